This is an optimization exercise on Yosys and OpenROAD, whose aim is small area, a short achievable clock period and few clock cycles per item, not a production implementation.
Only simulation tests tie the RTL to the original design; equivalence was not proved.
Order is by start time. A run may have started before the one above it ended, and the first run may already hold edits.
Some runs may be left out. An edit can pass the tests and still lose a function that they never use.
No activity file was given, so power comes from the tool's default toggle rates.

===== design/flow/design.v =====
module fc_codec (
    input  wire       clk,
    input  wire       rst,         
    input  wire       req_valid,
    output wire       req_ready,
    input  wire [7:0] req_data,
    output wire       res_valid,
    input  wire       res_ready,
    output wire [7:0] res_data
);
    localparam [7:0] ST_OK  = 8'd0;
    localparam [7:0] ST_IPS = 8'd1;    
    localparam [7:0] ST_NSC = 8'd2;    
    localparam [7:0] ST_CKM = 8'd3;    
    localparam [7:0] ST_REF = 8'd8;    
    localparam [7:0] OP_ENCODE = 8'h01;
    localparam [7:0] OP_DECODE = 8'h02;
    localparam [3:0] S_OP    = 4'd0,
                     S_E_N0  = 4'd1,
                     S_E_N1  = 4'd2,
                     S_E_PAY = 4'd3,
                     S_SKIP  = 4'd4,
                     S_D_M0  = 4'd5,
                     S_D_M1  = 4'd6,
                     S_D_R0  = 4'd7,
                     S_D_R1  = 4'd8,
                     S_D_RAW = 4'd9,
                     S_OUT   = 4'd10;
    localparam [2:0] SC_FIRST = 3'd0,    
                     SC_ZEROS = 3'd1,    
                     SC_LEN   = 3'd2,
                     SC_LCS   = 3'd3,
                     SC_PAY   = 3'd4,
                     SC_DCS   = 3'd5,
                     SC_RES   = 3'd6;    
    reg [3:0]  state;
    reg [2:0]  scan;
    reg [7:0]  op;
    reg [7:0]  status;
    reg [15:0] len16;       
    reg [15:0] rawlen;
    reg [16:0] win;         
    reg [15:0] idx;         
    reg [7:0]  plen;        
    reg [7:0]  cnt;         
    reg [7:0]  sum;         
    reg [8:0]  dlen;        
    reg [8:0]  oidx;        
    reg [7:0]  pbuf [0:255];
    wire take = req_valid && req_ready;
    wire [7:0] b = req_data;
    assign req_ready = (state != S_OUT);
    wire [8:0] k = oidx - 9'd4;      
    reg  [7:0] out_byte;
    always @(*) begin
        case (oidx)
            9'd0: out_byte = op;
            9'd1: out_byte = status;
            9'd2: out_byte = dlen[7:0];
            9'd3: out_byte = {7'd0, dlen[8]};
            default: begin
                if (op == OP_ENCODE) begin
                    if (k == 9'd0 || k == 9'd1)
                        out_byte = 8'h00;
                    else if (k == 9'd2)
                        out_byte = 8'hFF;
                    else if (k == 9'd3)
                        out_byte = plen;
                    else if (k == 9'd4)
                        out_byte = 8'd0 - plen;                  
                    else if (k == {1'b0, plen} + 9'd5)
                        out_byte = 8'd0 - sum;                   
                    else if (k == {1'b0, plen} + 9'd6)
                        out_byte = 8'h00;                        
                    else
                        out_byte = pbuf[k[7:0] - 8'd5];
                end else begin
                    out_byte = pbuf[k[7:0]];
                end
            end
        endcase
    end
    assign res_valid = (state == S_OUT);
    assign res_data  = out_byte;
    wire last_out = (oidx == dlen + 9'd3);
    wire [16:0] maxw     = {1'b0, len16} + 17'd7;
    wire [16:0] rawlen_n = {1'b0, b, rawlen[7:0]};
    wire [16:0] win_next = (maxw < rawlen_n) ? maxw : rawlen_n;
    wire in_win   = ({1'b0, idx} < win);
    wire raw_last = (idx == rawlen - 16'd1);
    reg [2:0] scan_n;
    reg [7:0] stat_n;
    always @(*) begin
        scan_n = scan;
        stat_n = ST_OK;
        case (scan)
            SC_FIRST:
                if (b == 8'h00)
                    scan_n = SC_ZEROS;
                else begin
                    scan_n = SC_RES;
                    stat_n = ST_NSC;
                end
            SC_ZEROS:
                if (b == 8'hFF)
                    scan_n = SC_LEN;
                else if (b != 8'h00) begin
                    scan_n = SC_RES;
                    stat_n = ST_NSC;
                end
            SC_LEN:
                scan_n = SC_LCS;
            SC_LCS:
                if (plen + b != 8'd0) begin
                    scan_n = SC_RES;
                    stat_n = ST_CKM;
                end else if (plen == 8'd0)
                    scan_n = SC_DCS;
                else
                    scan_n = SC_PAY;
            SC_PAY:
                if (cnt == plen - 8'd1)
                    scan_n = SC_DCS;
            SC_DCS: begin
                scan_n = SC_RES;
                stat_n = (sum + b == 8'd0) ? ST_OK : ST_CKM;
            end
            default: ;
        endcase
    end
    wire [2:0] scan_end   = in_win ? scan_n : scan;
    wire [7:0] cut_status = (scan_end == SC_FIRST || scan_end == SC_ZEROS) ? ST_NSC : ST_CKM;
    always @(posedge clk) begin
        if (rst) begin
            state <= S_OP;
            scan  <= SC_FIRST;
            oidx  <= 9'd0;
        end else begin
            case (state)
                S_OP: if (take) begin
                    op    <= b;
                    oidx  <= 9'd0;
                    sum   <= 8'd0;
                    cnt   <= 8'd0;
                    plen  <= 8'd0;
                    dlen  <= 9'd0;
                    if (b == OP_ENCODE)
                        state <= S_E_N0;
                    else if (b == OP_DECODE)
                        state <= S_D_M0;
                    else begin
                        status <= ST_REF;
                        state  <= S_OUT;
                    end
                end
                S_E_N0: if (take) begin
                    len16[7:0] <= b;
                    state      <= S_E_N1;
                end
                S_E_N1: if (take) begin
                    len16[15:8] <= b;
                    if ({b, len16[7:0]} == 16'd0) begin
                        status <= ST_IPS;
                        state  <= S_OUT;
                    end else if ({b, len16[7:0]} > 16'd254) begin
                        status <= ST_IPS;
                        idx    <= {b, len16[7:0]};
                        state  <= S_SKIP;
                    end else begin
                        plen  <= len16[7:0];
                        state <= S_E_PAY;
                    end
                end
                S_E_PAY: if (take) begin
                    pbuf[cnt] <= b;
                    sum       <= sum + b;
                    cnt       <= cnt + 8'd1;
                    if (cnt == plen - 8'd1) begin
                        status <= ST_OK;
                        dlen   <= {1'b0, plen} + 9'd7;
                        state  <= S_OUT;
                    end
                end
                S_SKIP: if (take) begin
                    idx <= idx - 16'd1;
                    if (idx == 16'd1)
                        state <= S_OUT;
                end
                S_D_M0: if (take) begin
                    len16[7:0] <= b;
                    state      <= S_D_M1;
                end
                S_D_M1: if (take) begin
                    len16[15:8] <= b;
                    state       <= S_D_R0;
                end
                S_D_R0: if (take) begin
                    rawlen[7:0] <= b;
                    state       <= S_D_R1;
                end
                S_D_R1: if (take) begin
                    rawlen[15:8] <= b;
                    win          <= win_next;
                    idx          <= 16'd0;
                    scan         <= SC_FIRST;
                    if ({b, rawlen[7:0]} == 16'd0) begin
                        status <= ST_NSC;
                        state  <= S_OUT;
                    end else begin
                        state  <= S_D_RAW;
                    end
                end
                S_D_RAW: if (take) begin
                    idx <= idx + 16'd1;
                    if (in_win) begin
                        scan <= scan_n;
                        if (scan == SC_LEN)
                            plen <= b;
                        if (scan == SC_PAY) begin
                            pbuf[cnt] <= b;
                            sum       <= sum + b;
                            cnt       <= cnt + 8'd1;
                        end
                        if (scan == SC_DCS && scan_n == SC_RES && stat_n == ST_OK)
                            dlen <= {1'b0, plen};
                    end
                    if (in_win && scan != SC_RES && scan_n == SC_RES)
                        status <= stat_n;
                    if (raw_last) begin
                        state <= S_OUT;
                        if (!(in_win && scan_n == SC_RES) && scan != SC_RES)
                            status <= cut_status;
                    end
                end
                S_OUT: if (res_ready) begin
                    oidx <= oidx + 9'd1;
                    if (last_out) begin
                        oidx  <= 9'd0;
                        state <= S_OP;
                    end
                end
                default: state <= S_OP;
            endcase
        end
    end
endmodule

===== design/flow/run.sh =====
#!/bin/bash
# synth_recipe.tcl (not shown) runs the flow's synth.tcl, then flattens the netlist and writes it again
# the make line also repeats each setting of config.mk as NAME=value (left out here)
make -C /OpenROAD-flow-scripts/flow DESIGN_CONFIG=/design/flow/config.mk WORK_HOME=/design/flow/orfs CLKGATE_MAP_FILE= SYNTH_SCRIPT=/design/flow/synth_recipe.tcl finish

===== design/flow/config.mk =====
export PLATFORM = sky130hd
export DESIGN_NAME = fc_codec
export DESIGN_NICKNAME = fc_codec
export VERILOG_FILES = /design/flow/design.v
export SDC_FILE = /design/flow/constraint.sdc
export NUM_CORES = 4
export LEC_CHECK = 0
export CAP_MARGIN = 20
export CORE_MARGIN = 2
export CORE_UTILIZATION = 40
export SLEW_MARGIN = 20

===== design/flow/constraint.sdc =====
create_clock -name core_clock -period 10.0 [get_ports {clk}]
set_input_delay 2.0000 -clock core_clock [delete_from_list [all_inputs] [get_ports {clk}]]
set_output_delay 2.0000 -clock core_clock [all_outputs]
set_load 0.01 [all_outputs]

==> results of run 1 <==
[per-layer routing]
metal,global-route usage (%),vias up
li1,-,25900
met1,35.0,35300
met2,39.9,4326
met3,6.27,671
met4,11.3,8
met5,0,-
[metrics by stage]
stage               setup WS [ns]  total power (W)  instances
floorplan                    3.04           0.0173       6087
global placement             1.83           0.0209       9475
detailed placement           2.04           0.0209       9478
CTS                          1.06           0.0293       9894
global route                0.606           0.0301       9898
finish                      0.804           0.0293       9906
[sequential cells by signal, summed over array words and instances (netlist names), 4 cells and up]
name and cells:
op 8, status 8, len16 16, oidx 9, cnt 8, rawlen 16, win 17, plen 8
idx 16, dlen 9, state 4, pbuf 2048, sum 8
[path summary, 6_finish.rpt]
| check | startpoint | cells past startpoint | endpoint | slack, ns |
|---|---|---|---|---|
| setup / recovery | oidx[3] | 12 | res_data[0] | 0.80 |
| setup reg to reg | idx[2] | 9 | pbuf[63][1] | 4.14 |
| hold reg to reg | scan[1] | 2 | scan[1] | 0.57 |
| hold / removal | scan[1] | 2 | scan[1] | 0.57 |
[logic make-up (layout without fill, tap and decap cells)]
family,Yosys count,in the layout,synth area share (%)
buffers and inverters,567,825,2.55
multiplexers,1303,1303,24.8
flip-flops,2178,2178,60.8
other,1,10,0.00350
adder cells (fa/ha/maj),75,75,0.889
AO/OA/AOI/OAI,775,775,5.02
XOR/XNOR,133,133,1.14
AND/OR/NAND/NOR,1055,1055,4.73
[layout make-up]
type | count | area (um^2)
Timing Repair Buffer | 333 | 3000
Sequential cell | 2178 | 65300
Clock buffer | 253 | 5740
Inverter | 76 | 290
Clock inverter | 163 | 1630
Multi-Input combinational cell | 3342 | 39600
Tap cell | 3552 | 4440
Antenna cell | 9 | 22.5
Fill cell | 22800 | 147000
[where the power goes]
part / total (W) / internal [W] / switching [W]
registers: 0.0104 / 0.0102 / 0.000237
clock network: 0.00846 / 0.00479 / 0.00367
logic: 0.0105 / 0.00445 / 0.00603
[critical path, delay by kind of cell, from the launching register on]
kind | cells | cell delay [ns]
buf+inv | 3 | 1.49
compound gates | 4 | 1.82
flops | 1 | 0.66
fa+ha+maj | 1 | 0.67
simple gates | 4 | 1.60
[layout by cell type, fill, tap and decap left out, types with 71 or more instances in the layout]
cell type	netlist	routed
a21oi_1	157	154
buf_4	65	276
clkbuf_16	0	225
edfxtp_1	2162	2162
ha_1	73	71
inv_1	74	74
mux2i_1	214	214
mux4_2	1086	1086
nand2_1	241	239
nand3_1	74	74
nor2_1	295	274
nor3_1	207	193
o21ai_0	117	116
o221ai_1	71	71
o22ai_1	71	71
==> flow_summary.yaml, run 1 <==
critical_path:
  worst_ep_required_time_ns: 8.00
  cp_cell_sequence: "inv_1 > ha_4 > buf_4 > nand2_1 > o31ai_1 > nand2_2 > nor2_1 > a32oi_1 > nand4_1 > a41oi_1 > o21ai_0 > clkdlybuf4s50_1"
  worstSetupEndpointType: "primary output"
  crit_type: "flop to primary output"
  critPathArrivalTime_ns: 7.20
  critPathMaxFanout: 36
  cp_slowest_stage_delay_ns: 0.79
  slowest_stage: "nand2_2"
  cp-start-kind: "flop"
synth:
  yosysSeqAreaShare_pct: 60.8
  synthTopCellsByCount: "edfxtp_1, mux4_2, nor2_1"
  synth_nets: 6174
  synth_top_area_cell: "edfxtp_1"
  syn_area_um2: 107000
  synthDistinctLibCells: 94
  synth_top_area_share_pct: 60.5
  syn_inst: 6087
  synth.most_common_cell: "edfxtp_1"
  synth_area_leaders: "edfxtp_1, mux4_2, mux2i_1"
  yosysWarnings: 1
  synth_ff_type: "edfxtp_1"
  synth_edf_count: 2162
  synth-seq-cells: 2178
  ys_async_sr_fraction_pct: 0
  avgSynthCellArea_um2: 17.6
routing:
  drc: 0
  top_layer_used: "met5"
  antenna_left: 0
  viasPerCell: 6.69
  drt_wl_total_um: 357000
  wl_per_cell_um: 36.0
  vias: 66300
  wl_met3_um: 38800
  dr.pass1.iters: 6
  wl_met1_um: 136000
  drt-initial-drc-count: 10100
  route.met2.wl_um: 165000
global_routing:
  track_usage_pct: 25.9
  grt_pass1_vias: 64200
  grt_pass1_wl_um: 500000
  grt-ovfl-total: 0
  antenna_found_initial: 20
  grt_max_degree: 188
floorplan:
  fp-row-count: 190
  start_util_pct: 40.1
  top_level_ports: 22
  die_area_um2: 272000
  dieHeight_um: 522
  core_area_um2: 267000
  die_w_um: 522
clock_tree:
  postCtsResizedCells: 0
  clk_pin_slew_ns: 0.08
  cts_buffers: 224
  htreeDepth: 4
  clock_path_buffers: 3
  cts_tree: "done"
  cts_setup_buffers: 0
  cts_hold_buffers: 0
  clock_sinks: 2178
  root_buffer: "clkbuf_16"
  clk-insertion-delay-late_ns: 0.91
timing:
  finalSetupViolations: 0
  clock_skew_ns: 0.0782
  slew_headroom_pct: 15.2
  hold_violations: 0
  worstMarginPinSlew_ns: 1.27
  fin_tns_setup_ns: 0
  slew_viol_final: 0
  period_needed_ns: 9.20
  holdWs_ns: 0.570
  rsz0062_at_grt: "no"
  max_clock_freq_mhz: 109
  period_share_pct: 92.0
place:
  port-buffer-count: 21
  placed_cell_area_um2: 113000
  dp.final_hpwl_um: 237000
  place_congestion: 0.948
job:
  maxCapViolations: 0
final_layout:
  final_cell_area_um2: 120000
  syn2layout_area_growth_pct: 11.9
  fin_util_pct: 44.9
  fin_nets: 6242
  drive_above_1_share_pct: 29.0
power:
  powerDensity_nw_per_um2: 245
  ir_drop_uv: 230
  p_leak_nw: 36.3
worst_hold_path:
  hold_class: "flop to flop"
outcome:
  status: "timing/DRC/antenna clean"
Testbench counts, summed over its fixed seeds: cycles 67,921, items 1,280.
==> inputs of run 2 (changes only) <==
==> design/flow/design.v (replaced) <==
module fc_codec (
    input  wire       clk,
    input  wire       rst,         
    input  wire       req_valid,
    output wire       req_ready,
    input  wire [7:0] req_data,
    output wire       res_valid,
    input  wire       res_ready,
    output wire [7:0] res_data
);
    localparam [7:0] ST_OK  = 8'd0;
    localparam [7:0] ST_IPS = 8'd1;    
    localparam [7:0] ST_NSC = 8'd2;    
    localparam [7:0] ST_CKM = 8'd3;    
    localparam [1:0] K_RES  = 2'd0,    
                     K_ENC  = 2'd1,    
                     K_DEC  = 2'd2,    
                     K_FAIL = 2'd3;    
    localparam [3:0] W_OP   = 4'd0,
                     W_EN0  = 4'd1,
                     W_EN1  = 4'd2,
                     W_EPAY = 4'd3,
                     W_SKIP = 4'd4,
                     W_DM0  = 4'd5,
                     W_DM1  = 4'd6,
                     W_DR0  = 4'd7,
                     W_DR1  = 4'd8,
                     W_DRAW = 4'd9;
    localparam [2:0] SC_FIRST = 3'd0,
                     SC_ZEROS = 3'd1,
                     SC_LEN   = 3'd2,
                     SC_LCS   = 3'd3,
                     SC_PAY   = 3'd4,
                     SC_DCS   = 3'd5,
                     SC_RES   = 3'd6;
    localparam [2:0] R_NEXT = 3'd0,
                     R_HDR  = 3'd1,
                     R_PAY  = 3'd2,
                     R_DCS  = 3'd3,
                     R_END  = 3'd4;
    reg [7:0] now;
    always @(posedge clk)
        if (rst) now <= 8'd0;
        else     now <= now + 8'd1;
    reg       iv, sv;
    reg [7:0] ib, sb;
    wire      go;                        
    wire      take = req_valid && !sv;
    assign req_ready = !sv;
    always @(posedge clk) begin
        if (rst) begin
            iv <= 1'b0;
            sv <= 1'b0;
        end else if (go || !iv) begin
            if (sv) begin
                iv <= 1'b1;
                ib <= sb;
                sv <= 1'b0;
            end else begin
                iv <= take;
                ib <= req_data;
            end
        end else if (take) begin
            sv <= 1'b1;
            sb <= req_data;
        end
    end
    wire [7:0] b = ib;
    wire       we;                       
    wire [1:0] wsel;                     
    wire [7:0] wdin = b;
    wire [7:0] rq [0:255];
    genvar g;
    generate
        for (g = 0; g < 256; g = g + 1) begin : st
            reg [7:0] q;
            if (g % 64 == 0) begin : wt
                always @(posedge clk)
                    q <= (we && wsel == g / 64) ? wdin : rq[(g + 255) % 256];
            end else begin : sh
                always @(posedge clk)
                    q <= rq[g - 1];
            end
            assign rq[g] = q;
        end
    endgenerate
    reg  [1:0] qk [0:3];
    reg  [7:0] qa [0:3];
    reg  [1:0] qh, qt;
    reg  [2:0] qn;
    wire       push, pop;
    reg  [1:0] pk;
    reg  [7:0] pa;
    wire       q_full  = qn[2];
    wire       q_empty = (qn == 3'd0);
    wire [1:0] hk = qk[qh];
    wire [7:0] ha = qa[qh];
    always @(posedge clk) begin
        if (rst) begin
            qh <= 2'd0;
            qt <= 2'd0;
            qn <= 3'd0;
        end else begin
            if (push) begin
                qk[qt] <= pk;
                qa[qt] <= pa;
                qt     <= qt + 2'd1;
            end
            if (pop)
                qh <= qh + 2'd1;
            qn <= qn + {2'd0, push} - {2'd0, pop};
        end
    end
    reg  [7:0] sx [0:3];
    reg  [1:0] sh_, st_;
    reg  [2:0] sn;
    wire       spush, spop;
    wire [7:0] px;
    wire       s_full  = sn[2];
    wire       s_empty = (sn == 3'd0);
    wire [7:0] hx = sx[sh_];
    always @(posedge clk) begin
        if (rst) begin
            sh_ <= 2'd0;
            st_ <= 2'd0;
            sn  <= 3'd0;
        end else begin
            if (spush) begin
                sx[st_] <= px;
                st_     <= st_ + 2'd1;
            end
            if (spop)
                sh_ <= sh_ + 2'd1;
            sn <= sn + {2'd0, spush} - {2'd0, spop};
        end
    end
    reg  [8:0] cnt;                      
    reg  [7:0] wa;                       
    reg  [7:0] cur_start;                
    reg        wany;                     
    reg  [7:0] wcnt;                     
    reg  [7:0] rp;                       
    reg  [2:0] rs;                       
    reg  [1:0] rk;                       
    reg  [7:0] ra;                       
    wire       rd_byte;                  
    wire       rewind;                   
    wire       cnt0 = (cnt == 9'd0);
    wire       r_has = (rs == R_HDR || rs == R_PAY) && (rk == K_ENC || rk == K_DEC);
    wire [7:0] base = r_has ? rp : (!s_empty ? hx : cur_start);
    wire [7:0] free_sp = base - wa;
    wire [7:0] jdist   = now - wa;
    wire       jump_ok = cnt0 || (jdist < free_sp);
    wire       room    = cnt0 || (wa != base);
    wire       wtap    = (jdist[5:0] == 6'd0);
    reg [3:0]  ws;
    reg [2:0]  scan;
    reg [7:0]  nlo;
    reg [15:0] len16;        
    reg [15:0] rawlen;
    reg [16:0] win;
    reg [15:0] idx;          
    reg [7:0]  plen;         
    reg [7:0]  pcnt;         
    reg [7:0]  wsum;         
    wire [15:0] n16      = {b, nlo};
    wire [16:0] maxw     = {1'b0, len16} + 17'd7;
    wire [16:0] rawlen_n = {1'b0, b, rawlen[7:0]};
    wire [16:0] win_next = (maxw < rawlen_n) ? maxw : rawlen_n;
    wire in_win   = ({1'b0, idx} < win);
    wire raw_last = (idx == rawlen - 16'd1);
    reg [2:0] scan_n;
    reg [7:0] stat_n;
    always @(*) begin
        scan_n = scan;
        stat_n = ST_OK;
        case (scan)
            SC_FIRST:
                if (b == 8'h00)
                    scan_n = SC_ZEROS;
                else begin
                    scan_n = SC_RES;
                    stat_n = ST_NSC;
                end
            SC_ZEROS:
                if (b == 8'hFF)
                    scan_n = SC_LEN;
                else if (b != 8'h00) begin
                    scan_n = SC_RES;
                    stat_n = ST_NSC;
                end
            SC_LEN:
                scan_n = SC_LCS;
            SC_LCS:
                if (plen + b != 8'd0) begin
                    scan_n = SC_RES;
                    stat_n = ST_CKM;
                end else if (plen == 8'd0)
                    scan_n = SC_DCS;
                else
                    scan_n = SC_PAY;
            SC_PAY:
                if (pcnt == plen - 8'd1)
                    scan_n = SC_DCS;
            SC_DCS: begin
                scan_n = SC_RES;
                stat_n = (wsum + b == 8'd0) ? ST_OK : ST_CKM;
            end
            default: ;
        endcase
    end
    wire [2:0] scan_end   = in_win ? scan_n : scan;
    wire [7:0] cut_status = (scan_end == SC_FIRST || scan_end == SC_ZEROS) ? ST_NSC : ST_CKM;
    wire d_live    = (scan != SC_RES);
    wire d_decide  = in_win && d_live && (scan_n == SC_RES);
    wire d_resolve = d_live && (d_decide || raw_last);
    wire [7:0] d_status = d_decide ? stat_n : cut_status;
    wire d_pay     = in_win && (scan == SC_PAY) && !raw_last;
    wire want_w  = (ws == W_EPAY) || (ws == W_DRAW && d_pay);
    wire first_w = !wany;
    wire can_w   = first_w ? (jump_ok || (wtap && room)) : (wtap && room);
    wire use_jump = first_w && jump_ok;
    reg  want_p;
    always @(*) begin
        want_p = 1'b0;
        pk = K_RES;
        pa = b;
        case (ws)
            W_OP:
                if (b != 8'h01 && b != 8'h02)
                    want_p = 1'b1;
            W_EN1:
                if (n16 == 16'd0 || n16 > 16'd254) begin
                    want_p = 1'b1;
                    pk = K_FAIL;
                    pa = ST_IPS;
                end
            W_EPAY:
                if (first_w) begin
                    want_p = 1'b1;
                    pk = K_ENC;
                    pa = plen;
                end
            W_DR1:
                if ({b, rawlen[7:0]} == 16'd0) begin
                    want_p = 1'b1;
                    pk = K_FAIL;
                    pa = ST_NSC;
                end
            W_DRAW:
                if (d_resolve) begin
                    want_p = 1'b1;
                    if (d_status == ST_OK && plen != 8'd0) begin
                        pk = K_DEC;
                        pa = plen;
                    end else begin
                        pk = K_FAIL;         
                        pa = d_status;
                    end
                end
            default: ;
        endcase
    end
    wire want_s = want_p && (pk == K_ENC || pk == K_DEC);
    wire stall = (want_p && q_full) || (want_s && s_full) || (want_w && !can_w);
    assign go   = iv && !stall;
    assign push = go && want_p;
    assign spush = go && want_s;
    assign px   = (ws == W_EPAY) ? waddr : cur_start;
    assign we   = go && want_w;
    wire [7:0] waddr = use_jump ? now : wa;
    assign wsel = use_jump ? 2'd0 : jdist[7:6];
    assign rewind = push && (ws == W_DRAW) && (d_status != ST_OK) && wany;
    always @(posedge clk) begin
        if (rst) begin
            ws   <= W_OP;
            scan <= SC_FIRST;
            wany <= 1'b0;
        end else begin
            if (we) begin
                wa   <= waddr + 8'd1;
                wany <= 1'b1;
                wcnt <= wcnt + 8'd1;
                if (first_w) begin
                    cur_start <= waddr;
                    wcnt      <= 8'd1;
                end
            end
            if (rewind)
                wa <= cur_start;
            if (go) begin
                case (ws)
                    W_OP: begin
                        pcnt <= 8'd0;
                        wsum <= 8'd0;
                        plen <= 8'd0;
                        wany <= 1'b0;
                        if (b == 8'h01)
                            ws <= W_EN0;
                        else if (b == 8'h02)
                            ws <= W_DM0;
                    end
                    W_EN0: begin
                        nlo <= b;
                        ws  <= W_EN1;
                    end
                    W_EN1: begin
                        if (n16 == 16'd0)
                            ws <= W_OP;
                        else if (n16 > 16'd254) begin
                            idx <= n16;
                            ws  <= W_SKIP;
                        end else begin
                            plen <= nlo;
                            ws   <= W_EPAY;
                        end
                    end
                    W_EPAY: begin
                        pcnt <= pcnt + 8'd1;
                        if (pcnt == plen - 8'd1)
                            ws <= W_OP;
                    end
                    W_SKIP: begin
                        idx <= idx - 16'd1;
                        if (idx == 16'd1)
                            ws <= W_OP;
                    end
                    W_DM0: begin
                        len16[7:0] <= b;
                        ws         <= W_DM1;
                    end
                    W_DM1: begin
                        len16[15:8] <= b;
                        ws          <= W_DR0;
                    end
                    W_DR0: begin
                        rawlen[7:0] <= b;
                        ws          <= W_DR1;
                    end
                    W_DR1: begin
                        rawlen[15:8] <= b;
                        win          <= win_next;
                        idx          <= 16'd0;
                        scan         <= SC_FIRST;
                        if ({b, rawlen[7:0]} == 16'd0)
                            ws <= W_OP;
                        else
                            ws <= W_DRAW;
                    end
                    W_DRAW: begin
                        idx <= idx + 16'd1;
                        if (in_win) begin
                            scan <= scan_n;
                            if (scan == SC_LEN)
                                plen <= b;
                            if (scan == SC_PAY) begin
                                wsum <= wsum + b;
                                pcnt <= pcnt + 8'd1;
                            end
                        end
                        if (d_resolve)
                            scan <= SC_RES;
                        if (raw_last)
                            ws <= W_OP;
                    end
                    default: ws <= W_OP;
                endcase
            end
        end
    end
    reg [3:0] rh;            
    reg [7:0] rleft;         
    reg [7:0] rdist;         
    reg [7:0] rsum;          
    reg       o0v, o1v;
    reg [7:0] o0, o1;
    wire      o0_free = !o0v || res_ready;
    assign res_valid = o0v;
    assign res_data  = o0;
    wire       rtap = (rdist[2:0] == 3'd7) && !rdist[7];
    wire [7:0] tapv [0:15];
    generate
        for (g = 0; g < 16; g = g + 1) begin : tp
            assign tapv[g] = rq[8 * g + 7];
        end
    endgenerate
    wire [7:0] ring_byte = tapv[rdist[6:3]];
    wire       can_out = !o1v;
    wire [8:0] n7 = {1'b0, ra} + 9'd7;
    reg [7:0] hbyte;
    reg       hlast;
    always @(*) begin
        hbyte = 8'h00;
        hlast = 1'b0;
        case (rh)
            4'd1: hbyte = (rk == K_RES) ? 8'h08 : (rk == K_FAIL) ? ra : 8'h00;
            4'd2: hbyte = (rk == K_ENC) ? n7[7:0] : (rk == K_DEC) ? ra : 8'h00;
            4'd3: begin
                hbyte = {7'd0, (rk == K_ENC) && n7[8]};
                hlast = (rk != K_ENC);
            end
            4'd6: hbyte = 8'hFF;
            4'd7: hbyte = ra;
            4'd8: begin
                hbyte = 8'd0 - ra;
                hlast = 1'b1;
            end
            default: hbyte = 8'h00;
        endcase
    end
    wire [7:0] op_byte = (hk == K_RES) ? ha :
                         (hk == K_ENC) ? 8'h01 :
                         (hk == K_DEC) ? 8'h02 :
                         ((ha == ST_IPS) ? 8'h01 : 8'h02);
    assign spop = pop && (hk == K_ENC || hk == K_DEC);
    reg       newv;
    reg [7:0] newb;
    assign pop     = (rs == R_NEXT) && !q_empty && can_out;
    assign rd_byte = (rs == R_PAY) && can_out && !cnt0 && rtap;
    always @(*) begin
        newv = 1'b0;
        newb = ring_byte;
        case (rs)
            R_NEXT: begin
                newv = pop;
                newb = op_byte;
            end
            R_HDR: begin
                newv = can_out;
                newb = hbyte;
            end
            R_PAY: begin
                newv = rd_byte;
                newb = ring_byte;
            end
            R_DCS: begin
                newv = can_out;
                newb = 8'd0 - rsum;
            end
            R_END: begin
                newv = can_out;
                newb = 8'h00;
            end
            default: ;
        endcase
    end
    always @(posedge clk) begin
        if (rst) begin
            rs  <= R_NEXT;
            o0v <= 1'b0;
            o1v <= 1'b0;
        end else begin
            if (o0_free) begin
                if (o1v) begin
                    o0  <= o1;
                    o0v <= 1'b1;
                    o1  <= newb;
                    o1v <= newv;
                end else begin
                    o0  <= newb;
                    o0v <= newv;
                end
            end else if (newv) begin
                o1  <= newb;
                o1v <= 1'b1;
            end
            rdist <= rd_byte ? rdist : rdist + 8'd1;
            case (rs)
                R_NEXT: if (pop) begin
                    rk    <= hk;
                    ra    <= ha;
                    rp    <= hx;
                    rdist <= now - hx;
                    rleft <= ha;
                    rsum  <= 8'd0;
                    rh    <= 4'd1;
                    rs    <= R_HDR;
                end
                R_HDR: if (can_out) begin
                    rh <= rh + 4'd1;
                    if (hlast) begin
                        if (rk == K_ENC || rk == K_DEC)
                            rs <= R_PAY;
                        else
                            rs <= R_NEXT;
                    end
                end
                R_PAY: if (rd_byte) begin
                    rp    <= rp + 8'd1;
                    rsum  <= rsum + ring_byte;
                    rleft <= rleft - 8'd1;
                    if (rleft == 8'd1)
                        rs <= (rk == K_ENC) ? R_DCS : R_NEXT;
                end
                R_DCS: if (can_out)
                    rs <= R_END;
                R_END: if (can_out)
                    rs <= R_NEXT;
                default: rs <= R_NEXT;
            endcase
        end
    end
    always @(posedge clk) begin
        if (rst)
            cnt <= 9'd0;
        else
            cnt <= cnt + {8'd0, we} - {8'd0, rd_byte} - (rewind ? {1'b0, wcnt} : 9'd0);
    end
endmodule
==> flow_summary.yaml, run 2 <==
clock_tree:
  cts_tree: "done"
  root_buffer: "clkbuf_16"
  cts_hold_buffers: 0
  postCtsResizedCells: 0
  clk_pin_slew_ns: 0.06
  clock_path_buffers: 3
  cts_setup_buffers: 0
  cts_buffers: 201
  clock_sinks: 2369
  clk-insertion-delay-late_ns: 0.80
  htreeDepth: 4
final_layout:
  drive_above_1_share_pct: 11.1
  final_cell_mix: "dfxtp_1, edfxtp_1, clkbuf_16"
  regMostFlops: "st.q"
  fin_nets: 4553
  multi_input_area_um2: 11900
  seq_area_um2: 50100
  fin_cells: 6613
  fillCellCount: 13400
  layout_commonest_cell: "dfxtp_1"
  syn2layout_area_growth_pct: 15.0
  largest_register_ffs: 2048
floorplan:
  die_w_um: 401
  start_util_pct: 40.3
  fp-row-count: 145
  core_area_um2: 156000
  die_area_um2: 161000
  dieHeight_um: 401
  top_level_ports: 22
place:
  port-buffer-count: 21
  dp_cells: 6245
  place_congestion: 0.841
  dp.final_hpwl_um: 66200
power:
  p_leak_nw: 28.3
  ir_drop_uv: 268
  powerDensity_nw_per_um2: 273
critical_path:
  cp_slowest_stage_delay_ns: 0.72
  cp_common_cell: "a21oi_1"
  cp-start-kind: "flop"
  worstSetupEndpointType: "flop"
  critPathMaxFanout: 16
  worst_ep_required_time_ns: 10.64
  critPathArrivalTime_ns: 8.66
  crit_type: "flop to flop"
  crit_family: "compound AO/OA/AOI/OAI gates"
  slowest_stage: "or3_1"
  cp_num_buf_inv: 0
global_routing:
  track_usage_pct: 13.0
  grt-ovfl-total: 0
  grt_pass1_vias: 29300
  grt_max_degree: 65
  grt_pass1_wl_um: 166000
  antenna_found_initial: 4
synth:
  synth_top_area_share_pct: 66.7
  synth_comb_area_leader: "simple AND/OR/NAND/NOR gates"
  synth-seq-cells: 2369
  synth_ff_type: "dfxtp_1"
  syn_area_um2: 63000
  synth_simple_gate_area_share_pct: 5.66
  syn_inst: 4236
  synth_area_leaders: "dfxtp_1, edfxtp_1, ha_1"
  synthDistinctLibCells: 93
  synth_xor_xnor_area_share_pct: 2.16
  synthTopCellsByCount: "dfxtp_1, edfxtp_1, nor2_1"
  ys_async_sr_fraction_pct: 0
  synthAdderAreaFrac_pct: 3.13
  synth_nets: 4398
  synth.most_common_cell: "dfxtp_1"
  synth_compound_area_share_pct: 5.10
  synth_mux_area_share_pct: 2.81
  yosysWarnings: 1
  avgSynthCellArea_um2: 14.9
  yosysSeqAreaShare_pct: 79.6
  synth_edf_count: 271
  synth_top_area_cell: "dfxtp_1"
routing:
  drt_wl_total_um: 105000
  dr.pass1.iters: 5
  vias: 29800
  drt-initial-drc-count: 1820
  viasPerCell: 4.51
  wl_per_cell_um: 15.9
  drc: 0
  antenna_left: 0
outcome:
  status: "timing/DRC/antenna clean"
timing:
  slew_headroom_pct: 31.8
  rsz0062_at_grt: "no"
  period_needed_ns: 8.02
  slew_viol_final: 0
  period_share_pct: 80.2
  worstMarginPinSlew_ns: 1.02
  fin_tns_setup_ns: 0
  hold_violations: 0
  clock_skew_ns: 0.0239
  max_clock_freq_mhz: 125
  finalSetupViolations: 0
worst_hold_path:
  hold_class: "flop to flop"
job:
  maxCapViolations: 0
## run 2: cell types whose count changed in the layout (fill, tap and decap cells not counted), sizes merged, moves of 117 or more
| cell | previous run | this run |
|---|---|---|
| mux2i | 214 | 43 |
| mux4 | 1086 | 20 |
| nor3 | 209 | 51 |
| buf | 314 | 39 |
| edfxtp | 2162 | 271 |
| nor2 | 295 | 178 |
| dfxtp | 16 | 2098 |
## run 2: stage by stage
stage               setup slack, ns  area, um^2  hold WS, ns  utilization (%)  power (W)
floorplan                      2.88       63000        0.310                -     0.0116
global placement               1.89       65700        0.309             42.0     0.0123
detailed placement             1.95       65700        0.312             42.0     0.0123
CTS                            1.89       72400        0.305             46.4     0.0200
global route                   1.36       72400        0.306             46.4     0.0207
finish                         1.98       72400        0.306             46.4     0.0198
## run 2: path summary, 6_finish.rpt
check	startpoint	endpoint	slack, ns	cells after the start
setup / recovery	flop	cnt[8]	1.98	32
hold reg to reg	st[73].q[2]	st[74].q[2]	0.31	0
hold / removal	st[73].q[2]	st[74].q[2]	0.31	0
setup reg to reg	flop	cnt[8]	1.98	32
## run 2: cells by family (layout without fill, tap and decap cells)
family | Yosys count | after routing
buf+inv | 246 | 564
fa+ha+maj | 151 | 151
simple gates | 700 | 700
xor+xnor | 154 | 154
mux | 141 | 141
flops | 2369 | 2369
other cells | 1 | 2
compound gates | 474 | 474
## run 2: where the power goes
part           switching (W)  internal [W]
clock network        0.00331       0.00440
logic                0.00130      0.000821
registers           0.000149       0.00983
total                0.00476        0.0150
## run 2: layer usage
metal	up-vias	routed length [um]	GRT usage [%]
met4	2	2400	4.75
met3	190	4410	2.54
li1	14800	-	-
met2	547	43700	18.9
met5	-	13	0
met1	14300	54300	19.3
## run 2: area by class of cell
| type | instances | area share [%] |
|---|---|---|
| Tap cell | 2058 | 3.56 |
| Clock inverter | 75 | 1.16 |
| Clock buffer | 291 | 8.17 |
| Timing Repair Buffer | 59 | 0.674 |
| Inverter | 139 | 0.720 |
| Multi-Input combinational cell | 1621 | 16.5 |
| Sequential cell | 2369 | 69.2 |
| Antenna cell | 1 | 0.00346 |
Testbench counts for the RTL of run 2, summed over its fixed seeds: cycles 38,863, items 1,280.
==> inputs of run 3 (changes only) <==
--- a/design/flow/design.v
+++ b/design/flow/design.v
@@ -135,9 +135,7 @@
         end
     end
-    reg  [8:0] cnt;                      
     reg  [7:0] wa;                       
     reg  [7:0] cur_start;                
     reg        wany;                     
-    reg  [7:0] wcnt;                     
     reg  [7:0] rp;                       
     reg  [2:0] rs;                       
@@ -146,28 +144,25 @@
     wire       rd_byte;                  
     wire       rewind;                   
-    wire       cnt0 = (cnt == 9'd0);
+    wire       dany;                     
     wire       r_has = (rs == R_HDR || rs == R_PAY) && (rk == K_ENC || rk == K_DEC);
-    wire [7:0] base = r_has ? rp : (!s_empty ? hx : cur_start);
-    wire [7:0] free_sp = base - wa;
+    wire [7:0] base = r_has ? rp : (!s_empty ? hx : (dany ? cur_start : wa));
+    reg  [8:0] free_r;
+    reg        jo_r;
     wire [7:0] jdist   = now - wa;
-    wire       jump_ok = cnt0 || (jdist < free_sp);
-    wire       room    = cnt0 || (wa != base);
+    wire       room    = (free_r[8:1] != 8'd0);
     wire       wtap    = (jdist[5:0] == 6'd0);
     reg [3:0]  ws;
     reg [2:0]  scan;
-    reg [7:0]  nlo;
-    reg [15:0] len16;        
-    reg [15:0] rawlen;
-    reg [16:0] win;
-    reg [15:0] idx;          
-    reg [7:0]  plen;         
-    reg [7:0]  pcnt;         
+    reg [7:0]  c8;           
+    reg [15:0] wrem;         
+    reg [15:0] rrem;         
     reg [7:0]  wsum;         
-    wire [15:0] n16      = {b, nlo};
-    wire [16:0] maxw     = {1'b0, len16} + 17'd7;
-    wire [16:0] rawlen_n = {1'b0, b, rawlen[7:0]};
-    wire [16:0] win_next = (maxw < rawlen_n) ? maxw : rawlen_n;
-    wire in_win   = ({1'b0, idx} < win);
-    wire raw_last = (idx == rawlen - 16'd1);
+    wire [15:0] n16      = {b, c8};
+    wire [16:0] maxw     = {1'b0, b, c8} + 17'd7;
+    reg  inw;                
+    reg  rl;                 
+    wire in_win   = inw;
+    wire raw_last = rl;
+    wire [7:0] wlen = wa - cur_start;    
     reg [2:0] scan_n;
     reg [7:0] stat_n;
@@ -193,13 +188,13 @@
                 scan_n = SC_LCS;
             SC_LCS:
-                if (plen + b != 8'd0) begin
+                if (c8 + b != 8'd0) begin
                     scan_n = SC_RES;
                     stat_n = ST_CKM;
-                end else if (plen == 8'd0)
+                end else if (c8 == 8'd0)
                     scan_n = SC_DCS;
                 else
                     scan_n = SC_PAY;
             SC_PAY:
-                if (pcnt == plen - 8'd1)
+                if (c8 == 8'd1)
                     scan_n = SC_DCS;
             SC_DCS: begin
@@ -219,6 +214,6 @@
     wire want_w  = (ws == W_EPAY) || (ws == W_DRAW && d_pay);
     wire first_w = !wany;
-    wire can_w   = first_w ? (jump_ok || (wtap && room)) : (wtap && room);
-    wire use_jump = first_w && jump_ok;
+    wire can_w   = first_w ? (jo_r || (wtap && room)) : (wtap && room);
+    wire use_jump = first_w && jo_r;
     reg  want_p;
     always @(*) begin
@@ -231,5 +226,5 @@
                     want_p = 1'b1;
             W_EN1:
-                if (n16 == 16'd0 || n16 > 16'd254) begin
+                if (n16 == 16'd0 || b != 8'd0 || c8 == 8'd255) begin
                     want_p = 1'b1;
                     pk = K_FAIL;
@@ -240,8 +235,8 @@
                     want_p = 1'b1;
                     pk = K_ENC;
-                    pa = plen;
+                    pa = c8;
                 end
             W_DR1:
-                if ({b, rawlen[7:0]} == 16'd0) begin
+                if (n16 == 16'd0) begin
                     want_p = 1'b1;
                     pk = K_FAIL;
@@ -251,7 +246,7 @@
                 if (d_resolve) begin
                     want_p = 1'b1;
-                    if (d_status == ST_OK && plen != 8'd0) begin
+                    if (d_status == ST_OK && wany) begin
                         pk = K_DEC;
-                        pa = plen;
+                        pa = wlen;
                     end else begin
                         pk = K_FAIL;         
@@ -263,5 +258,24 @@
     end
     wire want_s = want_p && (pk == K_ENC || pk == K_DEC);
-    wire stall = (want_p && q_full) || (want_s && s_full) || (want_w && !can_w);
+    reg  need_q, need_s;
+    always @(*) begin
+        need_q = 1'b0;
+        need_s = 1'b0;
+        case (ws)
+            W_OP:   need_q = (b != 8'h01 && b != 8'h02);
+            W_EN1:  need_q = 1'b1;
+            W_EPAY: begin
+                need_q = first_w;
+                need_s = first_w;
+            end
+            W_DR1:  need_q = 1'b1;
+            W_DRAW: begin
+                need_q = d_live && (raw_last || (in_win && scan != SC_LEN && scan != SC_PAY));
+                need_s = d_live && (scan == SC_DCS);
+            end
+            default: ;
+        endcase
+    end
+    wire stall = (need_q && q_full) || (need_s && s_full) || (want_w && !can_w);
     assign go   = iv && !stall;
     assign push = go && want_p;
@@ -272,4 +286,17 @@
     assign wsel = use_jump ? 2'd0 : jdist[7:6];
     assign rewind = push && (ws == W_DRAW) && (d_status != ST_OK) && wany;
+    assign dany   = wany && (ws == W_DRAW) && d_live;
+    reg rw;                  
+    always @(posedge clk) begin
+        if (rst) begin
+            free_r <= 9'd256;
+            jo_r   <= 1'b0;
+            rw     <= 1'b0;
+        end else begin
+            free_r <= {(base == wa), base - wa} - {8'd0, we};
+            jo_r   <= ({2'b0, jdist} + 10'd4 <= {1'b0, free_r});
+            rw     <= rewind;
+        end
+    end
     always @(posedge clk) begin
         if (rst) begin
@@ -281,18 +308,13 @@
                 wa   <= waddr + 8'd1;
                 wany <= 1'b1;
-                wcnt <= wcnt + 8'd1;
-                if (first_w) begin
+                if (first_w)
                     cur_start <= waddr;
-                    wcnt      <= 8'd1;
-                end
             end
-            if (rewind)
+            if (rw)
                 wa <= cur_start;
             if (go) begin
                 case (ws)
                     W_OP: begin
-                        pcnt <= 8'd0;
                         wsum <= 8'd0;
-                        plen <= 8'd0;
                         wany <= 1'b0;
                         if (b == 8'h01)
@@ -302,46 +324,46 @@
                     end
                     W_EN0: begin
-                        nlo <= b;
-                        ws  <= W_EN1;
+                        c8 <= b;
+                        ws <= W_EN1;
                     end
                     W_EN1: begin
+                        rrem <= n16;
+                        rl   <= 1'b0;
                         if (n16 == 16'd0)
                             ws <= W_OP;
-                        else if (n16 > 16'd254) begin
-                            idx <= n16;
-                            ws  <= W_SKIP;
-                        end else begin
-                            plen <= nlo;
-                            ws   <= W_EPAY;
-                        end
+                        else if (b != 8'd0 || c8 == 8'd255)
+                            ws <= W_SKIP;
+                        else
+                            ws <= W_EPAY;
                     end
                     W_EPAY: begin
-                        pcnt <= pcnt + 8'd1;
-                        if (pcnt == plen - 8'd1)
+                        c8 <= c8 - 8'd1;
+                        if (c8 == 8'd1)
                             ws <= W_OP;
                     end
                     W_SKIP: begin
-                        idx <= idx - 16'd1;
-                        if (idx == 16'd1)
+                        rrem <= rrem - 16'd1;
+                        rl   <= (rrem == 16'd2);
+                        if (raw_last)
                             ws <= W_OP;
                     end
                     W_DM0: begin
-                        len16[7:0] <= b;
-                        ws         <= W_DM1;
+                        c8 <= b;
+                        ws <= W_DM1;
                     end
                     W_DM1: begin
-                        len16[15:8] <= b;
-                        ws          <= W_DR0;
+                        wrem <= maxw[16] ? 16'hFFFF : maxw[15:0];
+                        inw  <= 1'b1;
+                        ws   <= W_DR0;
                     end
                     W_DR0: begin
-                        rawlen[7:0] <= b;
-                        ws          <= W_DR1;
+                        c8 <= b;
+                        ws <= W_DR1;
                     end
                     W_DR1: begin
-                        rawlen[15:8] <= b;
-                        win          <= win_next;
-                        idx          <= 16'd0;
-                        scan         <= SC_FIRST;
-                        if ({b, rawlen[7:0]} == 16'd0)
+                        rrem <= n16;
+                        rl   <= (n16 == 16'd1);
+                        scan <= SC_FIRST;
+                        if (n16 == 16'd0)
                             ws <= W_OP;
                         else
@@ -349,12 +371,15 @@
                     end
                     W_DRAW: begin
-                        idx <= idx + 16'd1;
+                        rrem <= rrem - 16'd1;
+                        rl   <= (rrem == 16'd2);
                         if (in_win) begin
+                            wrem <= wrem - 16'd1;
+                            inw  <= (wrem != 16'd1);
                             scan <= scan_n;
                             if (scan == SC_LEN)
-                                plen <= b;
+                                c8 <= b;
                             if (scan == SC_PAY) begin
                                 wsum <= wsum + b;
-                                pcnt <= pcnt + 8'd1;
+                                c8   <= c8 - 8'd1;
                             end
                         end
@@ -370,5 +395,4 @@
     end
     reg [3:0] rh;            
-    reg [7:0] rleft;         
     reg [7:0] rdist;         
     reg [7:0] rsum;          
@@ -417,5 +441,5 @@
     reg [7:0] newb;
     assign pop     = (rs == R_NEXT) && !q_empty && can_out;
-    assign rd_byte = (rs == R_PAY) && can_out && !cnt0 && rtap;
+    assign rd_byte = (rs == R_PAY) && can_out && (rp != wa) && rtap;
     always @(*) begin
         newv = 1'b0;
@@ -472,5 +496,4 @@
                     rp    <= hx;
                     rdist <= now - hx;
-                    rleft <= ha;
                     rsum  <= 8'd0;
                     rh    <= 4'd1;
@@ -489,6 +512,6 @@
                     rp    <= rp + 8'd1;
                     rsum  <= rsum + ring_byte;
-                    rleft <= rleft - 8'd1;
-                    if (rleft == 8'd1)
+                    ra    <= ra - 8'd1;
+                    if (ra == 8'd1)
                         rs <= (rk == K_ENC) ? R_DCS : R_NEXT;
                 end
@@ -501,9 +524,3 @@
         end
     end
-    always @(posedge clk) begin
-        if (rst)
-            cnt <= 9'd0;
-        else
-            cnt <= cnt + {8'd0, we} - {8'd0, rd_byte} - (rewind ? {1'b0, wcnt} : 9'd0);
-    end
 endmodule
==> flow_summary.yaml, run 3 <==
outcome:
  status: "timing/DRC/antenna clean"
critical_path:
  worstSetupEndpointType: "flop"
  cp_cell_sequence: "inv_1 > ha_1 > nor2b_1 > o21a_1 > nor2_1 > xnor2_1 > inv_1 > ha_1 > nand2_1 > a211oi_1 > o21ai_0 > o31ai_1 > nand2_1 > nor2_1 > ha_1 > ha_1 > nand2_1 > nor4_1 > mux2i_1 > o21ai_0"
  crit_path_start: "wa[1]"
  regToRegSetupSlack_ns: 4.75
  worstReg2RegStart: "wa[1]"
  cp_slowest_stage_delay_ns: 0.65
  crit_type: "flop to flop"
  worst_ep_required_time_ns: 10.65
  rr_worst_depth: 20
  critPathArrivalTime_ns: 5.90
  r2r-end: "free_r[8]"
  critPathMaxFanout: 12
  cp_common_cell: "ha_1"
  slowest_stage: "nand2_1"
  cp-start-kind: "flop"
timing:
  setup_slack_ns: 4.75
  fin_tns_setup_ns: 0
  period_needed_ns: 5.25
  worstMarginPinSlew_ns: 1.15
  rsz0062_at_grt: "no"
  finalSetupViolations: 0
  hold_violations: 0
  period_share_pct: 52.5
  slew_viol_final: 0
  clock_skew_ns: 0.0388
  max_clock_freq_mhz: 190
  slew_headroom_pct: 22.5
routing:
  drc: 0
  vias: 27600
  wl_per_cell_um: 16.2
  viasPerCell: 4.47
  antenna_left: 0
  dr.pass1.iters: 5
  drt_wl_total_um: 100000
  drt-initial-drc-count: 1534
final_layout:
  fin_nets: 4213
  fillCellCount: 12800
  layout_commonest_cell: "dfxtp_1"
  drive_above_1_share_pct: 11.0
  fin_cells: 6184
  regMostFlops: "st.q"
  largest_register_ffs: 2048
  final_cell_mix: "dfxtp_1, edfxtp_1, clkbuf_16"
  syn2layout_area_growth_pct: 15.7
synth:
  synth_top_area_cell: "dfxtp_1"
  synth.most_common_cell: "dfxtp_1"
  synthTopCellsByCount: "dfxtp_1, edfxtp_1, nor2_1"
  yosysSeqAreaShare_pct: 81.4
  synth_edf_count: 208
  syn_area_um2: 59400
  synth_nets: 4065
  synth_xor_xnor_area_share_pct: 2.03
  syn_inst: 3944
  ys_async_sr_fraction_pct: 0
  synthDistinctLibCells: 91
  yosysWarnings: 1
  synth_mux_area_share_pct: 2.38
  synth_comb_area_leader: "simple AND/OR/NAND/NOR gates"
  synth_compound_area_share_pct: 4.87
  synth_area_leaders: "dfxtp_1, edfxtp_1, ha_1"
  synth-seq-cells: 2308
  synth_simple_gate_area_share_pct: 5.68
  avgSynthCellArea_um2: 15.0
  synthAdderAreaFrac_pct: 2.43
  synth_ff_type: "dfxtp_1"
  synth_top_area_share_pct: 70.8
job:
  maxCapViolations: 0
clock_tree:
  clock_sinks: 2308
  root_buffer: "clkbuf_16"
  clock_path_buffers: 3
  htreeDepth: 4
  cts_tree: "done"
  cts_hold_buffers: 0
  cts_setup_buffers: 0
  clk-insertion-delay-late_ns: 0.79
  postCtsResizedCells: 0
  clk_pin_slew_ns: 0.07
  cts_buffers: 193
floorplan:
  start_util_pct: 40.2
  top_level_ports: 22
  die_area_um2: 151000
  dieHeight_um: 389
  die_w_um: 389
  fp-row-count: 141
  core_area_um2: 147000
global_routing:
  grt_pass1_wl_um: 157000
  grt_max_degree: 52
  antenna_found_initial: 4
  grt_pass1_vias: 27100
  grt-ovfl-total: 0
  track_usage_pct: 13.3
place:
  port-buffer-count: 21
  place_ws_ns: 4.78
  dp_cells: 5827
  place_congestion: 0.889
  dp.final_hpwl_um: 62100
worst_hold_path:
  hold_class: "flop to flop"
  whs_endpoint: "st[235].q[2]"
  hp-start: "st[234].q[2]"
  holdPathStages: 0
power:
  powerDensity_nw_per_um2: 278
  ir_drop_uv: 169
  total_power_w: 0.0191
  p_leak_nw: 26.6
run 3: cell count changes in the layout (fill, tap and decap cells not counted), sizes merged, moves of 10 or more:
cell and change:
edfxtp -63, nand2 -47, inv -43, ha -39, mux2 -20, clkbuf -19, nand4 -14, xnor2 -13
a21o -10, a22o -10, mux2i -10
run 3: logic make-up (layout without fill, tap and decap cells):
group                      count (synthesis)  after routing
muxes                                    110            110
xor gates and xnor gates                 136            136
DFF                                     2308           2308
AOI/OAI and AO/OA                        436            436
other                                      0              3
buffers and inverters                    198            505
and+or+nand+nor                          646            646
adders and majority gates                110            110
run 3: where the power goes:
part,internal [W],leakage [nW],switching (W)
logic,0.000667,4.50,0.00104
clock network,0.00445,3.31,0.00327
registers,0.00950,18.8,0.000158
total,0.0146,26.6,0.00447
run 3: worst max path at each step:
stage / end / slack [ns] / depth (start not counted)
3_5_place_dp: free_r[8] / 4.78 / 20
4_1_cts: qn[2] / 4.77 / 21
5_1_grt: qn[2] / 4.35 / 21
6_report: free_r[8] / 4.75 / 20
2_1_floorplan: ra[0] / 4.96 / 2
3_3_place_gp: qn[2] / 4.90 / 21
run 3: layer usage:
layer	global-route usage [%]	part of all wire (%)	vias to the layer above
met5	0	0	-
met4	5.02	2.4	0
met3	2.73	5.0	190
met2	18.8	41	566
met1	19.8	51	13200
li1	-	-	13700
run 3: worst max-delay path: cells and delay by family, from the launching register on:
| kind | cells | cell delay [ns] |
|---|---|---|
| and+or+nand+nor | 7 | 2.04 |
| xor gates and xnor gates | 1 | 0.12 |
| adders and majority gates | 4 | 0.84 |
| buffers and inverters | 2 | 0.25 |
| AOI/OAI and AO/OA | 5 | 1.09 |
| DFF | 1 | 0.56 |
| muxes | 1 | 0.23 |
run 3: area by class of cell:
| class | instances | area, um^2 | share of cell area [%] |
|---|---|---|---|
| Sequential cell | 2308 | 48300 | 70.3 |
| Multi-Input combinational cell | 1438 | 10400 | 15.1 |
| Clock buffer | 272 | 5610 | 8.17 |
| Tap cell | 1930 | 2410 | 3.52 |
| Clock inverter | 82 | 1140 | 1.67 |
| Timing Repair Buffer | 56 | 465 | 0.678 |
| Inverter | 95 | 357 | 0.519 |
| Antenna cell | 3 | 7.51 | 0.0109 |
run 3: per-stage QoR:
stage	util (%)	hold WS, ns	instance area [um^2]
final	46.5	0.288	68600
after global routing	46.5	0.300	68600
after CTS	46.5	0.291	68600
after detailed placement	42.0	0.312	61900
after global placement	42.0	0.310	61900
after floorplan	-	0.310	59400
Testbench counts for the RTL of run 3, summed over its fixed seeds: cycles 38,902, items 1,280.
==> inputs of run 4 (changes only) <==
==> design/flow/design.v (replaced) <==
module fc_codec (
    input  wire       clk,
    input  wire       rst,         
    input  wire       req_valid,
    output wire       req_ready,
    input  wire [7:0] req_data,
    output wire       res_valid,
    input  wire       res_ready,
    output wire [7:0] res_data
);
    localparam [7:0] ST_OK  = 8'd0;
    localparam [7:0] ST_IPS = 8'd1;    
    localparam [7:0] ST_NSC = 8'd2;    
    localparam [7:0] ST_CKM = 8'd3;    
    localparam [1:0] K_RES  = 2'd0,    
                     K_ENC  = 2'd1,    
                     K_DEC  = 2'd2,    
                     K_FAIL = 2'd3;    
    localparam W_OP = 0, W_EN0 = 1, W_EN1 = 2, W_EPAY = 3, W_SKIP = 4,
               W_DM0 = 5, W_DM1 = 6, W_DR0 = 7, W_DR1 = 8, W_DRAW = 9;
    localparam SC_FIRST = 0, SC_ZEROS = 1, SC_LEN = 2, SC_LCS = 3,
               SC_PAY = 4, SC_DCS = 5, SC_RES = 6;
    localparam R_NEXT = 0, R_HDR = 1, R_PAY = 2, R_DCS = 3, R_END = 4;
    reg [7:0] now;
    always @(posedge clk)
        if (rst) now <= 8'd0;
        else     now <= now + 8'd1;
    reg       iv, sv;
    reg [7:0] ib, sb;
    reg       ib_z, ib_ff, ib_op;
    reg       sb_z, sb_ff, sb_op;
    wire      go;                        
    wire      take = req_valid && !sv;
    wire      in_z  = (req_data == 8'h00);
    wire      in_ff = (req_data == 8'hFF);
    wire      in_op = (req_data == 8'h01) || (req_data == 8'h02);
    assign req_ready = !sv;
    always @(posedge clk) begin
        if (rst) begin
            iv <= 1'b0;
            sv <= 1'b0;
        end else if (go || !iv) begin
            if (sv) begin
                iv    <= 1'b1;
                ib    <= sb;
                ib_z  <= sb_z;
                ib_ff <= sb_ff;
                ib_op <= sb_op;
                sv    <= 1'b0;
            end else begin
                iv    <= take;
                ib    <= req_data;
                ib_z  <= in_z;
                ib_ff <= in_ff;
                ib_op <= in_op;
            end
        end else if (take) begin
            sv    <= 1'b1;
            sb    <= req_data;
            sb_z  <= in_z;
            sb_ff <= in_ff;
            sb_op <= in_op;
        end
    end
    wire [7:0] b = ib;
    wire       we;                       
    wire [1:0] wsel;                     
    wire [7:0] rq [0:255];
    genvar g;
    generate
        for (g = 0; g < 256; g = g + 1) begin : st
            reg [7:0] q;
            if (g % 64 == 0) begin : wt
                always @(posedge clk)
                    q <= (we && wsel == g / 64) ? b : rq[(g + 255) % 256];
            end else begin : sh
                always @(posedge clk)
                    q <= rq[g - 1];
            end
            assign rq[g] = q;
        end
    endgenerate
    reg  [1:0] qk [0:3];
    reg  [7:0] qa [0:3];
    reg  [1:0] qh, qt;
    reg  [2:0] qn;
    wire       push, pop;
    reg  [1:0] pk;
    reg  [7:0] pa;
    wire       q_full  = qn[2];
    wire       q_empty = (qn == 3'd0);
    wire [1:0] hk = qk[qh];
    wire [7:0] ha = qa[qh];
    always @(posedge clk) begin
        if (rst) begin
            qh <= 2'd0;
            qt <= 2'd0;
            qn <= 3'd0;
        end else begin
            if (push) begin
                qk[qt] <= pk;
                qa[qt] <= pa;
                qt     <= qt + 2'd1;
            end
            if (pop)
                qh <= qh + 2'd1;
            qn <= qn + {2'd0, push} - {2'd0, pop};
        end
    end
    reg  [7:0] sx [0:3];
    reg  [1:0] sh_, st_;
    reg  [2:0] sn;
    wire       spush, spop;
    wire [7:0] px;
    wire       s_full  = sn[2];
    wire       s_empty = (sn == 3'd0);
    wire [7:0] hx = sx[sh_];
    always @(posedge clk) begin
        if (rst) begin
            sh_ <= 2'd0;
            st_ <= 2'd0;
            sn  <= 3'd0;
        end else begin
            if (spush) begin
                sx[st_] <= px;
                st_     <= st_ + 2'd1;
            end
            if (spop)
                sh_ <= sh_ + 2'd1;
            sn <= sn + {2'd0, spush} - {2'd0, spop};
        end
    end
    reg  [7:0] wa;                       
    reg  [7:0] cur_start;                
    reg        wany;                     
    reg  [7:0] rp;                       
    reg  [4:0] rs;                       
    reg  [1:0] rk;                       
    reg  [7:0] ra;                       
    reg  [9:0] ws;                       
    reg  [6:0] sc;                       
    wire       dany;                     
    wire       r_has = (rs[R_HDR] || rs[R_PAY]) && (rk == K_ENC || rk == K_DEC);
    wire [7:0] base = r_has ? rp : (!s_empty ? hx : (dany ? cur_start : wa));
    reg  [8:0] free_r;
    reg        wrote_r;
    reg        jo_r;
    wire [7:0] jdist = now - wa;
    wire       room  = wrote_r ? (free_r[8:1] != 8'd0) : (free_r != 9'd0);
    wire       wtap  = (now[5:0] == wa[5:0]);
    reg        rw;                       
    always @(posedge clk) begin
        if (rst) begin
            free_r  <= 9'd255;
            wrote_r <= 1'b0;
            jo_r    <= 1'b0;
        end else begin
            free_r  <= {(base == wa), base - wa} - 9'd1;
            wrote_r <= we;
            jo_r    <= ({2'b0, jdist} + 10'd4 <= {1'b0, free_r});
        end
    end
    reg [7:0]  c8;           
    reg [15:0] wrem;         
    reg [15:0] rrem;         
    reg [7:0]  wsum;         
    reg        inw;          
    reg        rl;           
    wire [16:0] maxw   = {1'b0, b, c8} + 17'd7;
    wire        c8z    = (c8 == 8'd0);
    wire        c8one  = (c8 == 8'd1);
    wire        c8ff   = (c8 == 8'd255);
    wire [7:0]  wlen   = wa - cur_start;          
    wire [7:0]  sum_n  = wsum + b;
    wire        lcs_ok = (c8 + b == 8'd0);
    wire d_live   = !sc[SC_RES];
    wire dec_nsc  = inw && ((sc[SC_FIRST] && !ib_z) || (sc[SC_ZEROS] && !ib_z && !ib_ff));
    wire dec_lcs  = inw && sc[SC_LCS] && !lcs_ok;
    wire dec_dcs  = inw && sc[SC_DCS];
    wire dec_ok   = dec_dcs && (sum_n == 8'd0);
    wire cut_nsc  = (sc[SC_FIRST] || sc[SC_ZEROS]) && (ib_z || !inw);
    wire d_decide = dec_nsc || dec_lcs || dec_dcs;
    wire d_resolve = d_live && (d_decide || rl);
    wire [7:0] d_status = dec_ok ? ST_OK :
                          (dec_nsc || (!d_decide && cut_nsc)) ? ST_NSC : ST_CKM;
    wire d_pay    = inw && sc[SC_PAY] && !rl;
    wire want_w   = ws[W_EPAY] || (ws[W_DRAW] && d_pay);
    wire first_w  = !wany;
    wire can_w    = first_w ? (jo_r || (wtap && room)) : (wtap && room);
    wire use_jump = first_w && jo_r;
    wire [7:0] waddr = use_jump ? now : wa;
    assign wsel = use_jump ? 2'd0 : (now[7:6] - wa[7:6]);
    wire enc_bad = !ib_z || c8z || c8ff;           
    reg  want_p;
    always @(*) begin
        want_p = 1'b0;
        pk = K_FAIL;
        pa = b;
        if (ws[W_OP]) begin
            want_p = !ib_op;
            pk = K_RES;
        end
        if (ws[W_EN1]) begin
            want_p = enc_bad;
            pa = ST_IPS;
        end
        if (ws[W_EPAY]) begin
            want_p = first_w;
            pk = K_ENC;
            pa = c8;
        end
        if (ws[W_DR1]) begin
            want_p = ib_z && c8z;
            pa = ST_NSC;
        end
        if (ws[W_DRAW]) begin
            want_p = d_resolve;
            if (dec_ok && wany) begin
                pk = K_DEC;
                pa = wlen;
            end else
                pa = d_status;                      
        end
    end
    wire need_q = (ws[W_OP] && !ib_op) || ws[W_EN1] || (ws[W_EPAY] && first_w) || ws[W_DR1] ||
                  (ws[W_DRAW] && d_live && (rl || (inw && !sc[SC_LEN] && !sc[SC_PAY])));
    wire need_s = (ws[W_EPAY] && first_w) || (ws[W_DRAW] && sc[SC_DCS]);
    wire stall  = (need_q && q_full) || (need_s && s_full) || (want_w && !can_w);
    assign go    = iv && !stall;
    assign push  = go && want_p;
    assign spush = go && want_p && (pk == K_ENC || pk == K_DEC);
    assign px    = ws[W_EPAY] ? waddr : cur_start;
    assign we    = go && want_w;
    assign dany  = wany && ws[W_DRAW] && d_live;
    always @(posedge clk) begin
        if (rst) begin
            ws   <= 10'd1 << W_OP;
            sc   <= 7'd1 << SC_FIRST;
            wany <= 1'b0;
            rw   <= 1'b0;
        end else begin
            rw <= go && ws[W_DRAW] && d_resolve && !dec_ok && wany;
            if (we) begin
                wa   <= waddr + 8'd1;
                wany <= 1'b1;
                if (first_w)
                    cur_start <= waddr;
            end
            if (rw)
                wa <= cur_start;
            if (go) begin
                if (ws[W_OP]) begin
                    wsum <= 8'd0;
                    wany <= 1'b0;
                    if (ib_op) begin
                        ws[W_OP] <= 1'b0;
                        if (b[0])
                            ws[W_EN0] <= 1'b1;
                        else
                            ws[W_DM0] <= 1'b1;
                    end
                end
                if (ws[W_EN0]) begin
                    c8 <= b;
                    ws[W_EN0] <= 1'b0;
                    ws[W_EN1] <= 1'b1;
                end
                if (ws[W_EN1]) begin
                    rrem <= {b, c8};
                    rl   <= 1'b0;
                    ws[W_EN1] <= 1'b0;
                    if (ib_z && c8z)
                        ws[W_OP] <= 1'b1;
                    else if (enc_bad)
                        ws[W_SKIP] <= 1'b1;
                    else
                        ws[W_EPAY] <= 1'b1;
                end
                if (ws[W_EPAY]) begin
                    c8 <= c8 - 8'd1;
                    if (c8one) begin
                        ws[W_EPAY] <= 1'b0;
                        ws[W_OP]   <= 1'b1;
                    end
                end
                if (ws[W_SKIP]) begin
                    rrem <= rrem - 16'd1;
                    rl   <= (rrem == 16'd2);
                    if (rl) begin
                        ws[W_SKIP] <= 1'b0;
                        ws[W_OP]   <= 1'b1;
                    end
                end
                if (ws[W_DM0]) begin
                    c8 <= b;
                    ws[W_DM0] <= 1'b0;
                    ws[W_DM1] <= 1'b1;
                end
                if (ws[W_DM1]) begin
                    wrem <= maxw[16] ? 16'hFFFF : maxw[15:0];
                    inw  <= 1'b1;
                    ws[W_DM1] <= 1'b0;
                    ws[W_DR0] <= 1'b1;
                end
                if (ws[W_DR0]) begin
                    c8 <= b;
                    ws[W_DR0] <= 1'b0;
                    ws[W_DR1] <= 1'b1;
                end
                if (ws[W_DR1]) begin
                    rrem <= {b, c8};
                    rl   <= ib_z && c8one;
                    sc   <= 7'd1 << SC_FIRST;
                    ws[W_DR1] <= 1'b0;
                    if (ib_z && c8z)
                        ws[W_OP] <= 1'b1;
                    else
                        ws[W_DRAW] <= 1'b1;
                end
                if (ws[W_DRAW]) begin
                    rrem <= rrem - 16'd1;
                    rl   <= (rrem == 16'd2);
                    if (inw) begin
                        wrem <= wrem - 16'd1;
                        inw  <= (wrem != 16'd1);
                        if (sc[SC_FIRST] && ib_z)
                            sc <= 7'd1 << SC_ZEROS;
                        if (sc[SC_ZEROS] && ib_ff)
                            sc <= 7'd1 << SC_LEN;
                        if (sc[SC_LEN]) begin
                            c8 <= b;
                            sc <= 7'd1 << SC_LCS;
                        end
                        if (sc[SC_LCS])
                            sc <= c8z ? (7'd1 << SC_DCS) : (7'd1 << SC_PAY);
                        if (sc[SC_PAY]) begin
                            wsum <= sum_n;
                            c8   <= c8 - 8'd1;
                            if (c8one)
                                sc <= 7'd1 << SC_DCS;
                        end
                    end
                    if (d_resolve)
                        sc <= 7'd1 << SC_RES;
                    if (rl) begin
                        ws[W_DRAW] <= 1'b0;
                        ws[W_OP]   <= 1'b1;
                    end
                end
            end
        end
    end
    reg [3:0] rh;            
    reg [7:0] rdist;         
    reg [7:0] rsum;          
    reg       o0v, o1v;
    reg [7:0] o0, o1;
    wire      o0_free = !o0v || res_ready;
    assign res_valid = o0v;
    assign res_data  = o0;
    wire       rtap = (rdist[2:0] == 3'd7) && !rdist[7];
    wire [7:0] tapv [0:15];
    generate
        for (g = 0; g < 16; g = g + 1) begin : tp
            assign tapv[g] = rq[8 * g + 7];
        end
    endgenerate
    wire [7:0] ring_byte = tapv[rdist[6:3]];
    wire       can_out = !o1v;
    wire [8:0] n7 = {1'b0, ra} + 9'd7;
    reg [7:0] hbyte;
    reg       hlast;
    always @(*) begin
        hbyte = 8'h00;
        hlast = 1'b0;
        case (rh)
            4'd1: hbyte = (rk == K_RES) ? 8'h08 : (rk == K_FAIL) ? ra : 8'h00;
            4'd2: hbyte = (rk == K_ENC) ? n7[7:0] : (rk == K_DEC) ? ra : 8'h00;
            4'd3: begin
                hbyte = {7'd0, (rk == K_ENC) && n7[8]};
                hlast = (rk != K_ENC);
            end
            4'd6: hbyte = 8'hFF;
            4'd7: hbyte = ra;
            4'd8: begin
                hbyte = 8'd0 - ra;
                hlast = 1'b1;
            end
            default: hbyte = 8'h00;
        endcase
    end
    wire [7:0] op_byte = (hk == K_RES) ? ha :
                         (hk == K_ENC) ? 8'h01 :
                         (hk == K_DEC) ? 8'h02 :
                         ((ha == ST_IPS) ? 8'h01 : 8'h02);
    assign pop  = rs[R_NEXT] && !q_empty && can_out;
    assign spop = pop && (hk == K_ENC || hk == K_DEC);
    wire rd_byte = rs[R_PAY] && can_out && (rp != wa) && rtap;
    reg       newv;
    reg [7:0] newb;
    always @(*) begin
        newv = 1'b0;
        newb = ring_byte;
        if (rs[R_NEXT]) begin
            newv = pop;
            newb = op_byte;
        end
        if (rs[R_HDR]) begin
            newv = can_out;
            newb = hbyte;
        end
        if (rs[R_PAY])
            newv = rd_byte;
        if (rs[R_DCS]) begin
            newv = can_out;
            newb = 8'd0 - rsum;
        end
        if (rs[R_END]) begin
            newv = can_out;
            newb = 8'h00;
        end
    end
    always @(posedge clk) begin
        if (rst) begin
            rs  <= 5'd1 << R_NEXT;
            o0v <= 1'b0;
            o1v <= 1'b0;
        end else begin
            if (o0_free) begin
                if (o1v) begin
                    o0  <= o1;
                    o0v <= 1'b1;
                    o1  <= newb;
                    o1v <= newv;
                end else begin
                    o0  <= newb;
                    o0v <= newv;
                end
            end else if (newv) begin
                o1  <= newb;
                o1v <= 1'b1;
            end
            if (!rd_byte)
                rdist <= rdist + 8'd1;
            if (pop) begin
                rk    <= hk;
                ra    <= ha;
                rp    <= hx;
                rdist <= now - hx;
                rsum  <= 8'd0;
                rh    <= 4'd1;
                rs    <= 5'd1 << R_HDR;
            end
            if (rs[R_HDR] && can_out) begin
                rh <= rh + 4'd1;
                if (hlast)
                    rs <= (rk == K_ENC || rk == K_DEC) ? (5'd1 << R_PAY) : (5'd1 << R_NEXT);
            end
            if (rd_byte) begin
                rp   <= rp + 8'd1;
                rsum <= rsum + ring_byte;
                ra   <= ra - 8'd1;
                if (ra == 8'd1)
                    rs <= (rk == K_ENC) ? (5'd1 << R_DCS) : (5'd1 << R_NEXT);
            end
            if (rs[R_DCS] && can_out)
                rs <= 5'd1 << R_END;
            if (rs[R_END] && can_out)
                rs <= 5'd1 << R_NEXT;
        end
    end
endmodule
--- a/design/flow/config.mk
+++ b/design/flow/config.mk
@@ -6,6 +6,8 @@
 export NUM_CORES = 4
 export LEC_CHECK = 0
+export ABC_CLOCK_PERIOD_IN_PS = 3000
 export CAP_MARGIN = 20
 export CORE_MARGIN = 2
 export CORE_UTILIZATION = 40
+export SETUP_SLACK_MARGIN = 5
 export SLEW_MARGIN = 20
==> flow_summary.yaml, run 4 <==
power:
  p_sw_w: 0.00458
  p_leak_nw: 27.1
  ir_drop_uv: 180
  p_comb_share_pct: 9.4
  powerDensity_nw_per_um2: 280
  power_frac_seq_pct: 50.5
  pwr-share-clk_pct: 40.1
  switching_share_pct: 23.7
  p_int_w: 0.0148
timing:
  rsz0062_at_grt: "no"
  hold_violations: 0
  fin_tns_setup_ns: 0
  slew_headroom_pct: 27.9
  clock_skew_ns: 0.0328
  period_needed_ns: 4.74
  slew_viol_final: 0
  holdWs_ns: 0.311
  worstMarginPinSlew_ns: 1.08
  period_share_pct: 47.4
  finalSetupViolations: 0
  max_clock_freq_mhz: 211
final_layout:
  largest_register_ffs: 2048
  layout_commonest_cell: "dfxtp_1"
  fillCellCount: 12900
  diodes: 0
  fin_nets: 4282
  final_cell_mix: "dfxtp_1, edfxtp_1, clkbuf_16"
  drive_above_1_share_pct: 10.9
  syn2layout_area_growth_pct: 15.4
  final_cell_area_um2: 69200
  regMostFlops: "st.q"
synth:
  synth_mux_area_share_pct: 2.47
  synth_top_area_share_pct: 70.6
  synth_edf_count: 214
  avgSynthCellArea_um2: 14.9
  synth_top_area_cell: "dfxtp_1"
  syn_inst: 4018
  ys_async_sr_fraction_pct: 0
  synthTopCellsByCount: "dfxtp_1, edfxtp_1, nor2_1"
  synth_nets: 4138
  synthDistinctLibCells: 93
  synth_compound_area_share_pct: 5.18
  synth_comb_area_leader: "simple AND/OR/NAND/NOR gates"
  yosysSeqAreaShare_pct: 81.3
  synth_ff_type: "dfxtp_1"
  synth_xor_xnor_area_share_pct: 1.98
  synth.most_common_cell: "dfxtp_1"
  synth-seq-cells: 2327
  synthAdderAreaFrac_pct: 2.37
  yosysWarnings: 1
  syn_area_um2: 59900
  synth_area_leaders: "dfxtp_1, edfxtp_1, ha_1"
  synth_simple_gate_area_share_pct: 5.35
global_routing:
  grt_pass1_wl_um: 156000
  antenna_found_initial: 4
  grt_pass1_vias: 27500
  track_usage_pct: 13.1
  grt_max_degree: 67
  grt-ovfl-total: 0
floorplan:
  die_w_um: 391
  fp-row-count: 142
  top_level_ports: 22
  dieHeight_um: 391
  die_area_um2: 153000
  start_util_pct: 40.2
  core_area_um2: 149000
job:
  maxCapViolations: 0
worst_hold_path:
  holdPathStages: 0
  hp-start: "st[38].q[0]"
  whs_endpoint: "st[39].q[0]"
  hold_class: "flop to flop"
critical_path:
  cp_num_buf_inv: 2
  critPathMaxFanout: 35
  crit_type: "flop to flop"
  slowest_stage: "and4_1"
  cp_cell_sequence: "and2_4 > a31oi_4 > a211o_2 > and4_1 > nand2b_1 > inv_1 > buf_4 > o21ai_0 > a21oi_1 > and2_1"
  worstSetupEndpointType: "flop"
  worstReg2RegStart: "inw"
  rr_worst_depth: 10
  cp-start-kind: "flop"
  path_depth: 10
  worst_ep_required_time_ns: 10.45
  r2r-end: "sx[0][2]"
  cp_slowest_stage_delay_ns: 0.65
  regToRegSetupSlack_ns: 5.26
  crit_family: "simple AND/OR/NAND/NOR gates"
  critPathArrivalTime_ns: 5.18
place:
  place_congestion: 0.832
  port-buffer-count: 21
  dp.final_hpwl_um: 62500
  placed_cell_area_um2: 62300
routing:
  dr.pass1.iters: 6
  vias: 28000
  antenna_left: 0
  viasPerCell: 4.47
  drt_wl_total_um: 99700
  drc: 0
  wl_per_cell_um: 15.9
  drt-initial-drc-count: 1810
clock_tree:
  cts_tree: "done"
  clock_path_buffers: 3
  cts_buffers: 198
  clk-insertion-delay-late_ns: 0.80
  root_buffer: "clkbuf_16"
  clock_sinks: 2327
  clk_pin_slew_ns: 0.07
  htreeDepth: 4
outcome:
  status: "timing/DRC/antenna clean"
==> run 4: final cells by class <==
class                   instances  area (um^2)  share of cell area, %
flip-flops and latches       2327        48700                   70.4
inverters                     100          375                  0.543
well taps                    1944         2430                   3.52
clock buffers                 281         5760                   8.33
multi-input cells            1490        10400                   15.1
repair buffers                 45          385                  0.557
clock inverters                83         1070                   1.55
==> run 4: power by group through the flow <==
stage                     Clock, W  Sequential, W  Combinational [W]
after floorplan                  0        0.00989            0.00132
after detailed placement         0        0.00998            0.00182
after global routing       0.00835        0.00979            0.00202
final                      0.00775        0.00977            0.00182
after global placement           0        0.00997            0.00179
after CTS                  0.00797        0.00977            0.00183
==> run 4: worst max path at each step <==
stage                           to  start
final                     sx[0][2]    inw
after global routing      sx[0][2]    inw
after CTS                 sx[0][2]    inw
after detailed placement  sx[0][2]    rst
after global placement       sn[2]  ib[0]
after floorplan           qa[0][0]    rst
==> run 4: cells by family after synthesis <==
family                     count (synthesis)
adders and majority gates                108
AOI/OAI and AO/OA                        485
muxes                                    115
DFF                                     2327
xor gates and xnor gates                 134
buffers and inverters                    201
and+or+nand+nor                          648
==> run 4: through the flow <==
| step | setup WS, ns | power [W] | instances | utilization, % |
|---|---|---|---|---|
| 3_3_place_gp | 5.34 | 0.0118 | 5902 | 41.7 |
| 2_1_floorplan | 5.66 | 0.0112 | 4018 | - |
| 5_1_grt | 5.03 | 0.0202 | 6270 | 46.3 |
| 3_5_place_dp | 5.28 | 0.0118 | 5902 | 41.7 |
| 6_report | 5.26 | 0.0193 | 6270 | 46.3 |
| 4_1_cts | 5.34 | 0.0196 | 6266 | 46.3 |
==> run 4: per-layer routing <==
layer / wire (um) / up-vias / GRT usage [%]
met5: 10 / - / 0
met4: 2910 / 2 / 5.48
met3: 4770 / 202 / 2.74
met2: 40100 / 624 / 18.2
met1: 51900 / 13300 / 19.6
li1: - / 13900 / -
==> run 4: timing repair <==
action / in CTS / in global routing
endpoints found under the hold margin: 0 / 0
setup endpoints to repair: 0 / 2
setup buffers: 0 / 4
hold buffers: 0 / 0
gates resized for setup: 0 / 1
Testbench counts for the RTL of run 4, summed over its fixed seeds: cycles 38,902, items 1,280.
==> inputs of run 5 (changes only) <==
--- a/design/flow/design.v
+++ b/design/flow/design.v
@@ -134,5 +134,5 @@
     reg  [7:0] cur_start;                
     reg        wany;                     
-    reg  [7:0] rp;                       
+    reg  [7:0] rdist;                    
     reg  [4:0] rs;                       
     reg  [1:0] rk;                       
@@ -142,6 +142,8 @@
     wire       dany;                     
     wire       r_has = (rs[R_HDR] || rs[R_PAY]) && (rk == K_ENC || rk == K_DEC);
+    wire [7:0] rp   = now - rdist - 8'd1;
     wire [7:0] base = r_has ? rp : (!s_empty ? hx : (dany ? cur_start : wa));
     reg  [8:0] free_r;
+    reg  [7:0] base_r;       
     reg        wrote_r;
     reg        jo_r;
@@ -153,10 +155,12 @@
         if (rst) begin
             free_r  <= 9'd255;
+            base_r  <= 8'd0;
             wrote_r <= 1'b0;
             jo_r    <= 1'b0;
         end else begin
-            free_r  <= {(base == wa), base - wa} - 9'd1;
+            base_r  <= base;
+            free_r  <= {(base_r == wa), base_r - wa} - 9'd1;
             wrote_r <= we;
-            jo_r    <= ({2'b0, jdist} + 10'd4 <= {1'b0, free_r});
+            jo_r    <= (base_r == wa) || ({2'b0, jdist} + 10'd4 <= {1'b0, free_r});
         end
     end
@@ -173,10 +177,13 @@
     wire [7:0]  wlen   = wa - cur_start;          
     wire [7:0]  sum_n  = wsum + b;
-    wire        lcs_ok = (c8 + b == 8'd0);
+    wire [7:0]  lx     = c8 | b;
+    wire [7:0]  sx_    = wsum | b;
+    wire        lcs_ok = ((c8 ^ b) == {lx[6:0], 1'b0});
+    wire        dcs_ok = ((wsum ^ b) == {sx_[6:0], 1'b0});
     wire d_live   = !sc[SC_RES];
     wire dec_nsc  = inw && ((sc[SC_FIRST] && !ib_z) || (sc[SC_ZEROS] && !ib_z && !ib_ff));
     wire dec_lcs  = inw && sc[SC_LCS] && !lcs_ok;
     wire dec_dcs  = inw && sc[SC_DCS];
-    wire dec_ok   = dec_dcs && (sum_n == 8'd0);
+    wire dec_ok   = dec_dcs && dcs_ok;
     wire cut_nsc  = (sc[SC_FIRST] || sc[SC_ZEROS]) && (ib_z || !inw);
     wire d_decide = dec_nsc || dec_lcs || dec_dcs;
@@ -235,4 +242,5 @@
     always @(posedge clk) begin
         if (rst) begin
+            wa   <= 8'd0;
             ws   <= 10'd1 << W_OP;
             sc   <= 7'd1 << SC_FIRST;
@@ -352,5 +360,4 @@
     end
     reg [3:0] rh;            
-    reg [7:0] rdist;         
     reg [7:0] rsum;          
     reg       o0v, o1v;
@@ -396,5 +403,6 @@
     assign pop  = rs[R_NEXT] && !q_empty && can_out;
     assign spop = pop && (hk == K_ENC || hk == K_DEC);
-    wire rd_byte = rs[R_PAY] && can_out && (rp != wa) && rtap;
+    wire r_avail = !(ws[W_EPAY] && wany && s_empty) || (ra != c8);
+    wire rd_byte = rs[R_PAY] && can_out && r_avail && rtap;
     reg       newv;
     reg [7:0] newb;
@@ -446,5 +454,4 @@
                 rk    <= hk;
                 ra    <= ha;
-                rp    <= hx;
                 rdist <= now - hx;
                 rsum  <= 8'd0;
@@ -458,5 +465,4 @@
             end
             if (rd_byte) begin
-                rp   <= rp + 8'd1;
                 rsum <= rsum + ring_byte;
                 ra   <= ra - 8'd1;
--- a/design/flow/config.mk
+++ b/design/flow/config.mk
@@ -6,8 +6,6 @@
 export NUM_CORES = 4
 export LEC_CHECK = 0
-export ABC_CLOCK_PERIOD_IN_PS = 3000
 export CAP_MARGIN = 20
 export CORE_MARGIN = 2
 export CORE_UTILIZATION = 40
-export SETUP_SLACK_MARGIN = 5
 export SLEW_MARGIN = 20
==> flow_summary.yaml, run 5 <==
timing:
  worstMarginPinSlew_ns: 1.05
  finalSetupViolations: 0
  period_share_pct: 48.9
  fin_tns_setup_ns: 0
  max_clock_freq_mhz: 205
  slew_headroom_pct: 29.8
  slew_viol_final: 0
  rsz0062_at_grt: "no"
  period_needed_ns: 4.89
  hold_violations: 0
  clock_skew_ns: 0.0484
  holdWs_ns: 0.294
place:
  dp.final_hpwl_um: 69700
  place_congestion: 0.854
  port-buffer-count: 21
synth:
  yosysWarnings: 1
  synth_area_leaders: "dfxtp_1, edfxtp_1, ha_1"
  synth_ff_type: "dfxtp_1"
  syn_inst: 4117
  avgSynthCellArea_um2: 14.6
  synth-seq-cells: 2327
  synth_comb_area_leader: "simple AND/OR/NAND/NOR gates"
  synth.most_common_cell: "dfxtp_1"
  ys_async_sr_fraction_pct: 0
  synth_top_area_cell: "dfxtp_1"
  syn_area_um2: 60200
  synth_xor_xnor_area_share_pct: 1.95
  synthDistinctLibCells: 90
  synth_simple_gate_area_share_pct: 5.82
  yosysSeqAreaShare_pct: 80.6
  synth_mux_area_share_pct: 1.79
  synthAdderAreaFrac_pct: 2.63
  synth_edf_count: 198
  synth_top_area_share_pct: 70.8
  synthTopCellsByCount: "dfxtp_1, edfxtp_1, nand2_1"
  synth_nets: 4250
  synth_compound_area_share_pct: 5.63
final_layout:
  fin_nets: 4391
  layout_commonest_cell: "dfxtp_1"
  largest_register_ffs: 2048
  regMostFlops: "st.q"
  final_cell_mix: "dfxtp_1, clkbuf_16, edfxtp_1"
  drive_above_1_share_pct: 10.2
  fin_util_pct: 46.7
  syn2layout_area_growth_pct: 16.0
critical_path:
  cp-start-kind: "flop"
  critPathMaxFanout: 13
  worstSetupEndpointType: "flop"
  critPathArrivalTime_ns: 5.54
  rr_worst_depth: 16
  worst_ep_required_time_ns: 10.66
  crit_type: "flop to flop"
floorplan:
  die_w_um: 392
  die_area_um2: 154000
  fp-row-count: 142
  start_util_pct: 40.3
  dieHeight_um: 392
  top_level_ports: 22
  core_area_um2: 150000
routing:
  viasPerCell: 4.51
  drt_wl_total_um: 107000
  drc: 0
  antenna_left: 0
  wl_per_cell_um: 16.7
  vias: 29000
  drt-initial-drc-count: 1886
  dr.pass1.iters: 6
global_routing:
  grt_pass1_vias: 28300
  track_usage_pct: 14.1
  grt-ovfl-total: 0
  antenna_found_initial: 3
  grt_max_degree: 64
  grt_pass1_wl_um: 166000
clock_tree:
  clock_path_buffers: 3
  cts_buffers: 205
  cts_tree: "done"
  cts_setup_buffers: 0
  root_buffer: "clkbuf_16"
  cts_hold_buffers: 0
  postCtsResizedCells: 0
  clock_sinks: 2327
  htreeDepth: 4
  clk_pin_slew_ns: 0.07
  clk-insertion-delay-late_ns: 0.81
worst_hold_path:
  holdPathStages: 0
  hold_class: "flop to flop"
job:
  maxCapViolations: 0
power:
  powerDensity_nw_per_um2: 275
  ir_drop_uv: 166
  p_leak_nw: 27.3
outcome:
  status: "timing/DRC/antenna clean"
==> run 5: cell count changes after synthesis, sizes merged, moves of 15 or more <==
cell    previous run  this run
clkbuf            67        86
dfxtp           2113      2129
edfxtp           214       198
inv               98       124
mux2              65        38
nand2            151       190
nand3             49        64
nor2             190       171
nor2b             25        40
==> run 5: cells by family after synthesis <==
logic type / Yosys count
AND/OR/NAND/NOR: 699
multiplexers: 79
adder cells (fa/ha/maj): 121
buffers and inverters: 243
XOR/XNOR: 134
AO/OA/AOI/OAI: 514
flip-flops: 2327
==> run 5: layout make-up <==
type | instances | area [um^2]
clock buffer | 289 | 5920
inverter | 128 | 480
clock inverter | 84 | 1180
timing repair buffer | 49 | 415
antenna | 3 | 7.51
fill | 13100 | 79700
tap | 2016 | 2520
multi-input combinational | 1547 | 10800
sequential | 2327 | 48600
==> run 5: critical path, cell delays in order (launching register included) <==
cell      delay [ns]
edfxtp_1        0.73
inv_1           0.27
ha_1            0.46
xor2_1          0.20
nand3_1         0.10
nor3_1          0.72
nand3_1         0.49
a21oi_2         0.40
inv_2           0.09
ha_1            0.27
inv_1           0.06
ha_1            0.14
inv_1           0.05
fa_1            0.37
xor2_1          0.18
xnor2_1         0.14
nor2_1          0.05
==> run 5: power breakdown <==
group | total, W | internal, W | switching [W]
Combinational | 0.00153 | 0.000589 | 0.000943
Clock | 0.00794 | 0.00457 | 0.00338
Sequential | 0.00970 | 0.00955 | 0.000153
==> run 5: worst paths after layout <==
check	start	to	slack [ns]
worst min-delay path	st[8].q[6]	st[9].q[6]	0.29
worst max-delay path	ib[4]	sn[2]	5.11
worst max register to register	ib[4]	sn[2]	5.11
worst min register to register	st[8].q[6]	st[9].q[6]	0.29
==> run 5: through the flow <==
step	power [W]	std cells	instance area, um^2	worst slack (ns)
6_report	0.0192	6443	69900	5.11
5_1_grt	0.0200	6440	69800	4.89
4_1_cts	0.0194	6440	69800	5.14
3_5_place_dp	0.0114	6067	62700	5.19
3_3_place_gp	0.0114	6067	62700	5.20
2_1_floorplan	0.0109	4117	60200	5.94
==> run 5: routing by layer <==
layer,track usage [%],share of wire (%)
met3,3.29,5.9
met5,0,0
met2,19.7,40
met4,4.83,2.6
met1,21.2,51
Testbench counts for the RTL of run 5, summed over its fixed seeds: cycles 38,902, items 1,280.
==> inputs of run 6 (changes only) <==
--- a/design/flow/config.mk
+++ b/design/flow/config.mk
@@ -8,4 +8,5 @@
 export CAP_MARGIN = 20
 export CORE_MARGIN = 2
-export CORE_UTILIZATION = 40
+export CORE_UTILIZATION = 70
+export SETUP_SLACK_MARGIN = 5
 export SLEW_MARGIN = 20
==> flow_summary.yaml, run 6 <==
outcome:
  status: "timing/DRC/antenna clean"
worst_hold_path:
  hp-start: "st[5].q[0]"
  holdPathStages: 0
  whs_endpoint: "st[6].q[0]"
  hold_class: "flop to flop"
clock_tree:
  clk-insertion-delay-late_ns: 0.82
  cts_buffers: 195
  cts_hold_buffers: 0
  cts_tree: "done"
  root_buffer: "clkbuf_16"
  clk_pin_slew_ns: 0.07
  clock_sinks: 2327
  htreeDepth: 4
  clock_path_buffers: 3
final_layout:
  fillCellCount: 4208
  drive_above_1_share_pct: 9.97
  fin_nets: 4375
  largest_register_ffs: 2048
  final_cell_area_um2: 68300
  final_cell_mix: "dfxtp_1, clkbuf_16, edfxtp_1"
  syn2layout_area_growth_pct: 13.4
  layout_commonest_cell: "dfxtp_1"
  regMostFlops: "st.q"
synth:
  synth_top_area_cell: "dfxtp_1"
  synth_nets: 4250
  synth_area_leaders: "dfxtp_1, edfxtp_1, ha_1"
  ys_async_sr_fraction_pct: 0
  synthDistinctLibCells: 90
  yosysWarnings: 1
  synth.most_common_cell: "dfxtp_1"
  synthTopCellsByCount: "dfxtp_1, edfxtp_1, nand2_1"
  avgSynthCellArea_um2: 14.6
  synth_ff_type: "dfxtp_1"
  synth-seq-cells: 2327
  synth_edf_count: 198
  syn_inst: 4117
  yosysSeqAreaShare_pct: 80.6
  syn_area_um2: 60200
  synth_top_area_share_pct: 70.8
floorplan:
  fp-row-count: 107
  top_level_ports: 22
  die_area_um2: 88400
  dieHeight_um: 297
  start_util_pct: 70.6
  die_w_um: 297
  core_area_um2: 85300
timing:
  slew_headroom_pct: 26.2
  fin_tns_setup_ns: 0
  max_clock_freq_mhz: 208
  rsz0062_at_grt: "no"
  finalSetupViolations: 0
  period_share_pct: 48.1
  period_needed_ns: 4.81
  hold_violations: 0
  slew_viol_final: 0
  holdWs_ns: 0.290
  worstMarginPinSlew_ns: 1.08
  clock_skew_ns: 0.0570
critical_path:
  rr_worst_depth: 13
  worstReg2RegStart: "rdist[4]"
  r2r-end: "rsum[5]"
  regToRegSetupSlack_ns: 5.19
  critPathMaxFanout: 51
  cp-start-kind: "flop"
  crit_type: "flop to flop"
  worst_ep_required_time_ns: 10.54
  worstSetupEndpointType: "flop"
  critPathArrivalTime_ns: 5.36
global_routing:
  grt_pass1_wl_um: 201000
  antenna_found_initial: 7
  grt_max_degree: 52
  grt_pass1_vias: 32500
  grt-ovfl-total: 0
  track_usage_pct: 30.2
place:
  port-buffer-count: 21
  placed_cell_area_um2: 61600
  dp.final_hpwl_um: 71700
  place_congestion: 0.935
power:
  p_leak_nw: 27.1
  ir_drop_uv: 213
  powerDensity_nw_per_um2: 281
routing:
  vias: 31000
  dr.pass1.iters: 6
  drc: 0
  antenna_left: 0
  viasPerCell: 5.57
  drt-initial-drc-count: 2729
  drt_wl_total_um: 131000
  wl_per_cell_um: 23.6
job:
  maxCapViolations: 0
-- run 6: cell types whose count changed in the layout (fill, tap and decap cells not counted), moves of 2 or more --
| cell | change |
|---|---|
| inv_16 | +2 |
| clkbuf_8 | -7 |
| clkinv_4 | -2 |
| inv_6 | +2 |
| clkinv_1 | +2 |
| clkinvlp_4 | -3 |
| clkinv_2 | +15 |
| clkinv_16 | -5 |
| buf_4 | -6 |
| diode_2 | -2 |
| bufinv_16 | -2 |
| clkbuf_16 | -7 |
-- run 6: layout make-up --
cell class	count	area (um^2)	area share, %
Inverter	128	480	0.703
Sequential cell	2327	48600	71.1
Clock inverter	93	1070	1.57
Clock buffer	274	5640	8.26
Timing Repair Buffer	43	370	0.542
Antenna cell	1	2.50	0.00366
Multi-Input combinational cell	1547	10800	15.8
Tap cell	1144	1430	2.09
-- run 6: timing repair --
item	4_1_cts	5_1_grt
setup endpoints to repair	0	1
resized for setup	0	1
setup buffers	0	0
-- run 6: per-stage QoR --
stage               util, %  worst slack, ns  power (W)  instances
floorplan                 -             5.94     0.0109       4117
global placement       72.2             5.42     0.0114       5189
detailed placement     72.2             5.41     0.0114       5189
CTS                    80.1             5.31     0.0193       5556
global route           80.1             5.11     0.0198       5556
finish                 80.1             5.19     0.0192       5557
-- run 6: worst max path at each step --
stage                   from  endpoint  cells after the start
global placement         rst  qk[0][0]                      6
floorplan                rst     sb[0]                      3
global route        rdist[4]   rsum[5]                     13
CTS                 rdist[4]   rsum[5]                     13
finish              rdist[4]   rsum[5]                     13
detailed placement       rst  qk[0][1]                      6
-- run 6: report_power, final --
part	internal (W)	switching, W
logic	0.000586	0.00102
clock network	0.00434	0.00355
registers	0.00954	0.000157
total	0.0145	0.00472
-- run 6: logic make-up after synthesis --
family                   after synthesis  synth area share [%]
flip-flops                          2327                  80.6
AND/OR/NAND/NOR                      699                  5.82
AO/OA/AOI/OAI                        514                  5.63
buffers and inverters                243                  1.56
XOR/XNOR                             134                  1.95
adder cells (fa/ha/maj)              121                  2.63
multiplexers                          79                  1.79
-- run 6: worst max-delay path, cell delays in order (launching register included) --
cell	delay (ns)
edfxtp_1	0.32
buf_4	0.51
inv_1	0.64
nor4_1	0.49
a2111oi_0	0.15
a31oi_1	0.72
ha_1	0.38
a21o_1	0.20
a21oi_1	0.23
nor2b_1	0.11
o21ai_0	0.29
nor2b_1	0.21
xor2_1	0.22
nor2_1	0.06
-- run 6: layer usage --
metal | wire [um] | up-vias | part of all wire [%] | track usage (%)
li1 | - | 14200 | - | -
met2 | 64600 | 1356 | 49 | 50.4
met1 | 52700 | 15100 | 40 | 38.9
met4 | 5230 | 8 | 4.0 | 12.6
met5 | 46 | - | 0.035 | 0
met3 | 8770 | 342 | 6.7 | 5.78
==> inputs of run 7 (changes only) <==
--- a/design/flow/design.v
+++ b/design/flow/design.v
@@ -27,4 +27,5 @@
         else     now <= now + 8'd1;
     reg       iv, sv;
+    reg       rdy_q;                     
     reg [7:0] ib, sb;
     reg       ib_z, ib_ff, ib_op;
@@ -35,10 +36,12 @@
     wire      in_ff = (req_data == 8'hFF);
     wire      in_op = (req_data == 8'h01) || (req_data == 8'h02);
-    assign req_ready = !sv;
+    assign req_ready = rdy_q;
     always @(posedge clk) begin
         if (rst) begin
-            iv <= 1'b0;
-            sv <= 1'b0;
+            iv    <= 1'b0;
+            sv    <= 1'b0;
+            rdy_q <= 1'b1;
         end else if (go || !iv) begin
+            rdy_q <= 1'b1;
             if (sv) begin
                 iv    <= 1'b1;
@@ -56,4 +59,5 @@
             end
         end else if (take) begin
+            rdy_q <= 1'b0;
             sv    <= 1'b1;
             sb    <= req_data;
@@ -149,9 +153,15 @@
     reg        jo_r;
     wire [7:0] jdist = now - wa;
-    wire       room  = wrote_r ? (free_r[8:1] != 8'd0) : (free_r != 9'd0);
-    wire       wtap  = (now[5:0] == wa[5:0]);
+    reg        f1_r, f2_r;               
+    reg        wt_r;                     
+    wire       room  = wrote_r ? f2_r : f1_r;
+    wire       wtap  = wt_r;
     reg        rw;                       
+    wire [8:0] fr_n = {(base_r == wa), base_r - wa} - 9'd1;
     always @(posedge clk) begin
         if (rst) begin
+            f1_r    <= 1'b1;
+            f2_r    <= 1'b1;
+            wt_r    <= 1'b1;
             free_r  <= 9'd255;
             base_r  <= 8'd0;
@@ -160,5 +170,8 @@
         end else begin
             base_r  <= base;
-            free_r  <= {(base_r == wa), base_r - wa} - 9'd1;
+            wt_r    <= we || ((now[5:0] + 6'd1) == (rw ? cur_start[5:0] : wa[5:0]));
+            free_r  <= fr_n;
+            f1_r    <= (fr_n != 9'd0);
+            f2_r    <= (fr_n[8:1] != 8'd0);
             wrote_r <= we;
             jo_r    <= (base_r == wa) || ({2'b0, jdist} + 10'd4 <= {1'b0, free_r});
@@ -230,8 +243,6 @@
         end
     end
-    wire need_q = (ws[W_OP] && !ib_op) || ws[W_EN1] || (ws[W_EPAY] && first_w) || ws[W_DR1] ||
-                  (ws[W_DRAW] && d_live && (rl || (inw && !sc[SC_LEN] && !sc[SC_PAY])));
-    wire need_s = (ws[W_EPAY] && first_w) || (ws[W_DRAW] && sc[SC_DCS]);
-    wire stall  = (need_q && q_full) || (need_s && s_full) || (want_w && !can_w);
+    wire need_q = ws[W_OP];
+    wire stall  = (need_q && (q_full || s_full)) || (want_w && !can_w);
     assign go    = iv && !stall;
     assign push  = go && want_p;
@@ -362,6 +373,7 @@
     reg [7:0] rsum;          
     reg       o0v, o1v;
+    reg       o0e;                       
     reg [7:0] o0, o1;
-    wire      o0_free = !o0v || res_ready;
+    wire      o0_free = o0e || res_ready;
     assign res_valid = o0v;
     assign res_data  = o0;
@@ -433,4 +445,5 @@
             rs  <= 5'd1 << R_NEXT;
             o0v <= 1'b0;
+            o0e <= 1'b1;
             o1v <= 1'b0;
         end else begin
@@ -439,4 +452,5 @@
                     o0  <= o1;
                     o0v <= 1'b1;
+                    o0e <= 1'b0;
                     o1  <= newb;
                     o1v <= newv;
@@ -444,4 +458,5 @@
                     o0  <= newb;
                     o0v <= newv;
+                    o0e <= !newv;
                 end
             end else if (newv) begin
==> flow_summary.yaml, run 7 <==
power:
  ir_drop_uv: 220
  total_power_w: 0.0198
  powerDensity_nw_per_um2: 289
  p_leak_nw: 27.0
routing:
  vias: 31500
  drc: 0
  drt-initial-drc-count: 3194
  dr.pass1.iters: 6
  wl_per_cell_um: 24.0
  drt_wl_total_um: 134000
  viasPerCell: 5.66
  antenna_left: 0
final_layout:
  largest_register_ffs: 2048
  drive_above_1_share_pct: 9.72
  final_cell_mix: "dfxtp_1, edfxtp_1, clkbuf_16"
  layout_commonest_cell: "dfxtp_1"
  fin_nets: 4386
  diodes: 0
  regMostFlops: "st.q"
  syn2layout_area_growth_pct: 13.0
floorplan:
  top_level_ports: 22
  start_util_pct: 70.9
  dieHeight_um: 298
  core_area_um2: 85500
  die_w_um: 298
  die_area_um2: 89000
  fp-row-count: 107
synth:
  synth_ff_type: "dfxtp_1"
  synthTopCellsByCount: "dfxtp_1, edfxtp_1, nand2_1"
  synth_edf_count: 198
  avgSynthCellArea_um2: 14.6
  synth-seq-cells: 2332
  synth.most_common_cell: "dfxtp_1"
  synth_area_leaders: "dfxtp_1, edfxtp_1, ha_1"
  syn_inst: 4146
  synth_top_area_cell: "dfxtp_1"
  synth_top_area_share_pct: 70.5
  yosysWarnings: 1
  ys_async_sr_fraction_pct: 0
  synthDistinctLibCells: 88
  synth_nets: 4280
  syn_area_um2: 60600
  yosysSeqAreaShare_pct: 80.3
timing:
  clock_skew_ns: 0.0494
  worstMarginPinSlew_ns: 0.924
  holdWs_ns: 0.298
  slew_viol_final: 0
  period_needed_ns: 4.53
  slew_headroom_pct: 36.8
  period_share_pct: 45.3
  fin_tns_setup_ns: 0
  max_clock_freq_mhz: 221
  finalSetupViolations: 0
  rsz0062_at_grt: "no"
  hold_violations: 0
global_routing:
  grt_pass1_wl_um: 204000
  antenna_found_initial: 9
  grt_pass1_vias: 32800
  grt_max_degree: 52
  grt-ovfl-total: 0
  track_usage_pct: 30.5
clock_tree:
  htreeDepth: 4
  cts_hold_buffers: 0
  clk_pin_slew_ns: 0.07
  cts_buffers: 193
  cts_tree: "done"
  clock_sinks: 2332
  cts_setup_buffers: 0
  clk-insertion-delay-late_ns: 0.79
  root_buffer: "clkbuf_16"
  postCtsResizedCells: 0
  clock_path_buffers: 3
critical_path:
  rr_worst_depth: 17
  crit_type: "flop to flop"
  critPathArrivalTime_ns: 5.19
  worst_ep_required_time_ns: 10.66
  cp-start-kind: "flop"
  worstSetupEndpointType: "flop"
  critPathMaxFanout: 10
place:
  port-buffer-count: 21
  dp.final_hpwl_um: 70200
  place_congestion: 0.896
outcome:
  status: "timing/DRC/antenna clean"
job:
  maxCapViolations: 0
worst_hold_path:
  holdPathStages: 0
  hold_class: "flop to flop"
==> run 7: per-stage QoR <==
step | instances | util [%] | worst slack [ns] | instance area, um^2
final | 5558 | 80.1 | 5.47 | 68500
after global routing | 5558 | 80.1 | 5.18 | 68500
after CTS | 5558 | 80.0 | 5.46 | 68500
after detailed placement | 5201 | 72.3 | 5.44 | 61900
after global placement | 5201 | 72.3 | 5.47 | 61900
after floorplan | 4146 | - | 5.46 | 60600
==> run 7: cell type report <==
type,instances,area (um^2)
clock buffer,281,5720
inverter,120,450
tap,1144,1430
multi-input combinational,1566,11000
clock inverter,76,897
sequential,2332,48700
timing repair buffer,39,340
fill,4071,17100
==> run 7: metal layers <==
metal,up-vias,global-route usage (%),wire (um)
met3,381,5.86,8770
met5,-,0,36
li1,14200,-,-
met1,15400,40.3,55100
met2,1491,50.1,64400
met4,6,11.8,5160
==> run 7: logic make-up after synthesis <==
group           Yosys count  share of synthesized area [%]
buf+inv                 248                           1.62
flops                  2332                           80.3
mux                      94                           2.09
simple gates            690                           5.71
fa+ha+maj               122                           2.63
compound gates          513                           5.53
xor+xnor                147                           2.12
==> run 7: worst max-delay path, cell delays in order, from the launching register on <==
cell and delay [ns]:
edfxtp_1 0.75, inv_1 0.32, ha_1 0.42, xnor2_1 0.15, nor2_1 0.13, nand3_1 0.10
nor4_1 0.45, nand3_1 0.41, a21oi_2 0.37, inv_1 0.07, ha_1 0.29, inv_1 0.06
ha_1 0.13, inv_1 0.05, fa_1 0.37, xor2_1 0.17, xnor2_1 0.13, nor2_1 0.05
==> run 7: power by group <==
part           leakage [nW]  total (W)  switching, W  internal, W
logic                  4.76    0.00212       0.00135     0.000770
clock network          3.25    0.00785       0.00351      0.00434
registers              19.0    0.00981      0.000194      0.00961
total                  27.0     0.0198       0.00505       0.0147
==> run 7: worst paths after layout <==
| path | startpoint | end | slack, ns |
|---|---|---|---|
| worst max-delay path | ib[6] | sn[2] | 5.47 |
| worst min-delay path | st[64].q[0] | st[65].q[0] | 0.30 |
| worst max register to register | ib[6] | sn[2] | 5.47 |
| worst min register to register | st[64].q[0] | st[65].q[0] | 0.30 |
Testbench counts for the RTL of run 7, summed over its fixed seeds: cycles 38,935, items 1,280.
==> inputs of run 8 (changes only) <==
==> design/flow/flow/run.sh (new file) <==
#!/bin/bash
# The standard layout (standard.sh: standard synthesis, floorplan,
# power grid, placement, CTS and routing, all unchanged) with timing repair
# told to keep 6.7 ns of setup slack on the 10 ns clock, i.e. to aim at a
# 3.3 ns cycle, instead of stopping once paths fit in the clock.
set -euo pipefail
bash standard.sh SETUP_SLACK_MARGIN=6.7 finish > standard_flow.log 2>&1
==> design/flow/standard.sh (new file) <==
#!/bin/bash
# synth_recipe.tcl (not shown) runs the flow's synth.tcl, then flattens the netlist and writes it again
# the make line also repeats each setting of config.mk as NAME=value (left out here)
make -C /OpenROAD-flow-scripts/flow DESIGN_CONFIG=/design/flow/config.mk WORK_HOME=/design/flow/orfs CLKGATE_MAP_FILE= SYNTH_SCRIPT=/design/flow/synth_recipe.tcl "${@:-finish}"
--- a/design/flow/config.mk
+++ b/design/flow/config.mk
@@ -9,4 +9,3 @@
 export CORE_MARGIN = 2
 export CORE_UTILIZATION = 70
-export SETUP_SLACK_MARGIN = 5
 export SLEW_MARGIN = 20
removed: design/flow/run.sh
==> flow_summary.yaml, run 8 <==
synth:
  synth_area_leaders: "dfxtp_1, edfxtp_1, ha_1"
  yosysWarnings: 1
  syn_inst: 4146
  avgSynthCellArea_um2: 14.6
  synthTopCellsByCount: "dfxtp_1, edfxtp_1, nand2_1"
  synth_ff_type: "dfxtp_1"
  syn_area_um2: 60600
  ys_async_sr_fraction_pct: 0
  synthDistinctLibCells: 88
  synth_top_area_cell: "dfxtp_1"
  synth_top_area_share_pct: 70.5
  synth.most_common_cell: "dfxtp_1"
  synth_edf_count: 198
  synth-seq-cells: 2332
  yosysSeqAreaShare_pct: 80.3
  synth_nets: 4280
critical_path:
  rr_worst_depth: 15
  worstSetupEndpointType: "flop"
  worstReg2RegStart: "rdist[4]"
  regToRegSetupSlack_ns: 5.83
  worst_ep_required_time_ns: 10.66
  crit_end: "rsum[7]"
  r2r-end: "rsum[7]"
  critPathMaxFanout: 5
  critPathArrivalTime_ns: 4.82
  cp-start-kind: "flop"
  crit_path_start: "rdist[4]"
  crit_type: "flop to flop"
routing:
  vias: 34200
  drc: 0
  dr.pass1.iters: 12
  drt-initial-drc-count: 4627
  antenna_left: 0
  drt_wl_total_um: 168000
  wl_per_cell_um: 29.5
  viasPerCell: 6.00
power:
  ir_drop_uv: 266
  p_leak_nw: 28.0
  powerDensity_nw_per_um2: 298
  total_power_w: 0.0211
timing:
  slew_viol_final: 0
  holdWs_ns: 0.290
  period_needed_ns: 4.17
  fin_tns_setup_ns: 0
  clock_skew_ns: 0.0720
  finalSetupViolations: 0
  slew_headroom_pct: 24.0
  max_clock_freq_mhz: 240
  hold_violations: 0
  worstMarginPinSlew_ns: 1.14
  period_share_pct: 41.7
  rsz0062_at_grt: "yes"
final_layout:
  syn2layout_area_growth_pct: 16.9
  fin_cells: 5698
  drive_above_1_share_pct: 16.3
  regMostFlops: "st.q"
  fillCellCount: 3741
  layout_commonest_cell: "dfxtp_1"
  largest_register_ffs: 2048
  final_cell_mix: "dfxtp_1, edfxtp_1, clkbuf_16"
  fin_nets: 4519
global_routing:
  grt-ovfl-total: 0
  antenna_found_initial: 18
  track_usage_pct: 35.4
  grt_pass1_wl_um: 232000
  grt_max_degree: 59
  grt_pass1_vias: 35000
clock_tree:
  cts_tree: "done"
  cts_buffers: 194
  clk-insertion-delay-late_ns: 0.84
  clock_path_buffers: 3
  htreeDepth: 4
  clk_pin_slew_ns: 0.08
  clock_sinks: 2332
  root_buffer: "clkbuf_16"
job:
  maxCapViolations: 0
place:
  dp.final_hpwl_um: 71300
  dp_cells: 5196
  port-buffer-count: 21
  place_congestion: 0.886
floorplan:
  core_area_um2: 85500
  dieHeight_um: 298
  die_w_um: 298
  die_area_um2: 89000
  start_util_pct: 70.9
  top_level_ports: 22
  fp-row-count: 107
outcome:
  status: "timing/DRC/antenna clean"
worst_hold_path:
  hold_class: "flop to flop"
## run 8: area by class of cell
| class | instances | area, um^2 | area share, % |
|---|---|---|---|
| flip-flops and latches | 2332 | 48700 | 68.7 |
| clock buffers | 278 | 5640 | 7.95 |
| repair buffers | 170 | 1560 | 2.20 |
| diodes | 2 | 5.00 | 0.00706 |
| clock inverters | 85 | 1140 | 1.61 |
| multi-input cells | 1567 | 11900 | 16.8 |
| well taps | 1144 | 1430 | 2.02 |
| inverters | 120 | 487 | 0.687 |
## run 8: worst min-delay path by stage
stage | from | end | slack (ns) | depth (start not counted)
after floorplan | st[99].q[0] | st[100].q[0] | 0.31 | 0
after global placement | st[88].q[3] | st[89].q[3] | 0.31 | 0
after detailed placement | st[162].q[4] | st[163].q[4] | 0.31 | 0
after CTS | st[146].q[4] | st[147].q[4] | 0.29 | 0
after global routing | st[243].q[2] | st[244].q[2] | 0.27 | 0
final | st[243].q[2] | st[244].q[2] | 0.29 | 0
## run 8: power by group
group	internal (W)	total [W]	switching [W]
Combinational	0.00113	0.00297	0.00184
Sequential	0.00961	0.00983	0.000217
Clock	0.00445	0.00830	0.00385
## run 8: per-stage QoR
step / util [%] / setup slack, ns / cell area [um^2]
6_report: 82.8 / 5.83 / 70900
5_1_grt: 82.8 / 5.81 / 70900
4_1_cts: 82.0 / 6.56 / 70100
3_5_place_dp: 72.4 / 5.82 / 61900
3_3_place_gp: 72.4 / 5.88 / 61900
2_1_floorplan: - / 6.64 / 60700
## run 8: kinds of logic (layout without fill, tap and decap cells)
| logic type | Yosys count | after routing | synth area share [%] |
|---|---|---|---|
| flip-flops | 2332 | 2332 | 80.3 |
| AND/OR/NAND/NOR | 690 | 691 | 5.71 |
| AO/OA/AOI/OAI | 513 | 513 | 5.53 |
| buffers and inverters | 248 | 653 | 1.62 |
| XOR/XNOR | 147 | 147 | 2.12 |
| adder cells (fa/ha/maj) | 122 | 122 | 2.63 |
| multiplexers | 94 | 94 | 2.09 |
| other | 0 | 2 | 0 |
## run 8: what timing repair did
action,4_1_cts,5_1_grt
gates cloned,7,1
setup buffers,100,29
gates resized for setup,169,104
hold buffers,0,0
pin swaps,40,46
setup endpoints to repair,142,97
## run 8: critical path, stage by stage (launching register included)
cell and delay [ns]:
edfxtp_1 0.44, buf_6 0.17, buf_6 0.12, buf_16 0.14
and2_4 0.20, buf_4 0.16, a221oi_2 0.53, o21ai_1 0.34
a21oi_1 0.27, o21ai_2 0.22, ha_1 0.38, inv_1 0.19
o21bai_1 0.12, a21o_1 0.24, a21o_1 0.21, a21oi_2 0.26
## run 8: routing by layer
metal	up-vias	GRT usage (%)	routed length, um	part of all wire (%)
met5	-	0	126	0.075
met4	18	19.6	12100	7.2
met3	853	8.77	15100	9.0
met2	2262	57.3	78900	47
met1	16600	43.9	61700	37
li1	14500	-	-	-
==> inputs of run 9 (changes only) <==
--- a/design/flow/design.v
+++ b/design/flow/design.v
@@ -87,50 +87,44 @@
     reg  [1:0] qk [0:3];
     reg  [7:0] qa [0:3];
-    reg  [1:0] qh, qt;
-    reg  [2:0] qn;
+    reg  [2:0] qh, qt;                   
     wire       push, pop;
     reg  [1:0] pk;
     reg  [7:0] pa;
-    wire       q_full  = qn[2];
-    wire       q_empty = (qn == 3'd0);
-    wire [1:0] hk = qk[qh];
-    wire [7:0] ha = qa[qh];
+    wire       q_empty = (qh == qt);
+    wire       q_full  = (qh == {!qt[2], qt[1:0]});
+    wire [1:0] hk = qk[qh[1:0]];
+    wire [7:0] ha = qa[qh[1:0]];
     always @(posedge clk) begin
         if (rst) begin
-            qh <= 2'd0;
-            qt <= 2'd0;
-            qn <= 3'd0;
+            qh <= 3'd0;
+            qt <= 3'd0;
         end else begin
             if (push) begin
-                qk[qt] <= pk;
-                qa[qt] <= pa;
-                qt     <= qt + 2'd1;
+                qk[qt[1:0]] <= pk;
+                qa[qt[1:0]] <= pa;
+                qt <= qt + 3'd1;
             end
             if (pop)
-                qh <= qh + 2'd1;
-            qn <= qn + {2'd0, push} - {2'd0, pop};
+                qh <= qh + 3'd1;
         end
     end
     reg  [7:0] sx [0:3];
-    reg  [1:0] sh_, st_;
-    reg  [2:0] sn;
+    reg  [2:0] sh_, st_;
     wire       spush, spop;
     wire [7:0] px;
-    wire       s_full  = sn[2];
-    wire       s_empty = (sn == 3'd0);
-    wire [7:0] hx = sx[sh_];
+    wire       s_empty = (sh_ == st_);
+    wire       s_full  = (sh_ == {!st_[2], st_[1:0]});
+    wire [7:0] hx = sx[sh_[1:0]];
     always @(posedge clk) begin
         if (rst) begin
-            sh_ <= 2'd0;
-            st_ <= 2'd0;
-            sn  <= 3'd0;
+            sh_ <= 3'd0;
+            st_ <= 3'd0;
         end else begin
             if (spush) begin
-                sx[st_] <= px;
-                st_     <= st_ + 2'd1;
+                sx[st_[1:0]] <= px;
+                st_ <= st_ + 3'd1;
             end
             if (spop)
-                sh_ <= sh_ + 2'd1;
-            sn <= sn + {2'd0, spush} - {2'd0, spop};
+                sh_ <= sh_ + 3'd1;
         end
     end
@@ -372,4 +366,7 @@
     reg [3:0] rh;            
     reg [7:0] rsum;          
+    reg [7:0] lastb;         
+    reg       lastv;         
+    wire [7:0] rsum_all = rsum + (lastv ? lastb : 8'd0);
     reg       o0v, o1v;
     reg       o0e;                       
@@ -434,5 +431,5 @@
         if (rs[R_DCS]) begin
             newv = can_out;
-            newb = 8'd0 - rsum;
+            newb = 8'd0 - rsum_all;
         end
         if (rs[R_END]) begin
@@ -466,4 +463,9 @@
             if (!rd_byte)
                 rdist <= rdist + 8'd1;
+            if (rd_byte || lastv) begin
+                rsum  <= rsum_all;
+                lastb <= ring_byte;
+                lastv <= rd_byte;
+            end
             if (pop) begin
                 rk    <= hk;
@@ -471,4 +473,5 @@
                 rdist <= now - hx;
                 rsum  <= 8'd0;
+                lastv <= 1'b0;
                 rh    <= 4'd1;
                 rs    <= 5'd1 << R_HDR;
@@ -480,5 +483,4 @@
             end
             if (rd_byte) begin
-                rsum <= rsum + ring_byte;
                 ra   <= ra - 8'd1;
                 if (ra == 8'd1)
--- a/design/flow/config.mk
+++ b/design/flow/config.mk
@@ -8,4 +8,4 @@
 export CAP_MARGIN = 20
 export CORE_MARGIN = 2
-export CORE_UTILIZATION = 70
+export CORE_UTILIZATION = 50
 export SLEW_MARGIN = 20
==> flow_summary.yaml, run 9 <==
outcome:
  status: "timing/DRC/antenna clean"
global_routing:
  grt_pass1_vias: 28500
  track_usage_pct: 16.9
  grt_pass1_wl_um: 163000
  grt-ovfl-total: 0
  antenna_found_initial: 3
  grt_max_degree: 56
power:
  pwr-share-clk_pct: 40.1
  powerDensity_nw_per_um2: 275
  ir_drop_uv: 200
  switching_share_pct: 23.5
  p_comb_share_pct: 8.8
  p_int_w: 0.0146
  p_sw_w: 0.00450
  power_frac_seq_pct: 51.1
  p_leak_nw: 27.4
  total_power_w: 0.0191
final_layout:
  regMostFlops: "st.q"
  fin_util_pct: 58.0
  fin_nets: 4412
  syn2layout_area_growth_pct: 14.9
  largest_register_ffs: 2048
  final_cell_area_um2: 69600
  layout_commonest_cell: "dfxtp_1"
  drive_above_1_share_pct: 11.4
  final_cell_mix: "dfxtp_1, clkbuf_16, edfxtp_1"
critical_path:
  crit_path_start: "o0[0]"
  crit_type: "flop to primary output"
  critPathArrivalTime_ns: 1.49
  crit_family: "flip-flops"
  critPathMaxFanout: 1
  cp_num_buf_inv: 1
  cp_slowest_stage_delay_ns: 0.50
  worstSetupEndpointType: "primary output"
  slowest_stage: "edfxtp_1"
  worst_ep_required_time_ns: 8.00
  cp-start-kind: "flop"
  cp_cell_sequence: "buf_6"
  worstReg2RegStart: "c8[5]"
place:
  dp.final_hpwl_um: 65700
  place_congestion: 0.880
  placed_cell_area_um2: 62500
  port-buffer-count: 21
floorplan:
  start_util_pct: 50.5
  dieHeight_um: 352
  fp-row-count: 127
  core_area_um2: 120000
  top_level_ports: 22
  die_w_um: 352
  die_area_um2: 124000
timing:
  max_clock_freq_mhz: 286
  worstMarginPinSlew_ns: 1.02
  clock_skew_ns: 0.0366
  holdWs_ns: 0.295
  rsz0062_at_grt: "yes"
  fin_tns_setup_ns: 0
  slew_headroom_pct: 31.2
  slew_viol_final: 0
  period_share_pct: 34.9
  period_needed_ns: 3.49
  hold_violations: 0
  finalSetupViolations: 0
synth:
  syn_inst: 4125
  avgSynthCellArea_um2: 14.7
  synth.most_common_cell: "dfxtp_1"
  synth_area_leaders: "dfxtp_1, edfxtp_1, ha_1"
  synth_ff_type: "dfxtp_1"
  synth-seq-cells: 2339
  yosysSeqAreaShare_pct: 80.7
  synth_edf_count: 207
  synth_top_area_cell: "dfxtp_1"
  ys_async_sr_fraction_pct: 0
  yosysWarnings: 1
  synthTopCellsByCount: "dfxtp_1, edfxtp_1, nor2_1"
  synth_top_area_share_pct: 70.5
  syn_area_um2: 60600
  synth_nets: 4256
  synthDistinctLibCells: 91
clock_tree:
  clock_sinks: 2339
  cts_tree: "done"
  clk_pin_slew_ns: 0.06
  cts_hold_buffers: 0
  htreeDepth: 4
  cts_buffers: 205
  root_buffer: "clkbuf_16"
  clk-insertion-delay-late_ns: 0.81
  clock_path_buffers: 3
routing:
  drt-initial-drc-count: 2276
  viasPerCell: 4.78
  drc: 0
  wl_per_cell_um: 17.2
  drt_wl_total_um: 104000
  antenna_left: 0
  vias: 29000
  dr.pass1.iters: 6
worst_hold_path:
  hp-start: "st[64].q[1]"
  hold_class: "flop to flop"
job:
  maxCapViolations: 0
==> run 9: kinds of logic after synthesis <==
group / after synthesis / synth area share (%)
multiplexers: 99 / 2.14
AO/OA/AOI/OAI: 510 / 5.43
XOR/XNOR: 155 / 2.24
AND/OR/NAND/NOR: 670 / 5.33
adder cells (fa/ha/maj): 119 / 2.55
buffers and inverters: 233 / 1.58
flip-flops: 2339 / 80.7
==> run 9: cell type report <==
class | instances | area [um^2]
diodes | 2 | 5.00
clock buffers | 282 | 5850
clock inverters | 86 | 913
fillers | 9432 | 50400
inverters | 118 | 448
multi-input cells | 1553 | 10900
flip-flops and latches | 2339 | 48900
well taps | 1612 | 2020
repair buffers | 64 | 542
==> run 9: per-stage QoR <==
| step | std cells | setup slack, ns |
|---|---|---|
| 6_report | 6056 | 6.51 |
| 5_1_grt | 6054 | 6.45 |
| 4_1_cts | 6049 | 6.45 |
| 3_5_place_dp | 5664 | 5.87 |
| 3_3_place_gp | 5664 | 5.90 |
| 2_1_floorplan | 4125 | 6.69 |
==> run 9: final timing paths <==
kind	depth (start not counted)	slack (ns)	endpoint
worst max register to register	7	6.72	sx[3][3]
worst min register to register	0	0.30	st[65].q[1]
worst max-delay path	1	6.51	res_data[0]
worst min-delay path	0	0.30	st[65].q[1]
==> run 9: routing by layer <==
metal / share of wire (%) / GRT usage, % / routed length, um / up-vias
met4: 2.6 / 6.29 / 2700 / 0
li1: - / - / - / 14200
met1: 50 / 25.0 / 52300 / 13900
met2: 42 / 24.7 / 44300 / 702
met3: 4.8 / 3.22 / 5020 / 199
met5: 0 / 0 / 0 / -
==> run 9: power by group through the flow <==
| stage | registers (W) | clock network, W | logic, W |
|---|---|---|---|
| after floorplan | 0.00989 | 0 | 0.00115 |
| after global placement | 0.00998 | 0 | 0.00160 |
| after detailed placement | 0.00998 | 0 | 0.00162 |
| after CTS | 0.00977 | 0.00788 | 0.00164 |
| after global routing | 0.00978 | 0.00826 | 0.00183 |
| final | 0.00977 | 0.00766 | 0.00168 |
==> run 9: timing repair <==
action | 4_1_cts | 5_1_grt
setup buffers | 17 | 5
endpoints found under the setup margin | 214 | 135
resized for setup | 75 | 25
pin swaps | 0 | 2
Testbench counts for the RTL of run 9, summed over its fixed seeds: cycles 38,935, items 1,280.
==> inputs of run 10 (changes only) <==
--- a/design/flow/design.v
+++ b/design/flow/design.v
@@ -379,8 +379,10 @@
     generate
         for (g = 0; g < 16; g = g + 1) begin : tp
-            assign tapv[g] = rq[8 * g + 7];
+            assign tapv[g] = rq[8 * g + 6];
         end
     endgenerate
-    wire [7:0] ring_byte = tapv[rdist[6:3]];
+    reg  [7:0] ring_byte;
+    always @(posedge clk)
+        ring_byte <= tapv[rdist[6:3]];
     wire       can_out = !o1v;
     wire [8:0] n7 = {1'b0, ra} + 9'd7;
==> flow_summary.yaml, run 10 <==
synth:
  avgSynthCellArea_um2: 14.6
  synth_edf_count: 207
  synth_top_area_cell: "dfxtp_1"
  synth_ff_type: "dfxtp_1"
  synth.most_common_cell: "dfxtp_1"
  synthDistinctLibCells: 87
  synth_top_area_share_pct: 70.5
  syn_inst: 4154
  synth-seq-cells: 2347
  ys_async_sr_fraction_pct: 0
  yosysSeqAreaShare_pct: 80.7
  yosysWarnings: 1
  synth_nets: 4285
  syn_area_um2: 60800
  synthTopCellsByCount: "dfxtp_1, edfxtp_1, nor2_1"
  synth_area_leaders: "dfxtp_1, edfxtp_1, ha_1"
clock_tree:
  htreeDepth: 4
  clk-insertion-delay-late_ns: 0.80
  clk_pin_slew_ns: 0.06
  clock_sinks: 2347
  cts_buffers: 204
  cts_tree: "done"
  clock_path_buffers: 3
  root_buffer: "clkbuf_16"
place:
  place_congestion: 0.918
  place_ws_ns: 5.87
  dp.final_hpwl_um: 67000
  dp_cells: 5693
  port-buffer-count: 21
routing:
  antenna_left: 0
  wl_per_cell_um: 17.5
  drc: 0
  drt_wl_total_um: 106000
  drt-initial-drc-count: 1878
  dr.pass1.iters: 5
  vias: 29400
  viasPerCell: 4.83
worst_hold_path:
  hold_class: "flop to flop"
final_layout:
  multi_input_area_um2: 11100
  fin_cells: 6098
  seq_area_um2: 49100
  syn2layout_area_growth_pct: 14.9
  fin_nets: 4447
  layout_commonest_cell: "dfxtp_1"
  largest_register_ffs: 2048
  drive_above_1_share_pct: 11.6
  fillCellCount: 9430
  final_cell_mix: "dfxtp_1, clkbuf_16, edfxtp_1"
  regMostFlops: "st.q"
power:
  p_int_w: 0.0146
  pwr-share-clk_pct: 40.2
  total_power_w: 0.0190
  p_comb_share_pct: 8.3
  switching_share_pct: 23.3
  powerDensity_nw_per_um2: 272
  p_sw_w: 0.00443
  ir_drop_uv: 185
  power_frac_seq_pct: 51.5
  p_leak_nw: 27.3
floorplan:
  die_area_um2: 124000
  core_area_um2: 120000
  start_util_pct: 50.5
  top_level_ports: 22
  dieHeight_um: 353
  die_w_um: 353
  fp-row-count: 127
timing:
  holdWs_ns: 0.308
  period_needed_ns: 3.43
  period_share_pct: 34.3
  slew_viol_final: 0
  clock_skew_ns: 0.0208
  slew_headroom_pct: 33.7
  setup_slack_ns: 6.57
  worstMarginPinSlew_ns: 0.989
  fin_tns_setup_ns: 0
  rsz0062_at_grt: "yes"
  hold_violations: 0
  finalSetupViolations: 0
  max_clock_freq_mhz: 292
critical_path:
  critPathArrivalTime_ns: 1.43
  critPathMaxFanout: 1
  cp-start-kind: "flop"
  crit_family: "flip-flops"
  cp_cell_sequence: "buf_6"
  worst_ep_required_time_ns: 8.00
  cp_slowest_stage_delay_ns: 0.47
  crit_type: "flop to primary output"
  slowest_stage: "edfxtp_1"
  worstSetupEndpointType: "primary output"
  cp_num_buf_inv: 1
job:
  maxCapViolations: 0
outcome:
  status: "timing/DRC/antenna clean"
global_routing:
  track_usage_pct: 17.1
  grt_max_degree: 47
  grt-ovfl-total: 0
  grt_pass1_vias: 28900
  grt_pass1_wl_um: 166000
  antenna_found_initial: 11
==> run 10: changes by cell type after synthesis, sizes merged, moves of 8 or more <==
cell,previous run,this run
o21a,12,21
dfxtp,2132,2140
xor2,65,57
o22ai,13,22
a211oi,19,9
o211ai,5,14
and2,22,33
a221oi,15,24
==> run 10: power groups by stage <==
stage | clock [W] | combinational (W) | sequential, W
after global routing | 0.00823 | 0.00174 | 0.00981
final | 0.00765 | 0.00158 | 0.00980
after CTS | 0.00784 | 0.00157 | 0.00980
after detailed placement | 0 | 0.00156 | 0.0100
after floorplan | 0 | 0.00110 | 0.00992
after global placement | 0 | 0.00155 | 0.0100
==> run 10: layout make-up <==
| cell class | count | area share (%) |
|---|---|---|
| Sequential cell | 2347 | 70.2 |
| Multi-Input combinational cell | 1573 | 15.8 |
| Clock buffer | 299 | 8.50 |
| Tap cell | 1612 | 2.89 |
| Clock inverter | 74 | 1.07 |
| Timing Repair Buffer | 72 | 0.815 |
| Inverter | 118 | 0.652 |
| Antenna cell | 3 | 0.0107 |
==> run 10: cell families after synthesis <==
logic type | Yosys count | synth area share (%)
fa+ha+maj | 119 | 2.54
compound gates | 522 | 5.64
buf+inv | 235 | 1.48
mux | 94 | 2.03
simple gates | 691 | 5.53
xor+xnor | 146 | 2.10
flops | 2347 | 80.7
==> run 10: metal layers <==
metal / vias up / GRT usage [%] / wire (um)
met5: - / 0 / 0
met3: 229 / 3.90 / 5700
met2: 738 / 24.5 / 44500
met4: 0 / 6.95 / 3190
li1: 14400 / - / -
met1: 14100 / 25.1 / 53100
==> run 10: metrics by stage <==
stage	cell area [um^2]	util, %
after global placement	62800	52.2
after CTS	69600	57.9
after global routing	69900	58.1
after detailed placement	62800	52.2
after floorplan	60900	-
final	69900	58.1
==> run 10: worst paths after layout <==
check / from / end / slack, ns / cells after the start
setup / recovery: o0[4] / res_data[4] / 6.57 / 1
hold reg to reg: st[124].q[2] / st[125].q[2] / 0.31 / 0
hold / removal: st[124].q[2] / st[125].q[2] / 0.31 / 0
setup reg to reg: now[0] / jo_r / 6.86 / 17
==> run 10: timing repair <==
| item | in CTS | in global routing |
|---|---|---|
| setup endpoints to repair | 164 | 124 |
| pin swaps | 2 | 3 |
| cloned | 1 | 0 |
| gates resized for setup | 65 | 33 |
| setup buffers | 8 | 20 |
| hold endpoints to repair | 0 | 0 |
| hold buffers | 0 | 0 |
Testbench counts for the RTL of run 10, summed over its fixed seeds: cycles 38,935, items 1,280.
==> inputs of run 11 (changes only) <==
--- a/design/flow/design.v
+++ b/design/flow/design.v
@@ -29,6 +29,6 @@
     reg       rdy_q;                     
     reg [7:0] ib, sb;
-    reg       ib_z, ib_ff, ib_op;
-    reg       sb_z, sb_ff, sb_op;
+    reg       ib_z, ib_ff, ib_op, ib_1;
+    reg       sb_z, sb_ff, sb_op, sb_1;
     wire      go;                        
     wire      take = req_valid && !sv;
@@ -36,4 +36,5 @@
     wire      in_ff = (req_data == 8'hFF);
     wire      in_op = (req_data == 8'h01) || (req_data == 8'h02);
+    wire      in_1  = (req_data == 8'h01);
     assign req_ready = rdy_q;
     always @(posedge clk) begin
@@ -50,4 +51,5 @@
                 ib_ff <= sb_ff;
                 ib_op <= sb_op;
+                ib_1  <= sb_1;
                 sv    <= 1'b0;
             end else begin
@@ -57,4 +59,5 @@
                 ib_ff <= in_ff;
                 ib_op <= in_op;
+                ib_1  <= in_1;
             end
         end else if (take) begin
@@ -65,4 +68,5 @@
             sb_ff <= in_ff;
             sb_op <= in_op;
+            sb_1  <= in_1;
         end
     end
@@ -70,4 +74,12 @@
     wire       we;                       
     wire [1:0] wsel;                     
+    reg        wq;
+    reg  [1:0] wselq;
+    reg  [7:0] wdq;
+    always @(posedge clk) begin
+        wq    <= we && !rst;
+        wselq <= wsel;
+        wdq   <= b;
+    end
     wire [7:0] rq [0:255];
     genvar g;
@@ -75,10 +87,10 @@
         for (g = 0; g < 256; g = g + 1) begin : st
             reg [7:0] q;
-            if (g % 64 == 0) begin : wt
+            if (g % 64 == 1) begin : wt
                 always @(posedge clk)
-                    q <= (we && wsel == g / 64) ? b : rq[(g + 255) % 256];
+                    q <= (wq && wselq == g / 64) ? wdq : rq[g - 1];
             end else begin : sh
                 always @(posedge clk)
-                    q <= rq[g - 1];
+                    q <= rq[(g + 255) % 256];
             end
             assign rq[g] = q;
@@ -146,5 +158,7 @@
     reg        wrote_r;
     reg        jo_r;
-    wire [7:0] jdist = now - wa;
+    reg  [7:0] jdist;                    
+    reg  [7:0] fm4_r;                    
+    reg        f4ok_r;                   
     reg        f1_r, f2_r;               
     reg        wt_r;                     
@@ -162,4 +176,7 @@
             wrote_r <= 1'b0;
             jo_r    <= 1'b0;
+            fm4_r   <= 8'd251;
+            f4ok_r  <= 1'b1;
+            jdist   <= 8'd0;
         end else begin
             base_r  <= base;
@@ -169,5 +186,9 @@
             f2_r    <= (fr_n[8:1] != 8'd0);
             wrote_r <= we;
-            jo_r    <= (base_r == wa) || ({2'b0, jdist} + 10'd4 <= {1'b0, free_r});
+            fm4_r   <= fr_n[7:0] - 8'd4;
+            f4ok_r  <= (fr_n >= 9'd4);
+            jo_r    <= (base_r == wa) || (f4ok_r && (jdist <= fm4_r));
+            jdist   <= we ? (use_jump ? 8'd0 : jdist) :
+                       rw ? (now + 8'd1 - cur_start) : (jdist + 8'd1);
         end
     end
@@ -179,7 +200,5 @@
     reg        rl;           
     wire [16:0] maxw   = {1'b0, b, c8} + 17'd7;
-    wire        c8z    = (c8 == 8'd0);
-    wire        c8one  = (c8 == 8'd1);
-    wire        c8ff   = (c8 == 8'd255);
+    reg         c8z, c8one, c8ff;         
     wire [7:0]  wlen   = wa - cur_start;          
     wire [7:0]  sum_n  = wsum + b;
@@ -204,5 +223,5 @@
     wire use_jump = first_w && jo_r;
     wire [7:0] waddr = use_jump ? now : wa;
-    assign wsel = use_jump ? 2'd0 : (now[7:6] - wa[7:6]);
+    assign wsel = use_jump ? 2'd0 : jdist[7:6];
     wire enc_bad = !ib_z || c8z || c8ff;           
     reg  want_p;
@@ -276,4 +295,5 @@
                 if (ws[W_EN0]) begin
                     c8 <= b;
+                    {c8z, c8one, c8ff} <= {ib_z, ib_1, ib_ff};
                     ws[W_EN0] <= 1'b0;
                     ws[W_EN1] <= 1'b1;
@@ -292,4 +312,5 @@
                 if (ws[W_EPAY]) begin
                     c8 <= c8 - 8'd1;
+                    {c8z, c8one, c8ff} <= {c8one, (c8 == 8'd2), c8z};
                     if (c8one) begin
                         ws[W_EPAY] <= 1'b0;
@@ -307,4 +328,5 @@
                 if (ws[W_DM0]) begin
                     c8 <= b;
+                    {c8z, c8one, c8ff} <= {ib_z, ib_1, ib_ff};
                     ws[W_DM0] <= 1'b0;
                     ws[W_DM1] <= 1'b1;
@@ -318,4 +340,5 @@
                 if (ws[W_DR0]) begin
                     c8 <= b;
+                    {c8z, c8one, c8ff} <= {ib_z, ib_1, ib_ff};
                     ws[W_DR0] <= 1'b0;
                     ws[W_DR1] <= 1'b1;
@@ -343,4 +366,5 @@
                         if (sc[SC_LEN]) begin
                             c8 <= b;
+                            {c8z, c8one, c8ff} <= {ib_z, ib_1, ib_ff};
                             sc <= 7'd1 << SC_LCS;
                         end
@@ -350,4 +374,5 @@
                             wsum <= sum_n;
                             c8   <= c8 - 8'd1;
+                            {c8z, c8one, c8ff} <= {c8one, (c8 == 8'd2), c8z};
                             if (c8one)
                                 sc <= 7'd1 << SC_DCS;
@@ -372,7 +397,13 @@
     reg       o0e;                       
     reg [7:0] o0, o1;
+    reg [7:0] ro;                        
+    reg       newv;                      
+    reg [7:0] newb;
     wire      o0_free = o0e || res_ready;
+    wire [7:0] o0_n   = o1v ? o1 : newb;
     assign res_valid = o0v;
-    assign res_data  = o0;
+    assign res_data  = ro;
+    always @(posedge clk)
+        ro <= o0_free ? o0_n : o0;
     wire       rtap = (rdist[2:0] == 3'd7) && !rdist[7];
     wire [7:0] tapv [0:15];
@@ -416,6 +447,4 @@
     wire r_avail = !(ws[W_EPAY] && wany && s_empty) || (ra != c8);
     wire rd_byte = rs[R_PAY] && can_out && r_avail && rtap;
-    reg       newv;
-    reg [7:0] newb;
     always @(*) begin
         newv = 1'b0;
==> flow_summary.yaml, run 11 <==
synth:
  synthTopCellsByCount: "dfxtp_1, nor2_1, edfxtp_1"
  avgSynthCellArea_um2: 14.5
  synth-seq-cells: 2379
  synth_top_area_share_pct: 69.9
  ys_async_sr_fraction_pct: 0
  yosysSeqAreaShare_pct: 80.2
  synth_top_area_cell: "dfxtp_1"
  yosysWarnings: 1
  synthDistinctLibCells: 81
  synth.most_common_cell: "dfxtp_1"
  synth_ff_type: "dfxtp_1"
  synth_nets: 4404
  syn_area_um2: 62000
  synth_area_leaders: "dfxtp_1, edfxtp_1, ha_1"
  synth_edf_count: 212
  syn_inst: 4273
routing:
  antenna_left: 0
  dr.pass1.iters: 6
  drc: 0
  vias: 30300
  wl_per_cell_um: 17.4
  drt-initial-drc-count: 1952
  drt_wl_total_um: 109000
  viasPerCell: 4.86
timing:
  rsz0062_at_grt: "yes"
  clock_skew_ns: 0.0442
  max_clock_freq_mhz: 298
  period_needed_ns: 3.35
  finalSetupViolations: 0
  slew_headroom_pct: 31.2
  worstMarginPinSlew_ns: 1.03
  period_share_pct: 33.5
  setup_slack_ns: 6.65
  slew_viol_final: 0
  fin_tns_setup_ns: 0
  hold_violations: 0
power:
  power_frac_seq_pct: 50.0
  switching_share_pct: 23.9
  p_int_w: 0.0152
  powerDensity_nw_per_um2: 279
  ir_drop_uv: 206
  pwr-share-clk_pct: 40.7
  p_leak_nw: 28.2
  p_sw_w: 0.00479
  p_comb_share_pct: 9.2
clock_tree:
  cts_buffers: 208
  root_buffer: "clkbuf_16"
  cts_hold_buffers: 0
  cts_tree: "done"
  clk-insertion-delay-late_ns: 0.83
  clk_pin_slew_ns: 0.06
  clock_sinks: 2379
  clock_path_buffers: 3
  htreeDepth: 4
final_layout:
  largest_register_ffs: 2048
  diodes: 0
  seq_area_um2: 49800
  fillCellCount: 9688
  regMostFlops: "st.q"
  drive_above_1_share_pct: 12.2
  fin_nets: 4558
  syn2layout_area_growth_pct: 15.7
  layout_commonest_cell: "dfxtp_1"
  fin_cells: 6238
  final_cell_mix: "dfxtp_1, clkbuf_16, nor2_1"
  multi_input_area_um2: 11600
critical_path:
  worst_ep_required_time_ns: 8.00
  crit_family: "flip-flops"
  slowest_stage: "dfxtp_4"
  cp-start-kind: "flop"
  critPathArrivalTime_ns: 1.35
  crit_type: "flop to primary output"
  path_depth: 1
  cp_num_buf_inv: 1
  cp_cell_sequence: "buf_6"
  worstSetupEndpointType: "primary output"
  rr_worst_depth: 9
  critPathMaxFanout: 1
  cp_slowest_stage_delay_ns: 0.41
place:
  place_congestion: 0.850
  dp.final_hpwl_um: 68900
  place_ws_ns: 5.69
  port-buffer-count: 21
  dp_cells: 5827
job:
  maxCapViolations: 0
outcome:
  status: "timing/DRC/antenna clean"
floorplan:
  start_util_pct: 50.2
  die_area_um2: 127000
  top_level_ports: 22
  die_w_um: 356
  core_area_um2: 123000
  fp-row-count: 129
  dieHeight_um: 356
global_routing:
  grt_pass1_vias: 29900
  grt-ovfl-total: 0
  grt_max_degree: 52
  track_usage_pct: 17.4
  grt_pass1_wl_um: 171000
  antenna_found_initial: 1
worst_hold_path:
  hold_class: "flop to flop"
  holdPathStages: 0
==> run 11: cell count changes after synthesis, moves of 7 or more <==
cell / change
o21ai_2: -8
mux2_2: +18
xnor2_1: +7
a211oi_1: +8
nand3_1: +16
a21oi_1: +7
inv_1: +9
nand2_1: -7
clkbuf_1: +13
nor3b_1: +11
nor2_1: +23
dfxtp_1: +27
==> run 11: final timing paths <==
| path | start | to | slack [ns] |
|---|---|---|---|
| worst max-delay path | ro[2] | res_data[2] | 6.65 |
| worst max register to register | ib[1] | sx[1][5] | 6.88 |
| worst min register to register | st[76].q[5] | st[77].q[5] | 0.28 |
| worst min-delay path | st[76].q[5] | st[77].q[5] | 0.28 |
==> run 11: cells by family after synthesis <==
family / Yosys count / share of synthesized area [%]
adders and majority gates: 120 / 2.50
xor gates and xnor gates: 149 / 2.10
DFF: 2379 / 80.2
buffers and inverters: 246 / 1.49
and+or+nand+nor: 724 / 5.63
muxes: 113 / 2.35
AOI/OAI and AO/OA: 542 / 5.73
==> run 11: power by group through the flow <==
| stage | logic [W] | clock network, W | registers (W) |
|---|---|---|---|
| 2_1_floorplan | 0.00129 | 0 | 0.0101 |
| 3_3_place_gp | 0.00178 | 0 | 0.0102 |
| 3_5_place_dp | 0.00179 | 0 | 0.0102 |
| 4_1_cts | 0.00182 | 0.00839 | 0.0100 |
| 5_1_grt | 0.00205 | 0.00876 | 0.0100 |
| 6_report | 0.00185 | 0.00816 | 0.0100 |
==> run 11: area by class of cell <==
class	count	share of cell area (%)
Clock inverter	88	1.61
Clock buffer	296	8.56
Inverter	123	0.649
Tap cell	1637	2.85
Timing Repair Buffer	65	0.816
Sequential cell	2379	69.4
Timing Repair inverter	1	0.0105
Multi-Input combinational cell	1649	16.1
==> run 11: per-layer routing <==
metal / track usage [%] / wire length, um
met5: 0 / 12
met3: 3.68 / 5230
met2: 26.3 / 47700
met1: 24.7 / 53000
met4: 6.44 / 2790
==> run 11: stage by stage <==
stage	hold WS [ns]	total power, W	area [um^2]	util, %
5_1_grt	0.299	0.0209	71800	58.1
4_1_cts	0.290	0.0202	71600	57.9
3_5_place_dp	0.312	0.0120	64000	51.9
3_3_place_gp	0.310	0.0120	64000	51.9
6_report	0.282	0.0200	71800	58.1
2_1_floorplan	0.310	0.0114	62100	-
==> run 11: what timing repair did <==
item,in CTS,in global routing
pin swaps,2,4
resized for setup,86,13
setup endpoints to repair,202,156
setup buffers,9,16
gates cloned,2,0
Testbench counts for the RTL of run 11, summed over its fixed seeds: cycles 38,935, items 1,280.
==> inputs of run 12 (changes only) <==
--- a/design/flow/design.v
+++ b/design/flow/design.v
@@ -391,7 +391,4 @@
     reg [3:0] rh;            
     reg [7:0] rsum;          
-    reg [7:0] lastb;         
-    reg       lastv;         
-    wire [7:0] rsum_all = rsum + (lastv ? lastb : 8'd0);
     reg       o0v, o1v;
     reg       o0e;                       
@@ -462,5 +459,5 @@
         if (rs[R_DCS]) begin
             newv = can_out;
-            newb = 8'd0 - rsum_all;
+            newb = 8'd0 - rsum;
         end
         if (rs[R_END]) begin
@@ -494,9 +491,4 @@
             if (!rd_byte)
                 rdist <= rdist + 8'd1;
-            if (rd_byte || lastv) begin
-                rsum  <= rsum_all;
-                lastb <= ring_byte;
-                lastv <= rd_byte;
-            end
             if (pop) begin
                 rk    <= hk;
@@ -504,5 +496,4 @@
                 rdist <= now - hx;
                 rsum  <= 8'd0;
-                lastv <= 1'b0;
                 rh    <= 4'd1;
                 rs    <= 5'd1 << R_HDR;
@@ -514,4 +505,5 @@
             end
             if (rd_byte) begin
+                rsum <= rsum + ring_byte;
                 ra   <= ra - 8'd1;
                 if (ra == 8'd1)
--- a/design/flow/config.mk
+++ b/design/flow/config.mk
@@ -9,3 +9,5 @@
 export CORE_MARGIN = 2
 export CORE_UTILIZATION = 50
+export CTS_CLUSTER_DIAMETER = 80
+export CTS_CLUSTER_SIZE = 20
 export SLEW_MARGIN = 20
==> flow_summary.yaml, run 12 <==
outcome:
  status: "timing/DRC/antenna clean"
routing:
  drt_wl_total_um: 110000
  dr.pass1.iters: 5
  vias: 30100
  drt-initial-drc-count: 2387
  antenna_left: 0
  wl_per_cell_um: 18.2
  viasPerCell: 4.98
  drc: 0
timing:
  setup_slack_ns: 6.70
  period_needed_ns: 3.30
  worstMarginPinSlew_ns: 1.05
  slew_viol_final: 0
  clock_skew_ns: 0.0331
  fin_tns_setup_ns: 0
  slew_headroom_pct: 29.8
  hold_violations: 0
  max_clock_freq_mhz: 303
  finalSetupViolations: 0
  period_share_pct: 33.0
  rsz0062_at_grt: "yes"
critical_path:
  cp_num_buf_inv: 1
  cp_slowest_stage_delay_ns: 0.41
  worstReg2RegStart: "ib[6]"
  worst_ep_required_time_ns: 8.00
  slowest_stage: "dfxtp_4"
  crit_type: "flop to primary output"
  cp-start-kind: "flop"
  r2r-end: "qa[0][7]"
  cp_cell_sequence: "buf_6"
  regToRegSetupSlack_ns: 6.87
  critPathMaxFanout: 1
  worstSetupEndpointType: "primary output"
  crit_path_start: "ro[2]"
  crit_family: "flip-flops"
  critPathArrivalTime_ns: 1.30
  rr_worst_depth: 8
floorplan:
  top_level_ports: 22
  core_area_um2: 123000
  die_w_um: 356
  start_util_pct: 50.2
  fp-row-count: 129
  die_area_um2: 127000
  dieHeight_um: 356
synth:
  syn_inst: 4280
  synth.most_common_cell: "dfxtp_1"
  synth-seq-cells: 2370
  ys_async_sr_fraction_pct: 0
  synthTopCellsByCount: "dfxtp_1, edfxtp_1, nor2_1"
  synth_top_area_share_pct: 69.9
  yosysSeqAreaShare_pct: 79.8
  synth_top_area_cell: "dfxtp_1"
  synth_area_leaders: "dfxtp_1, edfxtp_1, ha_1"
  avgSynthCellArea_um2: 14.5
  synth_nets: 4411
  synth_ff_type: "dfxtp_1"
  synthDistinctLibCells: 84
  yosysWarnings: 1
  syn_area_um2: 62000
  synth_edf_count: 203
place:
  port-buffer-count: 21
  place_ws_ns: 5.74
  dp.final_hpwl_um: 71600
  place_congestion: 0.859
global_routing:
  antenna_found_initial: 10
  grt_pass1_vias: 29400
  grt-ovfl-total: 0
  grt_pass1_wl_um: 171000
  grt_max_degree: 48
  track_usage_pct: 17.6
clock_tree:
  htreeDepth: 4
  clk_pin_slew_ns: 0.08
  clock_sinks: 2370
  cts_hold_buffers: 0
  cts_tree: "done"
  clock_path_buffers: 3
  clk-insertion-delay-late_ns: 0.76
  cts_buffers: 143
  root_buffer: "clkbuf_16"
final_layout:
  fin_util_pct: 55.5
  largest_register_ffs: 2048
  fillCellCount: 9945
  regMostFlops: "st.q"
  syn2layout_area_growth_pct: 10.4
  layout_commonest_cell: "dfxtp_1"
  diodes: 0
  drive_above_1_share_pct: 8.60
  final_cell_mix: "dfxtp_1, edfxtp_1, nand2_1"
  fin_nets: 4499
job:
  maxCapViolations: 0
worst_hold_path:
  whs_endpoint: "st[248].q[7]"
  holdPathStages: 0
  hp-start: "st[247].q[7]"
  hold_class: "flop to flop"
power:
  powerDensity_nw_per_um2: 254
  ir_drop_uv: 222
  p_leak_nw: 26.5
run 12: cell count changes after synthesis, moves of 11 or more:
cell     delta
and2_1     -18
nand2_1    +11
nor4_1     +11
nor2_1     -26
o21ai_0    -14
and3_1     +13
xor2_1     -17
run 12: cell type report:
cell class | instances | area [um^2] | share of cell area (%)
Sequential cell | 2370 | 49500 | 72.3
Multi-Input combinational cell | 1651 | 11700 | 17.1
Clock inverter | 30 | 454 | 0.663
Inverter | 136 | 510 | 0.746
Timing Repair Buffer | 66 | 574 | 0.839
Clock buffer | 155 | 3680 | 5.37
Tap cell | 1637 | 2050 | 2.99
run 12: repair_timing:
action	4_1_cts	5_1_grt
setup buffers	4	14
gates resized for setup	77	17
pin swaps	2	1
endpoints found under the setup margin	95	136
run 12: kinds of logic (layout without fill, tap and decap cells):
| kind of cell | after synthesis | in the layout | share of synthesized area (%) |
|---|---|---|---|
| flip-flops | 2370 | 2370 | 79.8 |
| AND/OR/NAND/NOR | 736 | 736 | 5.88 |
| AO/OA/AOI/OAI | 543 | 543 | 5.88 |
| buffers and inverters | 259 | 387 | 1.60 |
| XOR/XNOR | 132 | 132 | 1.89 |
| multiplexers | 121 | 121 | 2.49 |
| adder cells (fa/ha/maj) | 119 | 119 | 2.49 |
run 12: per-layer routing:
layer	global-route usage [%]	up-vias	wire length [um]
met5	0	-	27
met4	6.87	4	3530
met3	4.00	209	6710
met2	25.1	755	45600
met1	26.0	14500	54400
li1	-	14700	-
run 12: where the power goes:
group	internal, W	switching [W]
logic	0.000667	0.00113
registers	0.00974	0.000176
clock network	0.00271	0.00297
run 12: worst max path at each step:
stage | end | slack (ns) | depth (start not counted)
2_1_floorplan | rl | 6.57 | 3
3_3_place_gp | qa[1][1] | 5.79 | 4
3_5_place_dp | qa[1][0] | 5.74 | 4
4_1_cts | res_data[3] | 6.62 | 1
5_1_grt | res_data[2] | 6.65 | 1
6_report | res_data[2] | 6.70 | 1
run 12: stage by stage:
step	area [um^2]	instances	total power (W)	hold WS, ns
final	68500	6045	0.0174	0.314
after global routing	68500	6045	0.0182	0.321
after CTS	68300	6031	0.0176	0.316
after detailed placement	64100	5842	0.0119	0.312
after global placement	64100	5842	0.0119	0.310
after floorplan	62100	4280	0.0113	0.310
Testbench counts for the RTL of run 12, summed over its fixed seeds: cycles 38,935, items 1,280.
==> inputs of run 13 (changes only) <==
--- a/design/flow/config.mk
+++ b/design/flow/config.mk
@@ -10,4 +10,4 @@
 export CORE_UTILIZATION = 50
 export CTS_CLUSTER_DIAMETER = 80
-export CTS_CLUSTER_SIZE = 20
+export CTS_CLUSTER_SIZE = 30
 export SLEW_MARGIN = 20
==> flow_summary.yaml, run 13 <==
outcome:
  status: "timing/DRC/antenna clean"
routing:
  viasPerCell: 4.97
  wl_per_cell_um: 18.2
  drt_wl_total_um: 109000
  vias: 29800
  drt-initial-drc-count: 2347
  drc: 0
  dr.pass1.iters: 5
  antenna_left: 0
final_layout:
  fin_util_pct: 54.6
  largest_register_ffs: 2048
  syn2layout_area_growth_pct: 8.66
  drive_above_1_share_pct: 7.50
  layout_commonest_cell: "dfxtp_1"
  regMostFlops: "st.q"
  final_cell_mix: "dfxtp_1, edfxtp_1, nand2_1"
  fin_nets: 4454
clock_tree:
  htreeDepth: 3
  clk-insertion-delay-late_ns: 0.72
  clock_sinks: 2370
  clock_path_buffers: 3
  cts_tree: "done"
  cts_buffers: 100
  root_buffer: "clkbuf_16"
  clk_pin_slew_ns: 0.10
  cts_hold_buffers: 0
timing:
  setup_slack_ns: 6.76
  slew_headroom_pct: 30.1
  max_clock_freq_mhz: 309
  period_share_pct: 32.4
  slew_viol_final: 0
  period_needed_ns: 3.24
  rsz0062_at_grt: "yes"
  fin_tns_setup_ns: 0
  finalSetupViolations: 0
  hold_violations: 0
  worstMarginPinSlew_ns: 1.05
  clock_skew_ns: 0.0291
floorplan:
  dieHeight_um: 356
  fp-row-count: 129
  start_util_pct: 50.2
  die_w_um: 356
  die_area_um2: 127000
  core_area_um2: 123000
  top_level_ports: 22
global_routing:
  grt_pass1_wl_um: 169000
  grt-ovfl-total: 0
  track_usage_pct: 17.2
  grt_max_degree: 48
  antenna_found_initial: 10
  grt_pass1_vias: 28800
power:
  p_int_w: 0.0124
  p_leak_nw: 26.0
  powerDensity_nw_per_um2: 245
  p_comb_share_pct: 10.8
  ir_drop_uv: 211
  pwr-share-clk_pct: 29.2
  power_frac_seq_pct: 60.0
  switching_share_pct: 25.1
  p_sw_w: 0.00414
critical_path:
  cp_slowest_stage_delay_ns: 0.42
  worstSetupEndpointType: "primary output"
  cp-start-kind: "flop"
  cp_num_buf_inv: 1
  crit_family: "flip-flops"
  regToRegSetupSlack_ns: 6.83
  worst_ep_required_time_ns: 8.00
  crit_path_start: "ro[2]"
  critPathMaxFanout: 1
  slowest_stage: "dfxtp_4"
  cp_cell_sequence: "buf_6"
  critPathArrivalTime_ns: 1.24
  crit_type: "flop to primary output"
  worstReg2RegStart: "rdist[4]"
job:
  maxCapViolations: 0
place:
  dp.final_hpwl_um: 71600
  place_ws_ns: 5.74
  port-buffer-count: 21
  place_congestion: 0.859
synth:
  syn_inst: 4280
  synth_ff_type: "dfxtp_1"
  synth_top_area_share_pct: 69.9
  synth_nets: 4411
  syn_area_um2: 62000
  ys_async_sr_fraction_pct: 0
  yosysWarnings: 1
  avgSynthCellArea_um2: 14.5
  synth_edf_count: 203
  synth.most_common_cell: "dfxtp_1"
  synthTopCellsByCount: "dfxtp_1, edfxtp_1, nor2_1"
  synth_area_leaders: "dfxtp_1, edfxtp_1, ha_1"
  synth_top_area_cell: "dfxtp_1"
  yosysSeqAreaShare_pct: 79.8
  synthDistinctLibCells: 84
  synth-seq-cells: 2370
worst_hold_path:
  hold_class: "flop to flop"
  hp-start: "st[206].q[7]"
==> run 13: per-stage QoR <==
stage,cell area (um^2),std cells,hold WS [ns],power [W]
2_1_floorplan,62100,4280,0.310,0.0113
3_5_place_dp,64100,5842,0.312,0.0119
6_report,67400,5996,0.320,0.0165
5_1_grt,67400,5995,0.321,0.0173
4_1_cts,67200,5984,0.316,0.0167
3_3_place_gp,64100,5842,0.310,0.0119
==> run 13: path summary, 6_finish.rpt <==
path                  endpoint  cells past startpoint
setup / recovery   res_data[2]                      1
hold / removal    st[207].q[7]                      0
setup reg to reg     base_r[7]                      8
hold reg to reg   st[207].q[7]                      0
==> run 13: worst reg2reg max path, delay by kind of cell (launching register included) <==
family          cells  cell delay, ns
compound gates      3            0.41
buf+inv             2            1.07
fa+ha+maj           1            0.67
simple gates        2            0.58
flops               1            0.33
==> run 13: area by class of cell <==
cell class	instances	area, um^2
Inverter	136	510
Antenna cell	1	2.50
Multi-Input combinational cell	1651	11700
Sequential cell	2370	49500
Clock inverter	30	543
Timing Repair Buffer	64	529
Tap cell	1637	2050
Fill cell	10000	56100
Clock buffer	107	2570
==> run 13: routing by layer <==
layer / routed length [um] / track usage [%] / share of wire [%]
met5: 22 / 0 / 0.020
met4: 3570 / 5.77 / 3.3
met1: 53900 / 25.8 / 49
met2: 45100 / 24.9 / 41
met3: 6430 / 3.48 / 5.9
==> run 13: cells by family (layout without fill, tap and decap cells) <==
group	after synthesis	count (layout)	share of synthesized area, %
adders and majority gates	119	119	2.49
other	0	1	0
AOI/OAI and AO/OA	543	543	5.88
DFF	2370	2370	79.8
buffers and inverters	259	337	1.60
and+or+nand+nor	736	736	5.88
xor gates and xnor gates	132	132	1.89
muxes	121	121	2.49
==> run 13: power by group through the flow <==
stage | Sequential, W | Clock [W] | Combinational (W)
global placement | 0.0101 | 0 | 0.00174
detailed placement | 0.0101 | 0 | 0.00175
finish | 0.00992 | 0.00482 | 0.00179
floorplan | 0.0100 | 0 | 0.00124
global route | 0.00994 | 0.00534 | 0.00197
CTS | 0.00992 | 0.00499 | 0.00176
==> run 13: repair_timing <==
| item | in CTS | in global routing |
|---|---|---|
| gates resized for setup | 62 | 17 |
| pin swaps | 2 | 1 |
| endpoints found under the setup margin | 93 | 123 |
| setup buffers | 5 | 11 |
==> inputs of run 14 (changes only) <==
--- a/design/flow/config.mk
+++ b/design/flow/config.mk
@@ -8,5 +8,5 @@
 export CAP_MARGIN = 20
 export CORE_MARGIN = 2
-export CORE_UTILIZATION = 50
+export CORE_UTILIZATION = 60
 export CTS_CLUSTER_DIAMETER = 80
 export CTS_CLUSTER_SIZE = 30
==> flow_summary.yaml, run 14 <==
outcome:
  status: "timing/DRC/antenna clean"
final_layout:
  regMostFlops: "st.q"
  fin_nets: 4440
  drive_above_1_share_pct: 7.12
  syn2layout_area_growth_pct: 7.42
  layout_commonest_cell: "dfxtp_1"
  largest_register_ffs: 2048
  fillCellCount: 7618
  fin_util_pct: 65.2
  final_cell_mix: "dfxtp_1, edfxtp_1, nand2_1"
  fin_cells: 5705
  diodes: 0
synth:
  syn_area_um2: 62000
  yosysSeqAreaShare_pct: 79.8
  synth_top_area_share_pct: 69.9
  synthDistinctLibCells: 84
  synthTopCellsByCount: "dfxtp_1, edfxtp_1, nor2_1"
  avgSynthCellArea_um2: 14.5
  synth.most_common_cell: "dfxtp_1"
  synth_nets: 4411
  synth_ff_type: "dfxtp_1"
  synth_area_leaders: "dfxtp_1, edfxtp_1, ha_1"
  yosysWarnings: 1
  syn_inst: 4280
  synth-seq-cells: 2370
  ys_async_sr_fraction_pct: 0
  synth_edf_count: 203
  synth_top_area_cell: "dfxtp_1"
global_routing:
  track_usage_pct: 19.9
  grt_max_degree: 61
  grt_pass1_vias: 28400
  antenna_found_initial: 6
  grt_pass1_wl_um: 164000
  grt-ovfl-total: 0
clock_tree:
  htreeDepth: 3
  clk_pin_slew_ns: 0.12
  clk-insertion-delay-late_ns: 0.72
  clock_path_buffers: 3
  root_buffer: "clkbuf_16"
  cts_buffers: 93
  cts_tree: "done"
  clock_sinks: 2370
worst_hold_path:
  hold_class: "flop to flop"
critical_path:
  regToRegSetupSlack_ns: 6.81
  cp-start-kind: "flop"
  worstSetupEndpointType: "primary output"
  worstReg2RegStart: "wa[1]"
  worst_ep_required_time_ns: 8.00
  cp_num_buf_inv: 1
  critPathArrivalTime_ns: 1.26
  crit_type: "flop to primary output"
  crit_end: "res_data[1]"
  crit_family: "flip-flops"
  critPathMaxFanout: 1
  cp_cell_sequence: "buf_6"
  r2r-end: "fm4_r[6]"
  rr_worst_depth: 11
  slowest_stage: "dfxtp_4"
  cp_slowest_stage_delay_ns: 0.43
  crit_path_start: "ro[1]"
  path_depth: 1
timing:
  slew_viol_final: 0
  period_share_pct: 32.6
  period_needed_ns: 3.26
  rsz0062_at_grt: "yes"
  slew_headroom_pct: 32.1
  max_clock_freq_mhz: 307
  hold_violations: 0
  fin_tns_setup_ns: 0
  worstMarginPinSlew_ns: 1.02
  finalSetupViolations: 0
  clock_skew_ns: 0.0359
place:
  dp_cells: 5564
  dp.final_hpwl_um: 69000
  place_congestion: 0.872
  port-buffer-count: 21
floorplan:
  fp-row-count: 117
  core_area_um2: 102000
  die_w_um: 326
  dieHeight_um: 326
  start_util_pct: 60.7
  top_level_ports: 22
  die_area_um2: 106000
routing:
  antenna_left: 0
  drt_wl_total_um: 106000
  vias: 29600
  wl_per_cell_um: 18.5
  drt-initial-drc-count: 2211
  viasPerCell: 5.18
  dr.pass1.iters: 5
  drc: 0
power:
  ir_drop_uv: 208
  p_leak_nw: 25.8
  powerDensity_nw_per_um2: 243
  total_power_w: 0.0162
job:
  maxCapViolations: 0
run 14: worst register-to-register path, delay by kind of cell, from the launching register on:
kind / cells / cell delay, ns
and+or+nand+nor: 4 / 0.94
adders and majority gates: 2 / 0.55
xor gates and xnor gates: 2 / 0.55
DFF: 1 / 0.54
buffers and inverters: 2 / 0.30
AOI/OAI and AO/OA: 1 / 0.18
run 14: cell families after synthesis:
kind of cell	count (synthesis)	synth area share [%]
flops	2370	79.8
xor+xnor	132	1.89
fa+ha+maj	119	2.49
buf+inv	259	1.60
mux	121	2.49
simple gates	736	5.88
compound gates	543	5.88
run 14: where the power goes:
part           leakage [nW]  switching (W)  internal [W]  total (W)
sequential             19.3       0.000191       0.00975    0.00994
clock                  1.33        0.00270       0.00181    0.00451
combinational          5.10        0.00109      0.000649    0.00174
run 14: repair_timing:
action                                  4_1_cts  5_1_grt
gates cloned                                  0        0
hold buffers                                  0        0
setup buffers                                 4       14
pin swaps                                     2        1
gates resized for setup                      77       11
endpoints found under the setup margin       97      135
run 14: routing by layer:
layer	global-route usage [%]	vias up	part of all wire, %
met5	0	-	0.038
met2	29.0	676	42
met3	3.62	187	5.1
met4	6.14	6	3.0
li1	-	14500	-
met1	30.4	14200	50
run 14: how the worst min path moves through the flow:
stage	start	endpoint	slack, ns	cells after the start
finish	st[34].q[4]	st[35].q[4]	0.31	0
global route	st[34].q[4]	st[35].q[4]	0.32	0
CTS	st[34].q[4]	st[35].q[4]	0.30	0
detailed placement	st[116].q[7]	st[117].q[7]	0.31	0
global placement	st[105].q[0]	st[106].q[0]	0.31	0
floorplan	st[255].q[0]	st[0].q[0]	0.31	0
run 14: final cells by class:
cell class,instances,area (um^2),area share [%]
clock buffer,104,2420,3.63
clock inverter,19,290,0.436
inverter,136,514,0.772
multi-input combinational,1651,11700,17.5
sequential,2370,49500,74.3
tap,1368,1710,2.57
timing repair buffer,57,503,0.755
run 14: through the flow:
| step | area, um^2 | hold slack, ns | worst slack, ns |
|---|---|---|---|
| 3_5_place_dp | 63700 | 0.312 | 5.81 |
| 5_1_grt | 66600 | 0.322 | 6.66 |
| 2_1_floorplan | 62100 | 0.310 | 6.57 |
| 3_3_place_gp | 63700 | 0.310 | 5.80 |
| 6_report | 66600 | 0.305 | 6.74 |
| 4_1_cts | 66500 | 0.301 | 6.65 |
==> inputs of run 15 (changes only) <==
--- a/design/flow/config.mk
+++ b/design/flow/config.mk
@@ -8,5 +8,5 @@
 export CAP_MARGIN = 20
 export CORE_MARGIN = 2
-export CORE_UTILIZATION = 60
+export CORE_UTILIZATION = 65
 export CTS_CLUSTER_DIAMETER = 80
 export CTS_CLUSTER_SIZE = 30
==> flow_summary.yaml, run 15 <==
timing:
  hold_violations: 0
  setup_slack_ns: 6.72
  finalSetupViolations: 0
  period_needed_ns: 3.28
  fin_tns_setup_ns: 0
  slew_viol_final: 0
  slew_headroom_pct: 23.4
  holdWs_ns: 0.313
  rsz0062_at_grt: "yes"
  worstMarginPinSlew_ns: 1.15
  period_share_pct: 32.8
  max_clock_freq_mhz: 305
  clock_skew_ns: 0.0452
job:
  maxCapViolations: 0
worst_hold_path:
  hold_class: "flop to flop"
  hp-start: "st[35].q[1]"
clock_tree:
  clock_sinks: 2370
  clock_path_buffers: 3
  clk_pin_slew_ns: 0.11
  htreeDepth: 3
  cts_hold_buffers: 0
  cts_buffers: 92
  cts_tree: "done"
  root_buffer: "clkbuf_16"
  clk-insertion-delay-late_ns: 0.72
synth:
  synth_edf_count: 203
  synth_top_area_share_pct: 69.9
  ys_async_sr_fraction_pct: 0
  synth_nets: 4411
  synth-seq-cells: 2370
  synth.most_common_cell: "dfxtp_1"
  synthTopCellsByCount: "dfxtp_1, edfxtp_1, nor2_1"
  avgSynthCellArea_um2: 14.5
  synth_top_area_cell: "dfxtp_1"
  synth_area_leaders: "dfxtp_1, edfxtp_1, ha_1"
  syn_inst: 4280
  yosysSeqAreaShare_pct: 79.8
  syn_area_um2: 62000
  yosysWarnings: 1
  synth_ff_type: "dfxtp_1"
  synthDistinctLibCells: 84
critical_path:
  cp_num_buf_inv: 1
  slowest_stage: "dfxtp_4"
  crit_path_start: "ro[5]"
  critPathArrivalTime_ns: 1.28
  cp_slowest_stage_delay_ns: 0.44
  worstSetupEndpointType: "primary output"
  crit_family: "flip-flops"
  cp-start-kind: "flop"
  worst_ep_required_time_ns: 8.00
  cp_cell_sequence: "buf_6"
  critPathMaxFanout: 1
  worstReg2RegStart: "wa[1]"
  crit_type: "flop to primary output"
global_routing:
  grt-ovfl-total: 0
  grt_max_degree: 45
  grt_pass1_vias: 28600
  antenna_found_initial: 4
  track_usage_pct: 21.8
  grt_pass1_wl_um: 165000
power:
  powerDensity_nw_per_um2: 243
  p_comb_share_pct: 10.7
  p_leak_nw: 25.7
  switching_share_pct: 24.7
  ir_drop_uv: 208
  power_frac_seq_pct: 61.5
  p_int_w: 0.0122
  pwr-share-clk_pct: 27.8
  p_sw_w: 0.00399
floorplan:
  start_util_pct: 65.5
  core_area_um2: 94700
  die_area_um2: 97900
  fp-row-count: 113
  top_level_ports: 22
  dieHeight_um: 313
  die_w_um: 313
routing:
  viasPerCell: 5.29
  wl_per_cell_um: 19.2
  drc: 0
  antenna_left: 0
  drt-initial-drc-count: 2481
  vias: 29600
  dr.pass1.iters: 7
  drt_wl_total_um: 107000
place:
  dp_cells: 5465
  place_ws_ns: 5.84
  port-buffer-count: 21
  place_congestion: 0.884
  dp.final_hpwl_um: 69000
  placed_cell_area_um2: 63600
final_layout:
  syn2layout_area_growth_pct: 7.01
  layout_commonest_cell: "dfxtp_1"
  final_cell_area_um2: 66400
  diodes: 0
  fin_nets: 4434
  drive_above_1_share_pct: 6.91
  largest_register_ffs: 2048
  final_cell_mix: "dfxtp_1, edfxtp_1, nand2_1"
  regMostFlops: "st.q"
  fin_cells: 5594
outcome:
  status: "timing/DRC/antenna clean"
[run 15: cell types whose count changed in the layout (fill, tap and decap cells not counted), moves of 3 or more]
| cell | previous run | this run |
|---|---|---|
| buf_2 | 2 | 5 |
| buf_4 | 36 | 32 |
| clkbuf_1 | 8 | 12 |
| dfxtp_4 | 6 | 9 |
| inv_16 | 2 | 5 |
[run 15: cells by family (layout without fill, tap and decap cells)]
| family | Yosys count | after routing | synth area share [%] |
|---|---|---|---|
| AO/OA/AOI/OAI | 543 | 543 | 5.88 |
| XOR/XNOR | 132 | 132 | 1.89 |
| adder cells (fa/ha/maj) | 119 | 119 | 2.49 |
| buffers and inverters | 259 | 308 | 1.60 |
| flip-flops | 2370 | 2370 | 79.8 |
| multiplexers | 121 | 121 | 2.49 |
| AND/OR/NAND/NOR | 736 | 736 | 5.88 |
[run 15: power groups by stage]
stage	logic (W)	clock network, W	registers [W]
2_1_floorplan	0.00124	0	0.0100
3_3_place_gp	0.00168	0	0.0101
3_5_place_dp	0.00170	0	0.0101
4_1_cts	0.00171	0.00459	0.00993
5_1_grt	0.00191	0.00491	0.00996
6_report	0.00173	0.00449	0.00993
[run 15: path summary, 6_finish.rpt]
path / to / slack, ns / cells past startpoint
worst min-delay path: st[36].q[1] / 0.31 / 0
worst min register to register: st[36].q[1] / 0.31 / 0
worst max register to register: fm4_r[6] / 6.77 / 11
worst max-delay path: res_data[5] / 6.72 / 1
[run 15: layout make-up]
| cell class | count | area [um^2] |
|---|---|---|
| Sequential cell | 2370 | 49500 |
| Fill cell | 6524 | 28400 |
| Multi-Input combinational cell | 1651 | 11700 |
| Clock buffer | 105 | 2370 |
| Tap cell | 1265 | 1580 |
| Inverter | 136 | 510 |
| Timing Repair Buffer | 52 | 430 |
| Clock inverter | 15 | 279 |
[run 15: routing by layer]
metal	vias up	part of all wire, %	GRT usage (%)
li1	14500	-	-
met3	177	4.5	3.08
met4	4	2.7	6.15
met5	-	0.024	0
met2	655	43	33.0
met1	14200	50	33.1
[run 15: what timing repair did]
action | CTS | global route
setup buffers | 7 | 2
gates cloned | 0 | 0
setup endpoints to repair | 100 | 82
pin swaps | 1 | 2
gates resized for setup | 65 | 16
[run 15: through the flow]
step | util [%] | total power (W)
after CTS | 70.0 | 0.0162
final | 70.1 | 0.0162
after floorplan | - | 0.0113
after detailed placement | 67.1 | 0.0118
after global placement | 67.1 | 0.0118
after global routing | 70.1 | 0.0168
==> inputs of run 16 (changes only) <==
==> design/flow/flow/run.sh (replaced) <==
#!/bin/bash
# The standard layout (standard.sh: standard synthesis, floorplan,
# power grid, placement, CTS and routing, all unchanged) with timing repair
# told to keep 6.75 ns of setup slack on the 10 ns clock, i.e. to aim at a
# 3.25 ns cycle, instead of stopping once paths fit in the clock.
set -euo pipefail
bash standard.sh SETUP_SLACK_MARGIN=6.75 finish > standard_flow.log 2>&1
--- a/design/flow/config.mk
+++ b/design/flow/config.mk
@@ -8,5 +8,5 @@
 export CAP_MARGIN = 20
 export CORE_MARGIN = 2
-export CORE_UTILIZATION = 65
+export CORE_UTILIZATION = 60
 export CTS_CLUSTER_DIAMETER = 80
 export CTS_CLUSTER_SIZE = 30
==> flow_summary.yaml, run 16 <==
outcome:
  status: "timing/DRC/antenna clean"
clock_tree:
  clk_pin_slew_ns: 0.10
  cts_hold_buffers: 0
  clock_sinks: 2370
  cts_tree: "done"
  htreeDepth: 3
  clock_path_buffers: 3
  clk-insertion-delay-late_ns: 0.72
  cts_buffers: 93
  root_buffer: "clkbuf_16"
worst_hold_path:
  hold_class: "flop to flop"
  holdPathStages: 0
place:
  place_congestion: 0.859
  port-buffer-count: 21
  place_ws_ns: 5.93
  dp.final_hpwl_um: 70700
timing:
  rsz0062_at_grt: "yes"
  finalSetupViolations: 0
  hold_violations: 0
  max_clock_freq_mhz: 305
  fin_tns_setup_ns: 0
  period_share_pct: 32.8
  clock_skew_ns: 0.0330
  worstMarginPinSlew_ns: 1.16
  setup_slack_ns: 6.72
  slew_headroom_pct: 22.4
  period_needed_ns: 3.28
  slew_viol_final: 0
floorplan:
  fp-row-count: 117
  die_w_um: 326
  core_area_um2: 102000
  top_level_ports: 22
  start_util_pct: 60.7
  die_area_um2: 106000
  dieHeight_um: 326
critical_path:
  rr_worst_depth: 8
  crit_family: "flip-flops"
  critPathArrivalTime_ns: 1.28
  path_depth: 1
  crit_type: "flop to primary output"
  cp-start-kind: "flop"
  worstSetupEndpointType: "primary output"
  worst_ep_required_time_ns: 8.00
  slowest_stage: "dfxtp_4"
  cp_cell_sequence: "buf_6"
  cp_slowest_stage_delay_ns: 0.44
  cp_num_buf_inv: 1
  critPathMaxFanout: 1
global_routing:
  grt_pass1_wl_um: 167000
  track_usage_pct: 20.4
  grt-ovfl-total: 0
  grt_pass1_vias: 28100
  antenna_found_initial: 3
  grt_max_degree: 47
final_layout:
  drive_above_1_share_pct: 7.13
  seq_area_um2: 49500
  syn2layout_area_growth_pct: 7.44
  regMostFlops: "st.q"
  final_cell_mix: "dfxtp_1, edfxtp_1, nand2_1"
  multi_input_area_um2: 11700
  fillCellCount: 7571
  layout_commonest_cell: "dfxtp_1"
  largest_register_ffs: 2048
  fin_nets: 4436
routing:
  wl_per_cell_um: 19.0
  vias: 29600
  drt-initial-drc-count: 2287
  drc: 0
  viasPerCell: 5.19
  dr.pass1.iters: 5
  antenna_left: 0
  drt_wl_total_um: 108000
synth:
  synth_top_area_cell: "dfxtp_1"
  synth_edf_count: 203
  synth_area_leaders: "dfxtp_1, edfxtp_1, ha_1"
  avgSynthCellArea_um2: 14.5
  synth.most_common_cell: "dfxtp_1"
  synth_nets: 4411
  syn_inst: 4280
  yosysSeqAreaShare_pct: 79.8
  synth_top_area_share_pct: 69.9
  ys_async_sr_fraction_pct: 0
  synthTopCellsByCount: "dfxtp_1, edfxtp_1, nor2_1"
  yosysWarnings: 1
  syn_area_um2: 62000
  synth_ff_type: "dfxtp_1"
  synth-seq-cells: 2370
  synthDistinctLibCells: 84
power:
  ir_drop_uv: 188
  p_leak_nw: 25.7
  powerDensity_nw_per_um2: 243
job:
  maxCapViolations: 0
run 16: cell counts after synthesis:
Identical to the previous run, type by type.
run 16: cell type report:
cell class / instances / share of cell area (%)
Antenna cell: 1 / 0.00376
Multi-Input combinational cell: 1651 / 17.6
Sequential cell: 2370 / 74.3
Timing Repair Buffer: 53 / 0.712
Inverter: 136 / 0.774
Tap cell: 1368 / 2.57
Clock inverter: 16 / 0.443
Clock buffer: 106 / 3.66
run 16: cells by family after synthesis:
family          Yosys count  share of synthesized area (%)
xor+xnor                132                           1.89
buf+inv                 259                           1.60
simple gates            736                           5.88
mux                     121                           2.49
fa+ha+maj               119                           2.49
flops                  2370                           79.8
compound gates          543                           5.88
run 16: worst paths after layout:
kind	from	slack [ns]	to
setup / recovery	ro[3]	6.72	res_data[3]
hold reg to reg	st[147].q[4]	0.31	st[148].q[4]
hold / removal	st[147].q[4]	0.31	st[148].q[4]
setup reg to reg	ib[3]	6.92	st_[2]
run 16: repair_timing:
item                                    in CTS  in global routing
pin swaps                                    1                  1
hold endpoints to repair                     0                  0
endpoints found under the setup margin     136                107
setup buffers                                7                  7
resized for setup                           79                 14
run 16: through the flow:
step / instances / hold WS, ns / util, % / total power (W) / instance area (um^2)
3_3_place_gp: 5564 / 0.310 / 62.3 / 0.0118 / 63700
4_1_cts: 5693 / 0.313 / 65.1 / 0.0163 / 66500
6_report: 5701 / 0.315 / 65.2 / 0.0162 / 66600
2_1_floorplan: 4280 / 0.310 / - / 0.0113 / 62100
3_5_place_dp: 5564 / 0.312 / 62.3 / 0.0119 / 63700
5_1_grt: 5700 / 0.314 / 65.2 / 0.0169 / 66600
run 16: worst register-to-register path: stages, from the launching register on:
cell and delay [ns]:
edfxtp_1 0.45, inv_1 0.19, ha_1 0.31, xnor2_1 0.15, or4_4 0.52, nor4_4 0.37
nand3_4 0.24, a2111oi_4 0.42, mux2_1 0.34
run 16: per-layer routing:
| metal | GRT usage [%] | vias up | share of wire, % |
|---|---|---|---|
| li1 | - | 14500 | - |
| met1 | 32.3 | 14200 | 51 |
| met2 | 29.1 | 689 | 41 |
| met3 | 2.91 | 169 | 4.9 |
| met4 | 5.95 | 0 | 2.7 |
| met5 | 0 | - | 0 |
run 16: where the power goes:
group | leakage (nW) | switching, W | internal (W)
registers | 19.3 | 0.000187 | 0.00974
clock network | 1.32 | 0.00272 | 0.00180
logic | 5.09 | 0.00109 | 0.000652
==> inputs of run 17 (changes only) <==
==> design/flow/flow/run.sh (replaced) <==
#!/bin/bash
# The standard layout (standard.sh: standard synthesis, floorplan,
# power grid, placement, CTS and routing, all unchanged) with timing repair
# told to keep 6.7 ns of setup slack on the 10 ns clock, i.e. to aim at a
# 3.3 ns cycle, instead of stopping once paths fit in the clock.
set -euo pipefail
bash standard.sh SETUP_SLACK_MARGIN=6.7 finish > standard_flow.log 2>&1
--- a/design/flow/config.mk
+++ b/design/flow/config.mk
@@ -10,4 +10,4 @@
 export CORE_UTILIZATION = 60
 export CTS_CLUSTER_DIAMETER = 80
-export CTS_CLUSTER_SIZE = 30
+export CTS_CLUSTER_SIZE = 24
 export SLEW_MARGIN = 20
==> flow_summary.yaml, run 17 <==
routing:
  wl_per_cell_um: 18.6
  drc: 0
  drt-initial-drc-count: 2191
  vias: 29700
  antenna_left: 0
  drt_wl_total_um: 106000
  viasPerCell: 5.18
  dr.pass1.iters: 8
power:
  total_power_w: 0.0165
  ir_drop_uv: 235
  powerDensity_nw_per_um2: 247
  p_leak_nw: 26.0
critical_path:
  regToRegSetupSlack_ns: 6.71
  worstSetupEndpointType: "flop"
  worstReg2RegStart: "wa[1]"
  crit_type: "input port to flop"
  rr_worst_depth: 11
  cp-start-kind: "input port"
  critPathMaxFanout: 60
  worst_ep_required_time_ns: 10.60
  critPathArrivalTime_ns: 3.95
  r2r-end: "fm4_r[6]"
final_layout:
  largest_register_ffs: 2048
  diodes: 0
  fin_util_pct: 65.6
  layout_commonest_cell: "dfxtp_1"
  syn2layout_area_growth_pct: 8.09
  final_cell_mix: "dfxtp_1, edfxtp_1, nand2_1"
  regMostFlops: "st.q"
  drive_above_1_share_pct: 7.34
  fin_nets: 4458
  fillCellCount: 7586
synth:
  synth_top_area_cell: "dfxtp_1"
  yosysSeqAreaShare_pct: 79.8
  synth-seq-cells: 2370
  ys_async_sr_fraction_pct: 0
  syn_area_um2: 62000
  synth_nets: 4411
  syn_inst: 4280
  synth_area_leaders: "dfxtp_1, edfxtp_1, ha_1"
  synthDistinctLibCells: 84
  avgSynthCellArea_um2: 14.5
  synthTopCellsByCount: "dfxtp_1, edfxtp_1, nor2_1"
  synth_edf_count: 203
  synth.most_common_cell: "dfxtp_1"
  synth_top_area_share_pct: 69.9
  synth_ff_type: "dfxtp_1"
  yosysWarnings: 1
clock_tree:
  clock_sinks: 2370
  cts_tree: "done"
  cts_buffers: 110
  clock_path_buffers: 3
  clk_pin_slew_ns: 0.09
  root_buffer: "clkbuf_16"
  cts_hold_buffers: 0
  htreeDepth: 3
  clk-insertion-delay-late_ns: 0.72
timing:
  max_clock_freq_mhz: 299
  finalSetupViolations: 0
  rsz0062_at_grt: "yes"
  slew_viol_final: 0
  period_share_pct: 33.5
  hold_violations: 0
  slew_headroom_pct: 32.4
  clock_skew_ns: 0.0368
  period_needed_ns: 3.35
  fin_tns_setup_ns: 0
  worstMarginPinSlew_ns: 1.01
  setup_slack_ns: 6.65
global_routing:
  antenna_found_initial: 3
  grt_max_degree: 61
  grt-ovfl-total: 0
  track_usage_pct: 20.1
  top_usage_layer: "met1"
  grt_pass1_wl_um: 166000
  grt_pass1_vias: 28700
  use_met3_pct: 3.02
  met1_usage_pct: 30.8
  met2_usage_pct: 29.6
floorplan:
  core_area_um2: 102000
  die_area_um2: 106000
  top_level_ports: 22
  die_w_um: 326
  start_util_pct: 60.7
  fp-row-count: 117
  dieHeight_um: 326
worst_hold_path:
  hp-start: "st[131].q[5]"
  hold_class: "flop to flop"
  whs_endpoint: "st[132].q[5]"
  holdPathStages: 0
place:
  place_ws_ns: 5.81
  port-buffer-count: 21
  dp.final_hpwl_um: 69000
  place_congestion: 0.872
job:
  maxCapViolations: 0
outcome:
  status: "timing/DRC/antenna clean"
==> run 17: cell counts after synthesis <==
No cell type changed its count.
==> run 17: worst max path at each step <==
stage / from / end / slack [ns] / cells past startpoint
4_1_cts: ro[1] / res_data[1] / 6.63 / 1
6_report: rst / fm4_r[6] / 6.65 / 6
3_3_place_gp: rst / fm4_r[6] / 5.80 / 6
5_1_grt: wa[1] / fm4_r[6] / 6.59 / 11
2_1_floorplan: rst / rl / 6.57 / 3
3_5_place_dp: rst / fm4_r[6] / 5.81 / 6
==> run 17: cell type report <==
| class | instances | area, um^2 | area share, % |
|---|---|---|---|
| clock buffers | 133 | 2980 | 4.44 |
| flip-flops and latches | 2370 | 49500 | 73.8 |
| inverters | 136 | 514 | 0.767 |
| repair buffers | 58 | 500 | 0.747 |
| clock inverters | 9 | 160 | 0.239 |
| well taps | 1368 | 1710 | 2.55 |
| multi-input cells | 1651 | 11700 | 17.4 |
==> run 17: repair_timing <==
action | in CTS | in global routing
pin swaps | 2 | 1
setup buffers | 4 | 15
resized for setup | 74 | 9
endpoints found under the setup margin | 98 | 130
==> run 17: logic make-up (layout without fill, tap and decap cells) <==
| logic type | after synthesis | after routing | share of synthesized area (%) |
|---|---|---|---|
| compound gates | 543 | 543 | 5.88 |
| xor+xnor | 132 | 132 | 1.89 |
| fa+ha+maj | 119 | 119 | 2.49 |
| buf+inv | 259 | 336 | 1.60 |
| flops | 2370 | 2370 | 79.8 |
| mux | 121 | 121 | 2.49 |
| simple gates | 736 | 736 | 5.88 |
==> run 17: stage by stage <==
step | std cells | hold slack, ns | area [um^2]
4_1_cts | 5710 | 0.313 | 66900
2_1_floorplan | 4280 | 0.310 | 62100
3_3_place_gp | 5563 | 0.310 | 63700
6_report | 5725 | 0.314 | 67000
3_5_place_dp | 5564 | 0.312 | 63700
5_1_grt | 5725 | 0.317 | 67000
==> run 17: layer usage <==
layer	share of wire (%)	wire length, um
met3	4.7	4990
met2	43	45300
met5	0.011	12
met1	50	53600
met4	2.4	2570
==> run 17: power by group <==
group / total, W / switching [W] / leakage (nW) / internal, W
Sequential: 0.00993 / 0.000192 / 19.3 / 0.00974
Clock: 0.00486 / 0.00272 / 1.53 / 0.00214
Combinational: 0.00174 / 0.00109 / 5.10 / 0.000645
Total: 0.0165 / 0.00400 / 26.0 / 0.0125
==> run 17: critical path: stages <==
cell and delay (ns):
buf_4 0.34, buf_6 0.49, inv_1 0.08, buf_4 0.30, and4b_1 0.27, nor4b_1 0.39
==> inputs of run 18 (changes only) <==
==> design/flow/flow/run.sh (replaced) <==
#!/bin/bash
# The standard layout (standard.sh: standard synthesis, floorplan,
# power grid, placement, CTS and routing, all unchanged) with timing repair
# told to keep 6.8 ns of setup slack on the 10 ns clock, i.e. to aim at a
# 3.2 ns cycle, instead of stopping once paths fit in the clock.
set -euo pipefail
bash standard.sh SETUP_SLACK_MARGIN=6.8 finish > standard_flow.log 2>&1
--- a/design/flow/config.mk
+++ b/design/flow/config.mk
@@ -10,4 +10,4 @@
 export CORE_UTILIZATION = 60
 export CTS_CLUSTER_DIAMETER = 80
-export CTS_CLUSTER_SIZE = 24
+export CTS_CLUSTER_SIZE = 30
 export SLEW_MARGIN = 20
==> flow_summary.yaml, run 18 <==
global_routing:
  grt-ovfl-total: 0
  grt_max_degree: 61
  grt_pass1_vias: 27800
  grt_pass1_wl_um: 163000
  track_usage_pct: 19.8
  antenna_found_initial: 8
timing:
  max_clock_freq_mhz: 307
  worstMarginPinSlew_ns: 1.04
  setup_slack_ns: 6.75
  finalSetupViolations: 0
  hold_violations: 0
  fin_tns_setup_ns: 0
  slew_viol_final: 0
  clock_skew_ns: 0.0368
  period_needed_ns: 3.25
  slew_headroom_pct: 30.0
  period_share_pct: 32.5
  rsz0062_at_grt: "yes"
synth:
  syn_inst: 4280
  yosysSeqAreaShare_pct: 79.8
  synth_edf_count: 203
  ys_async_sr_fraction_pct: 0
  synth_top_area_cell: "dfxtp_1"
  synth_top_area_share_pct: 69.9
  avgSynthCellArea_um2: 14.5
  synthDistinctLibCells: 84
  yosysWarnings: 1
  syn_area_um2: 62000
  synth_ff_type: "dfxtp_1"
  synthTopCellsByCount: "dfxtp_1, edfxtp_1, nor2_1"
  synth_nets: 4411
  synth.most_common_cell: "dfxtp_1"
  synth-seq-cells: 2370
  synth_area_leaders: "dfxtp_1, edfxtp_1, ha_1"
place:
  place_ws_ns: 6.11
  place_congestion: 0.877
  port-buffer-count: 21
  dp.final_hpwl_um: 69100
floorplan:
  dieHeight_um: 326
  die_area_um2: 106000
  die_w_um: 326
  core_area_um2: 102000
  fp-row-count: 117
  start_util_pct: 60.7
  top_level_ports: 22
routing:
  antenna_left: 0
  route.met2.wl_um: 44100
  drt_wl_total_um: 105000
  viasPerCell: 5.18
  dr.pass1.iters: 5
  vias: 29500
  wl_met3_um: 5650
  drt-initial-drc-count: 2181
  wl_met1_um: 53200
  wl_per_cell_um: 18.5
  top_layer_used: "met5"
  drc: 0
power:
  powerDensity_nw_per_um2: 242
  p_leak_nw: 25.7
  ir_drop_uv: 176
critical_path:
  crit_family: "flip-flops"
  cp_slowest_stage_delay_ns: 0.42
  critPathArrivalTime_ns: 1.25
  cp-start-kind: "flop"
  cp_num_buf_inv: 1
  slowest_stage: "dfxtp_4"
  worstSetupEndpointType: "primary output"
  crit_type: "flop to primary output"
  critPathMaxFanout: 1
  worst_ep_required_time_ns: 8.00
  cp_cell_sequence: "buf_6"
clock_tree:
  cts_hold_buffers: 0
  clk_pin_slew_ns: 0.11
  cts_buffers: 93
  cts_tree: "done"
  root_buffer: "clkbuf_16"
  htreeDepth: 3
  clock_sinks: 2370
  clk-insertion-delay-late_ns: 0.72
  clock_path_buffers: 3
final_layout:
  fin_nets: 4437
  layout_commonest_cell: "dfxtp_1"
  drive_above_1_share_pct: 7.11
  syn2layout_area_growth_pct: 7.50
  largest_register_ffs: 2048
  regMostFlops: "st.q"
  final_cell_mix: "dfxtp_1, edfxtp_1, nand2_1"
worst_hold_path:
  hold_class: "flop to flop"
job:
  maxCapViolations: 0
outcome:
  status: "timing/DRC/antenna clean"
[run 18: kinds of logic (layout without fill, tap and decap cells)]
kind of cell	Yosys count	count (layout)	share of synthesized area, %
flops	2370	2370	79.8
simple gates	736	736	5.88
compound gates	543	543	5.88
buf+inv	259	313	1.60
xor+xnor	132	132	1.89
mux	121	121	2.49
fa+ha+maj	119	119	2.49
other cells	0	1	0
[run 18: metal layers]
layer  vias up  GRT usage [%]
met1     14100           31.0
met2       708           28.5
met4         6           5.35
li1      14500              -
met5         -              0
met3       161           3.39
[run 18: path summary, 6_finish.rpt]
check	depth (start not counted)	slack, ns	endpoint	startpoint
max	1	6.75	res_data[1]	ro[1]
min	0	0.32	st[32].q[0]	st[31].q[0]
max reg2reg	9	6.93	st_[2]	ib[4]
min reg2reg	0	0.32	st[32].q[0]	st[31].q[0]
[run 18: cell type report]
type                            instances  area [um^2]
Antenna cell                            1         2.50
Clock buffer                          105         2420
Timing Repair Buffer                   54          484
Sequential cell                      2370        49500
Multi-Input combinational cell       1651        11700
Clock inverter                         18          320
Tap cell                             1368         1710
Inverter                              136          513
Fill cell                            7640        35500
[run 18: report_power, final]
part	internal [W]	total (W)	switching, W
clock	0.00180	0.00451	0.00272
combinational	0.000653	0.00171	0.00106
sequential	0.00975	0.00993	0.000182
[run 18: repair_timing]
| action | in CTS | in global routing |
|---|---|---|
| setup endpoints to repair | 153 | 129 |
| endpoints found under the hold margin | 0 | 0 |
| setup buffers | 8 | 9 |
| pin swaps | 2 | 2 |
| gates resized for setup | 78 | 14 |
[run 18: worst register-to-register path: stages (launching register included)]
cell	delay, ns
edfxtp_1	0.43
inv_1	0.09
ha_1	0.34
xnor2_1	0.14
or4_4	0.55
nor4_4	0.27
buf_4	0.19
nand3_4	0.18
a2111oi_4	0.43
mux2_1	0.34
[run 18: metrics by stage]
step / hold WS [ns] / power [W] / cells / util (%) / instance area, um^2
floorplan: 0.310 / 0.0113 / 4280 / - / 62100
global placement: 0.310 / 0.0118 / 5562 / 62.3 / 63700
detailed placement: 0.312 / 0.0118 / 5562 / 62.3 / 63700
CTS: 0.313 / 0.0163 / 5693 / 65.1 / 66600
global route: 0.322 / 0.0168 / 5702 / 65.2 / 66700
finish: 0.315 / 0.0162 / 5703 / 65.3 / 66700
==> inputs of run 19 (changes only) <==
==> design/flow/flow/run.sh (replaced) <==
#!/bin/bash
# The standard layout (standard.sh: standard synthesis, floorplan,
# power grid, placement, CTS and routing, all unchanged) with timing repair
# told to keep 6.75 ns of setup slack on the 10 ns clock, i.e. to aim at a
# 3.25 ns cycle, instead of stopping once paths fit in the clock.
set -euo pipefail
bash standard.sh SETUP_SLACK_MARGIN=6.75 finish > standard_flow.log 2>&1
--- a/design/flow/config.mk
+++ b/design/flow/config.mk
@@ -8,5 +8,5 @@
 export CAP_MARGIN = 20
 export CORE_MARGIN = 2
-export CORE_UTILIZATION = 60
+export CORE_UTILIZATION = 65
 export CTS_CLUSTER_DIAMETER = 80
 export CTS_CLUSTER_SIZE = 30
==> flow_summary.yaml, run 19 <==
routing:
  drc: 0
  viasPerCell: 5.27
  drt-initial-drc-count: 2685
  wl_per_cell_um: 18.9
  vias: 29400
  dr.pass1.iters: 5
  antenna_left: 0
  drt_wl_total_um: 106000
critical_path:
  rr_worst_depth: 8
  crit_family: "flip-flops"
  critPathArrivalTime_ns: 1.24
  cp_cell_sequence: "buf_6"
  critPathMaxFanout: 1
  path_depth: 1
  crit_type: "flop to primary output"
  slowest_stage: "dfxtp_4"
  cp_num_buf_inv: 1
  cp-start-kind: "flop"
  worstSetupEndpointType: "primary output"
  worst_ep_required_time_ns: 8.00
  cp_slowest_stage_delay_ns: 0.42
floorplan:
  dieHeight_um: 313
  die_w_um: 313
  start_util_pct: 65.5
  top_level_ports: 22
  fp-row-count: 113
  core_area_um2: 94700
  die_area_um2: 97900
clock_tree:
  clk_pin_slew_ns: 0.11
  htreeDepth: 3
  clock_sinks: 2370
  cts_hold_buffers: 0
  cts_buffers: 92
  clock_path_buffers: 3
  cts_tree: "done"
  clk-insertion-delay-late_ns: 0.74
  root_buffer: "clkbuf_16"
place:
  port-buffer-count: 21
  place_congestion: 0.890
  placed_cell_area_um2: 63600
  place_ws_ns: 5.86
  dp.final_hpwl_um: 67600
power:
  p_leak_nw: 25.7
  ir_drop_uv: 221
  powerDensity_nw_per_um2: 243
global_routing:
  grt_pass1_wl_um: 164000
  track_usage_pct: 21.6
  antenna_found_initial: 4
  grt_pass1_vias: 28400
  grt_max_degree: 45
  grt-ovfl-total: 0
timing:
  slew_viol_final: 0
  finalSetupViolations: 0
  period_share_pct: 32.4
  holdWs_ns: 0.296
  fin_tns_setup_ns: 0
  max_clock_freq_mhz: 308
  setup_slack_ns: 6.76
  rsz0062_at_grt: "yes"
  clock_skew_ns: 0.0516
  worstMarginPinSlew_ns: 1.17
  slew_headroom_pct: 21.7
  hold_violations: 0
  period_needed_ns: 3.24
synth:
  synth_area_leaders: "dfxtp_1, edfxtp_1, ha_1"
  synth_nets: 4411
  yosysWarnings: 1
  synth_edf_count: 203
  synth.most_common_cell: "dfxtp_1"
  synth-seq-cells: 2370
  syn_inst: 4280
  synth_top_area_share_pct: 69.9
  avgSynthCellArea_um2: 14.5
  ys_async_sr_fraction_pct: 0
  synth_top_area_cell: "dfxtp_1"
  synthTopCellsByCount: "dfxtp_1, edfxtp_1, nor2_1"
  yosysSeqAreaShare_pct: 79.8
  syn_area_um2: 62000
  synthDistinctLibCells: 84
  synth_ff_type: "dfxtp_1"
final_layout:
  final_cell_area_um2: 66400
  fillCellCount: 6422
  fin_nets: 4431
  largest_register_ffs: 2048
  regMostFlops: "st.q"
  syn2layout_area_growth_pct: 7.01
  drive_above_1_share_pct: 6.94
  final_cell_mix: "dfxtp_1, edfxtp_1, nand2_1, nor2_1, inv_1"
  layout_commonest_cell: "dfxtp_1"
worst_hold_path:
  holdPathStages: 0
  hold_class: "flop to flop"
outcome:
  status: "timing/DRC/antenna clean"
job:
  maxCapViolations: 0
-- run 19: routing by layer --
metal	share of wire [%]	GRT usage (%)	vias up	routed length, um
met5	0.011	0	-	12
met4	2.6	5.94	2	2750
met3	4.5	3.42	182	4740
met2	43	32.4	647	45300
met1	50	32.9	14100	53000
li1	-	-	14500	-
-- run 19: path summary, 6_finish.rpt --
check,start,endpoint,slack (ns)
max reg2reg,ib[3],qa[0][4],6.82
max,ro[2],res_data[2],6.76
min,st[57].q[5],st[58].q[5],0.30
min reg2reg,st[57].q[5],st[58].q[5],0.30
-- run 19: metrics by stage --
step                      total power [W]  util [%]  std cells
final                              0.0161      70.1       5591
after global routing               0.0168      70.1       5590
after CTS                          0.0162      70.0       5588
after detailed placement           0.0118      67.1       5462
after global placement             0.0118      67.1       5462
after floorplan                    0.0113         -       4280
-- run 19: timing repair --
action                                 in CTS  in global routing
setup buffers                               7                  2
endpoints found under the hold margin       0                  0
resized for setup                          75                 17
pin swaps                                   1                  2
setup endpoints to repair                 106                112
-- run 19: area by class of cell --
class	instances	area, um^2	area share [%]
sequential	2370	49500	74.6
tap	1265	1580	2.38
clock buffer	102	2340	3.53
inverter	136	512	0.771
antenna	1	2.50	0.00377
clock inverter	17	279	0.420
timing repair buffer	49	437	0.658
multi-input combinational	1651	11700	17.6
-- run 19: power by group --
group,leakage (nW),internal [W],switching (W)
clock,1.27,0.00176,0.00271
sequential,19.3,0.00975,0.000185
combinational,5.06,0.000656,0.00107
-- run 19: kinds of logic after synthesis --
family,share of synthesized area [%]
flip-flops,79.8
buffers and inverters,1.60
XOR/XNOR,1.89
AND/OR/NAND/NOR,5.88
AO/OA/AOI/OAI,5.88
multiplexers,2.49
adder cells (fa/ha/maj),2.49

## what the ideal ports hide
In the flow no input, the clock included, has a driving cell. The finished layouts below were timed again as built, in two steps. Step 1 sets driving cells, clkbuf_16 on the clock port and buf_2 on the other inputs (assumed; they add their load-dependent delay and slew). Step 2 adds t to the input delays and takes it off the output delays; t is the mean of the earliest and latest rising clock arrival at the registers after step 1. Input paths then give back, and output paths get back, about the clock's delay inside the block. Slacks: no drivers / after step 1 / after step 2; pairs: no drivers / after step 1.
run | shift t [ns] | slack for setup (ns) | worst setup path after step 2
run 1 | 0.967 | 0.804 / 0.710 / 1.677 | register to output
run 2 | 0.853 | 1.982 / 1.982 / 1.982 | register to register
run 3 | 0.849 | 4.750 / 4.750 / 4.750 | register to register
run 4 | 0.861 | 5.264 / 5.264 / 5.262 | input to register
run 5 | 0.858 | 5.114 / 5.114 / 5.114 | register to register
run 6 | 0.859 | 5.185 / 5.185 / 5.185 | register to register
run 7 | 0.842 | 5.473 / 5.473 / 5.473 | register to register
run 8 | 0.898 | 5.834 / 5.834 / 5.834 | register to register
run 9 | 0.859 | 6.509 / 6.440 / 6.099 | input to register
run 10 | 0.858 | 6.574 / 6.503 / 5.854 | input to register
run 11 | 0.875 | 6.649 / 6.578 / 5.986 | input to register
run 12 | 0.821 | 6.704 / 6.632 / 6.020 | input to register
run 13 | 0.779 | 6.761 / 6.691 / 6.004 | input to register
run 14 | 0.772 | 6.738 / 6.669 / 6.015 | input to register
run 15 | 0.782 | 6.719 / 6.639 / 6.107 | input to register
run 16 | 0.763 | 6.722 / 6.656 / 6.079 | input to register
run 17 | 0.776 | 6.650 / 6.637 / 5.861 | input to register
run 18 | 0.762 | 6.748 / 6.682 / 6.128 | input to register
run 19 | 0.774 | 6.758 / 6.690 / 6.103 | input to register
After both steps every run listed still meets setup and hold. The setup slack of run 17, which loses most, moves by -0.013 ns with the drivers and by -0.789 ns with both steps.
